Context: an optimization exercise on an open-source flow, tuned for small area, a short achievable clock period and few clock cycles per item. The choices shown serve that exercise and are no tape-out recipe.
RTL that was checked went through simulation tests only; none was proved equivalent to the original.
Order is by start time. A run may have started before the one above it ended, and the first run may already hold edits.
Some runs may be left out. An edit can pass the tests and still lose a function that they never use.
For runs 2, 3, 10, 11 and 22, only the layout was checked, not whether the RTL still works.
Power figures rest on the tool's default switching activity, not on a simulated workload.

## design/flow/run.sh

```bash
#!/bin/bash
# synth_recipe.tcl (not shown) runs the flow's synth.tcl, then flattens the netlist and writes it again
# the make line also repeats each setting of config.mk as NAME=value (left out here)
make -C /OpenROAD-flow-scripts/flow DESIGN_CONFIG=/design/flow/config.mk WORK_HOME=/design/flow/orfs CLKGATE_MAP_FILE= SYNTH_SCRIPT=/design/flow/synth_recipe.tcl finish
```

## design/flow/config.mk

```make
export PLATFORM = sky130hd
export DESIGN_NAME = ewma_rtt_estimator
export DESIGN_NICKNAME = ewma_rtt_estimator
export VERILOG_FILES = /design/flow/design.v
export SDC_FILE = /design/flow/constraint.sdc
export NUM_CORES = 4
export LEC_CHECK = 0
export CAP_MARGIN = 20
export CORE_MARGIN = 2
export CORE_UTILIZATION = 40
export SLEW_MARGIN = 20
```

## design/flow/constraint.sdc

```tcl
create_clock -name core_clock -period 18.0 [get_ports {clk}]
set_input_delay 3.6000 -clock core_clock [delete_from_list [all_inputs] [get_ports {clk}]]
set_output_delay 3.6000 -clock core_clock [all_outputs]
set_load 0.01 [all_outputs]
```

## design/flow/design.v

```verilog
module ewma_rtt_estimator (
    input  wire        clk,
    input  wire        rst,
    input  wire        cmd_valid,
    output wire        cmd_ready,
    input  wire [1:0]  cmd_op,
    input  wire [63:0] cmd_data,
    output reg         done,
    output reg  [63:0] est_rtt,
    output reg  [63:0] dev_rtt,
    output reg  [63:0] timeout_interval,
    output reg         rtt_valid
);
    localparam [1:0] OP_UPDATE   = 2'd0;
    localparam [1:0] OP_WRITE_TO = 2'd1;
    localparam [1:0] OP_RESET    = 2'd2;
    localparam [1:0] OP_NOP      = 2'd3;
    localparam [63:0] INIT_TIMEOUT = 64'h0000_0000_0001_0000;  
    assign cmd_ready = 1'b1;
    wire accept = cmd_valid && cmd_ready;
    wire [63:0] sample = cmd_data;
    wire [66:0] est_sum = 67'd7 * {3'b000, est_rtt} + {3'b000, sample};
    wire [63:0] est_new = rtt_valid ? est_sum[66:3] : sample;
    wire [63:0] abs_diff = (sample >= est_new) ? (sample - est_new) : (est_new - sample);
    wire [65:0] dev_sum  = 66'd3 * {2'b00, dev_rtt} + {2'b00, abs_diff};
    wire [63:0] dev_new  = rtt_valid ? dev_sum[65:2] : 64'd0;
    wire [66:0] to_sum = {3'b000, est_new} + {1'b0, dev_new, 2'b00};
    wire [63:0] to_new = (to_sum[66:64] != 3'b000) ? {64{1'b1}} : to_sum[63:0];
    always @(posedge clk) begin
        if (rst) begin
            done             <= 1'b0;
            est_rtt          <= 64'd0;
            dev_rtt          <= 64'd0;
            timeout_interval <= INIT_TIMEOUT;
            rtt_valid        <= 1'b0;
        end else begin
            done <= accept;
            if (accept) begin
                case (cmd_op)
                    OP_UPDATE: begin
                        est_rtt          <= est_new;
                        dev_rtt          <= dev_new;
                        timeout_interval <= to_new;
                        rtt_valid        <= 1'b1;
                    end
                    OP_WRITE_TO: begin
                        timeout_interval <= cmd_data;
                    end
                    OP_RESET: begin
                        est_rtt          <= 64'd0;
                        dev_rtt          <= 64'd0;
                        timeout_interval <= INIT_TIMEOUT;
                        rtt_valid        <= 1'b0;
                    end
                    default: ;  
                endcase
            end
        end
    end
endmodule
```

==> results by group, run 1 <==
Worst hold path
  • Hold_sp: timeout_interval[34]$_SDFFE_PP0P_
  • Hold Crit Class: flop to flop

Layout
  • Antenna Cells: 0
  • Area taken by flip-flops and latches: about 3900 µm²
  • Fill cell count: 7920
  • Area taken by multi-input logic gates: roughly 25000 µm²
  • Final Non-Filler Cells: 5697
  • Most common cell after layout, fill and taps aside: a21oi_1
  • Final instance area: 38300 µm²
  • Commonest cells after routing, fill and taps aside: a21oi_1, buf_4, inv_1, nand2_1, ha_1
  • # nets final: 5228
  • Share of cells above drive strength 1: about an eighth
  • Area grow syn2layout: 22.8%

Synth
  • Synth unique cells: 103
  • Syn Area/Cell: 7.53 µm²
  • Synthesized instance count: 4144
  • Synthesis warning total: 1
  • Cell Area, Synth: 31200 µm²
  • Synthesized flop and latch total: slightly below 200
  • Post-synthesis net count: 4728
  • Post-synth EDFFs: 0
  • Synth Flop Type: dfxtp_1
  • Register area share after synthesis: 12.5%
  • Ys async rst share: 0%

Timing
  • Skew final: around 0.032 ns
  • Worst hold slack: 0.463 ns
  • Slew HR: 25.0%
  • Tmin final: 17.29 ns
  • Final Max Tran Viols: 0
  • Worst-Margin Slew: 1.11 ns
  • Final hold violations: 0
  • Final WS setup: 0.711 ns
  • Fmax: 0.0578 GHz
  • Fin crit share: 96.0%
  • Setup violators final: 0
  • Setup TNS: 0 ns

Worst setup path
  • Critical path start-end classification: input pin to flop
  • CP required: 18.45 ns
  • Worst setup startpoint: cmd_data[8]
  • R2R setup slack: 3.49 ns
  • Worst R2R Start: est_rtt[6]$_SDFFE_PP0P_
  • Worst path slowest cell: clkdlybuf4s50_1
  • Worst path arrival time: around 18 ns
  • Element type at the critical path end: flop
  • Worst Path Max Fanout: 11
  • CP max stage delay: 0.58 ns
  • Worst Setup Start Kind: input pin

Die
  • Starting density of the core: around two fifths
  • Width of the die: between 200 and 300 µm
  • Floorplan row count: 102
  • Core Box Area: 77300 µm²
  • Height of the die: 283 µm
  • Die area: 80200 µm²
  • I/O Pins: 264

Global routing
  • Number of global-route vias before repair: between 30000 and 40000
  • Initial antenna violation count: 1
  • GRT Resource Usage Total: approximately 33%
  • Global-route wire length before repair: 202 mm
  • Largest net degree at the start of global routing: 64
  • Grt ovf: 0

Drt
  • 1st-pass router iterations: 6
  • Iteration-0 DRC Markers: around 2400
  • Wirelength per Cell: 24.0 µm
  • Total wire length: 137 mm
  • Detail Route Antenna Nets: 0
  • Residual DRC: 0
  • DR vias: 33070
  • Via density: 5.80

Run status
  • Status: finished clean

Place
  • Routability cong.: between 1 and 1.5
  • IO Port Bufs: approximately 260
  • Post-DP HPWL: 114 mm
  • Placed cell areas: 37600 µm²
  • Dpl ws: -0.203 ns
  • Placed cell count: 5663

Power and ir drop
  • Leak pwr: ~18 nW
  • Gate power share: 69.7%
  • PD cells: 81.4 nW/µm²
  • Psw: roughly 1.6 mW
  • Seq pwr share: 15.5%
  • Switch share: roughly 50%
  • Worst vdd ir: 63.1 µV
  • Clock share of power: between 10% and 20%
  • P_int: 1.57 mW

Clock network
  • CTS tree: built
  • Clk sinks: 194
  • H-tree levels: 4
  • Clock Path Buffers: 2
  • CTS Root Cell: clkbuf_16
  • Clock Pin Slew Worst Setup and Hold Paths: 0.09 ns
  • Clk Latency, worst-skew pair: about 0.55 ns
  • CTS hold repair buffers: 0
  • Total clock buffers created by CTS: 17

Job
  • Max Cap Violations: 0
synthesized netlist by cell type, drive strengths merged, types with 10 or more instances:
master / instances / area share (%)
buf: 33 / 0.54
a22o: 28 / 0.79
a221oi: 13 / 0.44
a31oi: 39 / 0.82
ha: 323 / 13
fa: 192 / 12
a21o: 180 / 4.3
inv: 385 / 4.6
dfxtp: 194 / 12
and2: 48 / 0.97
o211ai: 28 / 0.69
mux2i: 43 / 1.4
a211oi: 71 / 1.7
xor2: 87 / 2.4
o21bai: 71 / 1.7
nand4: 69 / 1.4
xnor2: 150 / 4.2
a22oi: 85 / 2.0
nor2: 313 / 3.8
nor4: 14 / 0.28
clkbuf: 191 / 2.5
nand2: 328 / 3.9
nand2b: 24 / 0.48
a21oi: 464 / 7.5
and3: 33 / 0.67
or2: 10 / 0.20
or3: 12 / 0.24
nand3: 85 / 1.4
a211o: 18 / 0.52
nor2b: 36 / 0.72
nor3: 51 / 0.83
o21ai: 299 / 4.8
a31o: 16 / 0.45
o21a: 33 / 0.79
a2111oi: 12 / 0.38
o31ai: 29 / 0.77
worst paths after layout:
kind | end | cells past startpoint
max | timeout_interval[51]$_SDFFE_PP0P_ | 56
min | timeout_interval[34]$_SDFFE_PP0P_ | 2
max reg2reg | timeout_interval[51]$_SDFFE_PP0P_ | 56
min reg2reg | timeout_interval[34]$_SDFFE_PP0P_ | 2
per-layer routing:
| metal | vias to the layer above | share of wire (%) | track usage, % |
|---|---|---|---|
| li1 | 15676 | - | - |
| met1 | 15672 | 36 | 35.1 |
| met2 | 1283 | 49 | 58.5 |
| met3 | 439 | 5.0 | 4.58 |
| met4 | 0 | 10 | 28.9 |
| met5 | - | 0 | 0 |
cell type report:
class                   count  share of cell area, %
clock buffers              18                   1.12
clock inverters            14                  0.510
inverters                 385                   3.77
multi-input cells        3342                   65.5
flip-flops and latches    194                   10.2
well taps                1040                   3.40
repair buffers            704                   15.6
power groups by stage:
stage                     Combinational (mW)  Sequential [mW]  Clock [mW]
after floorplan                         1.30            0.494           0
after global placement                  2.13            0.494           0
after detailed placement                2.13            0.494           0
after CTS                               2.14            0.484       0.473
after global routing                    2.36            0.487       0.483
final                                   2.17            0.485       0.459
what timing repair did:
action                     4_1_cts  5_1_grt
setup endpoints to repair        0       64
hold endpoints to repair         0        0
setup buffers                    0        1
gates resized for setup          0       27
sequential cells by signal, summed over array words and instances (netlist names):
name,cells
timeout_interval,64
dev_rtt,64
rtt_valid,1
done,1
est_rtt,64
critical path: cells and delay by family:
family          cells  cell delay [ns]
simple gates       12             3.24
compound gates     27             6.41
xor+xnor            3             0.58
mux                 1             0.09
buf+inv             7             1.49
fa+ha+maj           6             2.34
cell families after synthesis:
| kind of cell | count (synthesis) | synth area share, % |
|---|---|---|
| AO/OA/AOI/OAI | 1483 | 30.6 |
| adder cells (fa/ha/maj) | 515 | 25.3 |
| multiplexers | 46 | 1.49 |
| flip-flops | 194 | 12.5 |
| AND/OR/NAND/NOR | 1059 | 15.9 |
| other | 1 | 0.0120 |
| buffers and inverters | 609 | 7.66 |
| XOR/XNOR | 237 | 6.66 |
through the flow:
step,power [mW],util (%)
6_report,3.12,49.5
3_3_place_gp,2.62,48.6
2_1_floorplan,1.80,-
4_1_cts,3.10,49.4
5_1_grt,3.33,49.5
3_5_place_dp,2.62,48.6
Testbench counts, summed over its fixed seeds: cycles 12,000, items 12,000.
==> inputs of run 2 (changes only) <==
==> design/flow/design.v (replaced) <==
module ewma_rtt_estimator (
    input  wire        clk,
    input  wire        rst,
    input  wire        cmd_valid,
    output wire        cmd_ready,
    input  wire [1:0]  cmd_op,
    input  wire [63:0] cmd_data,
    output reg         done,
    output reg  [63:0] est_rtt,
    output reg  [63:0] dev_rtt,
    output reg  [63:0] timeout_interval,
    output reg         rtt_valid
);
    localparam [1:0] OP_UPDATE   = 2'd0;
    localparam [1:0] OP_WRITE_TO = 2'd1;
    localparam [1:0] OP_RESET    = 2'd2;
    localparam [1:0] OP_NOP      = 2'd3;
    localparam [63:0] INIT_TIMEOUT = 64'h0000_0000_0001_0000;  
    assign cmd_ready = 1'b1;
    reg        c_valid;
    reg [1:0]  c_op;
    reg [63:0] c_data;
    always @(posedge clk) begin
        c_valid <= rst ? 1'b0 : cmd_valid;
        c_op    <= cmd_op;
        c_data  <= cmd_data;
    end
    wire a_upd = c_valid && (c_op == OP_UPDATE);
    wire a_wto = c_valid && (c_op == OP_WRITE_TO);
    wire a_clr = rst || (c_valid && (c_op == OP_RESET));
    reg [63:0] a_est;      
    reg        a_vld;      
    wire [63:0] S = c_data;
    wire [63:0] e = a_est | (S & {64{~a_vld}});
    wire [67:0] u0 = {1'b0, e, 3'b000};
    wire [67:0] u1 = {4'b1111, ~e};
    wire [67:0] u2 = {4'b0000, S};
    wire [67:0] su = u0 ^ u1 ^ u2;
    wire [67:0] cu = {((u0[66:0] & u1[66:0]) | (u0[66:0] & u2[66:0]) | (u1[66:0] & u2[66:0])), 1'b1};
    wire [3:0]  lo3 = {1'b0, su[2:0]} + {1'b0, cu[2:0]};
    wire        c3  = lo3[3];
    wire [63:0] est_new;
    pfx_add #(.W(64)) add_est (.a(su[66:3]), .b(cu[66:3]), .cin(c3), .s(est_new), .co());
    wire [64:0] d0 = {1'b0, S};
    wire [64:0] d1 = ~su[67:3];
    wire [64:0] d2 = ~cu[67:3];
    wire [64:0] sd = d0 ^ d1 ^ d2;
    wire [64:0] cd = {((d0[63:0] & d1[63:0]) | (d0[63:0] & d2[63:0]) | (d1[63:0] & d2[63:0])), ~c3};
    wire [64:0] diff;
    pfx_add #(.W(65)) add_diff (.a(sd), .b(cd), .cin(1'b1), .s(diff), .co());
    wire        neg = diff[64];
    reg [63:0] b_mag;      
    reg        b_neg;
    reg        b_upd, b_wto, b_clr, b_valid;
    reg [63:0] b_est;      
    always @(posedge clk) begin
        if (a_clr) begin
            a_est <= 64'd0;
            a_vld <= 1'b0;
        end else if (a_upd) begin
            a_est <= est_new;
            a_vld <= 1'b1;
        end
        b_mag   <= a_wto ? S : (diff[63:0] ^ {64{neg}});
        b_neg   <= neg;
        b_upd   <= a_upd && !rst;
        b_wto   <= a_wto && !rst;
        b_clr   <= a_clr;
        b_valid <= c_valid && !rst;
    end
    wire [65:0] t0 = {1'b0, dev_rtt, 1'b0};
    wire [65:0] t1 = {2'b00, dev_rtt};
    wire [65:0] t2 = {2'b00, b_mag};
    wire [65:0] x  = t0 ^ t1 ^ t2;
    wire [65:0] y  = {((t0[64:0] & t1[64:0]) | (t0[64:0] & t2[64:0]) | (t1[64:0] & t2[64:0])), b_neg};
    wire        c2 = (x[1] & y[1]) | ((x[1] ^ y[1]) & x[0] & y[0]);
    wire [63:0] dev_new;
    pfx_add #(.W(64)) add_dev (.a(x[65:2]), .b(y[65:2]), .cin(c2), .s(dev_new), .co());
    wire [66:0] v0 = {3'b000, a_est};
    wire [66:0] v1 = {1'b0, x[65:2], 2'b00};
    wire [66:0] v2 = {1'b0, y[65:2], 2'b00};
    wire [66:0] sv = v0 ^ v1 ^ v2;
    wire [66:0] cv = {((v0[65:0] & v1[65:0]) | (v0[65:0] & v2[65:0]) | (v1[65:0] & v2[65:0])), 1'b0};
    wire [66:0] cv2 = {cv[66:3], c2, cv[1:0]};    
    wire [66:0] to_sum;
    pfx_add #(.W(67)) add_to (.a(sv), .b(cv2), .cin(1'b0), .s(to_sum), .co());
    wire        ovf = |to_sum[66:64];
    always @(posedge clk) begin
        done      <= b_valid && !rst;
        est_rtt   <= a_est;
        rtt_valid <= a_vld;
        if (b_clr || rst) begin
            dev_rtt          <= 64'd0;
            timeout_interval <= INIT_TIMEOUT;
        end else if (b_upd) begin
            dev_rtt          <= dev_new;
            timeout_interval <= to_sum[63:0] | {64{ovf}};
        end else if (b_wto) begin
            timeout_interval <= b_mag;
        end
    end
endmodule
module pfx_add #(parameter W = 64) (
    input  wire [W-1:0] a,
    input  wire [W-1:0] b,
    input  wire         cin,
    output wire [W-1:0] s,
    output wire         co
);
    wire [W-1:0] p = a ^ b;
    reg  [W-1:0] g, t, ng, nt;
    integer i, l, d;
    always @* begin
        g = a & b;
        t = p;
        g[0] = g[0] | (p[0] & cin);
        for (l = 1; l < W; l = l * 2) begin
            ng = g; nt = t;
            for (i = 0; i < W; i = i + 1)
                if (((i / l) % 2) == 1) begin
                    d = (i / l) * l - 1;
                    ng[i] = g[i] | (t[i] & g[d]);
                    nt[i] = t[i] & t[d];
                end
            g = ng; t = nt;
        end
    end
    assign s  = p ^ {g[W-2:0], cin};
    assign co = g[W-1];
endmodule
==> results by group, run 2 <==
Run status
  • Status: finished clean

Worst setup path
  • Worst Setup Start Kind: flop
  • Worst Path Max Fanout: 33 (+22)
  • Element type at the critical path end: flop
  • Register-to-Register Path Depth: 21 (-63%)
  • Most frequent CP cell: fa_1
  • R2R setup slack: 11.02 ns (+7.53 ns)
  • Worst path slowest cell: o21ai_4
  • Reg2reg end: timeout_interval[16]$_SDFFE_PP1P_
  • Critical path start-end classification: flop to flop
  • Critical path capture point: timeout_interval[16]$_SDFFE_PP1P_
  • Worst setup startpoint: dev_rtt[2]$_SDFFE_PP0P_
  • CP required: 18.49 ns (+0.04 ns)
  • Critical-path cell list: fa_1, fa_1, ha_1, fa_1, a21o_1, a21o_1, a21oi_1, o21a_1, a211oi_2, nand4_1, a2111oi_2, o21ai_1, o21a_1, nand2b_1, fa_1, nand2b_1, or3_1, o21ai_4, buf_4, a21oi_1, a211o_1
  • Worst R2R Start: dev_rtt[2]$_SDFFE_PP0P_
  • CP max stage delay: 0.59 ns (about the same)
  • Worst path arrival time: 7.47 ns (-10.27 ns)

Global routing
  • Grt ovf: 0 (unchanged)
  • GRT Resource Usage Total: 22.4% (-11 points)
  • Largest net degree at the start of global routing: 67 (+4.7%)
  • Global-route wire length before repair: 130 mm (-36%)
  • Number of global-route vias before repair: 22331 (-32%)
  • Initial antenna violation count: 0 (-1)

Drt
  • Iteration-0 DRC Markers: 1220 (-49%)
  • 1st-pass router iterations: 5 (-1)
  • Residual DRC: 0 (unchanged)
  • Via density: 5.21 (-10%)
  • DR vias: 22201 (-33%)
  • Wirelength per Cell: 19.5 µm (-19%)
  • Total wire length: 83.2 mm (-39%)
  • Detail Route Antenna Nets: 0 (unchanged)

Place
  • Post-DP HPWL: 65.5 mm (-42%)
  • Routability cong.: 0.877 (-12%)
  • Placed cell areas: 32700 µm² (-13%)
  • Placed cell count: 4173 (-26%)
  • Dpl ws: 11.02 ns (+11.23 ns)
  • IO Port Bufs: 262 (unchanged)

Synth
  • Post-synthesis net count: 3656 (-23%)
  • Register area share after synthesis: 27.2% (+15 points)
  • Synth Flop Type: dfxtp_1
  • Most frequent cells after synthesis: dfxtp_1, inv_1, a21oi_1
  • Synth unique cells: 81 (-21%)
  • Synthesis warning total: 4 (+3)
  • Ys async rst share: 0% (unchanged)
  • Area leader, netlist: dfxtp_1
  • Top-area cell type share of the netlist area: 27.2% (+14 points)
  • Post-synth EDFFs: 0 (unchanged)
  • Syn Area/Cell: 9.59 µm² (+27%)
  • Count leader, synth: dfxtp_1
  • Cell Area, Synth: 29100 µm² (-6.7%)
  • Top cells by area, synth: dfxtp_1, fa_1, ha_1, a21oi_1, xnor2_1
  • Synthesized flop and latch total: 395 (+100%)
  • Synthesized instance count: 3036 (-27%)

Timing
  • Worst-Margin Slew: 1.14 ns (+0.0228 ns)
  • Slew HR: 23.7% (-1.3 points)
  • Setup TNS: 0 ns (unchanged)
  • RSZ-0062 raised after global routing: no
  • Final Max Tran Viols: 0 (unchanged)
  • Setup violators final: 0 (unchanged)
  • Final WS setup: 11.02 ns (+10.31 ns)
  • Skew final: 0.0201 ns (-0.0120 ns)
  • Tmin final: 6.98 ns (-10.31 ns)
  • Fin crit share: 38.8% (-57 points)
  • Fmax: 0.143 GHz (+150%)
  • Final hold violations: 0 (unchanged)

Worst hold path
  • Hold_sp: a_vld$_SDFFE_PP0P_
  • Hold depth: 0 (-2)
  • Hold Crit Class: flop to flop

Layout
  • Final instance area: 34300 µm² (-10%)
  • Final Non-Filler Cells: 4258 (-25%)
  • # nets final: 3893 (-26%)
  • Share of cells above drive strength 1: 5.08% (-7.0 points)
  • Commonest cells after routing, fill and taps aside: dfxtp_1, inv_1, a21oi_1, fa_1, ha_1
  • Most common cell after layout, fill and taps aside: dfxtp_1
  • Area grow syn2layout: 18.0%
  • Fill cell count: 6824 (-14%)

Clock network
  • Clock Path Buffers: 3 (+1)
  • Setup Buffers After CTS: 0 (unchanged)
  • Total clock buffers created by CTS: 47 (+30)
  • Clk sinks: 395 (+100%)
  • Clk Latency, worst-skew pair: 0.60 ns (+0.05 ns)
  • Clock Pin Slew Worst Setup and Hold Paths: 0.06 ns (-0.03 ns)
  • CTS hold repair buffers: 0 (unchanged)
  • CTS tree: built
  • CTS Root Cell: clkbuf_16
  • H-tree levels: 2 (-2)
  • Post-cts resize count: 0 (unchanged)

Power and ir drop
  • Leak pwr: 15.8 nW (-11%)
  • PD cells: 137 nW/µm² (+68%)
  • Worst vdd ir: 76.7 µV (+21%)

Job
  • Max Cap Violations: 0 (unchanged)

Die
  • Width of the die: 274 µm (-3.4%)
  • Starting density of the core: 40.6% (+0.25 points)
  • Floorplan row count: 98 (-3.9%)
  • I/O Pins: 264 (unchanged)
  • Core Box Area: 71700 µm² (-7.3%)
  • Height of the die: 274 µm (-3.4%)
  • Die area: 74900 µm² (-6.6%)
-- run 2: cell count changes after synthesis, moves of 56 or more --
cell / delta
o21ai_0: -165
a21oi_1: -163
nor2_1: -105
inv_1: -73
o21bai_1: -56
fa_1: +84
a22oi_1: -58
clkbuf_1: -106
nand2_1: -189
dfxtp_1: +201
-- run 2: kinds of logic after synthesis --
family | after synthesis | synth area share [%]
buffers and inverters | 407 | 5.51
muxes | 60 | 2.21
AOI/OAI and AO/OA | 803 | 17.4
and+or+nand+nor | 554 | 8.82
adders and majority gates | 551 | 30.8
DFF | 395 | 27.2
xor gates and xnor gates | 265 | 8.07
other | 1 | 0.0129
-- run 2: worst min-delay path by stage --
stage          slack (ns)                 to
2_1_floorplan        0.33  rtt_valid$_DFF_P_
3_3_place_gp         0.36  rtt_valid$_DFF_P_
3_5_place_dp         0.36  rtt_valid$_DFF_P_
4_1_cts              0.37  rtt_valid$_DFF_P_
5_1_grt              0.39  rtt_valid$_DFF_P_
6_report             0.37  rtt_valid$_DFF_P_
-- run 2: final cells by class --
cell class / count / area (µm²) / area share, %
multi-input cells: 2234 / 19600 / 57.2
flip-flops and latches: 395 / 7910 / 23.0
repair buffers: 282 / 2790 / 8.12
clock buffers: 63 / 1390 / 4.05
well taps: 950 / 1190 / 3.46
inverters: 313 / 1170 / 3.42
clock inverters: 20 / 248 / 0.721
diodes: 1 / 2.50 / 0.00729
-- run 2: worst max-delay path: cells and delay by family (launching register included) --
kind | cells | cell delay (ns)
buf+inv | 1 | 0.50
compound gates | 11 | 3.12
flops | 1 | 0.44
simple gates | 4 | 0.97
fa+ha+maj | 5 | 1.84
-- run 2: metrics by stage --
| stage | hold slack [ns] | util, % | total power, mW |
|---|---|---|---|
| finish | 0.375 | 47.9 | 4.71 |
| global route | 0.392 | 47.9 | 5.11 |
| CTS | 0.371 | 47.8 | 4.75 |
| detailed placement | 0.361 | 45.6 | 3.69 |
| global placement | 0.357 | 45.6 | 3.68 |
| floorplan | 0.331 | - | 3.17 |
-- run 2: metal layers --
metal | global-route usage, % | routed length (µm) | share of wire (%)
met2 | 36.3 | 38100 | 46
met4 | 5.46 | 1900 | 2.3
met3 | 3.58 | 5100 | 6.1
met1 | 31.0 | 38100 | 46
met5 | 0 | 0 | 0
-- run 2: where the power goes --
part	switching, mW	leakage [nW]	total, mW	internal [mW]
Sequential	0.113	3.24	1.12	1.01
Combinational	1.38	11.7	2.57	1.19
Clock	0.406	0.793	1.02	0.612
Total	1.90	15.8	4.71	2.81
==> inputs of run 3 (changes only) <==
==> design/flow/flow/run.sh (new file) <==
#!/bin/bash
set -euo pipefail
MARGIN=$(cat flow/margin.txt)
bash standard.sh SETUP_SLACK_MARGIN="$MARGIN" finish > standard_flow.log 2>&1
==> design/flow/flow/margin.txt (new file) <==
13
==> design/flow/standard.sh (new file) <==
#!/bin/bash
# synth_recipe.tcl (not shown) runs the flow's synth.tcl, then flattens the netlist and writes it again
# the make line also repeats each setting of config.mk as NAME=value (left out here)
make -C /OpenROAD-flow-scripts/flow DESIGN_CONFIG=/design/flow/config.mk WORK_HOME=/design/flow/orfs CLKGATE_MAP_FILE= SYNTH_SCRIPT=/design/flow/synth_recipe.tcl "${@:-finish}"
removed: design/flow/run.sh
==> results by group, run 3 <==
Run status
  • Status: finished clean

Timing
  • Worst-Margin Slew: 1.24 ns (+0.107 ns)
  • Final WS setup: 12.43 ns (+1.41 ns)
  • Setup violators final: 0 (unchanged)
  • Final Max Tran Viols: 0 (unchanged)
  • Tmin final: 5.57 ns (-1.41 ns)
  • Setup TNS: 0 ns (unchanged)
  • Final hold violations: 0 (unchanged)
  • Fin crit share: 31.0% (-7.8 points)
  • Fmax: 0.179 GHz (+25%)
  • Slew HR: 17.1% (-6.6 points)
  • RSZ-0062 raised after global routing: yes
  • Skew final: 0.0213 ns (+0.00120 ns)

Synth
  • Count leader, synth: dfxtp_1
  • Post-synthesis net count: 3656 (unchanged)
  • Synth unique cells: 81 (unchanged)
  • Synthesized flop and latch total: 395 (unchanged)
  • Syn Area/Cell: 9.59 µm² (unchanged)
  • Synth Flop Type: dfxtp_1
  • Ys async rst share: 0% (unchanged)
  • Synthesized instance count: 3036 (unchanged)
  • Cell Area, Synth: 29100 µm² (unchanged)
  • Top cells by area, synth: dfxtp_1, fa_1, ha_1, a21oi_1, xnor2_1
  • Post-synth EDFFs: 0 (unchanged)
  • Synthesis warning total: 4 (unchanged)
  • Top-area cell type share of the netlist area: 27.2% (unchanged)
  • Most frequent cells after synthesis: dfxtp_1, inv_1, a21oi_1
  • Area leader, netlist: dfxtp_1
  • Register area share after synthesis: 27.2% (unchanged)

Die
  • Width of the die: 274 µm (unchanged)
  • Starting density of the core: 40.6% (unchanged)
  • I/O Pins: 264 (unchanged)
  • Die area: 74900 µm² (unchanged)
  • Floorplan row count: 98 (unchanged)
  • Height of the die: 274 µm (unchanged)
  • Core Box Area: 71700 µm² (unchanged)

Place
  • Dpl ws: 11.02 ns (-0.00620 ns)
  • IO Port Bufs: 262 (unchanged)
  • Placed cell count: 4174 (+0.024%)
  • Routability cong.: 0.884 (+0.82%)
  • Post-DP HPWL: 65.4 mm (about the same)

Layout
  • Area grow syn2layout: 28.1%
  • Antenna Cells: 0 (-1)
  • Final Util: 52.0% (+4.1 points)
  • Commonest cells after routing, fill and taps aside: dfxtp_1, inv_1, fa_1, ha_1, a21oi_1
  • Share of cells above drive strength 1: 17.6% (+12 points)
  • Final Non-Filler Cells: 4381 (+2.9%)
  • Most common cell after layout, fill and taps aside: dfxtp_1
  • # nets final: 4012 (+3.1%)
  • Fill cell count: 6564 (-3.8%)

Power and ir drop
  • Worst vdd ir: 80.4 µV (+4.8%)
  • Leak pwr: 17.8 nW (+13%)
  • PD cells: 146 nW/µm² (+6.9%)

Global routing
  • GRT Resource Usage Total: 24.0% (+1.6 points)
  • Global-route wire length before repair: 137 mm (+5.4%)
  • Largest net degree at the start of global routing: 67 (unchanged)
  • Initial antenna violation count: 2 (+2)
  • Number of global-route vias before repair: 23197 (+3.9%)
  • Grt ovf: 0 (unchanged)

Worst setup path
  • Worst path arrival time: 6.01 ns (-1.46 ns)
  • Element type at the critical path end: flop
  • Critical path start-end classification: flop to flop
  • Worst Setup Start Kind: flop
  • Critical-path cell list: fa_2, fa_1, ha_4, a21o_1, a21o_1, a211oi_2, or2_1, a211oi_4, nand4_1, a2111oi_4, buf_4, o21ai_4, o21a_1, nand2b_1, fa_1, nand2b_4, or3_4, o21ai_4, buf_12, buf_8, buf_16, a221oi_4
  • Worst path slowest cell: fa_2
  • CP max stage delay: 0.59 ns (about the same)
  • Worst Path Max Fanout: 7 (-79%)
  • CP required: 18.44 ns (-0.05 ns)

Drt
  • Iteration-0 DRC Markers: 1353 (+11%)
  • Via density: 5.28 (+1.2%)
  • Wirelength per Cell: 20.8 µm (+6.7%)
  • Total wire length: 91.3 mm (+9.8%)
  • 1st-pass router iterations: 5 (unchanged)
  • Detail Route Antenna Nets: 0 (unchanged)
  • DR vias: 23120 (+4.1%)
  • Residual DRC: 0 (unchanged)

Clock network
  • CTS tree: built
  • Clock Pin Slew Worst Setup and Hold Paths: 0.06 ns (about the same)
  • H-tree levels: 2 (unchanged)
  • Clock Path Buffers: 3 (unchanged)
  • CTS hold repair buffers: 0 (unchanged)
  • Clk Latency, worst-skew pair: 0.61 ns (about the same)
  • CTS Root Cell: clkbuf_16
  • Total clock buffers created by CTS: 49 (+4.3%)
  • Clk sinks: 395 (unchanged)

Job
  • Max Cap Violations: 0 (unchanged)

Worst hold path
  • Hold Crit Class: flop to flop
[run 3: kinds of logic after synthesis]
| group | count (synthesis) | share of synthesized area (%) |
|---|---|---|
| buf+inv | 407 | 5.51 |
| other cells | 1 | 0.0129 |
| compound gates | 803 | 17.4 |
| fa+ha+maj | 551 | 30.8 |
| xor+xnor | 265 | 8.07 |
| flops | 395 | 27.2 |
| simple gates | 554 | 8.82 |
| mux | 60 | 2.21 |
[run 3: path summary, 6_finish.rpt]
path                            slack (ns)  cells after the start                startpoint                                 to
worst max-delay path                 12.43                     22  dev_rtt[12]$_SDFFE_PP0P_  timeout_interval[11]$_SDFFE_PP0P_
worst min-delay path                  0.38                      0        a_vld$_SDFFE_PP0P_                  rtt_valid$_DFF_P_
worst max register to register       12.43                     22  dev_rtt[12]$_SDFFE_PP0P_  timeout_interval[11]$_SDFFE_PP0P_
worst min register to register        0.38                      0        a_vld$_SDFFE_PP0P_                  rtt_valid$_DFF_P_
[run 3: metal layers]
layer	up-vias	wire length, µm	global-route usage [%]
li1	11091	-	-
met1	11226	40500	32.6
met2	646	41100	37.9
met3	157	6350	4.94
met4	0	3360	8.07
met5	-	0	0
[run 3: where the power goes]
part	switching [mW]	total (mW)	internal, mW
sequential	0.127	1.14	1.01
combinational	1.66	3.28	1.62
clock	0.413	1.05	0.635
total	2.20	5.46	3.26
[run 3: area by class of cell]
cell class | count | area, µm² | area share, %
well taps | 950 | 1190 | 3.19
clock buffers | 65 | 1370 | 3.67
clock inverters | 25 | 320 | 0.859
repair buffers | 398 | 4100 | 11.0
flip-flops and latches | 395 | 8050 | 21.6
inverters | 313 | 1180 | 3.17
multi-input cells | 2235 | 21100 | 56.5
[run 3: critical path, delay by kind of cell, from the launching register on]
kind,cells,cell delay (ns)
fa+ha+maj,4,1.79
compound gates,9,1.45
simple gates,5,1.16
buf+inv,4,0.64
flops,1,0.36
[run 3: what timing repair did]
item | 4_1_cts | 5_1_grt
pin swaps | 139 | 92
setup endpoints to repair | 389 | 188
gates resized for setup | 510 | 127
cloned | 15 | 2
setup buffers | 53 | 47
hold endpoints to repair | 0 | 0
[run 3: through the flow]
| step | area [µm²] | total power, mW | hold slack, ns |
|---|---|---|---|
| 6_report | 37300 | 5.46 | 0.381 |
| 5_1_grt | 37300 | 5.86 | 0.385 |
| 4_1_cts | 36300 | 5.26 | 0.391 |
| 3_5_place_dp | 32800 | 3.69 | 0.356 |
| 3_3_place_gp | 32700 | 3.68 | 0.358 |
| 2_1_floorplan | 29200 | 3.17 | 0.331 |
==> inputs of run 4 (changes only) <==
--- a/design/flow/design.v
+++ b/design/flow/design.v
@@ -17,23 +17,25 @@
     localparam [1:0] OP_NOP      = 2'd3;
     localparam [63:0] INIT_TIMEOUT = 64'h0000_0000_0001_0000;  
     assign cmd_ready = 1'b1;
+    reg        rst_q;
     reg        c_valid;
     reg [1:0]  c_op;
     reg [63:0] c_data;
     always @(posedge clk) begin
-        c_valid <= rst ? 1'b0 : cmd_valid;
+        rst_q   <= rst;
+        c_valid <= cmd_valid && !rst;
         c_op    <= cmd_op;
         c_data  <= cmd_data;
     end
-    wire a_upd = c_valid && (c_op == OP_UPDATE);
-    wire a_wto = c_valid && (c_op == OP_WRITE_TO);
-    wire a_clr = rst || (c_valid && (c_op == OP_RESET));
     reg [63:0] a_est;      
     reg        a_vld;      
     wire [63:0] S = c_data;
-    wire [63:0] e = a_est | (S & {64{~a_vld}});
-    wire [67:0] u0 = {1'b0, e, 3'b000};
-    wire [67:0] u1 = {4'b1111, ~e};
+    wire a_upd   = c_valid && (c_op == OP_UPDATE);
+    wire a_wto   = c_valid && (c_op == OP_WRITE_TO);
+    wire a_rcmd  = c_valid && (c_op == OP_RESET);
+    wire a_first = a_upd && !a_vld;    
+    wire [67:0] u0 = {1'b0, a_est, 3'b000};
+    wire [67:0] u1 = {4'b1111, ~a_est};
     wire [67:0] u2 = {4'b0000, S};
     wire [67:0] su = u0 ^ u1 ^ u2;
     wire [67:0] cu = {((u0[66:0] & u1[66:0]) | (u0[66:0] & u2[66:0]) | (u1[66:0] & u2[66:0])), 1'b1};
@@ -48,24 +50,31 @@
     wire [64:0] cd = {((d0[63:0] & d1[63:0]) | (d0[63:0] & d2[63:0]) | (d1[63:0] & d2[63:0])), ~c3};
     wire [64:0] diff;
     pfx_add #(.W(65)) add_diff (.a(sd), .b(cd), .cin(1'b1), .s(diff), .co());
-    wire        neg = diff[64];
+    wire [64:0] nx = {1'b0, a_est ^ S};
+    wire [64:0] ny = {a_est | ~S, 1'b0};
+    wire        neg;
+    carry_out #(.W(65)) cmp_neg (.a(nx), .b(ny), .co(neg));
     reg [63:0] b_mag;      
     reg        b_neg;
-    reg        b_upd, b_wto, b_clr, b_valid;
-    reg [63:0] b_est;      
+    reg        b_upd;      
+    reg        b_load;     
+    reg        b_dz;       
+    reg        b_init;     
+    reg        b_valid;
     always @(posedge clk) begin
-        if (a_clr) begin
+        if (rst_q || a_rcmd) begin
             a_est <= 64'd0;
             a_vld <= 1'b0;
         end else if (a_upd) begin
-            a_est <= est_new;
+            a_est <= a_vld ? est_new : S;
             a_vld <= 1'b1;
         end
-        b_mag   <= a_wto ? S : (diff[63:0] ^ {64{neg}});
+        b_mag   <= (a_wto || a_first) ? S : (diff[63:0] ^ {64{neg}});
         b_neg   <= neg;
-        b_upd   <= a_upd && !rst;
-        b_wto   <= a_wto && !rst;
-        b_clr   <= a_clr;
+        b_upd   <= a_upd && a_vld;
+        b_load  <= a_wto || a_first;
+        b_dz    <= a_first || a_rcmd;
+        b_init  <= a_rcmd;
         b_valid <= c_valid && !rst;
     end
     wire [65:0] t0 = {1'b0, dev_rtt, 1'b0};
@@ -81,23 +90,25 @@
     wire [66:0] v2 = {1'b0, y[65:2], 2'b00};
     wire [66:0] sv = v0 ^ v1 ^ v2;
     wire [66:0] cv = {((v0[65:0] & v1[65:0]) | (v0[65:0] & v2[65:0]) | (v1[65:0] & v2[65:0])), 1'b0};
-    wire [66:0] cv2 = {cv[66:3], c2, cv[1:0]};    
-    wire [66:0] to_sum;
-    pfx_add #(.W(67)) add_to (.a(sv), .b(cv2), .cin(1'b0), .s(to_sum), .co());
-    wire        ovf = |to_sum[66:64];
+    wire [66:0] qv = {cv[66:3], c2, cv[1:0]};    
+    wire [63:0] to_lo;
+    wire        to_co;
+    pfx_add #(.W(64)) add_to (.a(sv[63:0]), .b(qv[63:0]), .cin(1'b0), .s(to_lo), .co(to_co));
+    wire        ovf = to_co | (|sv[66:64]) | (|qv[66:64]);
     always @(posedge clk) begin
         done      <= b_valid && !rst;
         est_rtt   <= a_est;
         rtt_valid <= a_vld;
-        if (b_clr || rst) begin
-            dev_rtt          <= 64'd0;
+        if (rst_q || b_dz)
+            dev_rtt <= 64'd0;
+        else if (b_upd)
+            dev_rtt <= dev_new;
+        if (rst_q || b_init)
             timeout_interval <= INIT_TIMEOUT;
-        end else if (b_upd) begin
-            dev_rtt          <= dev_new;
-            timeout_interval <= to_sum[63:0] | {64{ovf}};
-        end else if (b_wto) begin
+        else if (b_load)
             timeout_interval <= b_mag;
-        end
+        else if (b_upd)
+            timeout_interval <= to_lo | {64{ovf}};
     end
 endmodule
 module pfx_add #(parameter W = 64) (
@@ -128,3 +139,38 @@
     assign s  = p ^ {g[W-2:0], cin};
     assign co = g[W-1];
 endmodule
+module carry_out #(parameter W = 64) (
+    input  wire [W-1:0] a,
+    input  wire [W-1:0] b,
+    output wire         co
+);
+    reg [W-1:0] g, t;
+    integer i, l;
+    always @* begin
+        g = a & b;
+        t = a | b;
+        for (l = 1; l < W; l = l * 2)
+            for (i = 2 * l - 1; i < W; i = i + 2 * l) begin
+                g[i] = g[i] | (t[i] & g[i-l]);
+                t[i] = t[i] & t[i-l];
+            end
+    end
+    function automatic top_carry;
+        input [W-1:0] gg, tt;
+        integer k, pos, sz;
+        reg c;
+        begin
+            c = 1'b0;
+            pos = 0;
+            for (k = 30; k >= 0; k = k - 1) begin
+                sz = 1 << k;
+                if ((W & sz) != 0) begin
+                    c = gg[pos + sz - 1] | (tt[pos + sz - 1] & c);
+                    pos = pos + sz;
+                end
+            end
+            top_carry = c;
+        end
+    endfunction
+    assign co = top_carry(g, t);
+endmodule
==> design/flow/flow/run.sh (replaced) <==
#!/bin/bash
# The standard layout (standard synthesis and ORFS steps unchanged) with
# extra make settings from flow/settings.txt, one NAME=VALUE per line:
# timing repair aims for a setup slack margin, so it works towards a shorter
# achieved period at the design's clock period and constraints.
set -euo pipefail
args=()
while IFS= read -r line; do
  [[ -n "$line" && "$line" != \#* ]] && args+=("$line")
done < flow/settings.txt
bash standard.sh "${args[@]}" finish > standard_flow.log 2>&1
==> design/flow/flow/settings.txt (new file) <==
SETUP_SLACK_MARGIN=13
removed: design/flow/flow/margin.txt
==> results by group, run 4 <==
Timing
  • RSZ-0062 raised after global routing: yes
  • Skew final: 0.0369 ns (+0.0156 ns)
  • Fin crit share: 27.6% (-3.4 points)
  • Fmax: 0.201 GHz (+12%)
  • Slew HR: 27.5% (+10 points)
  • Setup TNS: 0 ns (unchanged)
  • Worst hold slack: 0.404 ns (+0.0232 ns)
  • Worst-Margin Slew: 1.08 ns (-0.161 ns)
  • Final hold violations: 0 (unchanged)
  • Setup violators final: 0 (unchanged)
  • Final Max Tran Viols: 0 (unchanged)
  • Tmin final: 4.97 ns (-0.606 ns)

Die
  • Starting density of the core: 40.5% (-0.055 points)
  • Core Box Area: 76200 µm² (+6.2%)
  • Width of the die: 282 µm (+3.0%)
  • Height of the die: 282 µm (+3.0%)
  • Die area: 79400 µm² (+6.0%)
  • Floorplan row count: 101 (+3.1%)
  • I/O Pins: 264 (unchanged)

Synth
  • Largest family of logic cells by synthesized area: adder cells
  • Multiplexer share of the synthesized area: 1.53% (-0.68 points)
  • Post-synth EDFFs: 0 (unchanged)
  • Ys async rst share: 0% (unchanged)
  • Synthesis warning total: 4 (unchanged)
  • Xor and xnor fraction of the mapped netlist area: 7.17% (-0.90 points)
  • Top-area cell type share of the netlist area: 25.7% (-1.4 points)
  • Cell Area, Synth: 30900 µm² (+6.1%)
  • Post-synthesis simple-gate area fraction: 9.51% (+0.69 points)
  • Area leader, netlist: dfxtp_1
  • Top cells by area, synth: dfxtp_1, fa_1, ha_1, xnor2_1, inv_1
  • Post-synthesis net count: 3966 (+8.5%)
  • Synth unique cells: 84 (+3.7%)
  • Synth Flop Type: dfxtp_1
  • Count leader, synth: dfxtp_1
  • Register area share after synthesis: 25.7% (-1.4 points)
  • Synthesized flop and latch total: 397 (+0.51%)
  • Synthesized instance count: 3295 (+8.5%)
  • Syn Area/Cell: 9.37 µm² (-2.3%)
  • Compound-Gate Fraction of Synth Area: 19.4% (+2.0 points)
  • Most frequent cells after synthesis: dfxtp_1, inv_1, ha_1
  • Post-synthesis adder-cell area fraction: 31.3% (+0.48 points)

Worst setup path
  • R2R setup slack: 13.13 ns (+0.70 ns)
  • Worst Setup Start Kind: flop
  • Cell family with most CP delay: flip-flops
  • Element type at the critical path end: output port
  • CP required: 14.40 ns (-4.04 ns)
  • Worst setup startpoint: done$_DFF_P_
  • Worst path arrival time: 1.37 ns (-4.64 ns)
  • Worst path bufs/invs: 1 (-3)
  • Register-to-Register Path Depth: 16 (-27%)
  • Critical path capture point: done
  • Reg2reg end: dev_rtt[49]$_SDFFE_PP0P_
  • Worst R2R Start: dev_rtt[0]$_SDFFE_PP0P_
  • Critical-path cell list: dlygate4sd2_1
  • Worst path slowest cell: dfxtp_1
  • Critical Path Stages: 1 (-95%)
  • Critical path start-end classification: flop to output port
  • CP max stage delay: 0.43 ns (-0.16 ns)
  • Worst Path Max Fanout: 1 (-6)

Clock network
  • CTS Root Cell: clkbuf_16
  • H-tree levels: 2 (unchanged)
  • Clock Path Buffers: 3 (unchanged)
  • CTS tree: built
  • Total clock buffers created by CTS: 49 (unchanged)
  • Clk sinks: 397 (+0.51%)
  • Clk Latency, worst-skew pair: 0.63 ns (+0.02 ns)
  • CTS hold repair buffers: 0 (unchanged)
  • Clock Pin Slew Worst Setup and Hold Paths: 0.06 ns (about the same)

Drt
  • Residual DRC: 0 (unchanged)
  • 1st-pass router iterations: 5 (unchanged)
  • DR vias: 25283 (+9.4%)
  • Iteration-0 DRC Markers: 2100 (+55%)
  • Total wire length: 101 mm (+11%)
  • Wirelength per Cell: 22.0 µm (+5.3%)
  • Detail Route Antenna Nets: 0 (unchanged)
  • Via density: 5.48 (+3.8%)

Job
  • Max Cap Violations: 0 (unchanged)

Power and ir drop
  • Seq pwr share: 28.8% (+8.0 points)
  • PD cells: 110 nW/µm² (-25%)
  • Psw: 1.59 mW (-28%)
  • Gate power share: 43.6% (-16 points)
  • Leak pwr: 17.0 nW (-4.8%)
  • Clock share of power: 27.6% (+8.4 points)
  • Switch share: 39.3% (-0.99 points)
  • Worst vdd ir: 67.5 µV (-16%)
  • Pwr Total: 4.05 mW (-26%)
  • P_int: 2.46 mW (-25%)

Layout
  • # nets final: 4213 (+5.0%)
  • Area taken by flip-flops and latches: 8080 µm² (+0.37%)
  • Share of cells above drive strength 1: 7.62% (-10 points)
  • Most common cell after layout, fill and taps aside: inv_1
  • Area grow syn2layout: 18.7%
  • Final Util: 48.1% (-3.9 points)
  • Area taken by multi-input logic gates: 21500 µm² (+2.3%)
  • Commonest cells after routing, fill and taps aside: inv_1, ha_1, dfxtp_1, fa_1, a21oi_1
  • Fill cell count: 7228 (+10%)

Place
  • Post-DP HPWL: 79.8 mm (+22%)
  • IO Port Bufs: 262 (unchanged)
  • Routability cong.: 0.913 (+3.3%)

Global routing
  • Grt ovf: 0 (unchanged)
  • Initial antenna violation count: 7 (+5)
  • GRT Resource Usage Total: 25.4% (+1.4 points)
  • Number of global-route vias before repair: 24541 (+5.8%)
  • Largest net degree at the start of global routing: 84 (+25%)
  • Global-route wire length before repair: 152 mm (+11%)

Run status
  • Status: finished clean

Worst hold path
  • Hold Crit Class: flop to flop
-- run 4: cell types whose count changed after synthesis, sizes merged, moves of 20 or more --
cell	before	now
a211oi	23	63
a21o	165	123
a21oi	301	239
a221oi	29	7
ha	275	328
inv	312	337
mux2	34	1
mux2i	26	46
nand2	139	220
nor2	207	185
nor3	26	47
o21ai	141	220
o221ai	2	42
-- run 4: cells by family after synthesis --
kind of cell,Yosys count
AO/OA/AOI/OAI,917
AND/OR/NAND/NOR,639
adder cells (fa/ha/maj),609
buffers and inverters,434
flip-flops,397
XOR/XNOR,251
multiplexers,47
other,1
-- run 4: how the worst min path moves through the flow --
stage	from	endpoint	slack, ns	cells after the start
floorplan	a_vld$_SDFFE_PP0P_	rtt_valid$_DFF_P_	0.33	0
global placement	a_est[1]$_SDFFE_PP0P_	est_rtt[1]$_DFF_P_	0.40	0
detailed placement	a_est[12]$_SDFFE_PP0P_	est_rtt[12]$_DFF_P_	0.41	0
CTS	a_est[12]$_SDFFE_PP0P_	est_rtt[12]$_DFF_P_	0.42	0
global route	a_est[12]$_SDFFE_PP0P_	est_rtt[12]$_DFF_P_	0.42	0
finish	a_est[12]$_SDFFE_PP0P_	est_rtt[12]$_DFF_P_	0.40	0
-- run 4: stage by stage --
step | cells | cell area, µm² | setup slack [ns]
after floorplan | 3295 | 30900 | 13.51
after global placement | 4510 | 34600 | 12.55
after detailed placement | 4510 | 34600 | 12.43
after CTS | 4606 | 36500 | 13.00
after global routing | 4611 | 36700 | 12.95
final | 4614 | 36700 | 13.03
-- run 4: timing repair --
item / 4_1_cts / 5_1_grt
resized for setup: 314 / 46
setup buffers: 5 / 3
gates cloned: 1 / 1
pin swaps: 5 / 12
setup endpoints to repair: 304 / 116
-- run 4: power groups by stage --
stage / clock [mW] / sequential (mW) / combinational [mW]
final: 1.12 / 1.16 / 1.76
after global routing: 1.18 / 1.17 / 1.97
after floorplan: 0 / 1.08 / 1.32
after detailed placement: 0 / 1.18 / 1.72
after CTS: 1.14 / 1.16 / 1.73
after global placement: 0 / 1.18 / 1.71
-- run 4: area by class of cell --
class                   instances  area share, %
well taps                    1030           3.52
inverters                     338           3.47
clock inverters                26           1.18
diodes                          3         0.0205
clock buffers                  64           3.80
flip-flops and latches        397           22.0
repair buffers                290           7.21
multi-input cells            2466           58.8
-- run 4: layer usage --
| layer | GRT usage, % | share of wire (%) | vias up |
|---|---|---|---|
| met1 | 37.6 | 48 | 12270 |
| met2 | 36.4 | 41 | 862 |
| met4 | 7.01 | 2.6 | 4 |
| met5 | 0 | 0.023 | - |
| li1 | - | - | 12016 |
| met3 | 6.03 | 8.6 | 131 |
Testbench counts for the RTL of run 4, summed over its fixed seeds: cycles 12,016, items 12,000.
==> inputs of run 5 (changes only) <==
==> design/flow/flow/settings.txt (replaced) <==
SETUP_SLACK_MARGIN=13
BUFFER_PORTS_ARGS=-buffer_cell sky130_fd_sc_hd__buf_2
==> results by group, run 5 <==
Clock network
  • CTS Root Cell: clkbuf_16
  • Clk Latency, worst-skew pair: 0.61 ns (-0.02 ns)
  • Clock Pin Slew Worst Setup and Hold Paths: 0.06 ns (about the same)
  • Clk sinks: 397 (unchanged)
  • H-tree levels: 2 (unchanged)
  • Clock Path Buffers: 3 (unchanged)
  • CTS tree: built
  • Total clock buffers created by CTS: 48 (-2.0%)

Die
  • Core Box Area: 76200 µm² (unchanged)
  • I/O Pins: 264 (unchanged)
  • Starting density of the core: 40.5% (unchanged)
  • Height of the die: 282 µm (unchanged)
  • Die area: 79400 µm² (unchanged)
  • Floorplan row count: 101 (unchanged)
  • Width of the die: 282 µm (unchanged)

Synth
  • Most frequent cells after synthesis: dfxtp_1, inv_1, ha_1
  • Post-synth EDFFs: 0 (unchanged)
  • Syn Area/Cell: 9.37 µm² (unchanged)
  • Ys async rst share: 0% (unchanged)
  • Synth unique cells: 84 (unchanged)
  • Top-area cell type share of the netlist area: 25.7% (unchanged)
  • Synthesized instance count: 3295 (unchanged)
  • Post-synthesis net count: 3966 (unchanged)
  • Synthesized flop and latch total: 397 (unchanged)
  • Top cells by area, synth: dfxtp_1, fa_1, ha_1, xnor2_1, inv_1
  • Synth Flop Type: dfxtp_1
  • Synthesis warning total: 4 (unchanged)
  • Register area share after synthesis: 25.7% (unchanged)
  • Count leader, synth: dfxtp_1
  • Area leader, netlist: dfxtp_1
  • Cell Area, Synth: 30900 µm² (unchanged)

Global routing
  • GRT Resource Usage Total: 25.0% (-0.36 points)
  • Number of global-route vias before repair: 24463 (-0.32%)
  • Largest net degree at the start of global routing: 84 (unchanged)
  • Initial antenna violation count: 5 (-2)
  • Grt ovf: 0 (unchanged)
  • Global-route wire length before repair: 151 mm (-0.61%)

Timing
  • Final Max Tran Viols: 0 (unchanged)
  • Tmin final: 4.93 ns (-0.0423 ns)
  • Fin crit share: 27.4% (-0.24 points)
  • Skew final: 0.0288 ns (-0.00808 ns)
  • Setup TNS: 0 ns (unchanged)
  • Slew HR: 21.5% (-6.0 points)
  • Fmax: 0.203 GHz (+0.86%)
  • Setup violators final: 0 (unchanged)
  • Final hold violations: 0 (unchanged)
  • Worst-Margin Slew: 1.18 ns (+0.0943 ns)
  • RSZ-0062 raised after global routing: yes

Layout
  • Commonest cells after routing, fill and taps aside: dfxtp_1, inv_1, ha_1, fa_1, buf_2
  • Area grow syn2layout: 14.4%
  • # nets final: 4217 (+0.095%)
  • Most common cell after layout, fill and taps aside: dfxtp_1
  • Share of cells above drive strength 1: 13.2% (+5.5 points)

Job
  • Max Cap Violations: 0 (unchanged)

Drt
  • Via density: 5.43 (-0.83%)
  • 1st-pass router iterations: 6 (+1)
  • Wirelength per Cell: 21.6 µm (-1.7%)
  • DR vias: 25106 (-0.70%)
  • Detail Route Antenna Nets: 0 (unchanged)
  • Residual DRC: 0 (unchanged)
  • Iteration-0 DRC Markers: 2019 (-3.9%)
  • Total wire length: 99.7 mm (-1.6%)

Place
  • Post-DP HPWL: 78.6 mm (-1.5%)
  • Routability cong.: 0.947 (+3.7%)
  • IO Port Bufs: 262 (unchanged)

Worst setup path
  • Worst path bufs/invs: 1 (unchanged)
  • Worst path slowest cell: dfxtp_1
  • Reg2reg end: dev_rtt[58]$_SDFFE_PP0P_
  • Worst Setup Start Kind: flop
  • R2R setup slack: 13.15 ns (+0.02 ns)
  • Worst R2R Start: dev_rtt[0]$_SDFFE_PP0P_
  • Critical-path cell list: buf_2
  • Worst Path Max Fanout: 4 (+3)
  • Worst path arrival time: 1.33 ns (-0.04 ns)
  • CP max stage delay: 0.52 ns (+0.09 ns)
  • Register-to-Register Path Depth: 16 (unchanged)
  • Element type at the critical path end: output port
  • Cell family with most CP delay: flip-flops
  • Critical path start-end classification: flop to output port
  • CP required: 14.40 ns (about the same)

Power and ir drop
  • Pwr Total: 3.93 mW (-3.0%)
  • PD cells: 111 nW/µm² (+0.69%)
  • Leak pwr: 16.5 nW (-3.2%)
  • Worst vdd ir: 72.3 µV (+7.0%)

Worst hold path
  • Endpoint, Worst Hold: est_rtt[12]$_DFF_P_
  • Hold Crit Class: flop to flop
  • Hold_sp: a_est[12]$_SDFFE_PP0P_
  • Hold depth: 0 (unchanged)

Run status
  • Status: finished clean
==> run 5: cell counts after synthesis <==
Identical to the previous run, type by type.
==> run 5: how the worst max path moves through the flow <==
stage	cells past startpoint	startpoint	end
4_1_cts	16	dev_rtt[1]$_SDFFE_PP0P_	dev_rtt[58]$_SDFFE_PP0P_
3_3_place_gp	17	a_est[3]$_SDFFE_PP0P_	b_mag[60]$_DFF_P_
2_1_floorplan	17	a_est[3]$_SDFFE_PP0P_	b_mag[60]$_DFF_P_
5_1_grt	19	a_est[1]$_SDFFE_PP0P_	a_est[50]$_SDFFE_PP0P_
6_report	1	dev_rtt[30]$_SDFFE_PP0P_	dev_rtt[30]
3_5_place_dp	17	a_est[3]$_SDFFE_PP0P_	b_mag[60]$_DFF_P_
==> run 5: through the flow <==
step	hold slack, ns	utilization, %	cells	area [µm²]	worst slack (ns)
final	0.399	46.4	4620	35300	13.07
after global routing	0.406	46.3	4615	35300	12.92
after CTS	0.396	46.0	4605	35000	13.00
after detailed placement	0.388	43.6	4509	33300	12.33
after global placement	0.397	43.6	4509	33300	12.48
after floorplan	0.329	-	3295	30900	13.51
==> run 5: kinds of logic (layout without fill, tap and decap cells) <==
| group | Yosys count | in the layout | synth area share (%) |
|---|---|---|---|
| other | 1 | 6 | 0.0121 |
| multiplexers | 47 | 47 | 1.53 |
| buffers and inverters | 434 | 722 | 5.40 |
| AND/OR/NAND/NOR | 639 | 641 | 9.51 |
| AO/OA/AOI/OAI | 917 | 917 | 19.4 |
| XOR/XNOR | 251 | 251 | 7.17 |
| adder cells (fa/ha/maj) | 609 | 609 | 31.3 |
| flip-flops | 397 | 397 | 25.7 |
==> run 5: per-layer routing <==
| metal | part of all wire, % | global-route usage [%] | up-vias |
|---|---|---|---|
| met4 | 1.9 | 5.16 | 0 |
| met1 | 48 | 38.0 | 12185 |
| met5 | 0 | 0 | - |
| met3 | 7.9 | 4.71 | 101 |
| met2 | 42 | 36.6 | 804 |
| li1 | - | - | 12016 |
==> run 5: where the power goes <==
group / switching [mW] / leakage (nW) / internal (mW)
clock: 0.419 / 0.789 / 0.601
sequential: 0.171 / 3.27 / 0.994
combinational: 0.981 / 12.4 / 0.761
==> run 5: final cells by class <==
cell class / count / area [µm²]
Fill cell: 7384 / 40900
Sequential cell: 397 / 7980
Timing Repair Buffer: 295 / 1580
Clock inverter: 25 / 319
Clock buffer: 64 / 1310
Antenna cell: 5 / 12.5
Tap cell: 1030 / 1290
Inverter: 338 / 1270
Multi-Input combinational cell: 2466 / 21600
==> run 5: repair_timing <==
action / 4_1_cts / 5_1_grt
endpoints found under the setup margin: 106 / 116
gates cloned: 1 / 1
gates resized for setup: 25 / 59
pin swaps: 4 / 19
setup buffers: 6 / 9
hold buffers: 0 / 0
==> inputs of run 6 (changes only) <==
==> design/flow/flow/settings.txt (replaced) <==
SETUP_SLACK_MARGIN=13.5
BUFFER_PORTS_ARGS=-buffer_cell sky130_fd_sc_hd__buf_2
CTS_ARGS=-sink_clustering_enable -repair_clock_nets -sink_clustering_size 30 -sink_clustering_max_diameter 120 -dont_use_dummy_load
==> results by group, run 6 <==
Run status
  • Status: finished clean

Synth
  • Synthesized instance count: 3295 (unchanged)
  • Post-synthesis net count: 3966 (unchanged)
  • Synthesized flop and latch total: 397 (unchanged)
  • Cell Area, Synth: 30900 µm² (unchanged)
  • Ys async rst share: 0% (unchanged)
  • Synth unique cells: 84 (unchanged)
  • Top cells by area, synth: dfxtp_1, fa_1, ha_1, xnor2_1, inv_1
  • Count leader, synth: dfxtp_1
  • Register area share after synthesis: 25.7% (unchanged)
  • Syn Area/Cell: 9.37 µm² (unchanged)
  • Top-area cell type share of the netlist area: 25.7% (unchanged)
  • Synth Flop Type: dfxtp_1
  • Post-synth EDFFs: 0 (unchanged)
  • Synthesis warning total: 4 (unchanged)
  • Area leader, netlist: dfxtp_1
  • Most frequent cells after synthesis: dfxtp_1, inv_1, ha_1

Place
  • Post-DP HPWL: 78.6 mm (unchanged)
  • Placed cell count: 4509 (unchanged)
  • IO Port Bufs: 262 (unchanged)
  • Placed cell areas: 33300 µm² (unchanged)
  • Routability cong.: 0.947 (unchanged)

Timing
  • Setup TNS: 0 ns (unchanged)
  • Setup violators final: 0 (unchanged)
  • Fmax: 0.212 GHz (+4.6%)
  • Skew final: 0.0710 ns (+0.0422 ns)
  • Worst-Margin Slew: 1.31 ns (+0.130 ns)
  • Tmin final: 4.71 ns (-0.218 ns)
  • Fin crit share: 26.2% (-1.2 points)
  • Worst hold slack: 0.410 ns (+0.0109 ns)
  • Final Max Tran Viols: 0 (unchanged)
  • RSZ-0062 raised after global routing: yes
  • Final hold violations: 0 (unchanged)
  • Slew HR: 12.8% (-8.7 points)

Drt
  • Via density: 5.48 (+0.88%)
  • Total wire length: 104 mm (+4.2%)
  • DR vias: 25881 (+3.1%)
  • Iteration-0 DRC Markers: 1990 (-1.4%)
  • 1st-pass router iterations: 5 (-1)
  • Detail Route Antenna Nets: 0 (unchanged)
  • Residual DRC: 0 (unchanged)
  • Wirelength per Cell: 22.0 µm (+1.9%)

Power and ir drop
  • Seq pwr share: 31.9% (+2.2 points)
  • Switch share: 43.0% (+3.0 points)
  • P_int: 2.07 mW (-12%)
  • Gate power share: 54.2% (+9.8 points)
  • PD cells: 94.7 nW/µm² (-15%)
  • Pwr Total: 3.63 mW (-7.5%)
  • Clock share of power: 13.9% (-12 points)
  • Leak pwr: 17.2 nW (+4.5%)
  • Worst vdd ir: 76.5 µV (+5.9%)
  • Psw: 1.56 mW (-0.62%)

Worst setup path
  • Element type at the critical path end: output port
  • CP required: 14.40 ns (about the same)
  • Critical Path Stages: 1 (unchanged)
  • Critical-path cell list: buf_6
  • Register-to-Register Path Depth: 18 (+2)
  • Worst path bufs/invs: 1 (unchanged)
  • Critical path start-end classification: flop to output port
  • Worst Path Max Fanout: 2 (-2)
  • CP max stage delay: 0.37 ns (-0.15 ns)
  • Worst path slowest cell: dfxtp_4
  • Worst path arrival time: 1.11 ns (-0.22 ns)
  • Cell family with most CP delay: flip-flops
  • Worst Setup Start Kind: flop

Layout
  • Commonest cells after routing, fill and taps aside: inv_1, ha_1, fa_1, nand2_1, buf_6
  • Final instance area: 38300 µm² (+8.5%)
  • Share of cells above drive strength 1: 25.7% (+13 points)
  • Final Non-Filler Cells: 4721 (+2.2%)
  • # nets final: 4363 (+3.5%)
  • Area grow syn2layout: 24.2%
  • Most common cell after layout, fill and taps aside: inv_1

Die
  • Width of the die: 282 µm (unchanged)
  • Floorplan row count: 101 (unchanged)
  • Die area: 79400 µm² (unchanged)
  • I/O Pins: 264 (unchanged)
  • Height of the die: 282 µm (unchanged)
  • Core Box Area: 76200 µm² (unchanged)
  • Starting density of the core: 40.5% (unchanged)

Global routing
  • GRT Resource Usage Total: 25.6% (+0.60 points)
  • Largest net degree at the start of global routing: 84 (unchanged)
  • Number of global-route vias before repair: 25114 (+2.7%)
  • Grt ovf: 0 (unchanged)
  • Global-route wire length before repair: 155 mm (+2.8%)
  • Initial antenna violation count: 5 (unchanged)

Clock network
  • H-tree levels: 1 (-1)
  • Clock Path Buffers: 3 (unchanged)
  • CTS tree: built
  • Total clock buffers created by CTS: 20 (-58%)
  • Clk sinks: 397 (unchanged)
  • Clock Pin Slew Worst Setup and Hold Paths: 0.12 ns (+0.06 ns)
  • CTS Root Cell: clkbuf_16
  • CTS hold repair buffers: 0 (unchanged)
  • Clk Latency, worst-skew pair: 0.61 ns (about the same)

Worst hold path
  • Hold Crit Class: flop to flop
  • Hold depth: 0 (unchanged)

Job
  • Max Cap Violations: 0 (unchanged)
==> run 6: cell counts after synthesis <==
No cell type changed its count.
==> run 6: per-layer routing <==
layer / global-route usage, % / share of wire (%) / up-vias
met2: 38.1 / 42 / 882
met5: 0 / 0 / -
met3: 3.89 / 7.3 / 117
met1: 38.9 / 48 / 12612
li1: - / - / 12270
met4: 5.26 / 2.6 / 0
==> run 6: power by group through the flow <==
stage          Sequential [mW]  Clock, mW  Combinational [mW]
2_1_floorplan             1.08          0                1.32
3_3_place_gp              1.18          0                1.67
3_5_place_dp              1.17          0                1.68
4_1_cts                   1.15      0.525                1.80
5_1_grt                   1.16      0.548                2.18
6_report                  1.16      0.506                1.97
==> run 6: cell families after synthesis <==
family	count (synthesis)	synth area share (%)
buffers and inverters	434	5.40
and+or+nand+nor	639	9.51
adders and majority gates	609	31.3
xor gates and xnor gates	251	7.17
AOI/OAI and AO/OA	917	19.4
DFF	397	25.7
muxes	47	1.53
other	1	0.0121
==> run 6: worst paths after layout <==
| path | from | to | slack, ns |
|---|---|---|---|
| worst max-delay path | dev_rtt[38]$_SDFFE_PP0P_ | dev_rtt[38] | 13.29 |
| worst min register to register | a_est[6]$_SDFFE_PP0P_ | est_rtt[6]$_DFF_P_ | 0.41 |
| worst min-delay path | a_est[6]$_SDFFE_PP0P_ | est_rtt[6]$_DFF_P_ | 0.41 |
| worst max register to register | dev_rtt[32]$_SDFFE_PP0P_ | timeout_interval[14]$_SDFFE_PP0P_ | 13.30 |
==> run 6: cell type report <==
| class | count | area, µm² |
|---|---|---|
| Fill cell | 7048 | 37900 |
| Multi-Input combinational cell | 2469 | 22700 |
| Sequential cell | 397 | 8460 |
| Timing Repair Buffer | 466 | 4130 |
| Inverter | 338 | 1290 |
| Tap cell | 1030 | 1290 |
| Clock buffer | 20 | 500 |
| Antenna cell | 1 | 2.50 |
==> run 6: metrics by stage <==
stage / worst slack (ns) / utilization (%)
floorplan: 13.51 / -
global placement: 12.48 / 43.6
detailed placement: 12.33 / 43.6
CTS: 13.27 / 48.3
global route: 13.17 / 50.3
finish: 13.29 / 50.3
==> run 6: repair_timing <==
item / 4_1_cts / 5_1_grt
setup buffers: 122 / 60
setup endpoints to repair: 391 / 335
resized for setup: 583 / 279
gates cloned: 6 / 3
pin swaps: 62 / 146
==> inputs of run 7 (changes only) <==
==> design/flow/flow/settings.txt (replaced) <==
SETUP_SLACK_MARGIN=13
BUFFER_PORTS_ARGS=-buffer_cell sky130_fd_sc_hd__buf_1
CTS_ARGS=-sink_clustering_enable -repair_clock_nets -dont_use_dummy_load
==> results by group, run 7 <==
Global routing
  • Largest net degree at the start of global routing: 84 (unchanged)
  • Number of global-route vias before repair: 24390 (-2.9%)
  • Initial antenna violation count: 4 (-1)
  • GRT Resource Usage Total: 24.9% (-0.75 points)
  • Global-route wire length before repair: 150 mm (-3.3%)
  • Grt ovf: 0 (unchanged)

Synth
  • Synth unique cells: 84 (unchanged)
  • Top cells by area, synth: dfxtp_1, fa_1, ha_1, xnor2_1, inv_1
  • Count leader, synth: dfxtp_1
  • Post-synth EDFFs: 0 (unchanged)
  • Area leader, netlist: dfxtp_1
  • Most frequent cells after synthesis: dfxtp_1, inv_1, ha_1
  • Synthesized flop and latch total: 397 (unchanged)
  • Synthesis warning total: 4 (unchanged)
  • Syn Area/Cell: 9.37 µm² (unchanged)
  • Cell Area, Synth: 30900 µm² (unchanged)
  • Ys async rst share: 0% (unchanged)
  • Synth Flop Type: dfxtp_1
  • Synthesized instance count: 3295 (unchanged)
  • Top-area cell type share of the netlist area: 25.7% (unchanged)
  • Post-synthesis net count: 3966 (unchanged)
  • Register area share after synthesis: 25.7% (unchanged)

Drt
  • Iteration-0 DRC Markers: 1953 (-1.9%)
  • Detail Route Antenna Nets: 0 (unchanged)
  • Total wire length: 99.4 mm (-4.3%)
  • DR vias: 25032 (-3.3%)
  • Via density: 5.47 (-0.15%)
  • Wirelength per Cell: 21.7 µm (-1.2%)
  • Residual DRC: 0 (unchanged)
  • 1st-pass router iterations: 6 (+1)

Layout
  • Area grow syn2layout: 11.8%
  • Most common cell after layout, fill and taps aside: dfxtp_1
  • Fill cell count: 7468 (+6.0%)
  • Commonest cells after routing, fill and taps aside: dfxtp_1, inv_1, ha_1, fa_1, buf_1
  • Share of cells above drive strength 1: 4.75% (-21 points)
  • # nets final: 4213 (-3.4%)

Worst hold path
  • Hold Crit Class: flop to flop

Clock network
  • CTS Root Cell: clkbuf_16
  • Clock Pin Slew Worst Setup and Hold Paths: 0.06 ns (-0.06 ns)
  • Total clock buffers created by CTS: 48 (+140%)
  • Clk Latency, worst-skew pair: 0.60 ns (about the same)
  • CTS tree: built
  • Clock Path Buffers: 3 (unchanged)
  • H-tree levels: 2 (+1)
  • Clk sinks: 397 (unchanged)

Timing
  • Fin crit share: 27.5% (+1.3 points)
  • Skew final: 0.0493 ns (-0.0217 ns)
  • Setup TNS: 0 ns (unchanged)
  • Worst hold slack: 0.392 ns (-0.0179 ns)
  • Slew HR: 17.3% (+4.5 points)
  • Final hold violations: 0 (unchanged)
  • RSZ-0062 raised after global routing: yes
  • Fmax: 0.202 GHz (-4.9%)
  • Tmin final: 4.95 ns (+0.241 ns)
  • Worst-Margin Slew: 1.24 ns (-0.0669 ns)
  • Setup violators final: 0 (unchanged)
  • Final Max Tran Viols: 0 (unchanged)

Power and ir drop
  • P_int: 2.21 mW (+6.7%)
  • Psw: 1.52 mW (-2.6%)
  • Gate power share: 46.5% (-7.7 points)
  • Switch share: 40.8% (-2.2 points)
  • PD cells: 108 nW/µm² (+14%)
  • Worst vdd ir: 74.1 µV (-3.1%)
  • Clock share of power: 22.3% (+8.4 points)
  • Leak pwr: 15.2 nW (-11%)
  • Seq pwr share: 31.2% (-0.7 points)

Worst setup path
  • Worst path bufs/invs: 1 (unchanged)
  • Critical-path cell list: buf_1
  • Critical path start-end classification: flop to output port
  • Cell family with most CP delay: flip-flops
  • R2R setup slack: 13.14 ns (-0.16 ns)
  • Worst path slowest cell: dfxtp_1
  • Element type at the critical path end: output port
  • CP max stage delay: 0.45 ns (+0.08 ns)
  • Worst Setup Start Kind: flop
  • CP required: 14.40 ns (about the same)
  • Worst path arrival time: 1.35 ns (+0.24 ns)
  • Worst Path Max Fanout: 4 (+2)

Place
  • Routability cong.: 0.955 (+0.87%)
  • Post-DP HPWL: 78.2 mm (-0.49%)
  • IO Port Bufs: 262 (unchanged)

Die
  • Floorplan row count: 101 (unchanged)
  • Starting density of the core: 40.5% (unchanged)
  • Height of the die: 282 µm (unchanged)
  • Core Box Area: 76200 µm² (unchanged)
  • I/O Pins: 264 (unchanged)
  • Width of the die: 282 µm (unchanged)
  • Die area: 79400 µm² (unchanged)

Job
  • Max Cap Violations: 0 (unchanged)

Run status
  • Status: finished clean
==> run 7: cell count changes in the layout (fill, tap and decap cells not counted), moves of 25 or more <==
cell       delta
a21oi_1      +49
a21oi_2      -37
dfxtp_4      -94
o21ai_0      +33
dfxtp_2     -113
buf_6       -191
dfxtp_1     +207
buf_1       +258
clkbuf_16    +25
buf_4       -142
buf_2        -92
==> run 7: routing by layer <==
metal | track usage, % | wire length (µm)
met5 | 0 | 10
met2 | 35.7 | 40900
met1 | 37.9 | 48200
met3 | 4.44 | 7620
met4 | 6.49 | 2640
==> run 7: worst paths after layout <==
check	endpoint	cells after the start	start
hold reg to reg	est_rtt[1]$_DFF_P_	0	a_est[1]$_SDFFE_PP0P_
setup / recovery	dev_rtt[41]	1	dev_rtt[41]$_SDFFE_PP0P_
setup reg to reg	b_mag[6]$_DFF_P_	14	a_est[2]$_SDFFE_PP0P_
hold / removal	est_rtt[1]$_DFF_P_	0	a_est[1]$_SDFFE_PP0P_
==> run 7: layout make-up <==
cell class | instances | area (µm²) | share of cell area [%]
diodes | 3 | 7.51 | 0.0217
clock buffers | 48 | 1200 | 3.48
inverters | 338 | 1270 | 3.69
multi-input cells | 2465 | 21600 | 62.4
flip-flops and latches | 397 | 7970 | 23.1
well taps | 1030 | 1290 | 3.73
repair buffers | 292 | 1230 | 3.57
==> run 7: timing repair <==
action,CTS,global route
setup buffers,4,7
resized for setup,26,49
setup endpoints to repair,108,121
hold buffers,0,0
gates cloned,0,1
pin swaps,4,12
hold endpoints to repair,0,0
==> run 7: cell families (layout without fill, tap and decap cells) <==
family / Yosys count / after routing / share of synthesized area [%]
xor gates and xnor gates: 251 / 251 / 7.17
adders and majority gates: 609 / 609 / 31.3
DFF: 397 / 397 / 25.7
buffers and inverters: 434 / 678 / 5.40
AOI/OAI and AO/OA: 917 / 917 / 19.4
other: 1 / 4 / 0.0121
muxes: 47 / 47 / 1.53
and+or+nand+nor: 639 / 640 / 9.51
==> run 7: power by group through the flow <==
stage / clock [mW] / sequential [mW] / combinational, mW
finish: 0.833 / 1.16 / 1.74
global route: 0.883 / 1.17 / 1.95
detailed placement: 0 / 1.17 / 1.67
floorplan: 0 / 1.08 / 1.32
CTS: 0.852 / 1.16 / 1.70
global placement: 0 / 1.18 / 1.67
==> run 7: stage by stage <==
stage / instances / power [mW] / setup WS [ns] / instance area (µm²) / utilization, %
after global placement: 4510 / 2.84 / 12.47 / 32900 / 43.2
after detailed placement: 4510 / 2.85 / 12.43 / 32900 / 43.2
after floorplan: 3295 / 2.41 / 13.51 / 30900 / -
after global routing: 4570 / 4.00 / 12.94 / 34500 / 45.3
final: 4573 / 3.73 / 13.05 / 34500 / 45.3
after CTS: 4562 / 3.71 / 13.01 / 34300 / 45.0
==> inputs of run 8 (changes only) <==
==> design/flow/flow/settings.txt (replaced) <==
SETUP_SLACK_MARGIN=13
BUFFER_PORTS_ARGS=-buffer_cell sky130_fd_sc_hd__buf_1
--- a/design/flow/config.mk
+++ b/design/flow/config.mk
@@ -7,5 +7,6 @@
 export LEC_CHECK = 0
 export CAP_MARGIN = 20
 export CORE_MARGIN = 2
-export CORE_UTILIZATION = 40
+export CORE_UTILIZATION = 55
+export PLACE_DENSITY = 0.7
 export SLEW_MARGIN = 20
==> results by group, run 8 <==
Run status
  • Status: finished clean

Drt
  • Routed met3 length: 9.74 mm (+28%)
  • Total wire length: 98.8 mm (-0.62%)
  • Met2 Wirelength: 42.1 mm (+2.9%)
  • Residual DRC: 0 (unchanged)
  • Met1 wire length: 44.3 mm (-8.2%)
  • Top routing layer used: met4
  • Detail Route Antenna Nets: 0 (unchanged)
  • Wirelength per Cell: 22.8 µm (+5.1%)
  • 1st-pass router iterations: 6 (unchanged)
  • Via density: 6.05 (+10%)
  • Iteration-0 DRC Markers: 2360 (+21%)
  • DR vias: 26139 (+4.4%)

Global routing
  • Global-route wire length before repair: 148 mm (-0.87%)
  • Initial antenna violation count: 1 (-3)
  • GRT Resource Usage Total: 33.8% (+8.9 points)
  • Largest net degree at the start of global routing: 84 (unchanged)
  • Number of global-route vias before repair: 25450 (+4.3%)
  • Grt ovf: 0 (unchanged)

Layout
  • Share of cells above drive strength 1: 5.56% (+0.82 points)
  • Commonest cells after routing, fill and taps aside: dfxtp_1, inv_1, ha_1, fa_1, buf_1
  • # nets final: 4209 (-0.095%)
  • Final instance area: 34600 µm² (+0.37%)
  • Most common cell after layout, fill and taps aside: dfxtp_1
  • Final Util: 62.6% (+17 points)
  • Area grow syn2layout: 12.2%
  • Antenna Cells: 0 (-3)

Worst setup path
  • Element type at the critical path end: output port
  • Worst Setup Start Kind: flop
  • Worst path arrival time: 1.36 ns (about the same)
  • Worst path bufs/invs: 1 (unchanged)
  • CP required: 14.40 ns (about the same)
  • Worst path slowest cell: dfxtp_1
  • Critical path start-end classification: flop to output port
  • Cell family with most CP delay: flip-flops
  • CP max stage delay: 0.54 ns (+0.09 ns)
  • Worst Path Max Fanout: 4 (unchanged)
  • Critical-path cell list: buf_1

Job
  • Max Cap Violations: 0 (unchanged)

Synth
  • Post-synthesis net count: 3966 (unchanged)
  • Count leader, synth: dfxtp_1
  • Area leader, netlist: dfxtp_1
  • Synthesis warning total: 4 (unchanged)
  • Synthesized instance count: 3295 (unchanged)
  • Top cells by area, synth: dfxtp_1, fa_1, ha_1, xnor2_1, inv_1
  • Top-area cell type share of the netlist area: 25.7% (unchanged)
  • Synthesized flop and latch total: 397 (unchanged)
  • Cell Area, Synth: 30900 µm² (unchanged)
  • Register area share after synthesis: 25.7% (unchanged)
  • Synth unique cells: 84 (unchanged)
  • Syn Area/Cell: 9.37 µm² (unchanged)
  • Ys async rst share: 0% (unchanged)
  • Most frequent cells after synthesis: dfxtp_1, inv_1, ha_1
  • Post-synth EDFFs: 0 (unchanged)
  • Synth Flop Type: dfxtp_1

Die
  • Die area: 58100 µm² (-27%)
  • Starting density of the core: 55.8% (+15 points)
  • I/O Pins: 264 (unchanged)
  • Height of the die: 241 µm (-15%)
  • Floorplan row count: 86 (-15%)
  • Core Box Area: 55300 µm² (-27%)
  • Width of the die: 241 µm (-15%)

Power and ir drop
  • PD cells: 116 nW/µm² (+7.0%)
  • Leak pwr: 15.5 nW (+1.5%)
  • P_int: 2.40 mW (+8.3%)
  • Switch share: 40.3% (-0.50 points)
  • Seq pwr share: 29.6% (-1.6 points)
  • Psw: 1.61 mW (+6.1%)
  • Gate power share: 43.4% (-3.1 points)
  • Clock share of power: 26.9% (+4.6 points)
  • Worst vdd ir: 75.7 µV (+2.0%)
  • Pwr Total: 4.01 mW (+7.4%)

Place
  • Routability cong.: 0.995 (+4.2%)
  • IO Port Bufs: 262 (unchanged)
  • Dpl ws: 12.47 ns (+0.0418 ns)
  • Post-DP HPWL: 77.4 mm (-0.98%)
  • Placed cell areas: 32600 µm² (-1.1%)

Timing
  • Setup TNS: 0 ns (unchanged)
  • Setup violators final: 0 (unchanged)
  • Final Max Tran Viols: 0 (unchanged)
  • Final WS setup: 13.04 ns (-0.0123 ns)
  • Slew HR: 31.8% (+15 points)
  • RSZ-0062 raised after global routing: yes
  • Fin crit share: 27.6% (+0.068 points)
  • Final hold violations: 0 (unchanged)
  • Worst-Margin Slew: 1.02 ns (-0.217 ns)
  • Fmax: 0.202 GHz (-0.25%)
  • Tmin final: 4.96 ns (+0.0123 ns)
  • Skew final: 0.0295 ns (-0.0199 ns)

Clock network
  • Clk sinks: 397 (unchanged)
  • H-tree levels: 2 (unchanged)
  • Clock Path Buffers: 3 (unchanged)
  • Clock Pin Slew Worst Setup and Hold Paths: 0.07 ns (about the same)
  • CTS tree: built
  • Total clock buffers created by CTS: 47 (-2.1%)
  • Clk Latency, worst-skew pair: 0.61 ns (about the same)
  • CTS hold repair buffers: 0 (unchanged)
  • CTS Root Cell: clkbuf_16

Worst hold path
  • Hold Crit Class: flop to flop
[run 8: cell counts after synthesis]
No cell type changed its count.
[run 8: path summary, 6_finish.rpt]
path | startpoint | to | slack (ns) | cells after the start
max | dev_rtt[26]$_SDFFE_PP0P_ | dev_rtt[26] | 13.04 | 1
min | a_est[12]$_SDFFE_PP0P_ | est_rtt[12]$_DFF_P_ | 0.40 | 0
max reg2reg | a_est[18]$_SDFFE_PP0P_ | b_mag[50]$_DFF_P_ | 13.12 | 17
min reg2reg | a_est[12]$_SDFFE_PP0P_ | est_rtt[12]$_DFF_P_ | 0.40 | 0
[run 8: logic make-up after synthesis]
logic type	synth area share (%)
fa+ha+maj	31.3
buf+inv	5.40
mux	1.53
other cells	0.0121
compound gates	19.4
simple gates	9.51
flops	25.7
xor+xnor	7.17
[run 8: layout make-up]
type / instances / area, µm²
multi-input combinational: 2465 / 21500
timing repair buffer: 289 / 1210
inverter: 338 / 1270
tap: 748 / 936
sequential: 397 / 7970
clock buffer: 57 / 1330
fill: 4772 / 20700
clock inverter: 30 / 419
[run 8: metal layers]
layer	GRT usage, %	vias up
met2	49.9	1163
met4	9.63	0
met3	7.16	166
li1	-	12017
met5	0	-
met1	49.8	12793
[run 8: what timing repair did]
item | CTS | global route
pin swaps | 3 | 12
resized for setup | 18 | 47
hold endpoints to repair | 0 | 0
gates cloned | 0 | 1
setup endpoints to repair | 86 | 120
setup buffers | 4 | 3
[run 8: stage by stage]
stage	cells	hold WS (ns)
3_3_place_gp	4229	0.387
3_5_place_dp	4229	0.391
5_1_grt	4324	0.403
6_report	4324	0.399
2_1_floorplan	3295	0.329
4_1_cts	4320	0.399
[run 8: power by group through the flow]
| stage | Clock (mW) | Combinational [mW] | Sequential [mW] |
|---|---|---|---|
| global route | 1.12 | 1.93 | 1.19 |
| global placement | 0 | 1.63 | 1.19 |
| CTS | 1.09 | 1.70 | 1.17 |
| floorplan | 0 | 1.32 | 1.08 |
| detailed placement | 0 | 1.67 | 1.19 |
| finish | 1.08 | 1.74 | 1.19 |
==> inputs of run 9 (changes only) <==
==> design/flow/flow/settings.txt (replaced) <==
SETUP_SLACK_MARGIN=13.35
BUFFER_PORTS_ARGS=-buffer_cell sky130_fd_sc_hd__buf_1
CTS_ARGS=-sink_clustering_enable -repair_clock_nets -dont_use_dummy_load
--- a/design/flow/config.mk
+++ b/design/flow/config.mk
@@ -7,6 +7,5 @@
 export LEC_CHECK = 0
 export CAP_MARGIN = 20
 export CORE_MARGIN = 2
-export CORE_UTILIZATION = 55
-export PLACE_DENSITY = 0.7
+export CORE_UTILIZATION = 40
 export SLEW_MARGIN = 20
==> results by group, run 9 <==
Synth
  • Post-synthesis net count: 3966 (unchanged)
  • Most frequent cells after synthesis: dfxtp_1, inv_1, ha_1
  • Post-synth EDFFs: 0 (unchanged)
  • Cell Area, Synth: 30900 µm² (unchanged)
  • Synth Flop Type: dfxtp_1
  • Top-area cell type share of the netlist area: 25.7% (unchanged)
  • Register area share after synthesis: 25.7% (unchanged)
  • Synthesis warning total: 4 (unchanged)
  • Synth unique cells: 84 (unchanged)
  • Area leader, netlist: dfxtp_1
  • Count leader, synth: dfxtp_1
  • Synthesized instance count: 3295 (unchanged)
  • Syn Area/Cell: 9.37 µm² (unchanged)
  • Top cells by area, synth: dfxtp_1, fa_1, ha_1, xnor2_1, inv_1
  • Ys async rst share: 0% (unchanged)
  • Synthesized flop and latch total: 397 (unchanged)

Global routing
  • Grt ovf: 0 (unchanged)
  • Initial antenna violation count: 3 (+2)
  • GRT Resource Usage Total: 25.4% (-8.4 points)
  • Number of global-route vias before repair: 25109 (-1.3%)
  • Global-route wire length before repair: 153 mm (+3.4%)
  • Largest net degree at the start of global routing: 84 (unchanged)

Clock network
  • CTS Root Cell: clkbuf_16
  • CTS tree: built
  • Clock Path Buffers: 3 (unchanged)
  • Clk sinks: 397 (unchanged)
  • H-tree levels: 2 (unchanged)
  • Clk Latency, worst-skew pair: 0.61 ns (about the same)
  • Clock Pin Slew Worst Setup and Hold Paths: 0.06 ns (about the same)
  • Total clock buffers created by CTS: 48 (+2.1%)

Timing
  • Final WS setup: 13.30 ns (+0.263 ns)
  • Fmax: 0.213 GHz (+5.6%)
  • RSZ-0062 raised after global routing: yes
  • Worst hold slack: 0.386 ns (-0.0127 ns)
  • Final Max Tran Viols: 0 (unchanged)
  • Final hold violations: 0 (unchanged)
  • Skew final: 0.0552 ns (+0.0257 ns)
  • Slew HR: 16.6% (-15 points)
  • Worst-Margin Slew: 1.25 ns (+0.228 ns)
  • Tmin final: 4.70 ns (-0.263 ns)
  • Setup violators final: 0 (unchanged)
  • Setup TNS: 0 ns (unchanged)
  • Fin crit share: 26.1% (-1.5 points)

Die
  • I/O Pins: 264 (unchanged)
  • Core Box Area: 76200 µm² (+38%)
  • Starting density of the core: 40.5% (-15 points)
  • Floorplan row count: 101 (+17%)
  • Height of the die: 282 µm (+17%)
  • Die area: 79400 µm² (+37%)
  • Width of the die: 282 µm (+17%)

Worst setup path
  • CP required: 14.40 ns (about the same)
  • Element type at the critical path end: output port
  • Worst Setup Start Kind: flop
  • Cell family with most CP delay: flip-flops
  • Critical-path cell list: buf_6
  • Worst path slowest cell: dfxtp_4
  • Worst path bufs/invs: 1 (unchanged)
  • Critical path start-end classification: flop to output port
  • CP max stage delay: 0.37 ns (-0.17 ns)
  • Worst Path Max Fanout: 2 (-2)
  • Worst path arrival time: 1.10 ns (-0.26 ns)

Place
  • Dpl ws: 12.43 ns (-0.0418 ns)
  • Post-DP HPWL: 78.2 mm (+0.99%)
  • Placed cell count: 4510 (+6.6%)
  • Placed cell areas: 32900 µm² (+1.1%)
  • Routability cong.: 0.955 (-4.0%)
  • IO Port Bufs: 262 (unchanged)

Power and ir drop
  • Leak pwr: 16.9 nW (+9.4%)
  • PD cells: 102 nW/µm² (-12%)
  • Pwr Total: 3.81 mW (-4.9%)
  • Worst vdd ir: 75.6 µV (about the same)

Layout
  • Area grow syn2layout: 21.1%
  • Fill cell count: 7135 (+50%)
  • Share of cells above drive strength 1: 19.0% (+13 points)
  • Area taken by flip-flops and latches: 8400 µm² (+5.4%)
  • Final Util: 49.1% (-14 points)
  • # nets final: 4327 (+2.8%)
  • Final Non-Filler Cells: 4685 (+8.3%)
  • Most common cell after layout, fill and taps aside: inv_1
  • Commonest cells after routing, fill and taps aside: inv_1, ha_1, fa_1, a21oi_1, nand2_1
  • Final instance area: 37400 µm² (+7.9%)
  • Area taken by multi-input logic gates: 21800 µm² (+1.5%)

Drt
  • Iteration-0 DRC Markers: 2002 (-15%)
  • Detail Route Antenna Nets: 0 (unchanged)
  • Residual DRC: 0 (unchanged)
  • Met1 wire length: 48.9 mm (+10%)
  • Total wire length: 102 mm (+3.3%)
  • Via density: 5.47 (-9.6%)
  • Wirelength per Cell: 21.8 µm (-4.7%)
  • DR vias: 25611 (-2.0%)
  • 1st-pass router iterations: 5 (-1)
  • Top routing layer used: met5
  • Routed met3 length: 7.80 mm (-20%)
  • Met2 Wirelength: 42.5 mm (+1.1%)

Worst hold path
  • Hold Crit Class: flop to flop

Job
  • Max Cap Violations: 0 (unchanged)

Run status
  • Status: finished clean
-- run 9: cell types whose count changed in the layout (fill, tap and decap cells not counted), sizes merged, moves of 4 or more --
cell	previous run	this run
buf	289	401
bufinv	8	0
clkbuf	57	52
clkinv	7	1
clkinvlp	4	0
inv	349	337
-- run 9: where the power goes --
| part | switching, mW | leakage (nW) | internal (mW) |
|---|---|---|---|
| Combinational | 1.01 | 13.0 | 0.806 |
| Clock | 0.372 | 0.592 | 0.464 |
| Sequential | 0.171 | 3.38 | 0.987 |
| Total | 1.56 | 16.9 | 2.26 |
-- run 9: cell type report --
cell class,instances,area share [%]
multi-input combinational,2466,58.4
sequential,397,22.5
timing repair buffer,405,9.09
tap,1030,3.45
inverter,338,3.40
clock buffer,48,3.21
antenna,1,0.00669
-- run 9: routing by layer --
layer	up-vias	track usage, %
li1	12207	-
met1	12421	38.5
met2	852	36.9
met3	129	4.37
met4	2	6.86
met5	-	0
-- run 9: path summary, 6_finish.rpt --
check,startpoint,to,slack [ns],cells after the start
setup / recovery,dev_rtt[24]$_SDFFE_PP0P_,dev_rtt[24],13.30,1
hold / removal,a_est[10]$_SDFFE_PP0P_,est_rtt[10]$_DFF_P_,0.39,0
setup reg to reg,dev_rtt[32]$_SDFFE_PP0P_,timeout_interval[14]$_SDFFE_PP0P_,13.37,17
hold reg to reg,a_est[10]$_SDFFE_PP0P_,est_rtt[10]$_DFF_P_,0.39,0
-- run 9: logic make-up after synthesis --
logic type	synth area share, %
other	0.0121
DFF	25.7
xor gates and xnor gates	7.17
and+or+nand+nor	9.51
adders and majority gates	31.3
AOI/OAI and AO/OA	19.4
muxes	1.53
buffers and inverters	5.40
-- run 9: what timing repair did --
item	in CTS	in global routing
gates cloned	1	1
setup buffers	92	32
pin swaps	31	48
resized for setup	690	112
endpoints found under the setup margin	371	304
hold buffers	0	0
==> inputs of run 10 (changes only) <==
--- a/design/flow/design.v
+++ b/design/flow/design.v
@@ -50,10 +50,7 @@
     wire [64:0] cd = {((d0[63:0] & d1[63:0]) | (d0[63:0] & d2[63:0]) | (d1[63:0] & d2[63:0])), ~c3};
     wire [64:0] diff;
     pfx_add #(.W(65)) add_diff (.a(sd), .b(cd), .cin(1'b1), .s(diff), .co());
-    wire [64:0] nx = {1'b0, a_est ^ S};
-    wire [64:0] ny = {a_est | ~S, 1'b0};
-    wire        neg;
-    carry_out #(.W(65)) cmp_neg (.a(nx), .b(ny), .co(neg));
+    wire        neg = diff[64];
     reg [63:0] b_mag;      
     reg        b_neg;
     reg        b_upd;      
==> design/flow/flow/settings.txt (replaced) <==
SETUP_SLACK_MARGIN=13.2
BUFFER_PORTS_ARGS=-buffer_cell sky130_fd_sc_hd__buf_1
CTS_ARGS=-sink_clustering_enable -repair_clock_nets -dont_use_dummy_load
==> results by group, run 10 <==
Worst setup path
  • Critical-path cell list: buf_4, fa_1, fa_1, ha_4, or4_4, o21ai_4, a2111oi_4, a211o_2, inv_4, o41ai_4, buf_4, a311o_1, a21oi_4, xnor2_4, buf_6, buf_12, clkbuf_16, xnor2_1, o21ai_1
  • Element type at the critical path end: flop
  • Worst Path Max Fanout: 4 (+2)
  • CP required: 18.45 ns (+4.05 ns)
  • R2R setup slack: 13.07 ns (-0.30 ns)
  • Worst Setup Start Kind: flop
  • Critical path start-end classification: flop to flop
  • Worst path arrival time: 5.38 ns (+4.28 ns)
  • Worst path bufs/invs: 6 (+5)
  • CP max stage delay: 0.58 ns (+0.21 ns)
  • Worst path slowest cell: fa_1
  • Cell family with most CP delay: compound AO/OA/AOI/OAI gates

Drt
  • Wirelength per Cell: 21.4 µm (-1.9%)
  • Total wire length: 94.4 mm (-7.5%)
  • Met2 Wirelength: 42.6 mm (+0.12%)
  • Iteration-0 DRC Markers: 1485 (-26%)
  • Residual DRC: 0 (unchanged)
  • Routed met3 length: 7.14 mm (-8.5%)
  • Top routing layer used: met4
  • Met1 wire length: 41.7 mm (-15%)
  • Via density: 5.42 (-0.83%)
  • DR vias: 23952 (-6.5%)
  • Detail Route Antenna Nets: 0 (unchanged)
  • 1st-pass router iterations: 5 (unchanged)

Die
  • Core Box Area: 73000 µm² (-4.3%)
  • Width of the die: 276 µm (-2.2%)
  • I/O Pins: 264 (unchanged)
  • Floorplan row count: 99 (-2.0%)
  • Die area: 75900 µm² (-4.4%)
  • Height of the die: 276 µm (-2.2%)
  • Starting density of the core: 40.4% (-0.080 points)

Power and ir drop
  • Leak pwr: 15.2 nW (-10%)
  • PD cells: 112 nW/µm² (+10%)
  • Worst vdd ir: 85.4 µV (+13%)

Run status
  • Status: finished clean

Synth
  • Cell Area, Synth: 29500 µm² (-4.4%)
  • Top-area cell type share of the netlist area: 26.9% (+1.2 points)
  • Synthesized flop and latch total: 397 (unchanged)
  • Ys async rst share: 0% (unchanged)
  • Count leader, synth: dfxtp_1
  • Synthesized instance count: 3153 (-4.3%)
  • Synth unique cells: 84 (unchanged)
  • Area leader, netlist: dfxtp_1
  • Most frequent cells after synthesis: dfxtp_1, inv_1, fa_1
  • Post-synthesis net count: 3766 (-5.0%)
  • Register area share after synthesis: 26.9% (+1.2 points)
  • Synthesis warning total: 3 (-1)
  • Top cells by area, synth: dfxtp_1, fa_1, ha_1, xnor2_1, inv_1
  • Post-synth EDFFs: 0 (unchanged)
  • Syn Area/Cell: 9.36 µm² (-0.14%)
  • Synth Flop Type: dfxtp_1

Layout
  • Share of cells above drive strength 1: 14.6% (-4.4 points)
  • Area taken by multi-input logic gates: 20800 µm² (-4.6%)
  • Fill cell count: 6916 (-3.1%)
  • Antenna Cells: 0 (-1)
  • # nets final: 4074 (-5.8%)
  • Area taken by flip-flops and latches: 8230 µm² (-2.1%)
  • Area grow syn2layout: 17.8%
  • Most common cell after layout, fill and taps aside: inv_1
  • Commonest cells after routing, fill and taps aside: inv_1, fa_1, dfxtp_1, ha_1, nor2_1

Clock network
  • Total clock buffers created by CTS: 50 (+4.2%)
  • Clock Path Buffers: 3 (unchanged)
  • CTS tree: built
  • Clk Latency, worst-skew pair: 0.60 ns (about the same)
  • Clk sinks: 397 (unchanged)
  • Clock Pin Slew Worst Setup and Hold Paths: 0.06 ns (about the same)
  • H-tree levels: 2 (unchanged)
  • CTS Root Cell: clkbuf_16
  • CTS hold repair buffers: 0 (unchanged)

Global routing
  • Initial antenna violation count: 0 (-3)
  • GRT Resource Usage Total: 24.6% (-0.79 points)
  • Grt ovf: 0 (unchanged)
  • Largest net degree at the start of global routing: 75 (-11%)
  • Number of global-route vias before repair: 23373 (-6.9%)
  • Global-route wire length before repair: 142 mm (-7.6%)

Timing
  • Slew HR: 27.3% (+11 points)
  • Final Max Tran Viols: 0 (unchanged)
  • Skew final: 0.0321 ns (-0.0231 ns)
  • Final hold violations: 0 (unchanged)
  • RSZ-0062 raised after global routing: yes
  • Worst hold slack: 0.393 ns (+0.00628 ns)
  • Worst-Margin Slew: 1.09 ns (-0.161 ns)
  • Setup violators final: 0 (unchanged)
  • Setup TNS: 0 ns (unchanged)
  • Tmin final: 4.93 ns (+0.232 ns)
  • Fin crit share: 27.4% (+1.3 points)
  • Final WS setup: 13.07 ns (-0.232 ns)
  • Fmax: 0.203 GHz (-4.7%)

Place
  • IO Port Bufs: 262 (unchanged)
  • Post-DP HPWL: 72.2 mm (-7.6%)
  • Dpl ws: 12.06 ns (-0.377 ns)
  • Routability cong.: 0.893 (-6.6%)

Job
  • Max Cap Violations: 0 (unchanged)

Worst hold path
  • Hold Crit Class: flop to flop
run 10: changes by cell type after synthesis, sizes merged, moves of 11 or more:
cell,delta
a31oi,+12
a21o,-38
o21ai,-11
a311oi,+25
nor2,+50
a211oi,-15
nand4,-12
nor3,-15
ha,-59
a21oi,-15
inv,-15
o221ai,-35
run 10: power breakdown:
group          internal (mW)  leakage [nW]  switching, mW
Combinational          0.865          11.3           1.06
Sequential             0.993          3.33          0.141
Clock                  0.482         0.616          0.368
Total                   2.34          15.2           1.57
run 10: metal layers:
layer | vias to the layer above | GRT usage [%]
li1 | 11478 | -
met1 | 11579 | 33.9
met2 | 756 | 39.1
met3 | 139 | 4.89
met4 | 0 | 7.24
met5 | - | 0
run 10: final timing paths:
path / from / end / depth (start not counted)
max: a_est[8]$_SDFFE_PP0P_ / b_mag[53]$_DFF_P_ / 19
min: a_est[3]$_SDFFE_PP0P_ / est_rtt[3]$_DFF_P_ / 0
max reg2reg: a_est[8]$_SDFFE_PP0P_ / b_mag[53]$_DFF_P_ / 19
min reg2reg: a_est[3]$_SDFFE_PP0P_ / est_rtt[3]$_DFF_P_ / 0
run 10: cell type report:
type                    instances  share of cell area [%]
clock buffers                  50                    3.60
repair buffers                355                    5.86
flip-flops and latches        397                    23.7
multi-input cells            2334                    59.9
inverters                     323                    3.51
well taps                     959                    3.45
run 10: timing repair:
action / in CTS / in global routing
setup buffers: 31 / 30
gates resized for setup: 299 / 145
endpoints found under the setup margin: 283 / 195
pin swaps: 39 / 60
cloned: 6 / 2
run 10: metrics by stage:
| step | power (mW) | instances | utilization, % | cell area (µm²) |
|---|---|---|---|---|
| after floorplan | 2.44 | 3153 | - | 29500 |
| after global placement | 2.84 | 4299 | 43.2 | 31500 |
| after detailed placement | 2.85 | 4299 | 43.2 | 31500 |
| after CTS | 3.84 | 4386 | 46.5 | 33900 |
| after global routing | 4.17 | 4418 | 47.6 | 34800 |
| final | 3.91 | 4418 | 47.6 | 34800 |
run 10: logic make-up (layout without fill, tap and decap cells):
group,count (synthesis),count (layout),synth area share (%)
AO/OA/AOI/OAI,813,814,17.9
AND/OR/NAND/NOR,676,676,10.4
adder cells (fa/ha/maj),544,544,30.1
buffers and inverters,423,728,5.57
flip-flops,397,397,26.9
XOR/XNOR,251,251,7.48
multiplexers,48,48,1.63
other,1,1,0.0127
==> inputs of run 11 (changes only) <==
==> design/flow/flow/settings.txt (replaced) <==
SETUP_SLACK_MARGIN=13.05
BUFFER_PORTS_ARGS=-buffer_cell sky130_fd_sc_hd__buf_1
CTS_ARGS=-sink_clustering_enable -repair_clock_nets -dont_use_dummy_load
==> results by group, run 11 <==
Run status
  • Status: finished clean

Worst hold path
  • Endpoint, Worst Hold: est_rtt[36]$_DFF_P_
  • Hold_sp: a_est[36]$_SDFFE_PP0P_
  • Hold depth: 0 (unchanged)
  • Hold Crit Class: flop to flop

Die
  • Width of the die: 276 µm (unchanged)
  • Height of the die: 276 µm (unchanged)
  • Core Box Area: 73000 µm² (unchanged)
  • Starting density of the core: 40.4% (unchanged)
  • Floorplan row count: 99 (unchanged)
  • I/O Pins: 264 (unchanged)
  • Die area: 75900 µm² (unchanged)

Layout
  • Final instance area: 34500 µm² (-0.73%)
  • Fill cell count: 6932 (+0.23%)
  • Antenna Cells: 0 (unchanged)
  • Area taken by multi-input logic gates: 20700 µm² (-0.52%)
  • Share of cells above drive strength 1: 11.9% (-2.7 points)
  • Most common cell after layout, fill and taps aside: dfxtp_1
  • Commonest cells after routing, fill and taps aside: dfxtp_1, inv_1, fa_1, ha_1, buf_1
  • Area grow syn2layout: 17.0%
  • Area taken by flip-flops and latches: 8130 µm² (-1.2%)
  • # nets final: 4079 (+0.12%)

Global routing
  • Initial antenna violation count: 0 (unchanged)
  • Grt ovf: 0 (unchanged)
  • Largest net degree at the start of global routing: 75 (unchanged)
  • Global-route wire length before repair: 141 mm (-0.26%)
  • Number of global-route vias before repair: 23261 (-0.48%)
  • GRT Resource Usage Total: 24.6% (-0.042 points)

Power and ir drop
  • P_int: 2.35 mW (+0.56%)
  • Worst vdd ir: 85.4 µV (about the same)
  • Clock share of power: 21.7% (about the same)
  • PD cells: 113 nW/µm² (+0.98%)
  • Switch share: 39.9% (-0.19 points)
  • Psw: 1.56 mW (-0.24%)
  • Gate power share: 49.3% (about the same)
  • Seq pwr share: 29.0% (about the same)
  • Leak pwr: 15.0 nW (-1.5%)

Synth
  • Synth unique cells: 84 (unchanged)
  • Area leader, netlist: dfxtp_1
  • Synthesized instance count: 3153 (unchanged)
  • Most frequent cells after synthesis: dfxtp_1, inv_1, fa_1
  • Post-synth EDFFs: 0 (unchanged)
  • Synthesized flop and latch total: 397 (unchanged)
  • Count leader, synth: dfxtp_1
  • Post-synthesis net count: 3766 (unchanged)
  • Register area share after synthesis: 26.9% (unchanged)
  • Synthesis warning total: 3 (unchanged)
  • Top cells by area, synth: dfxtp_1, fa_1, ha_1, xnor2_1, inv_1
  • Top-area cell type share of the netlist area: 26.9% (unchanged)
  • Synth Flop Type: dfxtp_1
  • Syn Area/Cell: 9.36 µm² (unchanged)
  • Ys async rst share: 0% (unchanged)
  • Cell Area, Synth: 29500 µm² (unchanged)

Drt
  • DR vias: 23781 (-0.71%)
  • Met2 Wirelength: 42.5 mm (-0.25%)
  • Detail Route Antenna Nets: 0 (unchanged)
  • Met1 wire length: 41.7 mm (about the same)
  • Top routing layer used: met4
  • Routed met3 length: 7.02 mm (-1.6%)
  • Via density: 5.38 (-0.83%)
  • Residual DRC: 0 (unchanged)
  • Wirelength per Cell: 21.3 µm (-0.23%)
  • 1st-pass router iterations: 5 (unchanged)
  • Iteration-0 DRC Markers: 1592 (+7.2%)
  • Total wire length: 94.3 mm (-0.12%)

Worst setup path
  • Worst path bufs/invs: 1 (-5)
  • Register-to-Register Path Depth: 18 (-1)
  • R2R setup slack: 13.13 ns (+0.06 ns)
  • CP max stage delay: 0.45 ns (-0.13 ns)
  • Critical path start-end classification: flop to output port
  • Reg2reg end: b_mag[17]$_DFF_P_
  • Worst path slowest cell: dfxtp_1
  • Worst Setup Start Kind: flop
  • Worst path arrival time: 1.31 ns (-4.07 ns)
  • Element type at the critical path end: output port
  • Worst Path Max Fanout: 4 (unchanged)
  • Worst R2R Start: a_est[8]$_SDFFE_PP0P_
  • Cell family with most CP delay: flip-flops
  • Critical-path cell list: buf_1
  • CP required: 14.40 ns (-4.05 ns)

Clock network
  • CTS tree: built
  • CTS hold repair buffers: 0 (unchanged)
  • CTS Root Cell: clkbuf_16
  • H-tree levels: 2 (unchanged)
  • Clock Pin Slew Worst Setup and Hold Paths: 0.06 ns (about the same)
  • Clk Latency, worst-skew pair: 0.60 ns (about the same)
  • Clk sinks: 397 (unchanged)
  • Clock Path Buffers: 3 (unchanged)
  • Total clock buffers created by CTS: 50 (unchanged)

Job
  • Max Cap Violations: 0 (unchanged)

Timing
  • Tmin final: 4.91 ns (-0.0247 ns)
  • RSZ-0062 raised after global routing: yes
  • Skew final: 0.0329 ns (+0.000812 ns)
  • Final Max Tran Viols: 0 (unchanged)
  • Slew HR: 33.3% (+6.0 points)
  • Worst hold slack: 0.394 ns (+0.000883 ns)
  • Fmax: 0.204 GHz (+0.50%)
  • Worst-Margin Slew: 1.00 ns (-0.0901 ns)
  • Setup TNS: 0 ns (unchanged)
  • Fin crit share: 27.3% (-0.14 points)
  • Setup violators final: 0 (unchanged)
  • Final hold violations: 0 (unchanged)

Place
  • Routability cong.: 0.893 (unchanged)
  • Placed cell areas: 31500 µm² (unchanged)
  • IO Port Bufs: 262 (unchanged)
  • Post-DP HPWL: 72.2 mm (unchanged)
## run 11: cell counts after synthesis
Identical to the previous run, type by type.
## run 11: area by class of cell
class / instances / area share [%]
clock buffers: 50 / 3.63
repair buffers: 360 / 5.76
flip-flops and latches: 397 / 23.6
well taps: 959 / 3.48
multi-input cells: 2334 / 60.0
inverters: 323 / 3.53
## run 11: worst max-delay path by stage
stage	endpoint	from	cells after the start
after floorplan	b_mag[11]$_DFF_P_	a_est[3]$_SDFFE_PP0P_	19
after global placement	b_mag[17]$_DFF_P_	a_est[3]$_SDFFE_PP0P_	18
after detailed placement	b_mag[17]$_DFF_P_	a_est[3]$_SDFFE_PP0P_	18
after CTS	b_mag[17]$_DFF_P_	c_data[7]$_DFF_P_	20
after global routing	b_mag[17]$_DFF_P_	c_data[18]$_DFF_P_	20
final	dev_rtt[62]	dev_rtt[62]$_SDFFE_PP0P_	1
## run 11: cells by family (layout without fill, tap and decap cells)
group	Yosys count	after routing	synth area share [%]
AO/OA/AOI/OAI	813	814	17.9
AND/OR/NAND/NOR	676	676	10.4
adder cells (fa/ha/maj)	544	544	30.1
buffers and inverters	423	733	5.57
flip-flops	397	397	26.9
XOR/XNOR	251	251	7.48
multiplexers	48	48	1.63
other	1	1	0.0127
## run 11: per-layer routing
metal | GRT usage (%) | vias to the layer above
li1 | - | 11479
met1 | 33.8 | 11454
met2 | 38.9 | 707
met3 | 4.96 | 141
met4 | 7.68 | 0
met5 | 0 | -
## run 11: power groups by stage
stage          combinational [mW]  clock, mW  sequential, mW
6_report                     1.93      0.850            1.14
5_1_grt                      2.14      0.904            1.14
4_1_cts                      1.83      0.874            1.13
3_5_place_dp                 1.70          0            1.15
3_3_place_gp                 1.69          0            1.15
2_1_floorplan                1.36          0            1.08
## run 11: per-stage QoR
| stage | total power [mW] | util, % | std cells | setup WS, ns |
|---|---|---|---|---|
| floorplan | 2.44 | - | 3153 | 13.34 |
| global placement | 2.84 | 43.2 | 4299 | 12.19 |
| detailed placement | 2.85 | 43.2 | 4299 | 12.06 |
| CTS | 3.84 | 46.1 | 4388 | 12.98 |
| global route | 4.18 | 47.3 | 4423 | 13.03 |
| finish | 3.92 | 47.3 | 4423 | 13.09 |
## run 11: what timing repair did
item                       in CTS  in global routing
setup endpoints to repair     203                176
gates cloned                    8                  1
gates resized for setup       156                158
setup buffers                  31                 34
pin swaps                      32                 66
==> inputs of run 12 (changes only) <==
--- a/design/flow/design.v
+++ b/design/flow/design.v
@@ -50,7 +50,10 @@
     wire [64:0] cd = {((d0[63:0] & d1[63:0]) | (d0[63:0] & d2[63:0]) | (d1[63:0] & d2[63:0])), ~c3};
     wire [64:0] diff;
     pfx_add #(.W(65)) add_diff (.a(sd), .b(cd), .cin(1'b1), .s(diff), .co());
-    wire        neg = diff[64];
+    wire [64:0] nx = {1'b0, a_est ^ S};
+    wire [64:0] ny = {a_est | ~S, 1'b0};
+    wire        neg;
+    carry_out #(.W(65)) cmp_neg (.a(nx), .b(ny), .co(neg));
     reg [63:0] b_mag;      
     reg        b_neg;
     reg        b_upd;      
==> design/flow/flow/settings.txt (replaced) <==
SETUP_SLACK_MARGIN=13.2
BUFFER_PORTS_ARGS=-buffer_cell sky130_fd_sc_hd__buf_1
CTS_ARGS=-sink_clustering_enable -repair_clock_nets -dont_use_dummy_load
==> results by group, run 12 <==
Die
  • Starting density of the core: 40.5% (+0.080 points)
  • Core Box Area: 76200 µm² (+4.4%)
  • I/O Pins: 264 (unchanged)
  • Height of the die: 282 µm (+2.3%)
  • Die area: 79400 µm² (+4.6%)
  • Width of the die: 282 µm (+2.3%)
  • Floorplan row count: 101 (+2.0%)

Timing
  • RSZ-0062 raised after global routing: yes
  • Skew final: 0.0533 ns (+0.0205 ns)
  • Final Max Tran Viols: 0 (unchanged)
  • Final hold violations: 0 (unchanged)
  • Setup violators final: 0 (unchanged)
  • Fin crit share: 26.5% (-0.72 points)
  • Slew HR: 15.1% (-18 points)
  • Tmin final: 4.78 ns (-0.129 ns)
  • Setup TNS: 0 ns (unchanged)
  • Fmax: 0.209 GHz (+2.7%)
  • Final WS setup: 13.22 ns (+0.129 ns)
  • Worst-Margin Slew: 1.27 ns (+0.273 ns)

Worst setup path
  • Worst Path Max Fanout: 2 (-2)
  • Critical path start-end classification: flop to output port
  • CP required: 14.40 ns (about the same)
  • Critical-path cell list: buf_2
  • Worst path arrival time: 1.18 ns (-0.13 ns)
  • Worst Setup Start Kind: flop
  • Element type at the critical path end: output port
  • Worst path slowest cell: dfxtp_1
  • Cell family with most CP delay: flip-flops
  • CP max stage delay: 0.41 ns (-0.04 ns)
  • Worst path bufs/invs: 1 (unchanged)

Drt
  • DR vias: 25076 (+5.4%)
  • Via density: 5.47 (+1.7%)
  • Wirelength per Cell: 21.7 µm (+1.9%)
  • 1st-pass router iterations: 6 (+1)
  • Residual DRC: 0 (unchanged)
  • Iteration-0 DRC Markers: 1985 (+25%)
  • Detail Route Antenna Nets: 0 (unchanged)
  • Total wire length: 99.6 mm (+5.7%)

Synth
  • Ys async rst share: 0% (unchanged)
  • Post-synthesis net count: 3966 (+5.3%)
  • Synth Flop Type: dfxtp_1
  • Area leader, netlist: dfxtp_1
  • Synthesis warning total: 4 (+1)
  • Synthesized flop and latch total: 397 (unchanged)
  • Register area share after synthesis: 25.7% (-1.2 points)
  • Count leader, synth: dfxtp_1
  • Synth unique cells: 84 (unchanged)
  • Syn Area/Cell: 9.37 µm² (+0.14%)
  • Most frequent cells after synthesis: dfxtp_1, inv_1, ha_1
  • Top-area cell type share of the netlist area: 25.7% (-1.2 points)
  • Synthesized instance count: 3295 (+4.5%)
  • Top cells by area, synth: dfxtp_1, fa_1, ha_1, xnor2_1, inv_1
  • Cell Area, Synth: 30900 µm² (+4.7%)
  • Post-synth EDFFs: 0 (unchanged)

Global routing
  • Initial antenna violation count: 6 (+6)
  • GRT Resource Usage Total: 25.0% (+0.41 points)
  • Grt ovf: 0 (unchanged)
  • Number of global-route vias before repair: 24488 (+5.3%)
  • Largest net degree at the start of global routing: 84 (+12%)
  • Global-route wire length before repair: 151 mm (+6.5%)

Worst hold path
  • Hold Crit Class: flop to flop

Clock network
  • CTS tree: built
  • Clk sinks: 397 (unchanged)
  • Clock Path Buffers: 3 (unchanged)
  • CTS Root Cell: clkbuf_16
  • Clk Latency, worst-skew pair: 0.60 ns (about the same)
  • Total clock buffers created by CTS: 48 (-4.0%)
  • Clock Pin Slew Worst Setup and Hold Paths: 0.05 ns (about the same)
  • H-tree levels: 2 (unchanged)

Power and ir drop
  • Leak pwr: 15.6 nW (+4.2%)
  • Worst vdd ir: 77.2 µV (-9.6%)
  • PD cells: 107 nW/µm² (-5.6%)
  • Pwr Total: 3.75 mW (-4.3%)

Place
  • Dpl ws: 12.43 ns (+0.377 ns)
  • Post-DP HPWL: 78.2 mm (+8.3%)
  • Placed cell areas: 32900 µm² (+4.6%)
  • Routability cong.: 0.955 (+7.0%)
  • IO Port Bufs: 262 (unchanged)

Run status
  • Status: finished clean

Layout
  • Fill cell count: 7393 (+6.7%)
  • Commonest cells after routing, fill and taps aside: inv_1, ha_1, dfxtp_1, fa_1, a21oi_1
  • Share of cells above drive strength 1: 9.43% (-2.4 points)
  • Area grow syn2layout: 13.3%
  • Final instance area: 35000 µm² (+1.4%)
  • # nets final: 4225 (+3.6%)
  • Most common cell after layout, fill and taps aside: inv_1

Job
  • Max Cap Violations: 0 (unchanged)
run 12: cell types whose count changed after synthesis, moves of 16 or more:
cell | previous run | this run
o21ai_0 | 138 | 214
a21o_1 | 85 | 123
a311oi_1 | 27 | 3
ha_1 | 269 | 328
a211oi_1 | 47 | 63
o21ai_1 | 70 | 5
a21oi_1 | 223 | 239
nor2_1 | 235 | 183
o221ai_1 | 7 | 42
run 12: cells by family after synthesis:
family	share of synthesized area, %
muxes	1.53
adders and majority gates	31.3
xor gates and xnor gates	7.17
AOI/OAI and AO/OA	19.4
DFF	25.7
other	0.0121
buffers and inverters	5.40
and+or+nand+nor	9.51
run 12: final timing paths:
| path | from | slack [ns] | cells after the start | endpoint |
|---|---|---|---|---|
| setup reg to reg | dev_rtt[1]$_SDFFE_PP0P_ | 13.31 | 17 | dev_rtt[43]$_SDFFE_PP0P_ |
| setup / recovery | timeout_interval[15]$_SDFFE_PP0P_ | 13.22 | 1 | timeout_interval[15] |
| hold / removal | a_est[1]$_SDFFE_PP0P_ | 0.39 | 0 | est_rtt[1]$_DFF_P_ |
| hold reg to reg | a_est[1]$_SDFFE_PP0P_ | 0.39 | 0 | est_rtt[1]$_DFF_P_ |
run 12: metal layers:
metal / wire length [µm] / GRT usage (%)
met1: 48800 / 37.9
met2: 41000 / 36.0
met3: 7240 / 4.68
met4: 2600 / 6.48
met5: 10 / 0
run 12: power by group:
| group | internal [mW] | total, mW | switching (mW) | leakage, nW |
|---|---|---|---|---|
| clock network | 0.464 | 0.831 | 0.367 | 0.592 |
| registers | 0.992 | 1.16 | 0.170 | 3.31 |
| logic | 0.762 | 1.75 | 0.990 | 11.7 |
| total | 2.22 | 3.75 | 1.53 | 15.6 |
run 12: worst reg2reg max path, delay by kind of cell (launching register included):
| kind | cells | cell delay (ns) |
|---|---|---|
| AOI/OAI and AO/OA | 9 | 1.93 |
| adders and majority gates | 4 | 1.49 |
| and+or+nand+nor | 3 | 0.61 |
| DFF | 1 | 0.36 |
| buffers and inverters | 1 | 0.16 |
run 12: what timing repair did:
| item | CTS | global route |
|---|---|---|
| setup buffers | 12 | 11 |
| pin swaps | 13 | 25 |
| gates resized for setup | 176 | 97 |
| endpoints found under the setup margin | 234 | 157 |
| gates cloned | 1 | 0 |
| hold buffers | 0 | 0 |
run 12: final cells by class:
cell class,count,area [µm²],share of cell area [%]
Sequential cell,397,8100,23.2
Inverter,338,1270,3.64
Clock buffer,48,1200,3.43
Timing Repair Buffer,304,1460,4.16
Tap cell,1030,1290,3.68
Multi-Input combinational cell,2465,21700,61.9
Antenna cell,2,5.00,0.0143
run 12: per-stage QoR:
stage / utilization (%) / hold slack [ns] / instances
after floorplan: - / 0.329 / 3295
after global placement: 43.2 / 0.399 / 4510
after detailed placement: 43.2 / 0.398 / 4510
after CTS: 45.5 / 0.404 / 4571
after global routing: 45.9 / 0.402 / 4582
final: 45.9 / 0.391 / 4584
Testbench counts for the RTL of run 12, summed over its fixed seeds: cycles 12,016, items 12,000.
==> inputs of run 13 (changes only) <==
==> design/flow/flow/settings.txt (replaced) <==
SETUP_SLACK_MARGIN=13.2
BUFFER_PORTS_ARGS=-buffer_cell sky130_fd_sc_hd__buf_1
CTS_ARGS=-sink_clustering_enable -repair_clock_nets -dont_use_dummy_load -root_buf sky130_fd_sc_hd__clkbuf_16 -buf_list sky130_fd_sc_hd__clkbuf_8
==> results by group, run 13 <==
Global routing
  • GRT Resource Usage Total: 25.1% (+0.12 points)
  • Initial antenna violation count: 2 (-4)
  • Number of global-route vias before repair: 24699 (+0.86%)
  • Largest net degree at the start of global routing: 84 (unchanged)
  • Global-route wire length before repair: 151 mm (+0.22%)
  • Grt ovf: 0 (unchanged)

Synth
  • Synth Flop Type: dfxtp_1
  • Most frequent cells after synthesis: dfxtp_1, inv_1, ha_1
  • Synthesized flop and latch total: 397 (unchanged)
  • Post-synthesis net count: 3966 (unchanged)
  • Synthesized instance count: 3295 (unchanged)
  • Top-area cell type share of the netlist area: 25.7% (unchanged)
  • Count leader, synth: dfxtp_1
  • Cell Area, Synth: 30900 µm² (unchanged)
  • Area leader, netlist: dfxtp_1
  • Post-synth EDFFs: 0 (unchanged)
  • Ys async rst share: 0% (unchanged)
  • Top cells by area, synth: dfxtp_1, fa_1, ha_1, xnor2_1, inv_1
  • Syn Area/Cell: 9.37 µm² (unchanged)
  • Synthesis warning total: 4 (unchanged)
  • Register area share after synthesis: 25.7% (unchanged)
  • Synth unique cells: 84 (unchanged)

Worst setup path
  • Worst setup startpoint: dev_rtt[4]$_SDFFE_PP0P_
  • Worst path bufs/invs: 1 (unchanged)
  • Critical Path Stages: 1 (unchanged)
  • R2R setup slack: 13.33 ns (+0.02 ns)
  • Worst Path Max Fanout: 4 (+2)
  • Critical path start-end classification: flop to output port
  • CP required: 14.40 ns (about the same)
  • Register-to-Register Path Depth: 14 (-3)
  • Reg2reg end: b_mag[5]$_DFF_P_
  • Worst Setup Start Kind: flop
  • Critical path capture point: dev_rtt[4]
  • Cell family with most CP delay: flip-flops
  • Worst path arrival time: 1.16 ns (-0.02 ns)
  • Worst R2R Start: a_est[2]$_SDFFE_PP0P_
  • Critical-path cell list: buf_1
  • CP max stage delay: 0.38 ns (-0.03 ns)
  • Worst path slowest cell: dfxtp_2
  • Element type at the critical path end: output port

Drt
  • Top routing layer used: met4
  • Met2 Wirelength: 41.0 mm (about the same)
  • Wirelength per Cell: 21.6 µm (-0.36%)
  • Detail Route Antenna Nets: 0 (unchanged)
  • Residual DRC: 0 (unchanged)
  • Via density: 5.48 (+0.15%)
  • Routed met3 length: 8.29 mm (+15%)
  • DR vias: 25268 (+0.77%)
  • 1st-pass router iterations: 8 (+2)
  • Total wire length: 99.8 mm (+0.24%)
  • Met1 wire length: 48.0 mm (-1.6%)
  • Iteration-0 DRC Markers: 1855 (-6.5%)

Clock network
  • CTS Root Cell: clkbuf_16
  • Clock Pin Slew Worst Setup and Hold Paths: 0.05 ns (about the same)
  • CTS tree: built
  • Clock Path Buffers: 3 (unchanged)
  • Total clock buffers created by CTS: 76 (+58%)
  • H-tree levels: 3 (+1)
  • Clk Latency, worst-skew pair: 0.59 ns (about the same)
  • Clk sinks: 397 (unchanged)

Die
  • Height of the die: 282 µm (unchanged)
  • Die area: 79400 µm² (unchanged)
  • Core Box Area: 76200 µm² (unchanged)
  • I/O Pins: 264 (unchanged)
  • Starting density of the core: 40.5% (unchanged)
  • Floorplan row count: 101 (unchanged)
  • Width of the die: 282 µm (unchanged)

Timing
  • Fin crit share: 26.5% (-0.074 points)
  • Tmin final: 4.76 ns (-0.0133 ns)
  • Worst-Margin Slew: 1.24 ns (-0.0317 ns)
  • Final hold violations: 0 (unchanged)
  • Setup violators final: 0 (unchanged)
  • RSZ-0062 raised after global routing: no
  • Setup TNS: 0 ns (unchanged)
  • Slew HR: 17.2% (+2.1 points)
  • Final Max Tran Viols: 0 (unchanged)
  • Skew final: 0.0635 ns (+0.0102 ns)
  • Fmax: 0.210 GHz (+0.28%)

Run status
  • Status: finished clean

Power and ir drop
  • Switch share: 41.4% (+0.61 points)
  • Psw: 1.53 mW (+0.44%)
  • Gate power share: 47.3% (+0.5 points)
  • P_int: 2.17 mW (-2.0%)
  • Clock share of power: 21.3% (-0.9 points)
  • Pwr Total: 3.71 mW (-1.0%)
  • PD cells: 106 nW/µm² (-0.68%)
  • Seq pwr share: 31.4% (+0.4 points)
  • Leak pwr: 15.5 nW (-0.61%)
  • Worst vdd ir: 54.5 µV (-29%)

Place
  • IO Port Bufs: 262 (unchanged)
  • Routability cong.: 0.955 (unchanged)
  • Post-DP HPWL: 78.2 mm (unchanged)

Layout
  • Area grow syn2layout: 12.9%
  • Share of cells above drive strength 1: 9.58% (+0.15 points)
  • Fill cell count: 7420 (+0.37%)
  • # nets final: 4252 (+0.64%)
  • Final Util: 45.7% (-0.16 points)
  • Commonest cells after routing, fill and taps aside: inv_1, ha_1, dfxtp_1, fa_1, a21oi_1
  • Most common cell after layout, fill and taps aside: inv_1

Job
  • Max Cap Violations: 0 (unchanged)

Worst hold path
  • Hold_sp: a_est[5]$_SDFFE_PP0P_
  • Hold Crit Class: flop to flop
[run 13: cell counts after synthesis]
Identical to the previous run, type by type.
[run 13: kinds of logic (layout without fill, tap and decap cells)]
kind of cell,count (synthesis),count (layout),synth area share [%]
AOI/OAI and AO/OA,917,917,19.4
xor gates and xnor gates,251,251,7.17
adders and majority gates,609,609,31.3
buffers and inverters,434,716,5.40
DFF,397,397,25.7
muxes,47,47,1.53
other,1,4,0.0121
and+or+nand+nor,639,641,9.51
[run 13: worst min path at each step]
stage,to,cells past startpoint,slack [ns]
floorplan,rtt_valid$_DFF_P_,0,0.33
global placement,est_rtt[1]$_DFF_P_,0,0.40
detailed placement,est_rtt[12]$_DFF_P_,0,0.40
CTS,est_rtt[12]$_DFF_P_,0,0.39
global route,est_rtt[5]$_DFF_P_,0,0.39
finish,est_rtt[5]$_DFF_P_,0,0.39
[run 13: what timing repair did]
action,4_1_cts,5_1_grt
hold buffers,0,0
pin swaps,15,23
setup endpoints to repair,228,128
resized for setup,153,80
setup buffers,9,12
gates cloned,2,0
[run 13: layout make-up]
| cell class | instances | area [µm²] | area share, % |
|---|---|---|---|
| Clock buffer | 76 | 1150 | 3.29 |
| Timing Repair Buffer | 302 | 1380 | 3.97 |
| Sequential cell | 397 | 8070 | 23.1 |
| Tap cell | 1030 | 1290 | 3.70 |
| Antenna cell | 3 | 7.51 | 0.0215 |
| Multi-Input combinational cell | 2466 | 21700 | 62.2 |
| Inverter | 338 | 1270 | 3.65 |
[run 13: through the flow]
step | instance area (µm²) | hold slack [ns] | setup WS (ns) | std cells
6_report | 34900 | 0.391 | 13.24 | 4612
5_1_grt | 34800 | 0.391 | 13.13 | 4609
4_1_cts | 34500 | 0.388 | 13.14 | 4597
3_5_place_dp | 32900 | 0.398 | 12.43 | 4510
3_3_place_gp | 32900 | 0.399 | 12.47 | 4510
2_1_floorplan | 30900 | 0.329 | 13.51 | 3295
[run 13: per-layer routing]
metal  GRT usage [%]  vias up
met3            4.90      136
met5               0        -
li1                -    12065
met4            7.30        0
met1            37.7    12193
met2            36.1      874
[run 13: power by group through the flow]
stage / Combinational (mW) / Clock, mW / Sequential, mW
2_1_floorplan: 1.32 / 0 / 1.08
3_3_place_gp: 1.67 / 0 / 1.18
3_5_place_dp: 1.67 / 0 / 1.17
4_1_cts: 1.71 / 0.812 / 1.16
5_1_grt: 1.97 / 0.848 / 1.17
6_report: 1.75 / 0.791 / 1.16
==> inputs of run 14 (changes only) <==
==> design/flow/flow/settings.txt (replaced) <==
SETUP_SLACK_MARGIN=13.2
BUFFER_PORTS_ARGS=-buffer_cell sky130_fd_sc_hd__buf_1
CTS_ARGS=-sink_clustering_enable -repair_clock_nets -dont_use_dummy_load -root_buf sky130_fd_sc_hd__clkbuf_16 -buf_list sky130_fd_sc_hd__clkbuf_8
TNS_END_PERCENT=20
==> results by group, run 14 <==
Layout
  • Most common cell after layout, fill and taps aside: dfxtp_1
  • # nets final: 4260 (+0.19%)
  • Area grow syn2layout: 12.8%
  • Share of cells above drive strength 1: 8.00% (-1.6 points)
  • Fill cell count: 7433 (+0.18%)
  • Area taken by multi-input logic gates: 21700 µm² (about the same)
  • Commonest cells after routing, fill and taps aside: dfxtp_1, inv_1, ha_1, fa_1, buf_1
  • Area taken by flip-flops and latches: 8020 µm² (-0.65%)

Drt
  • Iteration-0 DRC Markers: 1855 (unchanged)
  • Detail Route Antenna Nets: 0 (unchanged)
  • Wirelength per Cell: 21.6 µm (-0.31%)
  • Residual DRC: 0 (unchanged)
  • Total wire length: 99.7 mm (-0.14%)
  • DR vias: 25170 (-0.39%)
  • 1st-pass router iterations: 5 (-3)
  • Via density: 5.45 (-0.56%)

Run status
  • Status: finished clean

Synth
  • Synth unique cells: 84 (unchanged)
  • Post-synth EDFFs: 0 (unchanged)
  • Top cells by area, synth: dfxtp_1, fa_1, ha_1, xnor2_1, inv_1
  • Cell Area, Synth: 30900 µm² (unchanged)
  • Register area share after synthesis: 25.7% (unchanged)
  • Synth Flop Type: dfxtp_1
  • Ys async rst share: 0% (unchanged)
  • Post-synthesis net count: 3966 (unchanged)
  • Area leader, netlist: dfxtp_1
  • Count leader, synth: dfxtp_1
  • Synthesized instance count: 3295 (unchanged)
  • Most frequent cells after synthesis: dfxtp_1, inv_1, ha_1
  • Top-area cell type share of the netlist area: 25.7% (unchanged)
  • Synthesized flop and latch total: 397 (unchanged)
  • Syn Area/Cell: 9.37 µm² (unchanged)
  • Synthesis warning total: 4 (unchanged)

Power and ir drop
  • Gate power share: 47.3% (about the same)
  • PD cells: 107 nW/µm² (+0.28%)
  • Switch share: 41.3% (-0.054 points)
  • Pwr Total: 3.71 mW (+0.16%)
  • Leak pwr: 15.4 nW (-0.44%)
  • Worst vdd ir: 54.2 µV (-0.57%)
  • Seq pwr share: 31.4% (about the same)
  • Psw: 1.53 mW (about the same)
  • P_int: 2.18 mW (+0.25%)
  • Clock share of power: 21.3% (about the same)

Clock network
  • CTS tree: built
  • Clk Latency, worst-skew pair: 0.59 ns (about the same)
  • Clock Path Buffers: 3 (unchanged)
  • Total clock buffers created by CTS: 76 (unchanged)
  • CTS Root Cell: clkbuf_16
  • Clk sinks: 397 (unchanged)
  • Clock Pin Slew Worst Setup and Hold Paths: 0.05 ns (about the same)
  • H-tree levels: 3 (unchanged)
  • CTS hold repair buffers: 0 (unchanged)

Worst hold path
  • Hold Crit Class: flop to flop

Die
  • I/O Pins: 264 (unchanged)
  • Height of the die: 282 µm (unchanged)
  • Floorplan row count: 101 (unchanged)
  • Starting density of the core: 40.5% (unchanged)
  • Core Box Area: 76200 µm² (unchanged)
  • Die area: 79400 µm² (unchanged)
  • Width of the die: 282 µm (unchanged)

Worst setup path
  • Worst Path Max Fanout: 4 (unchanged)
  • Critical-path cell list: buf_2
  • Element type at the critical path end: output port
  • Critical path start-end classification: flop to output port
  • CP max stage delay: 0.46 ns (+0.08 ns)
  • Cell family with most CP delay: flip-flops
  • Worst Setup Start Kind: flop
  • CP required: 14.40 ns (about the same)
  • Worst path bufs/invs: 1 (unchanged)
  • Worst path slowest cell: dfxtp_1
  • Worst path arrival time: 1.28 ns (+0.12 ns)

Timing
  • Setup violators final: 0 (unchanged)
  • Fin crit share: 27.1% (+0.63 points)
  • Setup TNS: 0 ns (unchanged)
  • Fmax: 0.205 GHz (-2.3%)
  • Tmin final: 4.88 ns (+0.113 ns)
  • Worst-Margin Slew: 1.26 ns (+0.0151 ns)
  • Slew HR: 16.2% (-1.0 points)
  • RSZ-0062 raised after global routing: yes
  • Skew final: 0.0676 ns (+0.00411 ns)
  • Final hold violations: 0 (unchanged)
  • Final Max Tran Viols: 0 (unchanged)

Global routing
  • Largest net degree at the start of global routing: 84 (unchanged)
  • Initial antenna violation count: 2 (unchanged)
  • Grt ovf: 0 (unchanged)
  • Global-route wire length before repair: 150 mm (-0.28%)
  • Number of global-route vias before repair: 24625 (-0.30%)
  • GRT Resource Usage Total: 25.1% (-0.059 points)

Place
  • Post-DP HPWL: 78.2 mm (unchanged)
  • IO Port Bufs: 262 (unchanged)
  • Routability cong.: 0.955 (unchanged)

Job
  • Max Cap Violations: 0 (unchanged)
run 14: cell counts after synthesis:
No cell type changed its count.
run 14: area by class of cell:
cell class / count / area share [%]
Antenna cell: 3 / 0.0216
Clock buffer: 76 / 3.30
Inverter: 338 / 3.66
Multi-Input combinational cell: 2466 / 62.3
Sequential cell: 397 / 23.0
Tap cell: 1030 / 3.70
Timing Repair Buffer: 310 / 4.04
run 14: worst paths after layout:
path                                          startpoint  slack, ns            endpoint  cells past startpoint
worst max-delay path            dev_rtt[37]$_SDFFE_PP0P_      13.12         dev_rtt[37]                      1
worst min register to register     a_est[5]$_SDFFE_PP0P_       0.39  est_rtt[5]$_DFF_P_                      0
worst max register to register     a_est[2]$_SDFFE_PP0P_      13.21    b_mag[7]$_DFF_P_                     14
worst min-delay path               a_est[5]$_SDFFE_PP0P_       0.39  est_rtt[5]$_DFF_P_                      0
run 14: kinds of logic (layout without fill, tap and decap cells):
logic type	Yosys count	in the layout	share of synthesized area [%]
AOI/OAI and AO/OA	917	917	19.4
xor gates and xnor gates	251	251	7.17
adders and majority gates	609	609	31.3
buffers and inverters	434	724	5.40
DFF	397	397	25.7
muxes	47	47	1.53
other	1	4	0.0121
and+or+nand+nor	639	641	9.51
run 14: power groups by stage:
stage                     sequential (mW)  combinational, mW  clock, mW
after global placement               1.18               1.67          0
final                                1.16               1.76      0.791
after CTS                            1.16               1.70      0.812
after floorplan                      1.08               1.32          0
after global routing                 1.17               1.97      0.848
after detailed placement             1.17               1.67          0
run 14: layer usage:
| layer | vias up | share of wire, % | global-route usage [%] |
|---|---|---|---|
| met4 | 0 | 2.7 | 7.43 |
| met5 | - | 0 | 0 |
| met2 | 832 | 41 | 35.9 |
| li1 | 12063 | - | - |
| met3 | 139 | 7.8 | 4.80 |
| met1 | 12136 | 49 | 37.7 |
run 14: worst reg2reg max path: stages (launching register included):
cell and delay, ns:
dfxtp_2 0.47, inv_1 0.10, ha_1 0.32, nor3_1 0.27
a211oi_1 0.09, a2111o_1 0.35, a2111o_1 0.29, a32o_1 0.26
a22o_1 0.21, a21oi_1 0.39, o311a_1 0.41, or2_4 0.39
buf_6 0.44, xnor2_1 0.19, o21ai_0 0.45
run 14: per-stage QoR:
| step | cell area [µm²] | hold slack [ns] | std cells | util (%) | setup WS (ns) |
|---|---|---|---|---|---|
| floorplan | 30900 | 0.329 | 3295 | - | 13.51 |
| global placement | 32900 | 0.399 | 4510 | 43.2 | 12.47 |
| detailed placement | 32900 | 0.398 | 4510 | 43.2 | 12.43 |
| CTS | 34300 | 0.388 | 4593 | 45.0 | 13.09 |
| global route | 34800 | 0.391 | 4617 | 45.7 | 13.09 |
| finish | 34800 | 0.388 | 4620 | 45.7 | 13.12 |
run 14: what timing repair did:
action                                  CTS  global route
endpoints found under the setup margin  228           219
resized for setup                        59           103
gates cloned                              2             0
setup buffers                             5            24
pin swaps                                 9            28
==> inputs of run 15 (changes only) <==
--- a/design/flow/design.v
+++ b/design/flow/design.v
@@ -20,16 +20,17 @@
     reg        rst_q;
     reg        c_valid;
     reg [1:0]  c_op;
-    reg [63:0] c_data;
+    reg [63:0] c_data_n;   
     always @(posedge clk) begin
         rst_q   <= rst;
         c_valid <= cmd_valid && !rst;
         c_op    <= cmd_op;
-        c_data  <= cmd_data;
+        c_data_n <= ~cmd_data;
     end
     reg [63:0] a_est;      
     reg        a_vld;      
-    wire [63:0] S = c_data;
+    wire [63:0] Sn = c_data_n;
+    wire [63:0] S  = ~c_data_n;
     wire a_upd   = c_valid && (c_op == OP_UPDATE);
     wire a_wto   = c_valid && (c_op == OP_WRITE_TO);
     wire a_rcmd  = c_valid && (c_op == OP_RESET);
@@ -43,15 +44,15 @@
     wire        c3  = lo3[3];
     wire [63:0] est_new;
     pfx_add #(.W(64)) add_est (.a(su[66:3]), .b(cu[66:3]), .cin(c3), .s(est_new), .co());
-    wire [64:0] d0 = {1'b0, S};
-    wire [64:0] d1 = ~su[67:3];
-    wire [64:0] d2 = ~cu[67:3];
+    wire [64:0] d0 = {1'b1, Sn};
+    wire [64:0] d1 = su[67:3];
+    wire [64:0] d2 = cu[67:3];
     wire [64:0] sd = d0 ^ d1 ^ d2;
-    wire [64:0] cd = {((d0[63:0] & d1[63:0]) | (d0[63:0] & d2[63:0]) | (d1[63:0] & d2[63:0])), ~c3};
-    wire [64:0] diff;
-    pfx_add #(.W(65)) add_diff (.a(sd), .b(cd), .cin(1'b1), .s(diff), .co());
+    wire [64:0] cd = {((d0[63:0] & d1[63:0]) | (d0[63:0] & d2[63:0]) | (d1[63:0] & d2[63:0])), c3};
+    wire [64:0] fdiff;
+    pfx_add #(.W(65)) add_diff (.a(sd), .b(cd), .cin(1'b0), .s(fdiff), .co());
     wire [64:0] nx = {1'b0, a_est ^ S};
-    wire [64:0] ny = {a_est | ~S, 1'b0};
+    wire [64:0] ny = {a_est | Sn, 1'b0};
     wire        neg;
     carry_out #(.W(65)) cmp_neg (.a(nx), .b(ny), .co(neg));
     reg [63:0] b_mag;      
@@ -69,7 +70,7 @@
             a_est <= a_vld ? est_new : S;
             a_vld <= 1'b1;
         end
-        b_mag   <= (a_wto || a_first) ? S : (diff[63:0] ^ {64{neg}});
+        b_mag   <= (a_wto || a_first) ? S : (fdiff[63:0] ^ {64{~neg}});
         b_neg   <= neg;
         b_upd   <= a_upd && a_vld;
         b_load  <= a_wto || a_first;
==> design/flow/flow/settings.txt (replaced) <==
SETUP_SLACK_MARGIN=13.2
BUFFER_PORTS_ARGS=-buffer_cell sky130_fd_sc_hd__buf_1
CTS_ARGS=-sink_clustering_enable -repair_clock_nets -dont_use_dummy_load -root_buf sky130_fd_sc_hd__clkbuf_16 -buf_list sky130_fd_sc_hd__clkbuf_8
--- a/design/flow/config.mk
+++ b/design/flow/config.mk
@@ -8,4 +8,5 @@
 export CAP_MARGIN = 20
 export CORE_MARGIN = 2
 export CORE_UTILIZATION = 40
+export PLACE_DENSITY = 0.7
 export SLEW_MARGIN = 20
==> results by group, run 15 <==
Clock network
  • Clock Path Buffers: 3 (unchanged)
  • Clk Latency, worst-skew pair: 0.58 ns (about the same)
  • Clock Pin Slew Worst Setup and Hold Paths: 0.06 ns (about the same)
  • Clk sinks: 397 (unchanged)
  • CTS hold repair buffers: 0 (unchanged)
  • CTS tree: built
  • H-tree levels: 3 (unchanged)
  • CTS Root Cell: clkbuf_16
  • Total clock buffers created by CTS: 74 (-2.6%)

Drt
  • Via density: 5.65 (+3.7%)
  • Routed met3 length: 8.35 mm (+7.8%)
  • DR vias: 24896 (-1.1%)
  • Top routing layer used: met5
  • Iteration-0 DRC Markers: 1887 (+1.7%)
  • Total wire length: 94.6 mm (-5.1%)
  • Wirelength per Cell: 21.5 µm (-0.51%)
  • 1st-pass router iterations: 8 (+3)
  • Residual DRC: 0 (unchanged)
  • Met1 wire length: 43.1 mm (-11%)
  • Detail Route Antenna Nets: 0 (unchanged)
  • Met2 Wirelength: 39.3 mm (-3.8%)

Layout
  • Area grow syn2layout: 11.9%
  • Final Non-Filler Cells: 4408 (-4.6%)
  • Share of cells above drive strength 1: 9.62% (+1.6 points)
  • Most common cell after layout, fill and taps aside: ha_1
  • Commonest cells after routing, fill and taps aside: ha_1, dfxtp_1, inv_1, a21oi_1, fa_1
  • Fill cell count: 7240 (-2.6%)
  • Antenna Cells: 0 (-3)
  • # nets final: 4088 (-4.0%)

Worst setup path
  • Worst Path Max Fanout: 4 (unchanged)
  • CP max stage delay: 0.42 ns (-0.04 ns)
  • Worst path slowest cell: dfxtp_2
  • Reg2reg end: a_est[54]$_SDFFE_PP0P_
  • Critical Path Stages: 1 (unchanged)
  • Register-to-Register Path Depth: 19 (+5)
  • R2R setup slack: 13.29 ns (+0.08 ns)
  • Worst path bufs/invs: 1 (unchanged)
  • Worst path arrival time: 1.19 ns (-0.09 ns)
  • Critical path start-end classification: flop to output port
  • Worst setup startpoint: dev_rtt[31]$_SDFFE_PP0P_
  • CP required: 14.40 ns (about the same)
  • Worst Setup Start Kind: flop
  • Element type at the critical path end: output port
  • Worst R2R Start: a_est[2]$_SDFFE_PP0P_
  • Critical-path cell list: buf_1
  • Cell family with most CP delay: flip-flops

Timing
  • Setup violators final: 0 (unchanged)
  • Final hold violations: 0 (unchanged)
  • Final Max Tran Viols: 0 (unchanged)
  • Fin crit share: 26.6% (-0.46 points)
  • Tmin final: 4.79 ns (-0.0828 ns)
  • RSZ-0062 raised after global routing: yes
  • Worst-Margin Slew: 1.05 ns (-0.207 ns)
  • Skew final: 0.0557 ns (-0.0119 ns)
  • Setup TNS: 0 ns (unchanged)
  • Fmax: 0.209 GHz (+1.7%)
  • Slew HR: 30.0% (+14 points)

Synth
  • Post-synthesis net count: 3825 (-3.6%)
  • Cell Area, Synth: 30400 µm² (-1.5%)
  • Synth Flop Type: dfxtp_1
  • Synthesized flop and latch total: 397 (unchanged)
  • Count leader, synth: dfxtp_1
  • Synthesized instance count: 3169 (-3.8%)
  • Post-synth EDFFs: 0 (unchanged)
  • Area leader, netlist: dfxtp_1
  • Top-area cell type share of the netlist area: 26.1% (+0.40 points)
  • Register area share after synthesis: 26.1% (+0.40 points)
  • Top cells by area, synth: dfxtp_1, fa_1, ha_1, xnor2_1, a21oi_1
  • Synth unique cells: 84 (unchanged)
  • Syn Area/Cell: 9.59 µm² (+2.4%)
  • Most frequent cells after synthesis: dfxtp_1, ha_1, a21oi_1, inv_1, fa_1
  • Ys async rst share: 0% (unchanged)
  • Synthesis warning total: 4 (unchanged)

Die
  • Width of the die: 280 µm (-0.76%)
  • Core Box Area: 75600 µm² (-0.83%)
  • Die area: 78200 µm² (-1.5%)
  • Height of the die: 280 µm (-0.76%)
  • Starting density of the core: 40.2% (-0.29 points)
  • I/O Pins: 264 (unchanged)
  • Floorplan row count: 101 (unchanged)

Power and ir drop
  • Clock share of power: 20.9% (-0.4 points)
  • Leak pwr: 14.7 nW (-5.1%)
  • Gate power share: 48.3% (+1.0 points)
  • Worst vdd ir: 63.5 µV (+17%)
  • Switch share: 41.0% (-0.28 points)
  • P_int: 2.19 mW (+0.48%)
  • Psw: 1.52 mW (-0.67%)
  • Seq pwr share: 30.8% (-0.6 points)
  • PD cells: 109 nW/µm² (+2.3%)

Global routing
  • Largest net degree at the start of global routing: 97 (+15%)
  • GRT Resource Usage Total: 23.9% (-1.2 points)
  • Grt ovf: 0 (unchanged)
  • Number of global-route vias before repair: 24108 (-2.1%)
  • Initial antenna violation count: 1 (-1)
  • Global-route wire length before repair: 143 mm (-5.0%)

Worst hold path
  • Hold Crit Class: flop to flop
  • Endpoint, Worst Hold: est_rtt[20]$_DFF_P_
  • Hold_sp: a_est[20]$_SDFFE_PP0P_
  • Hold depth: 0 (unchanged)

Job
  • Max Cap Violations: 0 (unchanged)

Place
  • Placed cell count: 4324 (-4.1%)
  • Post-DP HPWL: 75.5 mm (-3.5%)
  • Routability cong.: 0.952 (-0.37%)
  • IO Port Bufs: 262 (unchanged)

Run status
  • Status: finished clean
run 15: cell types whose count changed in the layout (fill, tap and decap cells not counted), sizes merged, moves of 17 or more:
| cell | change |
|---|---|
| o21ai | -88 |
| a21o | -55 |
| nand2 | -75 |
| o221ai | +19 |
| inv | -57 |
| mux2i | +17 |
| a21oi | +44 |
| nor2 | +44 |
| a211oi | +26 |
| buf | -36 |
run 15: cells by family after synthesis:
family / count (synthesis) / synth area share [%]
flops: 397 / 26.1
other cells: 1 / 0.0123
buf+inv: 380 / 4.78
compound gates: 880 / 19.3
xor+xnor: 267 / 7.69
mux: 63 / 2.07
fa+ha+maj: 593 / 31.1
simple gates: 588 / 8.93
run 15: metrics by stage:
step	power (mW)	hold WS (ns)	setup WS [ns]	cell area, µm²	util [%]
floorplan	2.47	0.373	13.64	30400	-
global placement	2.86	0.385	12.71	32400	42.8
detailed placement	2.88	0.385	12.65	32400	42.8
CTS	3.69	0.353	13.20	33800	44.7
global route	3.98	0.368	13.10	34000	45.0
finish	3.71	0.358	13.21	34000	45.0
run 15: power by group through the flow:
stage	Sequential, mW	Clock [mW]	Combinational (mW)
after global routing	1.15	0.828	2.01
after CTS	1.13	0.795	1.76
after detailed placement	1.15	0	1.73
after global placement	1.15	0	1.71
after floorplan	1.08	0	1.38
final	1.14	0.777	1.79
run 15: worst max path at each step:
stage / end / slack [ns]
after floorplan: b_mag[61]$_DFF_P_ / 13.64
after global placement: timeout_interval[41]$_SDFFE_PP0P_ / 12.71
after detailed placement: timeout_interval[41]$_SDFFE_PP0P_ / 12.65
after CTS: dev_rtt[20] / 13.20
after global routing: b_mag[58]$_DFF_P_ / 13.10
final: dev_rtt[31] / 13.21
run 15: layout make-up:
type                            count  area [µm²]  area share [%]
Inverter                          279        1050            3.08
Sequential cell                   397        8100            23.8
Multi-Input combinational cell   2393       21300            62.5
Timing Repair Buffer              287        1270            3.74
Tap cell                          978        1220            3.60
Clock buffer                       74        1120            3.29
run 15: routing by layer:
layer | up-vias | GRT usage, %
li1 | 11707 | -
met1 | 11955 | 34.3
met2 | 1058 | 34.5
met3 | 174 | 5.22
met4 | 2 | 9.85
met5 | - | 0
run 15: worst reg2reg max path, cell delays in order, from the launching register on:
cell	delay (ns)
dfxtp_4	0.41
inv_1	0.08
ha_1	0.34
ha_1	0.28
a21o_1	0.13
inv_1	0.06
fa_1	0.36
inv_1	0.07
fa_2	0.22
a21o_1	0.15
nand4_1	0.18
a311o_1	0.50
a21oi_4	0.27
o31ai_4	0.16
or4_4	0.58
o211ai_4	0.12
a21oi_2	0.11
o21bai_2	0.20
mux2i_1	0.25
nor4_2	0.07
run 15: repair_timing:
item,CTS,global route
endpoints found under the hold margin,0,0
gates resized for setup,141,77
pin swaps,5,16
endpoints found under the setup margin,161,106
gates cloned,0,1
setup buffers,6,3
Testbench counts for the RTL of run 15, summed over its fixed seeds: cycles 12,016, items 12,000.
==> inputs of run 16 (changes only) <==
==> design/flow/flow/settings.txt (replaced) <==
SETUP_SLACK_MARGIN=13.2
BUFFER_PORTS_ARGS=-buffer_cell sky130_fd_sc_hd__buf_1
CTS_ARGS=-sink_clustering_enable -repair_clock_nets -dont_use_dummy_load -root_buf sky130_fd_sc_hd__clkbuf_16 -buf_list sky130_fd_sc_hd__clkbuf_4
--- a/design/flow/config.mk
+++ b/design/flow/config.mk
@@ -8,5 +8,4 @@
 export CAP_MARGIN = 20
 export CORE_MARGIN = 2
 export CORE_UTILIZATION = 40
-export PLACE_DENSITY = 0.7
 export SLEW_MARGIN = 20
==> results by group, run 16 <==
Run status
  • Status: finished clean

Layout
  • Area grow syn2layout: 12.2%
  • Most common cell after layout, fill and taps aside: ha_1
  • Final instance area: 34100 µm² (+0.27%)
  • Commonest cells after routing, fill and taps aside: ha_1, dfxtp_1, a21oi_1, inv_1, fa_1
  • Share of cells above drive strength 1: 11.5% (+1.9 points)
  • # nets final: 4140 (+1.3%)
  • Final Util: 45.2% (+0.12 points)

Timing
  • Setup violators final: 0 (unchanged)
  • Tmin final: 4.77 ns (-0.0248 ns)
  • Skew final: 0.0734 ns (+0.0178 ns)
  • Slew HR: 28.0% (-1.9 points)
  • Worst hold slack: 0.403 ns (+0.0448 ns)
  • Fmax: 0.210 GHz (+0.52%)
  • Final Max Tran Viols: 0 (unchanged)
  • RSZ-0062 raised after global routing: yes
  • Final hold violations: 0 (unchanged)
  • Fin crit share: 26.5% (-0.14 points)
  • Setup TNS: 0 ns (unchanged)
  • Worst-Margin Slew: 1.08 ns (+0.0260 ns)

Drt
  • DR vias: 24784 (-0.45%)
  • Total wire length: 96.9 mm (+2.4%)
  • Wirelength per Cell: 21.7 µm (+1.2%)
  • 1st-pass router iterations: 5 (-3)
  • Via density: 5.56 (-1.6%)
  • Residual DRC: 0 (unchanged)
  • Iteration-0 DRC Markers: 1848 (-2.1%)
  • Detail Route Antenna Nets: 0 (unchanged)

Worst setup path
  • Worst path arrival time: 1.17 ns (-0.02 ns)
  • Worst setup startpoint: timeout_interval[30]$_SDFFE_PP0P_
  • Worst path slowest cell: dfxtp_1
  • CP max stage delay: 0.36 ns (-0.06 ns)
  • Worst path bufs/invs: 1 (unchanged)
  • R2R setup slack: 13.31 ns (+0.02 ns)
  • Worst Setup Start Kind: flop
  • Cell family with most CP delay: flip-flops
  • Reg2reg end: b_mag[58]$_DFF_P_
  • Element type at the critical path end: output port
  • CP required: 14.40 ns (about the same)
  • Critical-path cell list: buf_2
  • Worst Path Max Fanout: 2 (-2)
  • Register-to-Register Path Depth: 15 (-4)
  • Critical path start-end classification: flop to output port
  • Worst R2R Start: c_data_n[7]$_DFF_P_

Clock network
  • CTS Root Cell: clkbuf_16
  • CTS tree: built
  • Clk Latency, worst-skew pair: 0.61 ns (+0.03 ns)
  • CTS hold repair buffers: 0 (unchanged)
  • Clock Pin Slew Worst Setup and Hold Paths: 0.06 ns (about the same)
  • Clock Path Buffers: 3 (unchanged)
  • Total clock buffers created by CTS: 113 (+53%)
  • Clk sinks: 397 (unchanged)
  • H-tree levels: 3 (unchanged)

Worst hold path
  • Hold depth: 0 (unchanged)
  • Hold Crit Class: flop to flop
  • Hold_sp: a_est[3]$_SDFFE_PP0P_
  • Endpoint, Worst Hold: est_rtt[3]$_DFF_P_

Synth
  • Top-area cell type share of the netlist area: 26.1% (unchanged)
  • Count leader, synth: dfxtp_1
  • Most frequent cells after synthesis: dfxtp_1, ha_1, a21oi_1, inv_1, fa_1
  • Top cells by area, synth: dfxtp_1, fa_1, ha_1, xnor2_1, a21oi_1
  • Synthesized instance count: 3169 (unchanged)
  • Ys async rst share: 0% (unchanged)
  • Synth unique cells: 84 (unchanged)
  • Post-synth EDFFs: 0 (unchanged)
  • Area leader, netlist: dfxtp_1
  • Synth Flop Type: dfxtp_1
  • Post-synthesis net count: 3825 (unchanged)
  • Cell Area, Synth: 30400 µm² (unchanged)
  • Synthesis warning total: 4 (unchanged)
  • Synthesized flop and latch total: 397 (unchanged)
  • Syn Area/Cell: 9.59 µm² (unchanged)
  • Register area share after synthesis: 26.1% (unchanged)

Power and ir drop
  • Leak pwr: 14.8 nW (+0.92%)
  • PD cells: 107 nW/µm² (-1.8%)
  • Seq pwr share: 31.3% (+0.5 points)
  • Gate power share: 49.0% (+0.7 points)
  • Psw: 1.52 mW (-0.26%)
  • Worst vdd ir: 58.8 µV (-7.4%)
  • Switch share: 41.6% (+0.53 points)
  • Clock share of power: 19.7% (-1.2 points)
  • P_int: 2.14 mW (-2.4%)
  • Pwr Total: 3.66 mW (-1.5%)

Global routing
  • Largest net degree at the start of global routing: 65 (-33%)
  • Global-route wire length before repair: 147 mm (+2.5%)
  • GRT Resource Usage Total: 24.6% (+0.73 points)
  • Initial antenna violation count: 3 (+2)
  • Number of global-route vias before repair: 24334 (+0.94%)
  • Grt ovf: 0 (unchanged)

Place
  • Placed cell areas: 32400 µm² (about the same)
  • IO Port Bufs: 262 (unchanged)
  • Post-DP HPWL: 77.0 mm (+2.0%)
  • Routability cong.: 0.951 (about the same)

Die
  • Core Box Area: 75600 µm² (unchanged)
  • Height of the die: 280 µm (unchanged)
  • Width of the die: 280 µm (unchanged)
  • I/O Pins: 264 (unchanged)
  • Starting density of the core: 40.2% (unchanged)
  • Floorplan row count: 101 (unchanged)
  • Die area: 78200 µm² (unchanged)

Job
  • Max Cap Violations: 0 (unchanged)
==> run 16: cell counts after synthesis <==
Identical to the previous run, type by type.
==> run 16: logic make-up (layout without fill, tap and decap cells) <==
family	Yosys count	in the layout	share of synthesized area [%]
compound gates	880	880	19.3
other cells	1	2	0.0123
simple gates	588	588	8.93
flops	397	397	26.1
mux	63	63	2.07
buf+inv	380	693	4.78
fa+ha+maj	593	593	31.1
xor+xnor	267	267	7.69
==> run 16: repair_timing <==
| item | 4_1_cts | 5_1_grt |
|---|---|---|
| endpoints found under the setup margin | 176 | 137 |
| resized for setup | 166 | 90 |
| cloned | 0 | 0 |
| setup buffers | 9 | 11 |
| pin swaps | 9 | 24 |
==> run 16: worst max path at each step <==
stage                                   endpoint  slack (ns)  depth (start not counted)
2_1_floorplan                  b_mag[61]$_DFF_P_       13.64                         17
3_3_place_gp   timeout_interval[41]$_SDFFE_PP0P_       12.46                         16
3_5_place_dp   timeout_interval[41]$_SDFFE_PP0P_       12.45                         16
4_1_cts                              dev_rtt[41]       13.20                          1
5_1_grt                        b_mag[63]$_DFF_P_       13.17                         18
6_report                    timeout_interval[30]       13.23                          1
==> run 16: routing by layer <==
layer	track usage [%]	routed length [µm]
met1	36.0	46100
met5	0	32
met2	35.5	39800
met3	6.13	8130
met4	7.50	2950
==> run 16: area by class of cell <==
cell class,instances,area (µm²)
Antenna cell,1,2.50
Clock buffer,113,1010
Fill cell,7486,41400
Inverter,279,1050
Multi-Input combinational cell,2392,21300
Sequential cell,397,8140
Tap cell,978,1220
Timing Repair Buffer,301,1410
==> run 16: metrics by stage <==
step | setup WS [ns] | instances
after CTS | 13.20 | 4449
after detailed placement | 12.45 | 4327
after global placement | 12.46 | 4327
after global routing | 13.17 | 4460
final | 13.23 | 4461
after floorplan | 13.64 | 3169
==> run 16: power by group through the flow <==
| stage | logic (mW) | registers, mW | clock network (mW) |
|---|---|---|---|
| global placement | 1.72 | 1.16 | 0 |
| finish | 1.79 | 1.15 | 0.719 |
| global route | 2.01 | 1.15 | 0.783 |
| floorplan | 1.38 | 1.08 | 0 |
| detailed placement | 1.73 | 1.16 | 0 |
| CTS | 1.76 | 1.14 | 0.748 |
==> inputs of run 17 (changes only) <==
==> design/flow/flow/settings.txt (replaced) <==
SETUP_SLACK_MARGIN=13.2
BUFFER_PORTS_ARGS=-buffer_cell sky130_fd_sc_hd__buf_1
CTS_ARGS=-sink_clustering_enable -repair_clock_nets -dont_use_dummy_load -root_buf sky130_fd_sc_hd__clkbuf_16 -buf_list sky130_fd_sc_hd__clkbuf_8
==> results by group, run 17 <==
Clock network
  • Total clock buffers created by CTS: 74 (-35%)
  • CTS tree: built
  • Clk Latency, worst-skew pair: 0.59 ns (-0.02 ns)
  • H-tree levels: 3 (unchanged)
  • CTS Root Cell: clkbuf_16
  • CTS hold repair buffers: 0 (unchanged)
  • Clk sinks: 397 (unchanged)
  • Clock Path Buffers: 3 (unchanged)
  • Clock Pin Slew Worst Setup and Hold Paths: 0.05 ns (about the same)

Synth
  • Top-area cell type share of the netlist area: 26.1% (unchanged)
  • Post-synth EDFFs: 0 (unchanged)
  • Synth unique cells: 84 (unchanged)
  • Compound-Gate Fraction of Synth Area: 19.3% (unchanged)
  • Most frequent cells after synthesis: dfxtp_1, ha_1, a21oi_1, inv_1, fa_1
  • Top cells by area, synth: dfxtp_1, fa_1, ha_1, xnor2_1, a21oi_1
  • Count leader, synth: dfxtp_1
  • Syn Area/Cell: 9.59 µm² (unchanged)
  • Largest family of logic cells by synthesized area: adder cells
  • Post-synthesis simple-gate area fraction: 8.93% (unchanged)
  • Post-synthesis net count: 3825 (unchanged)
  • Area leader, netlist: dfxtp_1
  • Ys async rst share: 0% (unchanged)
  • Synth Flop Type: dfxtp_1
  • Xor and xnor fraction of the mapped netlist area: 7.69% (unchanged)
  • Synthesis warning total: 4 (unchanged)
  • Register area share after synthesis: 26.1% (unchanged)
  • Synthesized flop and latch total: 397 (unchanged)
  • Synthesized instance count: 3169 (unchanged)
  • Multiplexer share of the synthesized area: 2.07% (unchanged)
  • Cell Area, Synth: 30400 µm² (unchanged)
  • Post-synthesis adder-cell area fraction: 31.1% (unchanged)

Global routing
  • GRT Resource Usage Total: 24.6% (about the same)
  • M3 GR Usage: 5.23% (-0.90 points)
  • Number of global-route vias before repair: 24055 (-1.1%)
  • Busiest layer in global routing: met1
  • Initial antenna violation count: 1 (-2)
  • Grt ovf: 0 (unchanged)
  • Largest net degree at the start of global routing: 65 (unchanged)
  • Global-route wire length before repair: 147 mm (about the same)
  • Routing usage on met2: 35.6% (+0.064 points)
  • GR Util met1: 36.5% (+0.48 points)

Timing
  • Final Max Tran Viols: 0 (unchanged)
  • Slew HR: 29.0% (+1.0 points)
  • Fin crit share: 26.5% (about the same)
  • Skew final: 0.0605 ns (-0.0130 ns)
  • Setup violators final: 0 (unchanged)
  • Tmin final: 4.76 ns (-0.00410 ns)
  • Worst-Margin Slew: 1.06 ns (-0.0150 ns)
  • Fmax: 0.210 GHz (about the same)
  • Setup TNS: 0 ns (unchanged)
  • Final hold violations: 0 (unchanged)
  • RSZ-0062 raised after global routing: yes

Drt
  • Wirelength per Cell: 21.9 µm (+0.78%)
  • Residual DRC: 0 (unchanged)
  • Detail Route Antenna Nets: 0 (unchanged)
  • Iteration-0 DRC Markers: 1937 (+4.8%)
  • Total wire length: 96.8 mm (-0.10%)
  • Via density: 5.60 (+0.76%)
  • 1st-pass router iterations: 5 (unchanged)
  • DR vias: 24753 (-0.13%)

Layout
  • Share of cells above drive strength 1: 10.2% (-1.4 points)
  • Fill cell count: 7438 (-0.64%)
  • Most common cell after layout, fill and taps aside: ha_1
  • Commonest cells after routing, fill and taps aside: ha_1, dfxtp_1, a21oi_1, inv_1, fa_1
  • # nets final: 4102 (-0.92%)
  • Antenna Cells: 0 (-1)
  • Final Util: 45.2% (+0.088 points)
  • Area grow syn2layout: 12.5%

Power and ir drop
  • Pwr Total: 3.71 mW (+1.5%)
  • Leak pwr: 14.7 nW (-0.69%)
  • PD cells: 109 nW/µm² (+1.3%)
  • Worst vdd ir: 55.8 µV (-5.2%)

Die
  • Width of the die: 280 µm (unchanged)
  • Height of the die: 280 µm (unchanged)
  • Floorplan row count: 101 (unchanged)
  • I/O Pins: 264 (unchanged)
  • Die area: 78200 µm² (unchanged)
  • Starting density of the core: 40.2% (unchanged)
  • Core Box Area: 75600 µm² (unchanged)

Worst setup path
  • Worst setup startpoint: timeout_interval[62]$_SDFFE_PP0P_
  • Worst Setup Start Kind: flop
  • R2R setup slack: 13.33 ns (+0.02 ns)
  • CP required: 14.40 ns (about the same)
  • Worst Path Max Fanout: 2 (unchanged)
  • Worst path bufs/invs: 1 (unchanged)
  • Worst R2R Start: a_est[7]$_SDFFE_PP0P_
  • Critical path start-end classification: flop to output port
  • Critical-path cell list: buf_1
  • CP max stage delay: 0.43 ns (+0.07 ns)
  • Critical path capture point: timeout_interval[62]
  • Reg2reg end: b_mag[58]$_DFF_P_
  • Worst path slowest cell: dfxtp_1
  • Cell family with most CP delay: flip-flops
  • Element type at the critical path end: output port
  • Worst path arrival time: 1.16 ns (about the same)
  • Register-to-Register Path Depth: 15 (unchanged)
  • Critical Path Stages: 1 (unchanged)

Worst hold path
  • Hold Crit Class: flop to flop

Place
  • IO Port Bufs: 262 (unchanged)
  • Routability cong.: 0.951 (unchanged)
  • Post-DP HPWL: 77.0 mm (unchanged)

Run status
  • Status: finished clean

Job
  • Max Cap Violations: 0 (unchanged)
run 17: changes by cell type in the layout (fill, tap and decap cells not counted), sizes merged:
cell,before,now
clkbuf,123,76
buf,291,299
diode,1,0
nand2b,20,21
run 17: power by group:
group	switching [mW]	internal, mW	leakage, nW	total (mW)
Sequential	0.153	0.995	3.32	1.15
Combinational	0.999	0.793	10.8	1.79
Clock	0.366	0.407	0.578	0.773
Total	1.52	2.19	14.7	3.71
run 17: worst min-delay path by stage:
stage / from / to / cells after the start
after floorplan: a_est[63]$_SDFFE_PP0P_ / est_rtt[63]$_DFF_P_ / 0
after global placement: a_est[36]$_SDFFE_PP0P_ / est_rtt[36]$_DFF_P_ / 0
after detailed placement: a_est[36]$_SDFFE_PP0P_ / est_rtt[36]$_DFF_P_ / 0
after CTS: a_est[3]$_SDFFE_PP0P_ / est_rtt[3]$_DFF_P_ / 0
after global routing: a_est[12]$_SDFFE_PP0P_ / est_rtt[12]$_DFF_P_ / 0
final: a_est[3]$_SDFFE_PP0P_ / est_rtt[3]$_DFF_P_ / 0
run 17: per-layer routing:
metal	vias to the layer above	part of all wire [%]	routed length, µm
met1	12005	48	46100
li1	11736	-	-
met5	-	0.019	18
met2	863	41	39900
met4	2	3.0	2870
met3	147	8.3	8030
run 17: through the flow:
stage          area (µm²)  cells  hold slack (ns)  setup WS (ns)
3_3_place_gp        32400   4327            0.427          12.46
5_1_grt             34200   4422            0.412          13.09
3_5_place_dp        32400   4327            0.414          12.45
4_1_cts             33900   4410            0.408          13.20
6_report            34200   4422            0.401          13.24
2_1_floorplan       30400   3169            0.373          13.64
run 17: area by class of cell:
| cell class | instances | area (µm²) | area share [%] |
|---|---|---|---|
| Multi-Input combinational cell | 2393 | 21300 | 62.3 |
| Sequential cell | 397 | 8120 | 23.7 |
| Timing Repair Buffer | 301 | 1370 | 4.01 |
| Tap cell | 978 | 1220 | 3.58 |
| Clock buffer | 74 | 1120 | 3.27 |
| Inverter | 279 | 1050 | 3.06 |
run 17: logic make-up (layout without fill, tap and decap cells):
| kind of cell | count (synthesis) | in the layout |
|---|---|---|
| buffers and inverters | 380 | 654 |
| muxes | 63 | 63 |
| other | 1 | 1 |
| xor gates and xnor gates | 267 | 267 |
| AOI/OAI and AO/OA | 880 | 880 |
| and+or+nand+nor | 588 | 589 |
| DFF | 397 | 397 |
| adders and majority gates | 593 | 593 |
run 17: what timing repair did:
item,4_1_cts,5_1_grt
setup buffers,8,12
gates resized for setup,145,87
pin swaps,11,30
gates cloned,1,0
setup endpoints to repair,172,113
==> inputs of run 18 (changes only) <==
==> design/flow/flow/settings.txt (replaced) <==
SETUP_SLACK_MARGIN=13.2
BUFFER_PORTS_ARGS=-buffer_cell sky130_fd_sc_hd__buf_1
CTS_ARGS=-sink_clustering_enable -repair_clock_nets -dont_use_dummy_load -sink_clustering_size 20 -sink_clustering_max_diameter 120
==> results by group, run 18 <==
Run status
  • Status: finished clean

Synth
  • Post-synthesis adder-cell area fraction: 31.1% (unchanged)
  • Syn Area/Cell: 9.59 µm² (unchanged)
  • Most frequent cells after synthesis: dfxtp_1, ha_1, a21oi_1, inv_1, fa_1
  • Xor and xnor fraction of the mapped netlist area: 7.69% (unchanged)
  • Synthesized flop and latch total: 397 (unchanged)
  • Synthesis warning total: 4 (unchanged)
  • Top cells by area, synth: dfxtp_1, fa_1, ha_1, xnor2_1, a21oi_1
  • Synthesized instance count: 3169 (unchanged)
  • Synth Flop Type: dfxtp_1
  • Count leader, synth: dfxtp_1
  • Largest family of logic cells by synthesized area: adder cells
  • Area leader, netlist: dfxtp_1
  • Post-synth EDFFs: 0 (unchanged)
  • Ys async rst share: 0% (unchanged)
  • Synth unique cells: 84 (unchanged)
  • Cell Area, Synth: 30400 µm² (unchanged)
  • Top-area cell type share of the netlist area: 26.1% (unchanged)
  • Post-synthesis net count: 3825 (unchanged)
  • Post-synthesis simple-gate area fraction: 8.93% (unchanged)
  • Register area share after synthesis: 26.1% (unchanged)
  • Compound-Gate Fraction of Synth Area: 19.3% (unchanged)
  • Multiplexer share of the synthesized area: 2.07% (unchanged)

Layout
  • Final instance area: 34000 µm² (-0.60%)
  • Most common cell after layout, fill and taps aside: ha_1
  • # nets final: 4060 (-1.0%)
  • Share of cells above drive strength 1: 10.8% (+0.63 points)
  • Area grow syn2layout: 11.8%
  • Antenna Cells: 0 (unchanged)
  • Final Non-Filler Cells: 4380 (-0.95%)
  • Commonest cells after routing, fill and taps aside: ha_1, inv_1, a21oi_1, dfxtp_1, fa_1

Drt
  • Via density: 5.58 (-0.31%)
  • Detail Route Antenna Nets: 0 (unchanged)
  • 1st-pass router iterations: 6 (+1)
  • Total wire length: 96.6 mm (-0.30%)
  • Iteration-0 DRC Markers: 1939 (+0.10%)
  • Residual DRC: 0 (unchanged)
  • Wirelength per Cell: 22.0 µm (+0.65%)
  • DR vias: 24442 (-1.3%)

Worst hold path
  • Hold Crit Class: flop to flop
  • Hold depth: 0 (unchanged)
  • Hold_sp: a_est[36]$_SDFFE_PP0P_
  • Endpoint, Worst Hold: est_rtt[36]$_DFF_P_

Die
  • Height of the die: 280 µm (unchanged)
  • I/O Pins: 264 (unchanged)
  • Core Box Area: 75600 µm² (unchanged)
  • Starting density of the core: 40.2% (unchanged)
  • Floorplan row count: 101 (unchanged)
  • Die area: 78200 µm² (unchanged)
  • Width of the die: 280 µm (unchanged)

Global routing
  • Busiest layer in global routing: met1
  • M3 GR Usage: 4.26% (-0.97 points)
  • Initial antenna violation count: 2 (+1)
  • GRT Resource Usage Total: 24.3% (-0.32 points)
  • Routing usage on met2: 35.8% (+0.25 points)
  • GR Util met1: 36.9% (+0.39 points)
  • Grt ovf: 0 (unchanged)
  • Global-route wire length before repair: 146 mm (-0.74%)
  • Largest net degree at the start of global routing: 65 (unchanged)
  • Number of global-route vias before repair: 23585 (-2.0%)

Timing
  • Final Max Tran Viols: 0 (unchanged)
  • Fin crit share: 26.5% (about the same)
  • Final hold violations: 0 (unchanged)
  • RSZ-0062 raised after global routing: yes
  • Worst-Margin Slew: 1.04 ns (-0.0164 ns)
  • Worst hold slack: 0.407 ns (+0.00677 ns)
  • Fmax: 0.210 GHz (about the same)
  • Skew final: 0.0470 ns (-0.0135 ns)
  • Setup violators final: 0 (unchanged)
  • Setup TNS: 0 ns (unchanged)
  • Tmin final: 4.77 ns (+0.00400 ns)
  • Slew HR: 30.2% (+1.2 points)

Worst setup path
  • Worst path bufs/invs: 1 (unchanged)
  • Register-to-Register Path Depth: 16 (+1)
  • R2R setup slack: 13.37 ns (+0.04 ns)
  • Worst path slowest cell: dfxtp_1
  • Element type at the critical path end: output port
  • Critical-path cell list: buf_4
  • CP max stage delay: 0.38 ns (-0.05 ns)
  • Worst Setup Start Kind: flop
  • CP required: 14.40 ns (about the same)
  • Worst Path Max Fanout: 2 (unchanged)
  • Critical path start-end classification: flop to output port
  • Cell family with most CP delay: flip-flops
  • Worst path arrival time: 1.17 ns (about the same)
  • Worst R2R Start: dev_rtt[1]$_SDFFE_PP0P_
  • Reg2reg end: timeout_interval[25]$_SDFFE_PP0P_

Place
  • Placed cell count: 4327 (unchanged)
  • IO Port Bufs: 262 (unchanged)
  • Post-DP HPWL: 77.0 mm (unchanged)
  • Routability cong.: 0.951 (unchanged)
  • Placed cell areas: 32400 µm² (unchanged)

Power and ir drop
  • Pwr Total: 3.51 mW (-5.5%)
  • PD cells: 103 nW/µm² (-4.9%)
  • Worst vdd ir: 54.1 µV (-3.0%)
  • Leak pwr: 14.6 nW (-0.29%)

Clock network
  • CTS tree: built
  • Clk Latency, worst-skew pair: 0.60 ns (about the same)
  • Total clock buffers created by CTS: 25 (-66%)
  • CTS Root Cell: clkbuf_16
  • H-tree levels: 1 (-2)
  • Clock Pin Slew Worst Setup and Hold Paths: 0.10 ns (+0.05 ns)
  • Clk sinks: 397 (unchanged)
  • Clock Path Buffers: 3 (unchanged)

Job
  • Max Cap Violations: 0 (unchanged)
[run 18: cell counts after synthesis]
Identical to the previous run, type by type.
[run 18: cells by family after synthesis]
group / count (synthesis)
flip-flops: 397
adder cells (fa/ha/maj): 593
multiplexers: 63
AND/OR/NAND/NOR: 588
AO/OA/AOI/OAI: 880
other: 1
XOR/XNOR: 267
buffers and inverters: 380
[run 18: area by class of cell]
type | instances | area, µm²
multi-input cells | 2392 | 21300
inverters | 279 | 1050
fillers | 7434 | 41600
flip-flops and latches | 397 | 8240
clock buffers | 25 | 626
well taps | 978 | 1220
repair buffers | 309 | 1530
[run 18: metal layers]
| layer | vias to the layer above | wire [µm] |
|---|---|---|
| met5 | - | 32 |
| met4 | 4 | 1980 |
| met3 | 98 | 7440 |
| met2 | 776 | 40700 |
| met1 | 11909 | 46400 |
| li1 | 11655 | - |
[run 18: stage by stage]
| step | setup slack [ns] | utilization [%] |
|---|---|---|
| 6_report | 13.23 | 45.0 |
| 5_1_grt | 13.15 | 45.0 |
| 4_1_cts | 13.20 | 44.3 |
| 3_5_place_dp | 12.45 | 42.9 |
| 3_3_place_gp | 12.46 | 42.9 |
| 2_1_floorplan | 13.64 | - |
[run 18: where the power goes]
group | switching, mW | internal [mW] | total, mW | leakage [nW]
Sequential | 0.153 | 0.986 | 1.14 | 3.34
Combinational | 1.00 | 0.796 | 1.80 | 11.0
Clock | 0.325 | 0.246 | 0.571 | 0.308
Total | 1.48 | 2.03 | 3.51 | 14.6
[run 18: worst max path at each step]
| stage | from | endpoint | slack (ns) | cells after the start |
|---|---|---|---|---|
| after floorplan | a_est[3]$_SDFFE_PP0P_ | b_mag[61]$_DFF_P_ | 13.64 | 17 |
| after global placement | dev_rtt[2]$_SDFFE_PP0P_ | timeout_interval[41]$_SDFFE_PP0P_ | 12.46 | 16 |
| after detailed placement | dev_rtt[2]$_SDFFE_PP0P_ | timeout_interval[41]$_SDFFE_PP0P_ | 12.45 | 16 |
| after CTS | dev_rtt[34]$_SDFFE_PP0P_ | dev_rtt[34] | 13.20 | 1 |
| after global routing | a_est[61]$_SDFFE_PP0P_ | b_mag[63]$_DFF_P_ | 13.15 | 15 |
| final | timeout_interval[30]$_SDFFE_PP0P_ | timeout_interval[30] | 13.23 | 1 |
[run 18: repair_timing]
item / CTS / global route
pin swaps: 8 / 32
hold buffers: 0 / 0
setup buffers: 8 / 20
cloned: 0 / 0
resized for setup: 223 / 121
endpoints found under the setup margin: 200 / 155
==> inputs of run 19 (changes only) <==
==> design/flow/flow/settings.txt (replaced) <==
SETUP_SLACK_MARGIN=13.25
BUFFER_PORTS_ARGS=-buffer_cell sky130_fd_sc_hd__buf_1
CTS_ARGS=-sink_clustering_enable -repair_clock_nets -dont_use_dummy_load -sink_clustering_size 20 -sink_clustering_max_diameter 120
==> results by group, run 19 <==
Synth
  • Synthesized instance count: 3169 (unchanged)
  • Ys async rst share: 0% (unchanged)
  • Post-synthesis net count: 3825 (unchanged)
  • Cell Area, Synth: 30400 µm² (unchanged)
  • Top-area cell type share of the netlist area: 26.1% (unchanged)
  • Register area share after synthesis: 26.1% (unchanged)
  • Synthesis warning total: 4 (unchanged)
  • Top cells by area, synth: dfxtp_1, fa_1, ha_1, xnor2_1, a21oi_1
  • Area leader, netlist: dfxtp_1
  • Count leader, synth: dfxtp_1
  • Syn Area/Cell: 9.59 µm² (unchanged)
  • Synth Flop Type: dfxtp_1
  • Synth unique cells: 84 (unchanged)
  • Synthesized flop and latch total: 397 (unchanged)
  • Most frequent cells after synthesis: dfxtp_1, ha_1, a21oi_1, inv_1, fa_1
  • Post-synth EDFFs: 0 (unchanged)

Clock network
  • CTS Root Cell: clkbuf_16
  • H-tree levels: 1 (unchanged)
  • CTS tree: built
  • Clock Pin Slew Worst Setup and Hold Paths: 0.10 ns (about the same)
  • Clk Latency, worst-skew pair: 0.61 ns (about the same)
  • Clock Path Buffers: 3 (unchanged)
  • Clk sinks: 397 (unchanged)
  • Total clock buffers created by CTS: 25 (unchanged)
  • CTS hold repair buffers: 0 (unchanged)

Die
  • Height of the die: 280 µm (unchanged)
  • Floorplan row count: 101 (unchanged)
  • Starting density of the core: 40.2% (unchanged)
  • Core Box Area: 75600 µm² (unchanged)
  • Die area: 78200 µm² (unchanged)
  • I/O Pins: 264 (unchanged)
  • Width of the die: 280 µm (unchanged)

Timing
  • Fmax: 0.212 GHz (+0.94%)
  • RSZ-0062 raised after global routing: yes
  • Fin crit share: 26.2% (-0.25 points)
  • Final Max Tran Viols: 0 (unchanged)
  • Worst-Margin Slew: 1.10 ns (+0.0552 ns)
  • Tmin final: 4.72 ns (-0.0446 ns)
  • Worst hold slack: 0.400 ns (-0.00757 ns)
  • Slew HR: 26.4% (-3.8 points)
  • Final hold violations: 0 (unchanged)
  • Setup violators final: 0 (unchanged)
  • Final WS setup: 13.28 ns (+0.0446 ns)
  • Skew final: 0.0455 ns (-0.00151 ns)
  • Setup TNS: 0 ns (unchanged)

Drt
  • Wirelength per Cell: 21.9 µm (-0.61%)
  • Detail Route Antenna Nets: 0 (unchanged)
  • Iteration-0 DRC Markers: 1796 (-7.4%)
  • DR vias: 24638 (+0.80%)
  • 1st-pass router iterations: 5 (-1)
  • Via density: 5.54 (-0.67%)
  • Total wire length: 97.4 mm (+0.87%)
  • Residual DRC: 0 (unchanged)

Place
  • Placed cell count: 4327 (unchanged)
  • Placed cell areas: 32400 µm² (unchanged)
  • IO Port Bufs: 262 (unchanged)
  • Post-DP HPWL: 77.0 mm (unchanged)
  • Dpl ws: 12.45 ns (unchanged)
  • Routability cong.: 0.951 (unchanged)

Layout
  • Final Util: 46.0% (+1.0 points)
  • Area grow syn2layout: 14.3%
  • Final Non-Filler Cells: 4445 (+1.5%)
  • # nets final: 4125 (+1.6%)
  • Commonest cells after routing, fill and taps aside: ha_1, inv_1, a21oi_1, fa_1, dfxtp_1
  • Final instance area: 34700 µm² (+2.2%)
  • Share of cells above drive strength 1: 14.4% (+3.6 points)
  • Antenna Cells: 0 (unchanged)
  • Most common cell after layout, fill and taps aside: ha_1
  • Fill cell count: 7358 (-1.0%)

Power and ir drop
  • Seq pwr share: 32.3% (-0.2 points)
  • Gate power share: 51.5% (+0.2 points)
  • Clock share of power: 16.2% (about the same)
  • PD cells: 101 nW/µm² (-2.0%)
  • Leak pwr: 15.2 nW (+4.0%)
  • Switch share: 42.1% (-0.052 points)
  • P_int: 2.03 mW (+0.23%)
  • Pwr Total: 3.51 mW (+0.14%)
  • Worst vdd ir: 54.5 µV (+0.69%)
  • Psw: 1.48 mW (about the same)

Run status
  • Status: finished clean

Worst hold path
  • Hold Crit Class: flop to flop

Worst setup path
  • CP required: 14.40 ns (about the same)
  • Element type at the critical path end: output port
  • Worst Setup Start Kind: flop
  • Worst path slowest cell: dfxtp_4
  • CP max stage delay: 0.40 ns (+0.02 ns)
  • Worst path arrival time: 1.12 ns (-0.05 ns)
  • Critical path start-end classification: flop to output port
  • Cell family with most CP delay: flip-flops
  • Critical-path cell list: buf_6
  • Worst path bufs/invs: 1 (unchanged)
  • Worst Path Max Fanout: 4 (+2)

Global routing
  • Initial antenna violation count: 1 (-1)
  • GRT Resource Usage Total: 24.5% (+0.21 points)
  • Number of global-route vias before repair: 23886 (+1.3%)
  • Grt ovf: 0 (unchanged)
  • Global-route wire length before repair: 146 mm (+0.56%)
  • Largest net degree at the start of global routing: 65 (unchanged)

Job
  • Max Cap Violations: 0 (unchanged)
## run 19: changes by cell type in the layout (fill, tap and decap cells not counted), sizes merged
cell	before	now
buf	298	362
clkinvlp	1	0
inv	278	279
nand2b	20	21
## run 19: cell type report
| type | instances | area (µm²) | share of cell area [%] |
|---|---|---|---|
| flip-flops and latches | 397 | 8310 | 23.9 |
| repair buffers | 373 | 2180 | 6.29 |
| multi-input cells | 2393 | 21400 | 61.5 |
| inverters | 279 | 1050 | 3.01 |
| well taps | 978 | 1220 | 3.52 |
| clock buffers | 25 | 626 | 1.80 |
## run 19: final timing paths
| check | start | endpoint | slack (ns) | cells after the start |
|---|---|---|---|---|
| max | dev_rtt[40]$_SDFFE_PP0P_ | dev_rtt[40] | 13.28 | 1 |
| max reg2reg | a_est[8]$_SDFFE_PP0P_ | b_mag[58]$_DFF_P_ | 13.39 | 15 |
| min reg2reg | a_est[24]$_SDFFE_PP0P_ | est_rtt[24]$_DFF_P_ | 0.40 | 0 |
| min | a_est[24]$_SDFFE_PP0P_ | est_rtt[24]$_DFF_P_ | 0.40 | 0 |
## run 19: power groups by stage
stage / logic [mW] / clock network (mW) / registers, mW
3_3_place_gp: 1.72 / 0 / 1.16
2_1_floorplan: 1.38 / 0 / 1.08
6_report: 1.81 / 0.569 / 1.13
5_1_grt: 2.03 / 0.615 / 1.14
3_5_place_dp: 1.73 / 0 / 1.16
4_1_cts: 1.77 / 0.591 / 1.13
## run 19: cells by family (layout without fill, tap and decap cells)
logic type,Yosys count,after routing,share of synthesized area [%]
AO/OA/AOI/OAI,880,880,19.3
adder cells (fa/ha/maj),593,593,31.1
AND/OR/NAND/NOR,588,589,8.93
flip-flops,397,397,26.1
buffers and inverters,380,677,4.78
XOR/XNOR,267,267,7.69
multiplexers,63,63,2.07
other,1,1,0.0123
## run 19: routing by layer
layer | track usage [%] | wire length (µm) | vias to the layer above
li1 | - | - | 11784
met5 | 0 | 18 | -
met4 | 6.77 | 2640 | 2
met3 | 5.15 | 8260 | 117
met1 | 36.5 | 46000 | 11946
met2 | 35.6 | 40500 | 789
## run 19: repair_timing
item                                    CTS  global route
endpoints found under the setup margin  236           186
endpoints found under the hold margin     0             0
resized for setup                       358           113
setup buffers                            54            38
pin swaps                                 9            34
cloned                                    1             0
==> inputs of run 20 (changes only) <==
==> design/flow/flow/settings.txt (replaced) <==
SETUP_SLACK_MARGIN=13.2
BUFFER_PORTS_ARGS=-buffer_cell sky130_fd_sc_hd__buf_1
CTS_ARGS=-sink_clustering_enable -repair_clock_nets -dont_use_dummy_load -sink_clustering_size 20 -sink_clustering_max_diameter 120
--- a/design/flow/config.mk
+++ b/design/flow/config.mk
@@ -8,4 +8,5 @@
 export CAP_MARGIN = 20
 export CORE_MARGIN = 2
 export CORE_UTILIZATION = 40
+export GPL_TIMING_DRIVEN = 0
 export SLEW_MARGIN = 20
==> results by group, run 20 <==
Run status
  • Status: finished clean

Clock network
  • Clk sinks: 397 (unchanged)
  • CTS Root Cell: clkbuf_16
  • Total clock buffers created by CTS: 25 (unchanged)
  • H-tree levels: 1 (unchanged)
  • Clk Latency, worst-skew pair: 0.62 ns (about the same)
  • Clock Pin Slew Worst Setup and Hold Paths: 0.09 ns (about the same)
  • CTS tree: built
  • CTS hold repair buffers: 0 (unchanged)
  • Clock Path Buffers: 3 (unchanged)

Power and ir drop
  • Psw: 1.54 mW (+3.8%)
  • Leak pwr: 14.7 nW (-3.6%)
  • PD cells: 104 nW/µm² (+3.0%)
  • Seq pwr share: 32.0% (-0.3 points)
  • Switch share: 43.0% (+0.85 points)
  • Pwr Total: 3.58 mW (+1.8%)
  • P_int: 2.04 mW (+0.29%)
  • Gate power share: 52.0% (+0.5 points)
  • Worst vdd ir: 66.8 µV (+23%)
  • Clock share of power: 16.0% (-0.2 points)

Worst setup path
  • Worst path bufs/invs: 1 (unchanged)
  • CP required: 14.40 ns (about the same)
  • Cell family with most CP delay: flip-flops
  • Worst path arrival time: 1.18 ns (+0.06 ns)
  • Reg2reg end: b_mag[49]$_DFF_P_
  • R2R setup slack: 13.30 ns (-0.09 ns)
  • Worst path slowest cell: dfxtp_1
  • Critical-path cell list: clkbuf_2
  • Worst R2R Start: a_est[62]$_SDFFE_PP0P_
  • Worst Path Max Fanout: 2 (-2)
  • Register-to-Register Path Depth: 14 (-1)
  • Critical path start-end classification: flop to output port
  • Worst Setup Start Kind: flop
  • Element type at the critical path end: output port
  • CP max stage delay: 0.42 ns (+0.02 ns)

Place
  • Routability cong.: 0.993 (+4.4%)
  • IO Port Bufs: 262 (unchanged)
  • Post-DP HPWL: 87.0 mm (+13%)
  • Placed cell count: 4409 (+1.9%)
  • Placed cell areas: 32600 µm² (+0.70%)

Synth
  • Most frequent cells after synthesis: dfxtp_1, ha_1, a21oi_1, inv_1, fa_1
  • Synthesized instance count: 3169 (unchanged)
  • Ys async rst share: 0% (unchanged)
  • Count leader, synth: dfxtp_1
  • Top cells by area, synth: dfxtp_1, fa_1, ha_1, xnor2_1, a21oi_1
  • Cell Area, Synth: 30400 µm² (unchanged)
  • Syn Area/Cell: 9.59 µm² (unchanged)
  • Top-area cell type share of the netlist area: 26.1% (unchanged)
  • Synth unique cells: 84 (unchanged)
  • Synthesis warning total: 4 (unchanged)
  • Synthesized flop and latch total: 397 (unchanged)
  • Post-synthesis net count: 3825 (unchanged)
  • Synth Flop Type: dfxtp_1
  • Area leader, netlist: dfxtp_1
  • Register area share after synthesis: 26.1% (unchanged)
  • Post-synth EDFFs: 0 (unchanged)

Layout
  • Final instance area: 34300 µm² (-1.2%)
  • Commonest cells after routing, fill and taps aside: ha_1, inv_1, a21oi_1, fa_1, dfxtp_1
  • Area grow syn2layout: 12.9%
  • Share of cells above drive strength 1: 10.9% (-3.5 points)
  • Final Util: 45.4% (-0.55 points)
  • Final Non-Filler Cells: 4470 (+0.56%)
  • Most common cell after layout, fill and taps aside: ha_1
  • # nets final: 4149 (+0.58%)

Timing
  • RSZ-0062 raised after global routing: yes
  • Setup TNS: 0 ns (unchanged)
  • Skew final: 0.0752 ns (+0.0297 ns)
  • Tmin final: 4.78 ns (+0.0579 ns)
  • Setup violators final: 0 (unchanged)
  • Fmax: 0.209 GHz (-1.2%)
  • Final Max Tran Viols: 0 (unchanged)
  • Fin crit share: 26.6% (+0.32 points)
  • Final hold violations: 0 (unchanged)
  • Slew HR: 25.0% (-1.5 points)
  • Worst-Margin Slew: 1.13 ns (+0.0260 ns)

Drt
  • DR vias: 25144 (+2.1%)
  • 1st-pass router iterations: 6 (+1)
  • Via density: 5.63 (+1.5%)
  • Total wire length: 106 mm (+8.9%)
  • Detail Route Antenna Nets: 0 (unchanged)
  • Met1 wire length: 48.3 mm (+5.0%)
  • Wirelength per Cell: 23.7 µm (+8.3%)
  • Iteration-0 DRC Markers: 1979 (+10%)
  • Residual DRC: 0 (unchanged)
  • Top routing layer used: met4
  • Routed met3 length: 8.69 mm (+5.2%)
  • Met2 Wirelength: 45.4 mm (+12%)

Die
  • Floorplan row count: 101 (unchanged)
  • Die area: 78200 µm² (unchanged)
  • Core Box Area: 75600 µm² (unchanged)
  • Width of the die: 280 µm (unchanged)
  • Height of the die: 280 µm (unchanged)
  • I/O Pins: 264 (unchanged)
  • Starting density of the core: 40.2% (unchanged)

Worst hold path
  • Hold_sp: a_est[12]$_SDFFE_PP0P_
  • Endpoint, Worst Hold: est_rtt[12]$_DFF_P_
  • Hold Crit Class: flop to flop
  • Hold depth: 0 (unchanged)

Global routing
  • Grt ovf: 0 (unchanged)
  • Global-route wire length before repair: 155 mm (+6.0%)
  • Number of global-route vias before repair: 24225 (+1.4%)
  • Initial antenna violation count: 0 (-1)
  • GRT Resource Usage Total: 26.5% (+1.9 points)
  • Largest net degree at the start of global routing: 21 (-68%)

Job
  • Max Cap Violations: 0 (unchanged)
[run 20: cell types whose count changed in the layout (fill, tap and decap cells not counted), moves of 6 or more]
cell,before,now
buf_1,136,212
buf_2,69,37
buf_4,134,53
buf_6,22,2
clkbuf_1,0,72
clkbuf_2,11,19
dfxtp_2,63,87
dfxtp_4,76,57
o221ai_1,61,55
[run 20: layout make-up]
cell class	instances	area (µm²)
Sequential cell	397	8270
Antenna cell	1	2.50
Inverter	279	1050
Tap cell	978	1220
Clock buffer	25	626
Fill cell	7349	41200
Timing Repair Buffer	297	1370
Buffer	101	423
Multi-Input combinational cell	2392	21400
[run 20: logic make-up after synthesis]
group                    Yosys count  share of synthesized area (%)
AO/OA/AOI/OAI                    880                           19.3
XOR/XNOR                         267                           7.69
adder cells (fa/ha/maj)          593                           31.1
buffers and inverters            380                           4.78
flip-flops                       397                           26.1
multiplexers                      63                           2.07
other                              1                         0.0123
AND/OR/NAND/NOR                  588                           8.93
[run 20: routing by layer]
| layer | global-route usage, % | up-vias |
|---|---|---|
| met1 | 37.8 | 12172 |
| li1 | - | 11835 |
| met4 | 8.61 | 0 |
| met3 | 5.40 | 169 |
| met2 | 39.8 | 968 |
| met5 | 0 | - |
[run 20: how the worst max path moves through the flow]
| stage | from | to | slack, ns | depth (start not counted) |
|---|---|---|---|---|
| after detailed placement | dev_rtt[2]$_SDFFE_PP0P_ | timeout_interval[48]$_SDFFE_PP0P_ | 12.53 | 15 |
| final | timeout_interval[37]$_SDFFE_PP0P_ | timeout_interval[37] | 13.22 | 1 |
| after global routing | dev_rtt[0]$_SDFFE_PP0P_ | dev_rtt[61]$_SDFFE_PP0P_ | 13.10 | 17 |
| after CTS | timeout_interval[59]$_SDFFE_PP0P_ | timeout_interval[59] | 13.20 | 1 |
| after global placement | dev_rtt[2]$_SDFFE_PP0P_ | timeout_interval[48]$_SDFFE_PP0P_ | 12.56 | 15 |
| after floorplan | a_est[3]$_SDFFE_PP0P_ | b_mag[61]$_DFF_P_ | 13.64 | 17 |
[run 20: timing repair]
item / CTS / global route
setup buffers: 8 / 27
setup endpoints to repair: 217 / 185
gates resized for setup: 198 / 172
pin swaps: 12 / 40
[run 20: power groups by stage]
stage / clock [mW] / sequential (mW) / combinational (mW)
2_1_floorplan: 0 / 1.08 / 1.38
3_3_place_gp: 0 / 1.16 / 1.75
3_5_place_dp: 0 / 1.16 / 1.76
4_1_cts: 0.585 / 1.14 / 1.80
5_1_grt: 0.616 / 1.15 / 2.06
6_report: 0.573 / 1.14 / 1.86
[run 20: metrics by stage]
step                      hold slack, ns  setup WS [ns]
after CTS                          0.403          13.20
after global routing               0.412          13.10
after floorplan                    0.373          13.64
final                              0.405          13.22
after detailed placement           0.391          12.53
after global placement             0.401          12.56
==> inputs of run 21 (changes only) <==
--- a/design/flow/config.mk
+++ b/design/flow/config.mk
@@ -7,6 +7,5 @@
 export LEC_CHECK = 0
 export CAP_MARGIN = 20
 export CORE_MARGIN = 2
-export CORE_UTILIZATION = 40
-export GPL_TIMING_DRIVEN = 0
+export CORE_UTILIZATION = 47
 export SLEW_MARGIN = 20
==> results by group, run 21 <==
Place
  • Placed cell areas: 32200 µm² (-1.1%)
  • Routability cong.: 0.933 (-6.0%)
  • IO Port Bufs: 262 (unchanged)
  • Post-DP HPWL: 77.1 mm (-11%)

Die
  • Height of the die: 258 µm (-7.6%)
  • I/O Pins: 264 (unchanged)
  • Starting density of the core: 47.3% (+7.1 points)
  • Core Box Area: 64200 µm² (-15%)
  • Die area: 66700 µm² (-15%)
  • Width of the die: 258 µm (-7.6%)
  • Floorplan row count: 93 (-7.9%)

Power and ir drop
  • Worst vdd ir: 53.8 µV (-19%)
  • PD cells: 105 nW/µm² (+1.1%)
  • Leak pwr: 14.5 nW (-1.6%)

Clock network
  • CTS tree: built
  • Clock Pin Slew Worst Setup and Hold Paths: 0.09 ns (about the same)
  • Clock Path Buffers: 3 (unchanged)
  • Total clock buffers created by CTS: 23 (-8.0%)
  • Clk Latency, worst-skew pair: 0.60 ns (-0.02 ns)
  • Clk sinks: 397 (unchanged)
  • H-tree levels: 1 (unchanged)
  • CTS Root Cell: clkbuf_16

Synth
  • Synthesized instance count: 3169 (unchanged)
  • Post-synth EDFFs: 0 (unchanged)
  • Synthesized flop and latch total: 397 (unchanged)
  • Syn Area/Cell: 9.59 µm² (unchanged)
  • Top-area cell type share of the netlist area: 26.1% (unchanged)
  • Most frequent cells after synthesis: dfxtp_1, ha_1, a21oi_1, inv_1, fa_1
  • Count leader, synth: dfxtp_1
  • Synth Flop Type: dfxtp_1
  • Register area share after synthesis: 26.1% (unchanged)
  • Cell Area, Synth: 30400 µm² (unchanged)
  • Area leader, netlist: dfxtp_1
  • Synth unique cells: 84 (unchanged)
  • Top cells by area, synth: dfxtp_1, fa_1, ha_1, xnor2_1, a21oi_1
  • Synthesis warning total: 4 (unchanged)
  • Ys async rst share: 0% (unchanged)
  • Post-synthesis net count: 3825 (unchanged)

Timing
  • Tmin final: 4.77 ns (-0.0119 ns)
  • Final hold violations: 0 (unchanged)
  • Slew HR: 32.9% (+7.9 points)
  • Fmax: 0.210 GHz (+0.25%)
  • RSZ-0062 raised after global routing: yes
  • Fin crit share: 26.5% (-0.066 points)
  • Setup violators final: 0 (unchanged)
  • Final Max Tran Viols: 0 (unchanged)
  • Setup TNS: 0 ns (unchanged)
  • Skew final: 0.0315 ns (-0.0437 ns)
  • Worst-Margin Slew: 1.01 ns (-0.119 ns)

Drt
  • Via density: 5.89 (+4.8%)
  • 1st-pass router iterations: 7 (+1)
  • DR vias: 25130 (-0.056%)
  • Residual DRC: 0 (unchanged)
  • Total wire length: 98.2 mm (-7.4%)
  • Iteration-0 DRC Markers: 2243 (+13%)
  • Detail Route Antenna Nets: 0 (unchanged)
  • Wirelength per Cell: 23.0 µm (-2.9%)

Worst setup path
  • Worst Path Max Fanout: 2 (unchanged)
  • CP required: 14.40 ns (about the same)
  • Critical path start-end classification: flop to output port
  • Worst path bufs/invs: 1 (unchanged)
  • CP max stage delay: 0.41 ns (about the same)
  • Element type at the critical path end: output port
  • Worst path arrival time: 1.17 ns (about the same)
  • Worst Setup Start Kind: flop
  • Worst path slowest cell: dfxtp_1
  • Critical-path cell list: buf_1
  • Cell family with most CP delay: flip-flops

Global routing
  • Largest net degree at the start of global routing: 81 (+290%)
  • Global-route wire length before repair: 149 mm (-3.6%)
  • Grt ovf: 0 (unchanged)
  • GRT Resource Usage Total: 29.2% (+2.7 points)
  • Number of global-route vias before repair: 24981 (+3.1%)
  • Initial antenna violation count: 6 (+6)

Run status
  • Status: finished clean

Layout
  • # nets final: 4061 (-2.1%)
  • Area grow syn2layout: 10.7%
  • Commonest cells after routing, fill and taps aside: ha_1, dfxtp_1, inv_1, a21oi_1, fa_1
  • Share of cells above drive strength 1: 9.32% (-1.6 points)
  • Most common cell after layout, fill and taps aside: ha_1
  • Final instance area: 33700 µm² (-1.9%)

Job
  • Max Cap Violations: 0 (unchanged)

Worst hold path
  • Hold Crit Class: flop to flop
-- run 21: cell counts after synthesis --
Identical to the previous run, type by type.
-- run 21: layout make-up --
class / instances / area (µm²)
clock buffers: 23 / 576
well taps: 855 / 1070
inverters: 279 / 1050
flip-flops and latches: 397 / 8180
repair buffers: 312 / 1470
multi-input cells: 2392 / 21300
fillers: 5949 / 30600
diodes: 5 / 12.5
-- run 21: repair_timing --
item / in CTS / in global routing
hold buffers: 0 / 0
gates cloned: 1 / 0
pin swaps: 16 / 31
endpoints found under the setup margin: 214 / 166
setup buffers: 7 / 22
resized for setup: 142 / 112
-- run 21: report_power, final --
part,total [mW],switching (mW),internal [mW]
registers,1.15,0.157,0.988
clock network,0.546,0.318,0.228
logic,1.85,1.05,0.806
total,3.54,1.52,2.02
-- run 21: logic make-up after synthesis --
kind of cell             synth area share [%]
XOR/XNOR                                 7.69
flip-flops                               26.1
AO/OA/AOI/OAI                            19.3
buffers and inverters                    4.78
multiplexers                             2.07
other                                  0.0123
adder cells (fa/ha/maj)                  31.1
AND/OR/NAND/NOR                          8.93
-- run 21: per-stage QoR --
| step | worst slack (ns) | instances | power [mW] | hold slack (ns) | util, % |
|---|---|---|---|---|---|
| after detailed placement | 12.55 | 4205 | 2.93 | 0.407 | 50.2 |
| after global placement | 12.68 | 4205 | 2.91 | 0.414 | 50.2 |
| after floorplan | 13.64 | 3169 | 2.47 | 0.373 | - |
| final | 13.23 | 4263 | 3.54 | 0.379 | 52.4 |
| after CTS | 13.20 | 4236 | 3.50 | 0.394 | 51.7 |
| after global routing | 13.12 | 4259 | 3.81 | 0.386 | 52.4 |
-- run 21: per-layer routing --
layer / vias to the layer above / wire length [µm] / track usage, %
li1: 11653 / - / -
met1: 12355 / 44400 / 42.7
met2: 979 / 41700 / 43.2
met3: 141 / 9740 / 6.98
met4: 2 / 2420 / 7.06
met5: - / 11 / 0
-- run 21: worst register-to-register path: cells and delay by family (launching register included) --
kind / cells / cell delay [ns]
simple gates: 6 / 0.85
buf+inv: 3 / 0.54
flops: 1 / 0.55
compound gates: 5 / 1.25
fa+ha+maj: 3 / 1.37
-- run 21: path summary, 6_finish.rpt --
kind | start | endpoint | slack (ns) | depth (start not counted)
worst max register to register | a_est[13]$_SDFFE_PP0P_ | b_mag[63]$_DFF_P_ | 13.31 | 17
worst max-delay path | timeout_interval[61]$_SDFFE_PP0P_ | timeout_interval[61] | 13.23 | 1
worst min-delay path | a_est[1]$_SDFFE_PP0P_ | est_rtt[1]$_DFF_P_ | 0.38 | 0
worst min register to register | a_est[1]$_SDFFE_PP0P_ | est_rtt[1]$_DFF_P_ | 0.38 | 0
==> inputs of run 22 (changes only) <==
--- a/design/flow/design.v
+++ b/design/flow/design.v
@@ -94,7 +94,7 @@
     wire [66:0] qv = {cv[66:3], c2, cv[1:0]};    
     wire [63:0] to_lo;
     wire        to_co;
-    pfx_add #(.W(64)) add_to (.a(sv[63:0]), .b(qv[63:0]), .cin(1'b0), .s(to_lo), .co(to_co));
+    pfx_add #(.W(64), .BK(2)) add_to (.a(sv[63:0]), .b(qv[63:0]), .cin(1'b0), .s(to_lo), .co(to_co));
     wire        ovf = to_co | (|sv[66:64]) | (|qv[66:64]);
     always @(posedge clk) begin
         done      <= b_valid && !rst;
@@ -112,7 +112,7 @@
             timeout_interval <= to_lo | {64{ovf}};
     end
 endmodule
-module pfx_add #(parameter W = 64) (
+module pfx_add #(parameter W = 64, parameter BK = 0) (
     input  wire [W-1:0] a,
     input  wire [W-1:0] b,
     input  wire         cin,
@@ -121,20 +121,44 @@
 );
     wire [W-1:0] p = a ^ b;
     reg  [W-1:0] g, t, ng, nt;
+    localparam TOP = 1 << ($clog2(W) - 1);    
     integer i, l, d;
     always @* begin
         g = a & b;
         t = p;
         g[0] = g[0] | (p[0] & cin);
-        for (l = 1; l < W; l = l * 2) begin
-            ng = g; nt = t;
-            for (i = 0; i < W; i = i + 1)
-                if (((i / l) % 2) == 1) begin
-                    d = (i / l) * l - 1;
-                    ng[i] = g[i] | (t[i] & g[d]);
-                    nt[i] = t[i] & t[d];
-                end
-            g = ng; t = nt;
+        if (BK == 2) begin
+            for (l = 1; l < W; l = l * 2) begin
+                ng = g; nt = t;
+                for (i = l; i < W; i = i + 1) begin
+                    ng[i] = g[i] | (t[i] & g[i-l]);
+                    nt[i] = t[i] & t[i-l];
+                end
+                g = ng; t = nt;
+            end
+        end else if (BK) begin
+            for (l = 1; l < W; l = l * 2) begin
+                for (i = 2 * l - 1; i < W; i = i + 2 * l) begin
+                    g[i] = g[i] | (t[i] & g[i-l]);
+                    t[i] = t[i] & t[i-l];
+                end
+            end
+            for (l = TOP / 2; l >= 1; l = l / 2)
+                for (i = 3 * l - 1; i < W; i = i + 2 * l) begin
+                    g[i] = g[i] | (t[i] & g[i-l]);
+                    t[i] = t[i] & t[i-l];
+                end
+        end else begin
+            for (l = 1; l < W; l = l * 2) begin
+                ng = g; nt = t;
+                for (i = 0; i < W; i = i + 1)
+                    if (((i / l) % 2) == 1) begin
+                        d = (i / l) * l - 1;
+                        ng[i] = g[i] | (t[i] & g[d]);
+                        nt[i] = t[i] & t[d];
+                    end
+                g = ng; t = nt;
+            end
         end
     end
     assign s  = p ^ {g[W-2:0], cin};
--- a/design/flow/config.mk
+++ b/design/flow/config.mk
@@ -7,5 +7,5 @@
 export LEC_CHECK = 0
 export CAP_MARGIN = 20
 export CORE_MARGIN = 2
-export CORE_UTILIZATION = 47
+export CORE_UTILIZATION = 40
 export SLEW_MARGIN = 20
==> results by group, run 22 <==
Worst setup path
  • Worst Setup Start Kind: flop
  • CP required: 14.40 ns (about the same)
  • Cell family with most CP delay: flip-flops
  • Element type at the critical path end: output port
  • Worst path arrival time: 1.16 ns (about the same)
  • Worst Path Max Fanout: 1 (-1)
  • CP max stage delay: 0.40 ns (about the same)
  • Worst path slowest cell: dfxtp_1
  • Critical path start-end classification: flop to output port
  • Worst path bufs/invs: 1 (unchanged)
  • Critical-path cell list: buf_1

Clock network
  • CTS Root Cell: clkbuf_16
  • Clk sinks: 397 (unchanged)
  • CTS tree: built
  • Total clock buffers created by CTS: 25 (+8.7%)
  • Clock Pin Slew Worst Setup and Hold Paths: 0.09 ns (about the same)
  • Clk Latency, worst-skew pair: 0.60 ns (about the same)
  • Clock Path Buffers: 3 (unchanged)
  • CTS hold repair buffers: 0 (unchanged)
  • H-tree levels: 1 (unchanged)

Timing
  • Final hold violations: 0 (unchanged)
  • Final Max Tran Viols: 0 (unchanged)
  • Worst-Margin Slew: 1.02 ns (+0.0126 ns)
  • RSZ-0062 raised after global routing: yes
  • Setup TNS: 0 ns (unchanged)
  • Slew HR: 32.1% (-0.84 points)
  • Fmax: 0.210 GHz (+0.15%)
  • Tmin final: 4.76 ns (-0.00720 ns)
  • Setup violators final: 0 (unchanged)
  • Fin crit share: 26.5% (-0.040 points)
  • Final WS setup: 13.24 ns (+0.00720 ns)
  • Skew final: 0.0399 ns (+0.00843 ns)

Global routing
  • Number of global-route vias before repair: 25825 (+3.4%)
  • GRT Resource Usage Total: 24.8% (-4.4 points)
  • Initial antenna violation count: 0 (-6)
  • Grt ovf: 0 (unchanged)
  • Largest net degree at the start of global routing: 98 (+21%)
  • Global-route wire length before repair: 157 mm (+5.0%)

Synth
  • Synth Flop Type: dfxtp_1
  • Synthesized flop and latch total: 397 (unchanged)
  • Most frequent cells after synthesis: dfxtp_1, ha_1, inv_1
  • Synthesis warning total: 5 (+1)
  • Count leader, synth: dfxtp_1
  • Ys async rst share: 0% (unchanged)
  • Synth unique cells: 104 (+24%)
  • Syn Area/Cell: 9.09 µm² (-5.3%)
  • Synthesized instance count: 3537 (+12%)
  • Area leader, netlist: dfxtp_1
  • Post-synthesis net count: 4190 (+9.5%)
  • Top cells by area, synth: dfxtp_1, fa_1, ha_1, xnor2_1, a21oi_1
  • Register area share after synthesis: 24.7% (-1.4 points)
  • Top-area cell type share of the netlist area: 24.7% (-1.4 points)
  • Post-synth EDFFs: 0 (unchanged)
  • Cell Area, Synth: 32100 µm² (+5.7%)

Power and ir drop
  • Pwr Total: 3.69 mW (+4.2%)
  • PD cells: 104 nW/µm² (-1.3%)
  • Leak pwr: 15.3 nW (+5.9%)
  • Worst vdd ir: 86.1 µV (+60%)

Run status
  • Status: finished clean

Worst hold path
  • Hold Crit Class: flop to flop

Die
  • Floorplan row count: 103 (+11%)
  • I/O Pins: 264 (unchanged)
  • Height of the die: 287 µm (+11%)
  • Starting density of the core: 40.6% (-6.8 points)
  • Die area: 82600 µm² (+24%)
  • Width of the die: 287 µm (+11%)
  • Core Box Area: 79300 µm² (+23%)

Place
  • Placed cell count: 4736 (+13%)
  • IO Port Bufs: 262 (unchanged)
  • Dpl ws: 12.42 ns (-0.134 ns)
  • Routability cong.: 0.958 (+2.8%)
  • Post-DP HPWL: 84.4 mm (+9.5%)

Layout
  • Most common cell after layout, fill and taps aside: ha_1
  • Commonest cells after routing, fill and taps aside: ha_1, inv_1, nor2_1, dfxtp_1, fa_1
  • Final Non-Filler Cells: 4791 (+12%)
  • Fill cell count: 7863 (+32%)
  • Share of cells above drive strength 1: 9.76% (+0.44 points)
  • Area grow syn2layout: 10.6%
  • # nets final: 4395 (+8.2%)

Drt
  • DR vias: 26587 (+5.8%)
  • Total wire length: 104 mm (+5.8%)
  • 1st-pass router iterations: 7 (unchanged)
  • Wirelength per Cell: 21.7 µm (-5.9%)
  • Detail Route Antenna Nets: 0 (unchanged)
  • Via density: 5.55 (-5.9%)
  • Iteration-0 DRC Markers: 2096 (-6.6%)
  • Residual DRC: 0 (unchanged)

Job
  • Max Cap Violations: 0 (unchanged)
-- run 22: cell types whose count changed in the layout (fill, tap and decap cells not counted), moves of 19 or more --
cell	delta
inv_1	+33
o21ai_0	+38
o221ai_1	-50
buf_2	+20
nor2_1	+75
buf_1	-31
nand4_1	+19
o21ai_1	+51
a211oi_1	+37
nand2_1	+89
-- run 22: repair_timing --
item / CTS / global route
pin swaps: 9 / 11
setup endpoints to repair: 209 / 188
setup buffers: 15 / 14
gates resized for setup: 173 / 129
endpoints found under the hold margin: 0 / 0
-- run 22: layer usage --
metal	wire [µm]	vias to the layer above	GRT usage (%)
met4	2640	0	5.76
met2	42300	902	35.4
met1	51300	12807	38.8
li1	-	12774	-
met3	7670	104	3.48
met5	0	-	0
-- run 22: cell type report --
cell class / instances / area, µm² / share of cell area (%)
clock buffer: 25 / 626 / 1.76
sequential: 397 / 8210 / 23.1
timing repair buffer: 307 / 1480 / 4.17
tap: 1050 / 1310 / 3.70
antenna: 1 / 2.50 / 0.00704
inverter: 313 / 1170 / 3.30
multi-input combinational: 2698 / 22700 / 64.0
-- run 22: cell families after synthesis --
group	count (synthesis)	synth area share, %
buffers and inverters	442	5.41
other	1	0.0117
AOI/OAI and AO/OA	998	20.5
xor gates and xnor gates	259	7.24
DFF	397	24.7
adders and majority gates	589	29.2
muxes	49	1.53
and+or+nand+nor	802	11.4
-- run 22: through the flow --
| stage | hold slack [ns] | utilization (%) | area, µm² |
|---|---|---|---|
| after global placement | 0.380 | 42.9 | 34000 |
| final | 0.399 | 44.9 | 35500 |
| after global routing | 0.404 | 44.8 | 35500 |
| after detailed placement | 0.393 | 42.9 | 34000 |
| after CTS | 0.406 | 44.3 | 35100 |
| after floorplan | 0.329 | - | 32100 |
-- run 22: power by group --
| part | internal [mW] | switching (mW) |
|---|---|---|
| clock network | 0.246 | 0.324 |
| registers | 0.986 | 0.179 |
| logic | 0.826 | 1.13 |
-- run 22: worst paths after layout --
kind | from | end | slack (ns) | cells past startpoint
worst min register to register | a_est[1]$_SDFFE_PP0P_ | est_rtt[1]$_DFF_P_ | 0.40 | 0
worst min-delay path | a_est[1]$_SDFFE_PP0P_ | est_rtt[1]$_DFF_P_ | 0.40 | 0
worst max register to register | a_est[23]$_SDFFE_PP0P_ | a_est[63]$_SDFFE_PP0P_ | 13.31 | 15
worst max-delay path | est_rtt[43]$_DFF_P_ | est_rtt[43] | 13.24 | 1
==> inputs of run 23 (changes only) <==
==> design/flow/design.v: back to that of run 15 <==
==> design/flow/flow/settings.txt (replaced) <==
SETUP_SLACK_MARGIN=13.15
BUFFER_PORTS_ARGS=-buffer_cell sky130_fd_sc_hd__buf_1
CTS_ARGS=-sink_clustering_enable -repair_clock_nets -dont_use_dummy_load -sink_clustering_size 20 -sink_clustering_max_diameter 120
==> results by group, run 23 <==
Die
  • Core Box Area: 75600 µm² (-4.7%)
  • Width of the die: 280 µm (-2.7%)
  • Starting density of the core: 40.2% (-0.32 points)
  • I/O Pins: 264 (unchanged)
  • Die area: 78200 µm² (-5.3%)
  • Height of the die: 280 µm (-2.7%)
  • Floorplan row count: 101 (-1.9%)

Power and ir drop
  • Gate power share: 51.1% (-1.9 points)
  • Leak pwr: 14.4 nW (-5.8%)
  • Pwr Total: 3.50 mW (-5.1%)
  • Worst vdd ir: 54.7 µV (-36%)
  • PD cells: 104 nW/µm² (+0.19%)
  • Clock share of power: 16.3% (+0.9 points)
  • Psw: 1.47 mW (-9.8%)
  • P_int: 2.03 mW (-1.4%)
  • Seq pwr share: 32.6% (+1.1 points)
  • Switch share: 42.1% (-2.2 points)

Drt
  • Top routing layer used: met5
  • Iteration-0 DRC Markers: 1825 (-13%)
  • Routed met3 length: 7.28 mm (-5.1%)
  • Total wire length: 96.1 mm (-7.5%)
  • DR vias: 24350 (-8.4%)
  • 1st-pass router iterations: 6 (-1)
  • Residual DRC: 0 (unchanged)
  • Wirelength per Cell: 22.0 µm (+1.4%)
  • Met2 Wirelength: 40.0 mm (-5.5%)
  • Detail Route Antenna Nets: 0 (unchanged)
  • Met1 wire length: 46.6 mm (-9.2%)
  • Via density: 5.57 (+0.36%)

Timing
  • Worst hold slack: 0.408 ns (+0.00879 ns)
  • Skew final: 0.0467 ns (+0.00674 ns)
  • Tmin final: 4.82 ns (+0.0610 ns)
  • Final hold violations: 0 (unchanged)
  • RSZ-0062 raised after global routing: yes
  • Setup TNS: 0 ns (unchanged)
  • Worst-Margin Slew: 1.04 ns (+0.0211 ns)
  • Fin crit share: 26.8% (+0.34 points)
  • Fmax: 0.207 GHz (-1.3%)
  • Slew HR: 30.5% (-1.6 points)
  • Final Max Tran Viols: 0 (unchanged)
  • Setup violators final: 0 (unchanged)
  • Final WS setup: 13.18 ns (-0.0610 ns)

Synth
  • Top cells by area, synth: dfxtp_1, fa_1, ha_1, xnor2_1, a21oi_1
  • Register area share after synthesis: 26.1% (+1.4 points)
  • Top-area cell type share of the netlist area: 26.1% (+1.4 points)
  • Syn Area/Cell: 9.59 µm² (+5.6%)
  • Post-synth EDFFs: 0 (unchanged)
  • Synth Flop Type: dfxtp_1
  • Post-synthesis net count: 3825 (-8.7%)
  • Ys async rst share: 0% (unchanged)
  • Cell Area, Synth: 30400 µm² (-5.4%)
  • Synthesized instance count: 3169 (-10%)
  • Synth unique cells: 84 (-19%)
  • Synthesis warning total: 4 (-1)
  • Synthesized flop and latch total: 397 (unchanged)
  • Count leader, synth: dfxtp_1
  • Most frequent cells after synthesis: dfxtp_1, ha_1, a21oi_1, inv_1, fa_1
  • Area leader, netlist: dfxtp_1

Clock network
  • Clock Path Buffers: 3 (unchanged)
  • Clk Latency, worst-skew pair: 0.61 ns (about the same)
  • CTS Root Cell: clkbuf_16
  • CTS hold repair buffers: 0 (unchanged)
  • Clock Pin Slew Worst Setup and Hold Paths: 0.10 ns (about the same)
  • Total clock buffers created by CTS: 25 (unchanged)
  • H-tree levels: 1 (unchanged)
  • CTS tree: built
  • Clk sinks: 397 (unchanged)

Worst setup path
  • Worst path bufs/invs: 1 (unchanged)
  • CP max stage delay: 0.43 ns (+0.03 ns)
  • Worst Path Max Fanout: 2 (+1)
  • Cell family with most CP delay: flip-flops
  • Worst path arrival time: 1.22 ns (+0.06 ns)
  • CP required: 14.40 ns (about the same)
  • Critical-path cell list: buf_1
  • Worst path slowest cell: dfxtp_1
  • Element type at the critical path end: output port
  • Critical path start-end classification: flop to output port
  • Register-to-Register Path Depth: 15 (unchanged)
  • Worst Setup Start Kind: flop
  • Reg2reg end: b_mag[58]$_DFF_P_
  • R2R setup slack: 13.29 ns (-0.02 ns)
  • Worst R2R Start: a_est[7]$_SDFFE_PP0P_

Global routing
  • GRT Resource Usage Total: 24.3% (-0.54 points)
  • Grt ovf: 0 (unchanged)
  • Number of global-route vias before repair: 23507 (-9.0%)
  • Largest net degree at the start of global routing: 65 (-34%)
  • Global-route wire length before repair: 145 mm (-7.5%)
  • Initial antenna violation count: 2 (+2)

Place
  • Dpl ws: 12.45 ns (+0.0349 ns)
  • Routability cong.: 0.951 (-0.78%)
  • Placed cell count: 4327 (-8.6%)
  • IO Port Bufs: 262 (unchanged)
  • Post-DP HPWL: 77.0 mm (-8.8%)
  • Placed cell areas: 32400 µm² (-4.8%)

Layout
  • Area grow syn2layout: 10.7% (about the same)
  • Final Util: 44.5% (-0.31 points)
  • Final instance area: 33700 µm² (-5.3%)
  • # nets final: 4052 (-7.8%)
  • Antenna Cells: 0 (-1)
  • Final Non-Filler Cells: 4372 (-8.7%)
  • Most common cell after layout, fill and taps aside: ha_1
  • Share of cells above drive strength 1: 8.57% (-1.2 points)
  • Commonest cells after routing, fill and taps aside: ha_1, dfxtp_1, a21oi_1, inv_1, fa_1

Worst hold path
  • Hold depth: 0 (unchanged)
  • Endpoint, Worst Hold: est_rtt[36]$_DFF_P_
  • Hold Crit Class: flop to flop
  • Hold_sp: a_est[36]$_SDFFE_PP0P_

Job
  • Max Cap Violations: 0 (unchanged)

Run status
  • Status: finished clean
==> run 23: layout make-up <==
type / count / area [µm²]
sequential: 397 / 8120
clock buffer: 25 / 626
multi-input combinational: 2393 / 21300
tap: 978 / 1220
inverter: 279 / 1050
fill: 7457 / 41900
timing repair buffer: 300 / 1360
==> run 23: logic make-up (layout without fill, tap and decap cells) <==
logic type / count (synthesis) / in the layout / synth area share [%]
other: 1 / 1 / 0.0123
AND/OR/NAND/NOR: 588 / 589 / 8.93
adder cells (fa/ha/maj): 593 / 593 / 31.1
flip-flops: 397 / 397 / 26.1
multiplexers: 63 / 63 / 2.07
AO/OA/AOI/OAI: 880 / 880 / 19.3
XOR/XNOR: 267 / 267 / 7.69
buffers and inverters: 380 / 604 / 4.78
==> run 23: worst max-delay path by stage <==
| stage | start | endpoint | slack [ns] | cells past startpoint |
|---|---|---|---|---|
| after floorplan | a_est[3]$_SDFFE_PP0P_ | b_mag[61]$_DFF_P_ | 13.64 | 17 |
| after global placement | dev_rtt[2]$_SDFFE_PP0P_ | timeout_interval[41]$_SDFFE_PP0P_ | 12.46 | 16 |
| after detailed placement | dev_rtt[2]$_SDFFE_PP0P_ | timeout_interval[41]$_SDFFE_PP0P_ | 12.45 | 16 |
| after CTS | timeout_interval[29]$_SDFFE_PP0P_ | timeout_interval[29] | 13.15 | 1 |
| after global routing | a_est[35]$_SDFFE_PP0P_ | b_mag[63]$_DFF_P_ | 13.10 | 16 |
| final | timeout_interval[18]$_SDFFE_PP0P_ | timeout_interval[18] | 13.18 | 1 |
==> run 23: routing by layer <==
layer,vias up,global-route usage (%)
met4,4,5.28
met3,106,4.30
li1,11648,-
met2,778,35.6
met5,-,0
met1,11814,36.8
==> run 23: what timing repair did <==
item | in CTS | in global routing
gates resized for setup | 132 | 85
endpoints found under the setup margin | 163 | 127
cloned | 0 | 1
setup buffers | 5 | 14
pin swaps | 3 | 28
==> run 23: power groups by stage <==
stage | logic [mW] | clock network [mW] | registers (mW)
5_1_grt | 2.01 | 0.615 | 1.15
2_1_floorplan | 1.38 | 0 | 1.08
3_3_place_gp | 1.72 | 0 | 1.16
6_report | 1.79 | 0.570 | 1.14
3_5_place_dp | 1.73 | 0 | 1.16
4_1_cts | 1.76 | 0.591 | 1.14
Testbench counts for the RTL of run 23, summed over its fixed seeds: cycles 12,016, items 12,000.
==> inputs of run 24 (changes only) <==
==> design/flow/flow/settings.txt (replaced) <==
SETUP_SLACK_MARGIN=13.2
BUFFER_PORTS_ARGS=-buffer_cell sky130_fd_sc_hd__buf_1
CTS_ARGS=-sink_clustering_enable -repair_clock_nets -dont_use_dummy_load -sink_clustering_size 16 -sink_clustering_max_diameter 100
--- a/design/flow/config.mk
+++ b/design/flow/config.mk
@@ -7,5 +7,5 @@
 export LEC_CHECK = 0
 export CAP_MARGIN = 20
 export CORE_MARGIN = 2
-export CORE_UTILIZATION = 40
+export CORE_UTILIZATION = 45
 export SLEW_MARGIN = 20
==> results by group, run 24 <==
Timing
  • RSZ-0062 raised after global routing: yes
  • Tmin final: 4.78 ns (-0.0422 ns)
  • Setup TNS: 0 ns (unchanged)
  • Setup violators final: 0 (unchanged)
  • Worst-Margin Slew: 1.07 ns (+0.0255 ns)
  • Fin crit share: 26.6% (-0.23 points)
  • Skew final: 0.0544 ns (+0.00769 ns)
  • Fmax: 0.209 GHz (+0.88%)
  • Final hold violations: 0 (unchanged)
  • Final Max Tran Viols: 0 (unchanged)
  • Slew HR: 28.9% (-1.6 points)

Synth
  • Post-synthesis net count: 3825 (unchanged)
  • Ys async rst share: 0% (unchanged)
  • Synthesized instance count: 3169 (unchanged)
  • Count leader, synth: dfxtp_1
  • Synthesized flop and latch total: 397 (unchanged)
  • Most frequent cells after synthesis: dfxtp_1, ha_1, a21oi_1, inv_1, fa_1
  • Register area share after synthesis: 26.1% (unchanged)
  • Synth unique cells: 84 (unchanged)
  • Top-area cell type share of the netlist area: 26.1% (unchanged)
  • Cell Area, Synth: 30400 µm² (unchanged)
  • Syn Area/Cell: 9.59 µm² (unchanged)
  • Post-synth EDFFs: 0 (unchanged)
  • Area leader, netlist: dfxtp_1
  • Synthesis warning total: 4 (unchanged)
  • Synth Flop Type: dfxtp_1
  • Top cells by area, synth: dfxtp_1, fa_1, ha_1, xnor2_1, a21oi_1

Global routing
  • GR Util met1: 40.9% (+4.1 points)
  • GRT Resource Usage Total: 27.2% (+2.9 points)
  • Number of global-route vias before repair: 23588 (+0.34%)
  • Global-route wire length before repair: 145 mm (-0.15%)
  • Busiest layer in global routing: met1
  • Routing usage on met2: 39.5% (+3.9 points)
  • Initial antenna violation count: 2 (unchanged)
  • Grt ovf: 0 (unchanged)
  • M3 GR Usage: 5.80% (+1.5 points)
  • Largest net degree at the start of global routing: 87 (+34%)

Drt
  • DR vias: 24448 (+0.40%)
  • 1st-pass router iterations: 5 (-1)
  • Wirelength per Cell: 22.3 µm (+1.4%)
  • Residual DRC: 0 (unchanged)
  • Iteration-0 DRC Markers: 2091 (+15%)
  • Total wire length: 95.5 mm (-0.61%)
  • Via density: 5.70 (+2.4%)
  • Detail Route Antenna Nets: 0 (unchanged)

Place
  • Placed cell areas: 32300 µm² (-0.39%)
  • Routability cong.: 0.906 (-4.7%)
  • IO Port Bufs: 262 (unchanged)
  • Post-DP HPWL: 75.0 mm (-2.5%)
  • Placed cell count: 4223 (-2.4%)

Layout
  • Share of cells above drive strength 1: 10.9% (+2.3 points)
  • Final Non-Filler Cells: 4286 (-2.0%)
  • Commonest cells after routing, fill and taps aside: ha_1, dfxtp_1, inv_1, a21oi_1, fa_1
  • Final instance area: 34000 µm² (+1.0%)
  • Area grow syn2layout: 11.8%
  • # nets final: 4068 (+0.39%)
  • Most common cell after layout, fill and taps aside: ha_1

Worst setup path
  • Critical path start-end classification: flop to flop
  • Worst path bufs/invs: 1 (unchanged)
  • Worst Path Max Fanout: 4 (+2)
  • Critical-path cell list: fa_1, ha_1, a31o_2, fa_2, fa_2, a211oi_2, o211ai_1, a31o_2, o211ai_1, buf_4, a21oi_1, or3_1, a21oi_1, nor2b_1, nor2_1, xor2_1, o21ai_0
  • Cell family with most CP delay: compound AO/OA/AOI/OAI gates
  • Worst Setup Start Kind: flop
  • Element type at the critical path end: flop
  • CP max stage delay: 0.48 ns (+0.05 ns)
  • Worst path slowest cell: fa_1
  • CP required: 18.48 ns (+4.08 ns)
  • Worst path arrival time: 5.26 ns (+4.04 ns)

Die
  • Die area: 69700 µm² (-11%)
  • Starting density of the core: 45.4% (+5.1 points)
  • Width of the die: 264 µm (-5.6%)
  • Height of the die: 264 µm (-5.6%)
  • I/O Pins: 264 (unchanged)
  • Core Box Area: 67000 µm² (-11%)
  • Floorplan row count: 95 (-5.9%)

Clock network
  • Clock Path Buffers: 3 (unchanged)
  • Clk Latency, worst-skew pair: 0.63 ns (+0.02 ns)
  • CTS tree: built
  • CTS Root Cell: clkbuf_16
  • H-tree levels: 1 (unchanged)
  • Total clock buffers created by CTS: 30 (+20%)
  • Clock Pin Slew Worst Setup and Hold Paths: 0.07 ns (-0.03 ns)
  • Clk sinks: 397 (unchanged)

Power and ir drop
  • Leak pwr: 14.7 nW (+2.0%)
  • PD cells: 105 nW/µm² (+1.0%)
  • Worst vdd ir: 67.6 µV (+24%)

Run status
  • Status: finished clean

Worst hold path
  • Hold Crit Class: flop to flop

Job
  • Max Cap Violations: 0 (unchanged)
## run 24: path summary, 6_finish.rpt
check | from | end | slack, ns | cells past startpoint
setup / recovery | dev_rtt[0]$_SDFFE_PP0P_ | dev_rtt[30]$_SDFFE_PP0P_ | 13.22 | 17
hold / removal | a_est[1]$_SDFFE_PP0P_ | est_rtt[1]$_DFF_P_ | 0.41 | 0
hold reg to reg | a_est[1]$_SDFFE_PP0P_ | est_rtt[1]$_DFF_P_ | 0.41 | 0
setup reg to reg | dev_rtt[0]$_SDFFE_PP0P_ | dev_rtt[30]$_SDFFE_PP0P_ | 13.22 | 17
## run 24: cell type report
type | count | area, µm²
Fill cell | 6373 | 33000
Multi-Input combinational cell | 2392 | 21300
Sequential cell | 397 | 8220
Timing Repair Buffer | 312 | 1550
Tap cell | 873 | 1090
Inverter | 279 | 1050
Clock buffer | 30 | 751
Antenna cell | 3 | 7.51
## run 24: cell families after synthesis
family	synth area share, %
buf+inv	4.78
other cells	0.0123
simple gates	8.93
mux	2.07
xor+xnor	7.69
fa+ha+maj	31.1
flops	26.1
compound gates	19.3
## run 24: timing repair
item	4_1_cts	5_1_grt
resized for setup	190	135
setup buffers	7	22
cloned	1	0
setup endpoints to repair	213	154
hold buffers	0	0
pin swaps	9	35
## run 24: report_power, final
part / total [mW] / switching (mW) / internal [mW] / leakage [nW]
Clock: 0.621 / 0.329 / 0.292 / 0.370
Sequential: 1.14 / 0.148 / 0.987 / 3.33
Combinational: 1.82 / 1.02 / 0.798 / 11.0
## run 24: through the flow
| step | power (mW) | utilization [%] | setup slack [ns] | hold WS [ns] |
|---|---|---|---|---|
| after CTS | 3.55 | 49.9 | 13.20 | 0.423 |
| final | 3.58 | 50.7 | 13.22 | 0.414 |
| after floorplan | 2.47 | - | 13.64 | 0.373 |
| after detailed placement | 2.90 | 48.1 | 12.64 | 0.413 |
| after global routing | 3.85 | 50.7 | 13.05 | 0.427 |
| after global placement | 2.90 | 48.1 | 12.69 | 0.413 |
## run 24: layer usage
| layer | up-vias | share of wire [%] |
|---|---|---|
| li1 | 11672 | - |
| met1 | 11838 | 47 |
| met2 | 836 | 42 |
| met3 | 102 | 8.8 |
| met4 | 0 | 2.4 |
| met5 | - | 0 |
==> inputs of run 25 (changes only) <==
--- a/design/flow/config.mk
+++ b/design/flow/config.mk
@@ -7,5 +7,5 @@
 export LEC_CHECK = 0
 export CAP_MARGIN = 20
 export CORE_MARGIN = 2
-export CORE_UTILIZATION = 45
+export CORE_UTILIZATION = 50
 export SLEW_MARGIN = 20
==> results by group, run 25 <==
Clock network
  • CTS hold repair buffers: 0 (unchanged)
  • Total clock buffers created by CTS: 29 (-3.3%)
  • CTS tree: built
  • Clock Path Buffers: 3 (unchanged)
  • CTS Root Cell: clkbuf_16
  • H-tree levels: 1 (unchanged)
  • Clk Latency, worst-skew pair: 0.61 ns (-0.02 ns)
  • Clk sinks: 397 (unchanged)
  • Clock Pin Slew Worst Setup and Hold Paths: 0.08 ns (about the same)

Worst setup path
  • Critical path start-end classification: flop to output port
  • Worst path bufs/invs: 1 (unchanged)
  • Worst path arrival time: 1.19 ns (-4.07 ns)
  • Worst setup startpoint: timeout_interval[31]$_SDFFE_PP0P_
  • Critical Path Stages: 1 (-16)
  • Worst Path Max Fanout: 2 (-2)
  • Worst Setup Start Kind: flop
  • Critical-path cell list: buf_2
  • Critical path capture point: timeout_interval[31]
  • CP max stage delay: 0.41 ns (-0.07 ns)
  • Register-to-Register Path Depth: 16 (-1)
  • Reg2reg end: dev_rtt[39]$_SDFFE_PP0P_
  • Worst R2R Start: dev_rtt[1]$_SDFFE_PP0P_
  • CP required: 14.40 ns (-4.08 ns)
  • Cell family with most CP delay: flip-flops
  • R2R setup slack: 13.33 ns (+0.11 ns)
  • Element type at the critical path end: output port
  • Worst path slowest cell: dfxtp_1

Global routing
  • Number of global-route vias before repair: 24378 (+3.3%)
  • GRT Resource Usage Total: 30.7% (+3.5 points)
  • Global-route wire length before repair: 148 mm (+1.9%)
  • Initial antenna violation count: 3 (+1)
  • Grt ovf: 0 (unchanged)
  • Largest net degree at the start of global routing: 89 (+2.3%)

Power and ir drop
  • Switch share: 42.9% (+0.95 points)
  • Gate power share: 51.2% (+0.3 points)
  • Psw: 1.55 mW (+3.5%)
  • P_int: 2.07 mW (-0.44%)
  • PD cells: 107 nW/µm² (+2.1%)
  • Leak pwr: 14.6 nW (-0.69%)
  • Clock share of power: 16.9% (-0.5 points)
  • Worst vdd ir: 79.1 µV (+17%)
  • Seq pwr share: 31.9% (about the same)

Timing
  • RSZ-0062 raised after global routing: yes
  • Setup violators final: 0 (unchanged)
  • Fmax: 0.209 GHz (-0.21%)
  • Final Max Tran Viols: 0 (unchanged)
  • Skew final: 0.0349 ns (-0.0195 ns)
  • Final hold violations: 0 (unchanged)
  • Slew HR: 25.3% (-3.6 points)
  • Worst hold slack: 0.404 ns (-0.00990 ns)
  • Setup TNS: 0 ns (unchanged)
  • Tmin final: 4.79 ns (+0.0100 ns)
  • Fin crit share: 26.6% (+0.056 points)
  • Worst-Margin Slew: 1.12 ns (+0.0546 ns)

Synth
  • Synthesized flop and latch total: 397 (unchanged)
  • Synth Flop Type: dfxtp_1
  • Cell Area, Synth: 30400 µm² (unchanged)
  • Ys async rst share: 0% (unchanged)
  • Synthesis warning total: 4 (unchanged)
  • Area leader, netlist: dfxtp_1
  • Post-synthesis net count: 3825 (unchanged)
  • Synth unique cells: 84 (unchanged)
  • Top cells by area, synth: dfxtp_1, fa_1, ha_1, xnor2_1, a21oi_1
  • Register area share after synthesis: 26.1% (unchanged)
  • Synthesized instance count: 3169 (unchanged)
  • Syn Area/Cell: 9.59 µm² (unchanged)
  • Top-area cell type share of the netlist area: 26.1% (unchanged)
  • Post-synth EDFFs: 0 (unchanged)
  • Most frequent cells after synthesis: dfxtp_1, ha_1, a21oi_1, inv_1, fa_1
  • Count leader, synth: dfxtp_1

Drt
  • Residual DRC: 0 (unchanged)
  • Wirelength per Cell: 23.5 µm (+5.3%)
  • Iteration-0 DRC Markers: 2227 (+6.5%)
  • 1st-pass router iterations: 6 (+1)
  • Via density: 6.02 (+5.5%)
  • Total wire length: 98.1 mm (+2.7%)
  • DR vias: 25159 (+2.9%)
  • Detail Route Antenna Nets: 0 (unchanged)

Place
  • Routability cong.: 0.939 (+3.7%)
  • Post-DP HPWL: 77.2 mm (+2.9%)
  • IO Port Bufs: 262 (unchanged)

Die
  • Height of the die: 251 µm (-5.1%)
  • Core Box Area: 60200 µm² (-10%)
  • Die area: 62800 µm² (-9.8%)
  • Floorplan row count: 90 (-5.3%)
  • Starting density of the core: 50.5% (+5.1 points)
  • I/O Pins: 264 (unchanged)
  • Width of the die: 251 µm (-5.1%)

Layout
  • Commonest cells after routing, fill and taps aside: ha_1, a21oi_1, inv_1, dfxtp_1, fa_1
  • Antenna Cells: 0 (-3)
  • Most common cell after layout, fill and taps aside: ha_1
  • Share of cells above drive strength 1: 10.3% (-0.58 points)
  • # nets final: 4056 (-0.29%)
  • Area grow syn2layout: 10.9%
  • Fill cell count: 5452 (-14%)

Run status
  • Status: finished clean

Worst hold path
  • Hold Crit Class: flop to flop

Job
  • Max Cap Violations: 0 (unchanged)
## run 25: cell counts after synthesis
No cell type changed its count.
## run 25: layout make-up
| type | instances | area, µm² | area share, % |
|---|---|---|---|
| Multi-Input combinational cell | 2393 | 21300 | 63.2 |
| Sequential cell | 397 | 8250 | 24.5 |
| Timing Repair Buffer | 300 | 1410 | 4.19 |
| Inverter | 279 | 1050 | 3.12 |
| Tap cell | 782 | 978 | 2.90 |
| Clock buffer | 29 | 726 | 2.15 |
## run 25: how the worst min path moves through the flow
stage | start | end | depth (start not counted)
after global placement | a_est[20]$_SDFFE_PP0P_ | est_rtt[20]$_DFF_P_ | 0
after global routing | a_est[20]$_SDFFE_PP0P_ | est_rtt[20]$_DFF_P_ | 0
after CTS | a_est[20]$_SDFFE_PP0P_ | est_rtt[20]$_DFF_P_ | 0
after detailed placement | a_est[20]$_SDFFE_PP0P_ | est_rtt[20]$_DFF_P_ | 0
after floorplan | a_est[63]$_SDFFE_PP0P_ | est_rtt[63]$_DFF_P_ | 0
final | a_est[20]$_SDFFE_PP0P_ | est_rtt[20]$_DFF_P_ | 0
## run 25: per-stage QoR
step / cells / area (µm²) / util (%) / power [mW] / worst slack (ns)
6_report: 4180 / 33700 / 55.9 / 3.62 / 13.21
5_1_grt: 4180 / 33700 / 55.9 / 3.87 / 13.17
4_1_cts: 4167 / 33300 / 55.2 / 3.58 / 13.20
3_5_place_dp: 4131 / 32100 / 53.3 / 2.95 / 12.67
2_1_floorplan: 3169 / 30400 / - / 2.47 / 13.64
3_3_place_gp: 4131 / 32100 / 53.3 / 2.93 / 12.86
## run 25: kinds of logic (layout without fill, tap and decap cells)
kind of cell             Yosys count  after routing  share of synthesized area (%)
AND/OR/NAND/NOR                  588            589                           8.93
adder cells (fa/ha/maj)          593            593                           31.1
multiplexers                      63             63                           2.07
buffers and inverters            380            608                           4.78
flip-flops                       397            397                           26.1
other                              1              1                         0.0123
XOR/XNOR                         267            267                           7.69
AO/OA/AOI/OAI                    880            880                           19.3
## run 25: power groups by stage
stage          clock, mW  combinational, mW  sequential [mW]
3_5_place_dp           0               1.77             1.17
5_1_grt            0.652               2.06             1.16
4_1_cts            0.625               1.81             1.15
6_report           0.610               1.85             1.16
2_1_floorplan          0               1.38             1.08
3_3_place_gp           0               1.75             1.17
## run 25: metal layers
layer | share of wire (%) | global-route usage [%]
met1 | 47 | 46.3
met2 | 42 | 44.7
met3 | 9.1 | 6.24
met4 | 2.3 | 7.61
met5 | 0.012 | 0
## run 25: repair_timing
| item | 4_1_cts | 5_1_grt |
|---|---|---|
| cloned | 2 | 0 |
| resized for setup | 176 | 135 |
| pin swaps | 9 | 21 |
| setup buffers | 5 | 13 |
| endpoints found under the setup margin | 201 | 157 |
| endpoints found under the hold margin | 0 | 0 |

afterwards: timing with drivers on the ports:
In the flow no input, the clock included, has a driving cell. The finished layouts below were timed again as built, in two steps. Step 1 sets driving cells, clkbuf_16 on the clock port and buf_2 on the other inputs (assumed; they add their load-dependent delay and slew). Step 2 also shifts input and output timing later by t, the mid clock arrival at the registers, as if the neighbouring blocks saw the same clock. a / b / c = ideal / step 1 / step 2; a / b = the first two.
| run | shift t [ns] | slack for setup (ns) | worst hold slack (ns) | worst slew at a driven data input, ns | pins driven straight from the clock port |
|---|---|---|---|---|---|
| run 1 | 0.601 | 0.711 / 0.743 / 0.141 | 0.463 / 0.463 / 0.463 | 0.08 | 1 |
| run 2 | 0.657 | 11.019 / 11.019 / 11.019 | 0.375 / 0.375 / 0.375 | 0.05 | 1 |
| run 3 | 0.659 | 12.426 / 12.426 / 12.426 | 0.381 / 0.381 / 0.381 | 0.04 | 1 |
| run 4 | 0.676 | 13.032 / 12.967 / 13.128 | 0.404 / 0.404 / 0.404 | 0.05 | 1 |
| run 5 | 0.651 | 13.074 / 13.016 / 13.155 | 0.399 / 0.399 / 0.399 | 0.05 | 1 |
| run 6 | 0.631 | 13.293 / 13.233 / 13.297 | 0.410 / 0.410 / 0.410 | 0.05 | 1 |
| run 7 | 0.641 | 13.052 / 12.990 / 13.143 | 0.392 / 0.392 / 0.392 | 0.05 | 1 |
| run 8 | 0.658 | 13.039 / 12.979 / 13.120 | 0.399 / 0.399 / 0.399 | 0.05 | 1 |
| run 9 | 0.647 | 13.302 / 13.242 / 13.374 | 0.386 / 0.386 / 0.386 | 0.05 | 1 |
| run 10 | 0.645 | 13.070 / 13.070 / 13.070 | 0.393 / 0.393 / 0.393 | 0.04 | 1 |
| run 11 | 0.649 | 13.095 / 13.032 / 13.130 | 0.394 / 0.394 / 0.394 | 0.04 | 1 |
| run 12 | 0.639 | 13.224 / 13.163 / 13.314 | 0.391 / 0.391 / 0.391 | 0.05 | 1 |
| run 13 | 0.620 | 13.237 / 13.177 / 13.331 | 0.391 / 0.391 / 0.391 | 0.05 | 1 |
| run 14 | 0.620 | 13.124 / 13.064 / 13.213 | 0.388 / 0.388 / 0.388 | 0.05 | 1 |
| run 15 | 0.619 | 13.207 / 13.143 / 13.292 | 0.358 / 0.358 / 0.358 | 0.06 | 1 |
| run 16 | 0.644 | 13.232 / 13.165 / 13.315 | 0.403 / 0.403 / 0.403 | 0.05 | 1 |
| run 17 | 0.621 | 13.236 / 13.170 / 13.326 | 0.401 / 0.401 / 0.401 | 0.05 | 1 |
| run 18 | 0.649 | 13.232 / 13.164 / 13.365 | 0.407 / 0.407 / 0.407 | 0.05 | 1 |
| run 19 | 0.650 | 13.277 / 13.212 / 13.388 | 0.400 / 0.400 / 0.400 | 0.05 | 1 |
| run 20 | 0.645 | 13.219 / 13.157 / 13.295 | 0.405 / 0.405 / 0.405 | 0.05 | 1 |
| run 21 | 0.652 | 13.231 / 13.164 / 13.315 | 0.379 / 0.379 / 0.379 | 0.04 | 1 |
| run 22 | 0.652 | 13.238 / 13.167 / 13.314 | 0.399 / 0.399 / 0.399 | 0.04 | 1 |
| run 23 | 0.653 | 13.177 / 13.108 / 13.287 | 0.408 / 0.408 / 0.408 | 0.05 | 1 |
| run 24 | 0.661 | 13.219 / 13.158 / 13.219 | 0.414 / 0.414 / 0.414 | 0.08 | 1 |
| run 25 | 0.657 | 13.209 / 13.147 / 13.328 | 0.404 / 0.404 / 0.404 | 0.06 | 1 |
After both steps setup and hold are still met in every run listed. The setup slack of run 1, which loses most, moves by +0.032 ns with the drivers and by -0.570 ns with both steps.
